Source: an optimization exercise on an open RTL-to-GDS flow (aim: small area, a short achievable clock period and few clock cycles). Production flows keep margins and buffers that such runs may drop.
RTL that was checked went through simulation tests only; none was proved equivalent to the original.
Order is by start time. A run may have started before the one above it ended, and the first run may already hold edits.
Not every run is shown, and edits may drop behaviour that the tests do not exercise.
No functional check of the RTL was part of runs 3, 4 and 7 to 9.
Power and IR drop assume default switching activity.

==> design/flow/design.v <==
module usbasp_seq (
    input  wire        clk,
    input  wire        rst,
    input  wire        req_valid,
    output wire        req_ready,
    input  wire [1:0]  req_kind,       
    input  wire [63:0] req_data,       
    input  wire [3:0]  req_len,        
    output reg         rsp_valid,
    output reg  [2:0]  rsp_code,
    output reg  [3:0]  rsp_len,
    output reg  [63:0] rsp_data,
    output wire        tgt_valid,
    input  wire        tgt_ready,
    output reg  [4:0]  tgt_op,
    output reg  [31:0] tgt_addr,
    output reg  [63:0] tgt_wdata,
    output reg  [3:0]  tgt_len,
    input  wire [63:0] tgt_rdata,
    input  wire        rx_evt,
    input  wire [7:0]  rx_byte,
    input  wire        tx_evt,
    output wire        line_tx_valid,
    output wire [7:0]  line_tx_data,
    output reg         chan_en,
    output reg         rx_irq_en,
    output reg         tx_irq_en,
    output reg  [15:0] cfg_baud,
    output reg  [5:0]  cfg_mode
);
    localparam [1:0] K_SETUP = 2'd0, K_FILL = 2'd1, K_DRAIN = 2'd2;
    localparam [2:0] R_REPLY = 3'd0, R_MOREPKT = 3'd1, R_DATA = 3'd2,
                     R_MORE  = 3'd3, R_DONE    = 3'd4, R_NOTREADY = 3'd5;
    localparam [7:0] OPC_CONNECT        = 8'd1,
                     OPC_DISCONNECT     = 8'd2,
                     OPC_TRANSMIT       = 8'd3,
                     OPC_READ_FLASH     = 8'd4,
                     OPC_ENABLE_PROG    = 8'd5,
                     OPC_WRITE_FLASH    = 8'd6,
                     OPC_READ_EEPROM    = 8'd7,
                     OPC_WRITE_EEPROM   = 8'd8,
                     OPC_SET_LONG_ADDR  = 8'd9,
                     OPC_SET_ISP_SCK    = 8'd10,
                     OPC_TPI_CONNECT    = 8'd11,
                     OPC_TPI_DISCONNECT = 8'd12,
                     OPC_TPI_RAWREAD    = 8'd13,
                     OPC_TPI_RAWWRITE   = 8'd14,
                     OPC_TPI_READBLOCK  = 8'd15,
                     OPC_TPI_WRITEBLOCK = 8'd16,
                     OPC_UART_CONFIG    = 8'd60,
                     OPC_UART_FLUSHTX   = 8'd61,
                     OPC_UART_FLUSHRX   = 8'd62,
                     OPC_UART_DISABLE   = 8'd63,
                     OPC_UART_TX        = 8'd64,
                     OPC_UART_RX        = 8'd65,
                     OPC_UART_TX_FREE   = 8'd66,
                     OPC_GET_CAPS       = 8'd127;
    localparam [4:0] E_ISP_CONNECT    = 5'd1,
                     E_ISP_DISCONNECT = 5'd2,
                     E_ISP_XFER       = 5'd3,
                     E_ISP_ENTERPROG  = 5'd4,
                     E_ISP_SETSCK     = 5'd5,
                     E_ISP_RDFLASH    = 5'd6,
                     E_ISP_RDEEPROM   = 5'd7,
                     E_ISP_WRFLASH_I  = 5'd8,
                     E_ISP_WRFLASH_P  = 5'd9,
                     E_ISP_FLUSHPAGE  = 5'd10,
                     E_ISP_WREEPROM   = 5'd11,
                     E_TPI_CONNECT    = 5'd12,
                     E_TPI_DISCONNECT = 5'd13,
                     E_TPI_RECV       = 5'd14,
                     E_TPI_SEND       = 5'd15,
                     E_TPI_RDBLOCK    = 5'd16,
                     E_TPI_WRBLOCK    = 5'd17;
    localparam [3:0] OP_IDLE = 4'd0, OP_RFLASH = 4'd1, OP_REEPROM = 4'd2,
                     OP_WFLASH = 4'd3, OP_WEEPROM = 4'd4, OP_RTPI = 4'd5,
                     OP_WTPI = 4'd6, OP_UTX = 4'd7, OP_URX = 4'd8;
    localparam [2:0] S_IDLE = 3'd0, S_DEC = 3'd1, S_EV = 3'd2, S_NEXT = 3'd3,
                     S_URX = 3'd4, S_UTX = 3'd5, S_FIN = 3'd6;
    localparam [2:0] M_CMD = 3'd0, M_RBYTE = 3'd1, M_RTPI = 3'd2,
                     M_WFLASH = 3'd3, M_WEEPROM = 3'd4, M_WTPI = 3'd5;
    reg  [2:0]  state;
    reg  [1:0]  kind_q;
    reg  [63:0] pkt;
    reg  [3:0]  len_q;
    reg  [3:0]  op;
    reg  [31:0] cursor;
    reg  [15:0] remaining;
    reg  [15:0] page_size;
    reg  [15:0] page_counter;
    reg         blk_first;
    reg         blk_last;
    reg         long_mode;
    reg  [2:0]  mode;         
    reg  [4:0]  ev_op;        
    reg         flush_ph;     
    reg  [3:0]  idx;          
    reg  [3:0]  cnt;          
    reg  [63:0] rbuf;         
    reg  [63:0] ev_rdata;     
    reg  [7:0]  rx_buf [0:15];
    reg  [3:0]  rx_w, rx_r;
    reg  [7:0]  tx_buf [0:15];
    reg  [3:0]  tx_w, tx_r;
    wire [7:0]  opcode   = pkt[7:0];
    wire [15:0] addr16   = pkt[23:8];
    wire [7:0]  param_a  = pkt[31:24];
    wire [7:0]  param_b  = pkt[39:32];
    wire [15:0] len16    = pkt[55:40];
    wire        rx_empty = (rx_w == rx_r);
    wire        rx_full  = ((rx_w + 4'd1) == rx_r);
    wire        tx_empty = (tx_w == tx_r);
    wire        tx_full  = ((tx_w + 4'd1) == tx_r);
    wire [3:0]  tx_free  = tx_r - tx_w - 4'd1;
    wire        op_is_read  = (op == OP_RFLASH) || (op == OP_REEPROM) ||
                              (op == OP_RTPI)   || (op == OP_URX);
    wire        op_is_write = (op == OP_WFLASH) || (op == OP_WEEPROM) ||
                              (op == OP_WTPI)   || (op == OP_UTX);
    wire [3:0]  k_req = (remaining < {12'd0, len_q}) ? remaining[3:0] : len_q;
    wire [7:0]  pkt_byte = pkt[idx*8 +: 8];
    assign req_ready = (state == S_IDLE);
    assign tgt_valid = (state == S_EV);
    assign line_tx_valid = tx_evt && tx_irq_en && !tx_empty;
    assign line_tx_data  = tx_buf[tx_r];
    always @(*) begin
        tgt_op    = 5'd0;
        tgt_addr  = cursor;
        tgt_wdata = 64'd0;
        tgt_len   = 4'd1;
        case (mode)
            M_CMD: begin
                tgt_op = ev_op;
                case (ev_op)
                    E_ISP_XFER:    tgt_wdata = {56'd0, pkt[(idx+4'd1)*8 +: 8]};
                    E_ISP_SETSCK:  tgt_wdata = {56'd0, pkt[15:8]};
                    E_TPI_SEND:    tgt_wdata = {56'd0, pkt[15:8]};
                    E_TPI_CONNECT: tgt_wdata = {48'd0, addr16};
                    default:       tgt_wdata = 64'd0;
                endcase
            end
            M_RBYTE:   tgt_op = (op == OP_RFLASH) ? E_ISP_RDFLASH : E_ISP_RDEEPROM;
            M_RTPI: begin
                tgt_op  = E_TPI_RDBLOCK;
                tgt_len = cnt;
            end
            M_WFLASH: begin
                if (flush_ph)
                    tgt_op = E_ISP_FLUSHPAGE;
                else if (page_size == 16'd0)
                    tgt_op = E_ISP_WRFLASH_I;
                else
                    tgt_op = E_ISP_WRFLASH_P;
                tgt_wdata = {56'd0, pkt_byte};
            end
            M_WEEPROM: begin
                tgt_op    = E_ISP_WREEPROM;
                tgt_wdata = {56'd0, pkt_byte};
            end
            M_WTPI: begin
                tgt_op    = E_TPI_WRBLOCK;
                tgt_len   = cnt;
                tgt_wdata = pkt;
            end
            default: ;
        endcase
    end
    wire        paged     = (page_size != 16'd0);
    wire [15:0] pc_dec    = paged ? (page_counter - 16'd1) : page_counter;
    wire        page_full = paged && (pc_dec == 16'd0);
    wire [15:0] pc_next   = page_full ? page_size : pc_dec;
    wire [15:0] rem_dec   = remaining - 16'd1;
    wire        forced    = (rem_dec == 16'd0) && blk_last && (pc_next != page_size);
    always @(posedge clk) begin
        if (rst) begin
            state     <= S_IDLE;
            op        <= OP_IDLE;
            long_mode <= 1'b0;
            rx_w      <= 4'd0;
            rx_r      <= 4'd0;
            tx_w      <= 4'd0;
            tx_r      <= 4'd0;
            chan_en   <= 1'b0;
            rx_irq_en <= 1'b0;
            tx_irq_en <= 1'b0;
            rsp_valid <= 1'b0;
            rsp_code  <= 3'd0;
            rsp_len   <= 4'd0;
            rsp_data  <= 64'd0;
            kind_q    <= 2'd0;
            pkt       <= 64'd0;
            len_q     <= 4'd0;
            mode      <= M_CMD;
            ev_op     <= 5'd0;
            flush_ph  <= 1'b0;
            idx       <= 4'd0;
            cnt       <= 4'd0;
            rbuf      <= 64'd0;
            ev_rdata  <= 64'd0;
        end else begin
            rsp_valid <= 1'b0;
            if (rx_evt && rx_irq_en && !rx_full) begin
                rx_buf[rx_w] <= rx_byte;
                rx_w         <= rx_w + 4'd1;
            end
            if (tx_evt && tx_irq_en) begin
                if (!tx_empty)
                    tx_r <= tx_r + 4'd1;
                else
                    tx_irq_en <= 1'b0;
            end
            case (state)
                S_IDLE: begin
                    if (req_valid) begin
                        kind_q <= req_kind;
                        pkt    <= req_data;
                        len_q  <= req_len;
                        state  <= S_DEC;
                    end
                end
                S_DEC: begin
                    idx      <= 4'd0;
                    rbuf     <= 64'd0;
                    flush_ph <= 1'b0;
                    case (kind_q)
                        K_SETUP: begin
                            mode <= M_CMD;
                            case (opcode)
                                OPC_CONNECT:        begin ev_op <= E_ISP_CONNECT;    state <= S_EV; end
                                OPC_DISCONNECT:     begin ev_op <= E_ISP_DISCONNECT; state <= S_EV; end
                                OPC_TRANSMIT:       begin ev_op <= E_ISP_XFER;       state <= S_EV; end
                                OPC_ENABLE_PROG:    begin ev_op <= E_ISP_ENTERPROG;  state <= S_EV; end
                                OPC_SET_ISP_SCK:    begin ev_op <= E_ISP_SETSCK;     state <= S_EV; end
                                OPC_TPI_CONNECT:    begin ev_op <= E_TPI_CONNECT;    state <= S_EV; end
                                OPC_TPI_DISCONNECT: begin ev_op <= E_TPI_DISCONNECT; state <= S_EV; end
                                OPC_TPI_RAWREAD:    begin ev_op <= E_TPI_RECV;       state <= S_EV; end
                                OPC_TPI_RAWWRITE:   begin ev_op <= E_TPI_SEND;       state <= S_EV; end
                                OPC_SET_LONG_ADDR: begin
                                    cursor    <= pkt[39:8];
                                    long_mode <= 1'b1;
                                    rsp_code  <= R_REPLY; rsp_len <= 4'd0;
                                    rsp_valid <= 1'b1;    state   <= S_IDLE;
                                end
                                OPC_READ_FLASH, OPC_READ_EEPROM, OPC_WRITE_FLASH,
                                OPC_WRITE_EEPROM, OPC_TPI_READBLOCK, OPC_TPI_WRITEBLOCK: begin
                                    if (!long_mode)
                                        cursor <= {16'd0, addr16};
                                    remaining <= len16;
                                    case (opcode)
                                        OPC_READ_FLASH:     op <= OP_RFLASH;
                                        OPC_READ_EEPROM:    op <= OP_REEPROM;
                                        OPC_TPI_READBLOCK:  op <= OP_RTPI;
                                        OPC_TPI_WRITEBLOCK: op <= OP_WTPI;
                                        OPC_WRITE_EEPROM: begin
                                            op        <= OP_WEEPROM;
                                            page_size <= 16'd0;
                                            blk_first <= 1'b0;
                                            blk_last  <= 1'b0;
                                        end
                                        default: begin  
                                            op        <= OP_WFLASH;
                                            page_size <= {4'd0, param_b[7:4], param_a};
                                            blk_first <= param_b[0];
                                            blk_last  <= param_b[1];
                                            if (param_b[0])
                                                page_counter <= {4'd0, param_b[7:4], param_a};
                                        end
                                    endcase
                                    rsp_code  <= R_MOREPKT; rsp_len <= 4'd0;
                                    rsp_valid <= 1'b1;      state   <= S_IDLE;
                                end
                                OPC_UART_TX, OPC_UART_RX: begin
                                    remaining <= len16;
                                    op        <= (opcode == OPC_UART_TX) ? OP_UTX : OP_URX;
                                    rsp_code  <= R_MOREPKT; rsp_len <= 4'd0;
                                    rsp_valid <= 1'b1;      state   <= S_IDLE;
                                end
                                OPC_UART_CONFIG: begin
                                    rx_r      <= rx_w;
                                    tx_r      <= tx_w;
                                    cfg_baud  <= addr16;
                                    cfg_mode  <= param_a[5:0];
                                    chan_en   <= 1'b1;
                                    rx_irq_en <= 1'b1;
                                    tx_irq_en <= 1'b0;
                                    rsp_code  <= R_REPLY; rsp_len <= 4'd0;
                                    rsp_valid <= 1'b1;    state   <= S_IDLE;
                                end
                                OPC_UART_FLUSHTX: begin
                                    tx_r      <= tx_w;
                                    rsp_code  <= R_REPLY; rsp_len <= 4'd0;
                                    rsp_valid <= 1'b1;    state   <= S_IDLE;
                                end
                                OPC_UART_FLUSHRX: begin
                                    rx_r      <= rx_w;
                                    rsp_code  <= R_REPLY; rsp_len <= 4'd0;
                                    rsp_valid <= 1'b1;    state   <= S_IDLE;
                                end
                                OPC_UART_DISABLE: begin
                                    chan_en   <= 1'b0;
                                    rx_irq_en <= 1'b0;
                                    tx_irq_en <= 1'b0;
                                    rsp_code  <= R_REPLY; rsp_len <= 4'd0;
                                    rsp_valid <= 1'b1;    state   <= S_IDLE;
                                end
                                OPC_UART_TX_FREE: begin
                                    rsp_data  <= {48'd0, 4'd0, tx_free, 8'd0};
                                    rsp_code  <= R_REPLY; rsp_len <= 4'd2;
                                    rsp_valid <= 1'b1;    state   <= S_IDLE;
                                end
                                OPC_GET_CAPS: begin
                                    rsp_data  <= {56'd0, 8'h41};
                                    rsp_code  <= R_REPLY; rsp_len <= 4'd4;
                                    rsp_valid <= 1'b1;    state   <= S_IDLE;
                                end
                                default: begin  
                                    rsp_code  <= R_REPLY; rsp_len <= 4'd0;
                                    rsp_valid <= 1'b1;    state   <= S_IDLE;
                                end
                            endcase
                        end
                        K_FILL: begin
                            cnt <= k_req;
                            if (!op_is_read) begin
                                rsp_code  <= R_NOTREADY; rsp_len <= 4'd0;
                                rsp_valid <= 1'b1;       state   <= S_IDLE;
                            end else if (op == OP_URX) begin
                                state <= S_URX;
                            end else if (k_req == 4'd0) begin
                                state <= S_FIN;
                            end else begin
                                mode  <= (op == OP_RTPI) ? M_RTPI : M_RBYTE;
                                state <= S_EV;
                            end
                        end
                        default: begin  
                            cnt <= k_req;
                            if (!op_is_write) begin
                                rsp_code  <= R_NOTREADY; rsp_len <= 4'd0;
                                rsp_valid <= 1'b1;       state   <= S_IDLE;
                            end else if (op == OP_UTX) begin
                                state <= S_UTX;
                            end else if (k_req == 4'd0) begin
                                state <= S_FIN;
                            end else begin
                                case (op)
                                    OP_WFLASH:  mode <= M_WFLASH;
                                    OP_WEEPROM: mode <= M_WEEPROM;
                                    default:    mode <= M_WTPI;
                                endcase
                                state <= S_EV;
                            end
                        end
                    endcase
                end
                S_EV: begin
                    if (tgt_ready) begin
                        ev_rdata <= tgt_rdata;
                        state    <= S_NEXT;
                    end
                end
                S_NEXT: begin
                    state <= S_EV;
                    case (mode)
                        M_CMD: begin
                            case (ev_op)
                                E_ISP_XFER: begin
                                    rbuf[idx*8 +: 8] <= ev_rdata[7:0];
                                    idx <= idx + 4'd1;
                                    if (idx == 4'd3) begin
                                        rsp_data  <= {rbuf[63:32], ev_rdata[7:0], rbuf[23:0]};
                                        rsp_code  <= R_REPLY; rsp_len <= 4'd4;
                                        rsp_valid <= 1'b1;    state   <= S_IDLE;
                                    end
                                end
                                E_ISP_ENTERPROG, E_TPI_RECV: begin
                                    rsp_data  <= {56'd0, ev_rdata[7:0]};
                                    rsp_code  <= R_REPLY; rsp_len <= 4'd1;
                                    rsp_valid <= 1'b1;    state   <= S_IDLE;
                                end
                                E_ISP_SETSCK: begin
                                    rsp_data  <= 64'd0;
                                    rsp_code  <= R_REPLY; rsp_len <= 4'd1;
                                    rsp_valid <= 1'b1;    state   <= S_IDLE;
                                end
                                E_ISP_DISCONNECT, E_TPI_DISCONNECT: begin
                                    op        <= OP_IDLE;
                                    long_mode <= 1'b0;
                                    rsp_code  <= R_REPLY; rsp_len <= 4'd0;
                                    rsp_valid <= 1'b1;    state   <= S_IDLE;
                                end
                                default: begin
                                    rsp_code  <= R_REPLY; rsp_len <= 4'd0;
                                    rsp_valid <= 1'b1;    state   <= S_IDLE;
                                end
                            endcase
                        end
                        M_RBYTE: begin
                            rbuf[idx*8 +: 8] <= ev_rdata[7:0];
                            cursor    <= cursor + 32'd1;
                            remaining <= remaining - 16'd1;
                            idx       <= idx + 4'd1;
                            if (idx + 4'd1 == cnt)
                                state <= S_FIN;
                        end
                        M_RTPI: begin
                            rbuf      <= ev_rdata;
                            cursor    <= cursor + {28'd0, cnt};
                            remaining <= remaining - {12'd0, cnt};
                            idx       <= cnt;
                            state     <= S_FIN;
                        end
                        M_WFLASH: begin
                            if (!flush_ph) begin
                                page_counter <= pc_next;
                                remaining    <= rem_dec;
                                if (rem_dec == 16'd0)
                                    op <= OP_IDLE;
                                if (page_full || forced) begin
                                    flush_ph <= 1'b1;
                                end else begin
                                    cursor <= cursor + 32'd1;
                                    idx    <= idx + 4'd1;
                                    if (idx + 4'd1 == cnt)
                                        state <= S_FIN;
                                end
                            end else begin
                                flush_ph <= 1'b0;
                                cursor   <= cursor + 32'd1;
                                idx      <= idx + 4'd1;
                                if (idx + 4'd1 == cnt)
                                    state <= S_FIN;
                            end
                        end
                        M_WEEPROM: begin
                            remaining <= rem_dec;
                            cursor    <= cursor + 32'd1;
                            idx       <= idx + 4'd1;
                            if (idx + 4'd1 == cnt)
                                state <= S_FIN;
                        end
                        default: begin  
                            cursor    <= cursor + {28'd0, cnt};
                            remaining <= remaining - {12'd0, cnt};
                            state     <= S_FIN;
                        end
                    endcase
                end
                S_URX: begin
                    if (idx != cnt && !rx_empty) begin
                        rbuf[idx*8 +: 8] <= rx_buf[rx_r];
                        rx_r      <= rx_r + 4'd1;
                        remaining <= remaining - 16'd1;
                        idx       <= idx + 4'd1;
                    end else begin
                        state <= S_FIN;
                    end
                end
                S_UTX: begin
                    if (idx != cnt && !tx_full) begin
                        tx_buf[tx_w] <= pkt_byte;
                        tx_w      <= tx_w + 4'd1;
                        tx_irq_en <= 1'b1;
                        remaining <= remaining - 16'd1;
                        idx       <= idx + 4'd1;
                    end else begin
                        state <= S_FIN;
                    end
                end
                S_FIN: begin
                    rsp_valid <= 1'b1;
                    state     <= S_IDLE;
                    if (kind_q == K_FILL) begin
                        rsp_code <= R_DATA;
                        rsp_len  <= idx;
                        rsp_data <= rbuf;
                        if (idx != 4'd8)
                            op <= OP_IDLE;
                    end else begin
                        rsp_len <= 4'd0;
                        if (remaining == 16'd0) begin
                            op       <= OP_IDLE;
                            rsp_code <= R_DONE;
                        end else begin
                            rsp_code <= R_MORE;
                        end
                    end
                end
                default: state <= S_IDLE;
            endcase
        end
    end
endmodule
==> design/flow/run.sh <==
#!/bin/bash
# synth_recipe.tcl (not shown) runs the flow's synth.tcl, then flattens the netlist and writes it again
# the make line also repeats each setting of config.mk as NAME=value (left out here)
make -C /OpenROAD-flow-scripts/flow DESIGN_CONFIG=/design/flow/config.mk WORK_HOME=/design/flow/orfs CLKGATE_MAP_FILE= SYNTH_SCRIPT=/design/flow/synth_recipe.tcl finish
==> design/flow/config.mk <==
export PLATFORM = sky130hd
export DESIGN_NAME = usbasp_seq
export DESIGN_NICKNAME = usbasp_seq
export VERILOG_FILES = /design/flow/design.v
export SDC_FILE = /design/flow/constraint.sdc
export NUM_CORES = 4
export LEC_CHECK = 0
export CAP_MARGIN = 20
export CORE_MARGIN = 2
export CORE_UTILIZATION = 40
export PLACE_DENSITY = 0.6
export SLEW_MARGIN = 20
==> design/flow/constraint.sdc <==
create_clock -name core_clock -period 8.0 [get_ports {clk}]
set_input_delay 1.6000 -clock core_clock [delete_from_list [all_inputs] [get_ports {clk}]]
set_output_delay 1.6000 -clock core_clock [all_outputs]
set_load 0.01 [all_outputs]
==> out/results.txt, run 1 <==
Static Leakage = 12.8 nW
Max Root-Sink Buffers = 3
number of fill cells = 7513
switching power share of the total = 0.250
Comb power frac = 0.078
status = no timing/DRC/antenna violations
final routed DRC violation total = 0
most used cell, CP = a22o_1
IO Port Bufs = 360
post-CTS sizing = 0
Psw = 1.98 mW
Post-synth EDFFs = 355
top cells by count, synth = 549 x nand2_1, 355 x edfxtp_1, 326 x a21oi_1
antenna violations before repair = 3
Mapped Cells = 3397
all-layer global routing usage = 0.257
CTS root buffer = clkbuf_16
CTS Sinks = 671
post-CTS setup buffer count = 0
first-pass GRT wire length = 167 mm
asr flop ratio synth = 0
initial core utilization = 0.404
CTS tree = done
IO Count = 361
count of pins over their slew limit = 0
met2 GRT Util = 0.408
r2r setup slk = 3.07 ns
WL per Instance = 23.5 um
RePlAce Congestion = 0.906
Final #Nets = 3822
internal power = 5.93 mW
Finished Layout Cells = 4770
grt met3 use = 0.0387
Slew @ Worst Pin = 1.10 ns
die area = 85100 um2
Synth area leaders = edfxtp_1 32%, dfxtp_1 19%, nand2_1 6.2%, mux4_2 5.4%, a21oi_1 4.9%
Hold-fix buffers, CTS = 0
slowest CP cell = dfxtp_2
post-synth top area cell = edfxtp_1
H-tree depth = 3
clk_skew = 0.0400 ns
kind of critical path = register to output port
CP Max Fanout = 34
Mean Syn Cell Area = 9.75 um2
primary flip-flop cell chosen by synthesis mapping = edfxtp_1
#FFs+latches synth = 671
Clock Pin Slew Worst Setup and Hold Paths = 0.06 ns
WP buf/inv = 2
Synth Cell Area = 33100 um2
worst skew pair latency = 0.64 ns
dpl cells = 4628
core box area = 82100 um2
WL final = 112 mm
Max VDD drop = 144 uV
type of origin of the critical path = register
num rows = 105
Seq pwr share = 0.487
count leader, synth = nand2_1
crit share post-route = 0.760
RSZ-0062 raised after global routing = no
Setup TNS = 0 ns
Synth cell types = 88
Vias per Instance = 5.80
largest net degree at the start of global routing = 142
final setup fails = 0
final hold violation count = 0
First DRT Iteration DRCs = 3208
Max Cap Viol = 0
Clk pwr share = 0.435
share of layout cells above drive strength 1 = 0.0906
GRT Max-Usage Layer = met2
Cell Chain, Critical Path = buf_4 > mux2i_1 > mux4_2 > nor2_1 > a22o_1 > a22o_1 > clkdlybuf4s50_1
Critical Path AT = 4.48 ns
fin crit period = 6.08 ns
detailed placer's ending HPWL = 76.8 mm
CP peak stage delay = 0.95 ns
Cell Pwr Density = 197 nW/um2
Syn. warnings = 1
Hold/Removal Path Class = register to register
number of CTS-inserted buffers = 76
Die Y = 292 um
drt pass-1 iters = 6
Crit path max-delay family = buffers and inverters
headroom to the max-slew limit = 0.264
Worst Setup End Kind = output port
CP Data Required Time = 6.40 ns
vias in the first global route = 26.0k
Mapped Nets = 3581
maximum clock frequency = 165 MHz
Die Width = 292 um
sequential area share after synthesis = 0.513
synthesis-to-layout area growth = 21.3%
total congestion overflow = 0
met1 GRT Util = 0.359
ANT nets after route = 0
Vias = 27.7k
Yosys top cell area share = 0.322
## sequential cells by signal (all words and copies together), names as in the netlist, 32 cells and up, named ones only
name and cells:
pkt 64, rx_buf 128, cursor 32, rsp_data 64
tx_buf 128, ev_rdata 64, rbuf 64
## area by class of cell
cell class | count | area, um2 | share of cell area
clock buffers | 102 | 2120 | 0.0528
flip-flops and latches | 671 | 17000 | 0.423
diodes | 1 | 2.50 | 0.0000623
inverters | 45 | 169 | 0.00420
well taps | 1070 | 1340 | 0.0333
repair buffers | 416 | 4070 | 0.101
clock inverters | 37 | 335 | 0.00835
multi-input cells | 2428 | 15200 | 0.377
## cell families after synthesis
logic type               after synthesis  synth area share
AO/OA/AOI/OAI                        839             0.151
multiplexers                         171            0.0823
buffers and inverters                298            0.0350
XOR/XNOR                             101            0.0267
adder cells (fa/ha/maj)               36            0.0143
flip-flops                           671             0.513
AND/OR/NAND/NOR                     1281             0.178
## power by group through the flow
stage          Sequential, mW  Combinational [mW]  Clock (mW)
6_report                 3.85               0.615        3.44
5_1_grt                  3.86               0.677        3.62
4_1_cts                  3.84               0.607        3.49
3_5_place_dp             3.92               0.604           0
3_3_place_gp             3.92               0.596           0
2_1_floorplan            3.84               0.381           0
## final timing paths
check / start / end / cells after the start
min reg2reg: rsp_data[14] / rsp_data[14] / 2
max: idx[1] / tgt_wdata[3] / 7
max reg2reg: mode[0] / cursor[30] / 16
min: rsp_data[14] / rsp_data[14] / 2
## routing by layer
metal	share of wire	wire [um]
met1	0.43	47900
met2	0.47	52400
met3	0.073	8200
met4	0.032	3600
met5	0.00016	18
## metrics by stage
| step | instance area, um2 | worst slack, ns | hold WS, ns | power, mW | utilization |
|---|---|---|---|---|---|
| 3_3_place_gp | 37600 | 2.51 | 0.441 | 4.51 | 0.458 |
| 5_1_grt | 40200 | 1.67 | 0.468 | 8.15 | 0.489 |
| 6_report | 40200 | 1.92 | 0.449 | 7.90 | 0.489 |
| 2_1_floorplan | 33100 | 2.91 | 0.433 | 4.22 | - |
| 4_1_cts | 40100 | 1.85 | 0.452 | 7.94 | 0.489 |
| 3_5_place_dp | 37700 | 2.52 | 0.444 | 4.52 | 0.459 |
## cells in the final DEF, fill, tap and decap left out, types with 10 or more instances in the layout
| cell type | count |
|---|---|
| clkbuf_16 | 77 |
| o21ai_0 | 212 |
| clkdlybuf4s50_1 | 359 |
| o22ai_1 | 17 |
| a22oi_1 | 35 |
| mux2i_1 | 79 |
| dfxtp_1 | 311 |
| nor2b_1 | 21 |
| a211oi_1 | 72 |
| clkbuf_1 | 15 |
| nor3_1 | 65 |
| nor2_1 | 268 |
| nand2b_1 | 32 |
| xnor2_1 | 63 |
| inv_1 | 45 |
| nand3_1 | 121 |
| a21oi_1 | 324 |
| a221oi_1 | 15 |
| clkbuf_8 | 10 |
| or3_1 | 14 |
| edfxtp_1 | 355 |
| nor4_1 | 18 |
| and2_1 | 72 |
| nand2_1 | 546 |
| buf_4 | 53 |
| nand4_1 | 17 |
| a22o_1 | 25 |
| clkinv_2 | 12 |
| o21a_1 | 12 |
| ha_1 | 33 |
| and3_1 | 13 |
| a31oi_1 | 41 |
| nor2_2 | 10 |
| clkinv_1 | 10 |
| o221ai_1 | 10 |
| xor2_1 | 38 |
| mux4_2 | 80 |
## worst register-to-register path: stages (launching register included)
cell and delay (ns):
dfxtp_1 0.53, buf_4 0.32, nor2_1 0.77, mux2i_2 0.14, buf_4 0.28, nand2b_1 0.12
ha_1 0.17, inv_1 0.06, fa_1 0.39, nor2b_1 0.12, o21a_1 0.12, o21ai_0 0.15
nor3_1 0.62, nand2_1 0.29, nor3_1 0.30, xnor2_1 0.17, o21ai_0 0.10
Testbench counts, summed over its fixed seeds: cycles 39,594.
==> inputs of run 2 (changes only) <==
==> design/flow/design.v (replaced) <==
module usbasp_seq (
    input  wire        clk,
    input  wire        rst,
    input  wire        req_valid,
    output wire        req_ready,
    input  wire [1:0]  req_kind,       
    input  wire [63:0] req_data,       
    input  wire [3:0]  req_len,        
    output reg         rsp_valid,
    output reg  [2:0]  rsp_code,
    output reg  [3:0]  rsp_len,
    output wire [63:0] rsp_data,
    output wire        tgt_valid,
    input  wire        tgt_ready,
    output reg  [4:0]  tgt_op,
    output wire [31:0] tgt_addr,
    output wire [63:0] tgt_wdata,
    output wire [3:0]  tgt_len,
    input  wire [63:0] tgt_rdata,
    input  wire        rx_evt,
    input  wire [7:0]  rx_byte,
    input  wire        tx_evt,
    output wire        line_tx_valid,
    output wire [7:0]  line_tx_data,
    output reg         chan_en,
    output reg         rx_irq_en,
    output reg         tx_irq_en,
    output reg  [15:0] cfg_baud,
    output reg  [5:0]  cfg_mode
);
    localparam [2:0] R_REPLY = 3'd0, R_MOREPKT = 3'd1, R_DATA = 3'd2,
                     R_MORE  = 3'd3, R_DONE    = 3'd4, R_NOTREADY = 3'd5;
    localparam [4:0] E_ISP_CONNECT    = 5'd1,
                     E_ISP_DISCONNECT = 5'd2,
                     E_ISP_XFER       = 5'd3,
                     E_ISP_ENTERPROG  = 5'd4,
                     E_ISP_SETSCK     = 5'd5,
                     E_ISP_RDFLASH    = 5'd6,
                     E_ISP_RDEEPROM   = 5'd7,
                     E_ISP_WRFLASH_I  = 5'd8,
                     E_ISP_WRFLASH_P  = 5'd9,
                     E_ISP_FLUSHPAGE  = 5'd10,
                     E_ISP_WREEPROM   = 5'd11,
                     E_TPI_CONNECT    = 5'd12,
                     E_TPI_DISCONNECT = 5'd13,
                     E_TPI_RECV       = 5'd14,
                     E_TPI_SEND       = 5'd15,
                     E_TPI_RDBLOCK    = 5'd16,
                     E_TPI_WRBLOCK    = 5'd17;
    localparam [1:0] SUB_FLASH = 2'd0, SUB_EEPROM = 2'd1, SUB_TPI = 2'd2, SUB_UART = 2'd3;
    reg         busy;         
    reg         tv;           
    reg         cmd;          
    reg  [2:0]  mode;         
    reg  [4:0]  cev;          
    reg  [3:0]  idx;          
    reg  [3:0]  cnt;          
    reg         flush_ph;     
    reg  [63:0] dbuf;         
    reg  [3:0]  op;
    reg  [31:0] cursor;
    reg  [15:0] remaining;
    reg  [11:0] page_size;
    reg  [15:0] page_counter;
    reg         blk_last;
    reg         long_mode;
    reg  [7:0]  rx_buf [0:15];
    reg  [3:0]  rx_w, rx_r;
    reg  [7:0]  tx_buf [0:15];
    reg  [3:0]  tx_w, tx_r;
    assign rsp_data  = dbuf;
    assign req_ready = !busy;
    assign tgt_valid = tv;
    assign tgt_addr  = cursor;
    assign tgt_len   = cnt;
    wire        rx_empty = (rx_w == rx_r);
    wire        rx_one   = (rx_w == rx_r + 4'd1);
    wire        rx_full_w = ((rx_w + 4'd1) == rx_r);
    wire        tx_empty = (tx_w == tx_r);
    wire        tx_full  = ((tx_w + 4'd1) == tx_r);
    wire        tx_last  = ((tx_w + 4'd2) == tx_r);    
    wire [3:0]  tx_free  = tx_r - tx_w - 4'd1;
    assign line_tx_valid = tx_evt && tx_irq_en && !tx_empty;
    assign line_tx_data  = tx_buf[tx_r];
    wire [7:0]  bsel = dbuf[idx*8 +: 8];
    assign tgt_wdata = {dbuf[63:16], idx[0] ? dbuf[23:16] : dbuf[15:8], bsel};
    always @(*) begin
        if (cmd)
            tgt_op = cev;
        else case (mode)
            {1'b0, SUB_FLASH}:  tgt_op = E_ISP_RDFLASH;
            {1'b0, SUB_EEPROM}: tgt_op = E_ISP_RDEEPROM;
            {1'b0, SUB_TPI}:    tgt_op = E_TPI_RDBLOCK;
            {1'b1, SUB_FLASH}:  tgt_op = flush_ph ? E_ISP_FLUSHPAGE :
                                         (page_size == 12'd0) ? E_ISP_WRFLASH_I : E_ISP_WRFLASH_P;
            {1'b1, SUB_EEPROM}: tgt_op = E_ISP_WREEPROM;
            {1'b1, SUB_TPI}:    tgt_op = E_TPI_WRBLOCK;
            default:            tgt_op = 5'd0;
        endcase
    end
    wire        acc     = req_valid && !busy;
    wire [7:0]  opcode  = req_data[7:0];
    wire [15:0] addr16  = req_data[23:8];
    wire [7:0]  param_a = req_data[31:24];
    wire [7:0]  param_b = req_data[39:32];
    wire [15:0] len16   = req_data[55:40];
    wire        op_read  = op[3] && !op[2];
    wire        op_write = op[3] &&  op[2];
    wire [3:0]  k_req = (remaining < {12'd0, req_len}) ? remaining[3:0] : req_len;
    wire        setup_acc = acc && req_kind == 2'd0;
    wire        fill_acc  = acc && req_kind == 2'd1;
    wire        drain_acc = acc && req_kind[1];
    wire        urx_acc   = fill_acc  && op_read  && op[1:0] == SUB_UART;
    wire        utx_acc   = drain_acc && op_write && op[1:0] == SUB_UART;
    wire        urx_run   = busy && !cmd && mode == {1'b0, SUB_UART};
    wire        utx_run   = busy && !cmd && mode == {1'b1, SUB_UART};
    wire        urx_on    = urx_acc || urx_run;
    wire        utx_on    = utx_acc || utx_run;
    wire [3:0]  r_pos     = busy ? idx : 4'd0;
    wire [3:0]  r_lim     = busy ? cnt : k_req;
    wire        r_more    = (r_pos != r_lim);
    wire        can_pop   = r_more && !rx_empty;
    wire        can_push  = r_more && !tx_full;
    wire [3:0]  r_pos1    = r_pos + 4'd1;
    wire        pop_done  = !can_pop  || r_pos1 == r_lim || rx_one;
    wire        push_done = !can_push || r_pos1 == r_lim || tx_last;
    wire [7:0]  push_byte = busy ? bsel : req_data[7:0];
    wire [3:0]  pop_len   = can_pop ? r_pos1 : r_pos;
    wire        push_zero = can_push ? (remaining == 16'd1) : (remaining == 16'd0);
    wire        ev_acc    = tv && tgt_ready;
    wire        last_byte = (idx + 4'd1 == cnt);
    wire        paged     = (page_size != 12'd0);
    wire [15:0] pc_dec    = paged ? (page_counter - 16'd1) : page_counter;
    wire        page_full = paged && (pc_dec == 16'd0);
    wire [15:0] pc_next   = page_full ? {4'd0, page_size} : pc_dec;
    wire        rem_one   = (remaining == 16'd1);
    wire        forced    = rem_one && blk_last && (pc_next != {4'd0, page_size});
    integer i;
    always @(posedge clk) begin
        rsp_valid <= 1'b0;
        if (rx_evt && rx_irq_en && !rx_full_w) begin
            rx_buf[rx_w] <= rx_byte;
            rx_w         <= rx_w + 4'd1;
        end
        if (tx_evt && tx_irq_en) begin
            if (!tx_empty)
                tx_r <= tx_r + 4'd1;
            else
                tx_irq_en <= 1'b0;
        end
        if (acc) begin
            busy     <= 1'b1;
            cmd      <= 1'b0;
            mode     <= op[2:0];
            idx      <= 4'd0;
            cnt      <= k_req;
            flush_ph <= 1'b0;
            if (req_kind == 2'd0) begin
                dbuf <= req_data;
                cmd  <= 1'b1;
                idx  <= 4'd1;
                case (opcode)
                    8'd1:  begin cev <= E_ISP_CONNECT;    tv <= 1'b1; end
                    8'd2:  begin cev <= E_ISP_DISCONNECT; tv <= 1'b1; end
                    8'd3:  begin cev <= E_ISP_XFER;       tv <= 1'b1; end
                    8'd5:  begin cev <= E_ISP_ENTERPROG;  tv <= 1'b1; end
                    8'd10: begin cev <= E_ISP_SETSCK;     tv <= 1'b1; end
                    8'd11: begin cev <= E_TPI_CONNECT;    tv <= 1'b1; end
                    8'd12: begin cev <= E_TPI_DISCONNECT; tv <= 1'b1; end
                    8'd13: begin cev <= E_TPI_RECV;       tv <= 1'b1; end
                    8'd14: begin cev <= E_TPI_SEND;       tv <= 1'b1; end
                    8'd9: begin
                        cursor    <= req_data[39:8];
                        long_mode <= 1'b1;
                        busy <= 1'b0; rsp_valid <= 1'b1; rsp_code <= R_REPLY; rsp_len <= 4'd0;
                    end
                    8'd4, 8'd7, 8'd6, 8'd8, 8'd15, 8'd16: begin
                        if (!long_mode)
                            cursor <= {16'd0, addr16};
                        remaining <= len16;
                        case (opcode)
                            8'd4:  op <= {2'b10, SUB_FLASH};
                            8'd7:  op <= {2'b10, SUB_EEPROM};
                            8'd15: op <= {2'b10, SUB_TPI};
                            8'd16: op <= {2'b11, SUB_TPI};
                            8'd8: begin
                                op        <= {2'b11, SUB_EEPROM};
                                page_size <= 12'd0;
                                blk_last  <= 1'b0;
                            end
                            default: begin
                                op        <= {2'b11, SUB_FLASH};
                                page_size <= {param_b[7:4], param_a};
                                blk_last  <= param_b[1];
                                if (param_b[0])
                                    page_counter <= {4'd0, param_b[7:4], param_a};
                            end
                        endcase
                        busy <= 1'b0; rsp_valid <= 1'b1; rsp_code <= R_MOREPKT; rsp_len <= 4'd0;
                    end
                    8'd64, 8'd65: begin
                        remaining <= len16;
                        op        <= opcode[0] ? {2'b10, SUB_UART} : {2'b11, SUB_UART};
                        busy <= 1'b0; rsp_valid <= 1'b1; rsp_code <= R_MOREPKT; rsp_len <= 4'd0;
                    end
                    8'd60: begin
                        rx_r      <= rx_w;
                        tx_r      <= tx_w;
                        cfg_baud  <= addr16;
                        cfg_mode  <= param_a[5:0];
                        chan_en   <= 1'b1;
                        rx_irq_en <= 1'b1;
                        tx_irq_en <= 1'b0;
                        busy <= 1'b0; rsp_valid <= 1'b1; rsp_code <= R_REPLY; rsp_len <= 4'd0;
                    end
                    8'd61: begin
                        tx_r <= tx_w;
                        busy <= 1'b0; rsp_valid <= 1'b1; rsp_code <= R_REPLY; rsp_len <= 4'd0;
                    end
                    8'd62: begin
                        rx_r <= rx_w;
                        busy <= 1'b0; rsp_valid <= 1'b1; rsp_code <= R_REPLY; rsp_len <= 4'd0;
                    end
                    8'd63: begin
                        chan_en   <= 1'b0;
                        rx_irq_en <= 1'b0;
                        tx_irq_en <= 1'b0;
                        busy <= 1'b0; rsp_valid <= 1'b1; rsp_code <= R_REPLY; rsp_len <= 4'd0;
                    end
                    8'd66: begin
                        dbuf[15:0] <= {tx_free, 8'd0};
                        busy <= 1'b0; rsp_valid <= 1'b1; rsp_code <= R_REPLY; rsp_len <= 4'd2;
                    end
                    8'd127: begin
                        dbuf[31:0] <= 32'h0000_0041;
                        busy <= 1'b0; rsp_valid <= 1'b1; rsp_code <= R_REPLY; rsp_len <= 4'd4;
                    end
                    default: begin
                        busy <= 1'b0; rsp_valid <= 1'b1; rsp_code <= R_REPLY; rsp_len <= 4'd0;
                    end
                endcase
            end else if (req_kind == 2'd1) begin
                if (!op_read) begin
                    busy <= 1'b0; rsp_valid <= 1'b1; rsp_code <= R_NOTREADY; rsp_len <= 4'd0;
                end else if (op[1:0] != SUB_UART) begin
                    if (k_req == 4'd0) begin
                        op   <= 4'd0;
                        busy <= 1'b0; rsp_valid <= 1'b1; rsp_code <= R_DATA; rsp_len <= 4'd0;
                    end else
                        tv <= 1'b1;
                end
            end else begin
                dbuf <= req_data;
                if (!op_write) begin
                    busy <= 1'b0; rsp_valid <= 1'b1; rsp_code <= R_NOTREADY; rsp_len <= 4'd0;
                end else if (op[1:0] != SUB_UART) begin
                    if (k_req == 4'd0) begin
                        if (remaining == 16'd0) begin
                            op <= 4'd0; rsp_code <= R_DONE;
                        end else
                            rsp_code <= R_MORE;
                        busy <= 1'b0; rsp_valid <= 1'b1;
                    end else
                        tv <= 1'b1;
                end
            end
        end
        if (urx_on) begin
            if (can_pop) begin
                dbuf[r_pos*8 +: 8] <= rx_buf[rx_r];
                rx_r      <= rx_r + 4'd1;
                remaining <= remaining - 16'd1;
                idx       <= r_pos1;
            end
            if (pop_done) begin
                busy      <= 1'b0;
                rsp_valid <= 1'b1;
                rsp_code  <= R_DATA;
                rsp_len   <= pop_len;
                if (pop_len != 4'd8)
                    op <= 4'd0;
            end
        end
        if (utx_on) begin
            if (can_push) begin
                tx_buf[tx_w] <= push_byte;
                tx_w      <= tx_w + 4'd1;
                tx_irq_en <= 1'b1;
                remaining <= remaining - 16'd1;
                idx       <= r_pos1;
            end
            if (push_done) begin
                busy      <= 1'b0;
                rsp_valid <= 1'b1;
                rsp_code  <= push_zero ? R_DONE : R_MORE;
                if (push_zero)
                    op <= 4'd0;
            end
        end
        if (ev_acc) begin
            if (cmd) begin
                case (cev)
                    E_ISP_XFER: begin
                        dbuf[(idx-4'd1)*8 +: 8] <= tgt_rdata[7:0];
                        idx <= idx + 4'd1;
                        if (idx == 4'd4) begin
                            tv <= 1'b0; busy <= 1'b0; rsp_valid <= 1'b1;
                            rsp_code <= R_REPLY; rsp_len <= 4'd4;
                        end
                    end
                    E_ISP_ENTERPROG, E_TPI_RECV: begin
                        dbuf[7:0] <= tgt_rdata[7:0];
                        tv <= 1'b0; busy <= 1'b0; rsp_valid <= 1'b1;
                        rsp_code <= R_REPLY; rsp_len <= 4'd1;
                    end
                    E_ISP_SETSCK: begin
                        dbuf[7:0] <= 8'd0;
                        tv <= 1'b0; busy <= 1'b0; rsp_valid <= 1'b1;
                        rsp_code <= R_REPLY; rsp_len <= 4'd1;
                    end
                    E_ISP_DISCONNECT, E_TPI_DISCONNECT: begin
                        op        <= 4'd0;
                        long_mode <= 1'b0;
                        tv <= 1'b0; busy <= 1'b0; rsp_valid <= 1'b1;
                        rsp_code <= R_REPLY; rsp_len <= 4'd0;
                    end
                    default: begin
                        tv <= 1'b0; busy <= 1'b0; rsp_valid <= 1'b1;
                        rsp_code <= R_REPLY; rsp_len <= 4'd0;
                    end
                endcase
            end else begin
                case (mode)
                    {1'b0, SUB_TPI}: begin
                        dbuf      <= tgt_rdata;
                        cursor    <= cursor + {28'd0, cnt};
                        remaining <= remaining - {12'd0, cnt};
                        tv <= 1'b0; busy <= 1'b0; rsp_valid <= 1'b1;
                        rsp_code <= R_DATA; rsp_len <= cnt;
                        if (cnt != 4'd8) op <= 4'd0;
                    end
                    {1'b1, SUB_TPI}: begin
                        cursor    <= cursor + {28'd0, cnt};
                        remaining <= remaining - {12'd0, cnt};
                        tv <= 1'b0; busy <= 1'b0; rsp_valid <= 1'b1;
                        if (remaining == {12'd0, cnt}) begin
                            op <= 4'd0; rsp_code <= R_DONE;
                        end else
                            rsp_code <= R_MORE;
                    end
                    {1'b1, SUB_FLASH}: begin
                        if (!flush_ph) begin
                            page_counter <= pc_next;
                            remaining    <= remaining - 16'd1;
                        end
                        if (!flush_ph && (page_full || forced)) begin
                            flush_ph <= 1'b1;
                        end else begin
                            flush_ph <= 1'b0;
                            cursor   <= cursor + 32'd1;
                            idx      <= idx + 4'd1;
                            if (last_byte) begin
                                tv <= 1'b0; busy <= 1'b0; rsp_valid <= 1'b1;
                                if (flush_ph ? (remaining == 16'd0) : rem_one) begin
                                    op <= 4'd0; rsp_code <= R_DONE;
                                end else
                                    rsp_code <= R_MORE;
                            end
                        end
                    end
                    {1'b1, SUB_EEPROM}: begin
                        remaining <= remaining - 16'd1;
                        cursor    <= cursor + 32'd1;
                        idx       <= idx + 4'd1;
                        if (last_byte) begin
                            tv <= 1'b0; busy <= 1'b0; rsp_valid <= 1'b1;
                            if (rem_one) begin
                                op <= 4'd0; rsp_code <= R_DONE;
                            end else
                                rsp_code <= R_MORE;
                        end
                    end
                    default: begin  
                        dbuf[idx*8 +: 8] <= tgt_rdata[7:0];
                        cursor    <= cursor + 32'd1;
                        remaining <= remaining - 16'd1;
                        idx       <= idx + 4'd1;
                        if (last_byte) begin
                            tv <= 1'b0; busy <= 1'b0; rsp_valid <= 1'b1;
                            rsp_code <= R_DATA; rsp_len <= cnt;
                            if (cnt != 4'd8) op <= 4'd0;
                        end
                    end
                endcase
            end
        end
        if (rst) begin
            busy      <= 1'b0;
            tv        <= 1'b0;
            rsp_valid <= 1'b0;
            op        <= 4'd0;
            long_mode <= 1'b0;
            rx_w      <= 4'd0;
            rx_r      <= 4'd0;
            tx_w      <= 4'd0;
            tx_r      <= 4'd0;
            chan_en   <= 1'b0;
            rx_irq_en <= 1'b0;
            tx_irq_en <= 1'b0;
        end
    end
endmodule
==> out/results.txt, run 2 <==
worst skew pair latency = 0.66 ns (was 0.64 ns)
number of fill cells = 6593 (was 7513)
worst slack, placed = 1.95 ns (was 2.52 ns)
Slew @ Worst Pin = 1.22 ns (was 1.10 ns)
Static Leakage = 11.8 nW (was 12.8 nW)
status = no timing/DRC/antenna violations (unchanged)
headroom to the max-slew limit = 0.188 (was 0.264)
drt pass-1 iters = 8 (was 6)
Mapped Nets = 3183 (was 3581)
most common cell after layout, fill and taps aside = clkdlybuf4s50_1 (was nand2_1)
most frequent cells in the layout = 360 x clkdlybuf4s50_1, 306 x nand2_1, 303 x edfxtp_1, 274 x nor2_1, 212 x o21ai_0 (was 546 x nand2_1, 359 x clkdlybuf4s50_1, 355 x edfxtp_1, 324 x a21oi_1, 311 x dfxtp_1)
CTS Sinks = 469 (was 671)
Vias per Instance = 6.48 (was 5.80)
final routed DRC violation total = 0 (unchanged)
sequential area share after synthesis = 0.429 (was 0.513)
CP peak stage delay = 0.74 ns (was 0.95 ns)
WP buf/inv = 1 (was 2)
ANT nets after route = 0 (unchanged)
met1 GRT Util = 0.444 (was 0.359)
Hold Slack = 0.523 ns (was 0.449 ns)
Die Y = 273 um (was 292 um)
core box area = 71500 um2 (was 82100 um2)
Mapped Cells = 2987 (was 3397)
fin crit period = 5.77 ns (was 6.08 ns)
Worst Setup End Kind = register (was output port)
Synth cell types = 90 (was 88)
#FFs+latches synth = 469 (was 671)
all-layer global routing usage = 0.321 (was 0.257)
antenna violations before repair = 10 (was 3)
biggest regs = rx_buf: 128 flops, tx_buf: 128 flops, dbuf: 64 flops (was rx_buf: 128 flops, tx_buf: 128 flops)
grt met3 use = 0.0600 (was 0.0387)
initial core utilization = 0.405 (was 0.404)
slowest CP cell = dfxtp_2 (unchanged)
count of pins over their slew limit = 0 (unchanged)
WL per Instance = 29.4 um (was 23.5 um)
WL final = 124 mm (was 112 mm)
IO Port Bufs = 360 (unchanged)
GRT Max-Usage Layer = met2 (unchanged)
maximum clock frequency = 173 MHz (was 165 MHz)
final core area utilization = 0.488 (was 0.489)
Worst Slack Setup Final = 2.23 ns (was 1.92 ns)
Post-synth EDFFs = 303 (was 355)
kind of critical path = register to register (was register to output port)
post-CTS setup buffer count = 0 (unchanged)
detailed placer's ending HPWL = 89.7 mm (was 76.8 mm)
total congestion overflow = 0 (unchanged)
Hold-fix buffers, CTS = 0 (unchanged)
RePlAce Congestion = 1.00 (was 0.906)
type of origin of the critical path = register (unchanged)
Yosys top cell area share = 0.315 (was 0.322)
primary flip-flop cell chosen by synthesis mapping = edfxtp_1 (unchanged)
Final #Nets = 3406 (was 3822)
Hold/Removal Path Class = register to register (unchanged)
clk_skew = 0.0448 ns (was 0.0400 ns)
First DRT Iteration DRCs = 3800 (was 3208)
Cell Pwr Density = 201 nW/um2 (was 197 nW/um2)
Die Width = 273 um (was 292 um)
synthesis-to-layout area growth = 20.6% (was 21.3%)
first-pass GRT wire length = 178 mm (was 167 mm)
number of CTS-inserted buffers = 55 (was 76)
asr flop ratio synth = 0 (unchanged)
Crit path max-delay family = simple AND/OR/NAND/NOR gates (was buffers and inverters)
IO Count = 361 (unchanged)
Vias = 27.3k (was 27.7k)
Synth area leaders = edfxtp_1 31%, dfxtp_1 11%, mux4_2 7.5%, nand2_1 4.0%, o21ai_0 3.7% (was edfxtp_1 32%, dfxtp_1 19%, nand2_1 6.2%, mux4_2 5.4%, a21oi_1 4.9%)
top cells by count, synth = 308 x nand2_1, 303 x edfxtp_1, 278 x nor2_1 (was 549 x nand2_1, 355 x edfxtp_1, 326 x a21oi_1)
largest net degree at the start of global routing = 55 (was 142)
count leader, synth = nand2_1 (unchanged)
RSZ-0062 raised after global routing = no (unchanged)
Synth Cell Area = 28900 um2 (was 33100 um2)
CTS tree = done (unchanged)
post-CTS sizing = 0 (unchanged)
die area = 74500 um2 (was 85100 um2)
CTS root buffer = clkbuf_16 (unchanged)
crit share post-route = 0.722 (was 0.760)
Clock Pin Slew Worst Setup and Hold Paths = 0.06 ns (about the same)
Max Root-Sink Buffers = 3 (unchanged)
Mean Syn Cell Area = 9.68 um2 (was 9.75 um2)
Setup TNS = 0 ns (unchanged)
vias in the first global route = 25.9k (was 26.0k)
met2 GRT Util = 0.484 (was 0.408)
num rows = 98 (was 105)
H-tree depth = 2 (was 3)
power consumption = 7.01 mW (was 7.90 mW)
Critical Path AT = 6.29 ns (was 4.48 ns)
Cell Chain, Critical Path = inv_1 > ha_1 > nand2_1 > or3_1 > ha_1 > or4b_2 > nor4_1 > o21ai_0 > nor4b_1 > nor2b_1 > nand2_1 > a21oi_1 > o21ai_0 > a22o_1 (was buf_4 > mux2i_1 > mux4_2 > nor2_1 > a22o_1 > a22o_1 > clkdlybuf4s50_1)
final hold violation count = 0 (unchanged)
Syn. warnings = 1 (unchanged)
final setup fails = 0 (unchanged)
post-synth top area cell = edfxtp_1 (unchanged)
CP Data Required Time = 8.52 ns (was 6.40 ns)
CP Max Fanout = 27 (was 34)
Max VDD drop = 172 uV (was 144 uV)
Max Cap Viol = 0 (unchanged)
share of layout cells above drive strength 1 = 0.0953 (was 0.0906)
## run 2: cell count changes in the layout (fill, tap and decap cells not counted), moves of 38 or more
cell      delta
edfxtp_1    -52
and2_1      -39
nand3_1     -46
nand2_1    -240
dfxtp_1    -148
o22ai_1     +50
a21oi_1    -125
a211oi_1    -53
o221ai_1    +38
## run 2: cell type report
cell class                 count  area [um2]  area share
antenna                        1        2.50   0.0000717
inverter                      66         248     0.00710
tap                          950        1190      0.0341
clock buffer                  67        1420      0.0407
clock inverter                34         422      0.0121
sequential                   469       12400       0.356
timing repair buffer         420        4050       0.116
multi-input combinational   2198       15100       0.434
## run 2: per-layer routing
metal	vias to the layer above	share of wire
li1	11700	-
met1	13400	0.41
met2	1706	0.43
met3	378	0.097
met4	12	0.057
met5	-	0.00065
## run 2: path summary, 6_finish.rpt
check                            start  endpoint  slack, ns  cells past startpoint
worst min-delay path             op[0]   mode[0]       0.52                      0
worst max register to register  idx[0]  dbuf[23]       2.23                     14
worst max-delay path            idx[0]  dbuf[23]       2.23                     14
worst min register to register   op[0]   mode[0]       0.52                      0
## run 2: kinds of logic after synthesis
kind of cell               after synthesis  share of synthesized area
muxes                                  192                      0.109
DFF                                    469                      0.429
buffers and inverters                  320                     0.0494
adders and majority gates               48                     0.0215
xor gates and xnor gates               112                     0.0339
AOI/OAI and AO/OA                      867                      0.197
and+or+nand+nor                        979                      0.159
## run 2: report_power, final
| group | internal, mW | total [mW] | switching, mW |
|---|---|---|---|
| combinational | 0.660 | 1.52 | 0.857 |
| sequential | 2.66 | 2.88 | 0.217 |
| clock | 1.52 | 2.61 | 1.09 |
## run 2: per-stage QoR
stage / area (um2) / std cells
detailed placement: 33000 / 4101
floorplan: 28900 / 2987
finish: 34900 / 4205
CTS: 34900 / 4202
global placement: 33000 / 4100
global route: 34900 / 4204
Testbench counts for the RTL of run 2, summed over its fixed seeds: cycles 23,014.
==> inputs of run 3 (changes only) <==
--- a/design/flow/design.v
+++ b/design/flow/design.v
@@ -23,3 +23,3 @@
     output wire        line_tx_valid,
-    output wire [7:0]  line_tx_data,
+    output reg  [7:0]  line_tx_data,
     output reg         chan_en,
@@ -53,3 +53,3 @@
     reg         cmd;          
-    reg  [2:0]  mode;         
+    reg         ring;         
     reg  [4:0]  cev;          
@@ -66,6 +66,6 @@
     reg         long_mode;
-    reg  [7:0]  rx_buf [0:15];
-    reg  [3:0]  rx_w, rx_r;
-    reg  [7:0]  tx_buf [0:15];
-    reg  [3:0]  tx_w, tx_r;
+    reg  [7:0]  rxq [0:14];   
+    reg  [3:0]  rxc;          
+    reg  [7:0]  txq [0:14];   
+    reg  [3:0]  txc;
     assign rsp_data  = dbuf;
@@ -75,12 +75,30 @@
     assign tgt_len   = cnt;
-    wire        rx_empty = (rx_w == rx_r);
-    wire        rx_one   = (rx_w == rx_r + 4'd1);
-    wire        rx_full_w = ((rx_w + 4'd1) == rx_r);
-    wire        tx_empty = (tx_w == tx_r);
-    wire        tx_full  = ((tx_w + 4'd1) == tx_r);
-    wire        tx_last  = ((tx_w + 4'd2) == tx_r);    
-    wire [3:0]  tx_free  = tx_r - tx_w - 4'd1;
+    wire        rx_empty = (rxc == 4'd0);
+    wire        rx_full  = (rxc == 4'd15);
+    wire        tx_empty = (txc == 4'd0);
+    wire        tx_full  = (txc == 4'd15);
+    reg  [7:0]  rx_head;
+    integer j;
+    always @(*) begin
+        rx_head      = rxq[0];
+        line_tx_data = txq[0];
+        for (j = 2; j <= 15; j = j + 1) begin
+            if (rxc == j) rx_head      = rxq[j-1];
+            if (txc == j) line_tx_data = txq[j-1];
+        end
+    end
     assign line_tx_valid = tx_evt && tx_irq_en && !tx_empty;
-    assign line_tx_data  = tx_buf[tx_r];
-    wire [7:0]  bsel = dbuf[idx*8 +: 8];
+    reg  [7:0]  bsel;
+    always @(*) begin
+        case (idx[2:0])
+            3'd0: bsel = dbuf[7:0];
+            3'd1: bsel = dbuf[15:8];
+            3'd2: bsel = dbuf[23:16];
+            3'd3: bsel = dbuf[31:24];
+            3'd4: bsel = dbuf[39:32];
+            3'd5: bsel = dbuf[47:40];
+            3'd6: bsel = dbuf[55:48];
+            default: bsel = dbuf[63:56];
+        endcase
+    end
     assign tgt_wdata = {dbuf[63:16], idx[0] ? dbuf[23:16] : dbuf[15:8], bsel};
@@ -89,3 +107,3 @@
             tgt_op = cev;
-        else case (mode)
+        else case (op[2:0])
             {1'b0, SUB_FLASH}:  tgt_op = E_ISP_RDFLASH;
@@ -96,4 +114,3 @@
             {1'b1, SUB_EEPROM}: tgt_op = E_ISP_WREEPROM;
-            {1'b1, SUB_TPI}:    tgt_op = E_TPI_WRBLOCK;
-            default:            tgt_op = 5'd0;
+            default:            tgt_op = E_TPI_WRBLOCK;
         endcase
@@ -108,41 +125,67 @@
     wire        op_write = op[3] &&  op[2];
-    wire [3:0]  k_req = (remaining < {12'd0, req_len}) ? remaining[3:0] : req_len;
-    wire        setup_acc = acc && req_kind == 2'd0;
-    wire        fill_acc  = acc && req_kind == 2'd1;
-    wire        drain_acc = acc && req_kind[1];
-    wire        urx_acc   = fill_acc  && op_read  && op[1:0] == SUB_UART;
-    wire        utx_acc   = drain_acc && op_write && op[1:0] == SUB_UART;
-    wire        urx_run   = busy && !cmd && mode == {1'b0, SUB_UART};
-    wire        utx_run   = busy && !cmd && mode == {1'b1, SUB_UART};
-    wire        urx_on    = urx_acc || urx_run;
-    wire        utx_on    = utx_acc || utx_run;
-    wire [3:0]  r_pos     = busy ? idx : 4'd0;
-    wire [3:0]  r_lim     = busy ? cnt : k_req;
-    wire        r_more    = (r_pos != r_lim);
+    wire        uart_op  = (op[1:0] == SUB_UART);
+    wire        rem_hi0  = (remaining[15:4] == 12'd0);
+    wire        rem_nz   = (remaining != 16'd0);
+    wire        rem_one  = rem_hi0 && (remaining[3:0] == 4'd1);
+    wire [3:0]  k_req  = (rem_hi0 && remaining[3:0] < req_len) ? remaining[3:0] : req_len;
+    wire        k_nz   = (req_len != 4'd0) && rem_nz;
+    wire        r_more    = (idx != cnt);
+    wire        last_byte = (idx + 4'd1 == cnt);
     wire        can_pop   = r_more && !rx_empty;
     wire        can_push  = r_more && !tx_full;
-    wire [3:0]  r_pos1    = r_pos + 4'd1;
-    wire        pop_done  = !can_pop  || r_pos1 == r_lim || rx_one;
-    wire        push_done = !can_push || r_pos1 == r_lim || tx_last;
-    wire [7:0]  push_byte = busy ? bsel : req_data[7:0];
-    wire [3:0]  pop_len   = can_pop ? r_pos1 : r_pos;
-    wire        push_zero = can_push ? (remaining == 16'd1) : (remaining == 16'd0);
+    wire        urx_on    = busy && ring && !op[2];
+    wire        utx_on    = busy && ring &&  op[2];
+    wire        pop_done  = !can_pop  || last_byte || rxc == 4'd1;
+    wire        push_done = !can_push || last_byte || txc == 4'd14;
+    wire [3:0]  pop_len   = can_pop ? idx + 4'd1 : idx;
+    wire        push_zero = can_push ? rem_one : !rem_nz;
+    wire        do_pop    = urx_on && can_pop;
+    wire        do_push   = utx_on && can_push;
+    wire        rx_push   = rx_evt && rx_irq_en && !rx_full;
+    wire        tx_pop    = tx_evt && tx_irq_en && !tx_empty;
     wire        ev_acc    = tv && tgt_ready;
-    wire        last_byte = (idx + 4'd1 == cnt);
     wire        paged     = (page_size != 12'd0);
     wire [15:0] pc_dec    = paged ? (page_counter - 16'd1) : page_counter;
-    wire        page_full = paged && (pc_dec == 16'd0);
+    wire        page_full = paged && (page_counter == 16'd1);
     wire [15:0] pc_next   = page_full ? {4'd0, page_size} : pc_dec;
-    wire        rem_one   = (remaining == 16'd1);
-    wire        forced    = rem_one && blk_last && (pc_next != {4'd0, page_size});
+    wire        forced    = rem_one && blk_last && !page_full && (pc_dec != {4'd0, page_size});
+    wire [2:0]  wlane     = cmd ? idx[2:0] - 3'd1 : idx[2:0];
+    wire [7:0]  wbyte     = ring ? rx_head : (cmd && cev == E_ISP_SETSCK) ? 8'd0 : tgt_rdata[7:0];
+    wire        wr_byte   = do_pop || (ev_acc && (cmd || op[2:1] == 2'b00));
     integer i;
     always @(posedge clk) begin
-        rsp_valid <= 1'b0;
-        if (rx_evt && rx_irq_en && !rx_full_w) begin
-            rx_buf[rx_w] <= rx_byte;
-            rx_w         <= rx_w + 4'd1;
+        if (rx_push) begin
+            rxq[0] <= rx_byte;
+            for (i = 1; i < 15; i = i + 1)
+                rxq[i] <= rxq[i-1];
+        end
+        if (do_push) begin
+            txq[0] <= bsel;
+            for (i = 1; i < 15; i = i + 1)
+                txq[i] <= txq[i-1];
         end
+    end
+    wire        setup_acc = acc && req_kind == 2'd0;
+    wire        caps_acc  = setup_acc && opcode == 8'd127;
+    wire        free_acc  = setup_acc && opcode == 8'd66;
+    wire        tpi_rd    = ev_acc && !cmd && op[2:0] == {1'b0, SUB_TPI};
+    always @(posedge clk) begin
+        if (caps_acc)
+            dbuf[31:0] <= 32'h0000_0041;
+        else if (free_acc)
+            dbuf[15:0] <= {4'd0, ~txc, 8'd0};
+        else if (acc && !req_kind[0])
+            dbuf <= req_data;
+        else if (tpi_rd)
+            dbuf <= tgt_rdata;
+        else if (wr_byte)
+            dbuf[wlane*8 +: 8] <= wbyte;
+    end
+    always @(posedge clk) begin
+        rsp_valid <= 1'b0;
+        if (rx_push)
+            rxc <= rxc + 4'd1;
         if (tx_evt && tx_irq_en) begin
             if (!tx_empty)
-                tx_r <= tx_r + 4'd1;
+                txc <= txc - 4'd1;
             else
@@ -153,3 +196,3 @@
             cmd      <= 1'b0;
-            mode     <= op[2:0];
+            ring     <= 1'b0;
             idx      <= 4'd0;
@@ -158,3 +201,2 @@
             if (req_kind == 2'd0) begin
-                dbuf <= req_data;
                 cmd  <= 1'b1;
@@ -206,4 +248,4 @@
                     8'd60: begin
-                        rx_r      <= rx_w;
-                        tx_r      <= tx_w;
+                        rxc       <= 4'd0;
+                        txc       <= 4'd0;
                         cfg_baud  <= addr16;
@@ -216,3 +258,3 @@
                     8'd61: begin
-                        tx_r <= tx_w;
+                        txc  <= 4'd0;
                         busy <= 1'b0; rsp_valid <= 1'b1; rsp_code <= R_REPLY; rsp_len <= 4'd0;
@@ -220,3 +262,3 @@
                     8'd62: begin
-                        rx_r <= rx_w;
+                        rxc  <= 4'd0;
                         busy <= 1'b0; rsp_valid <= 1'b1; rsp_code <= R_REPLY; rsp_len <= 4'd0;
@@ -230,3 +272,2 @@
                     8'd66: begin
-                        dbuf[15:0] <= {tx_free, 8'd0};
                         busy <= 1'b0; rsp_valid <= 1'b1; rsp_code <= R_REPLY; rsp_len <= 4'd2;
@@ -234,3 +275,2 @@
                     8'd127: begin
-                        dbuf[31:0] <= 32'h0000_0041;
                         busy <= 1'b0; rsp_valid <= 1'b1; rsp_code <= R_REPLY; rsp_len <= 4'd4;
@@ -244,23 +284,22 @@
                     busy <= 1'b0; rsp_valid <= 1'b1; rsp_code <= R_NOTREADY; rsp_len <= 4'd0;
-                end else if (op[1:0] != SUB_UART) begin
-                    if (k_req == 4'd0) begin
-                        op   <= 4'd0;
-                        busy <= 1'b0; rsp_valid <= 1'b1; rsp_code <= R_DATA; rsp_len <= 4'd0;
-                    end else
-                        tv <= 1'b1;
-                end
+                end else if (uart_op) begin
+                    ring <= 1'b1;
+                end else if (!k_nz) begin
+                    op[3] <= 1'b0;
+                    busy  <= 1'b0; rsp_valid <= 1'b1; rsp_code <= R_DATA; rsp_len <= 4'd0;
+                end else
+                    tv <= 1'b1;
             end else begin
-                dbuf <= req_data;
                 if (!op_write) begin
                     busy <= 1'b0; rsp_valid <= 1'b1; rsp_code <= R_NOTREADY; rsp_len <= 4'd0;
-                end else if (op[1:0] != SUB_UART) begin
-                    if (k_req == 4'd0) begin
-                        if (remaining == 16'd0) begin
-                            op <= 4'd0; rsp_code <= R_DONE;
-                        end else
-                            rsp_code <= R_MORE;
-                        busy <= 1'b0; rsp_valid <= 1'b1;
+                end else if (uart_op) begin
+                    ring <= 1'b1;
+                end else if (!k_nz) begin
+                    if (!rem_nz) begin
+                        op[3] <= 1'b0; rsp_code <= R_DONE;
                     end else
-                        tv <= 1'b1;
-                end
+                        rsp_code <= R_MORE;
+                    busy <= 1'b0; rsp_valid <= 1'b1;
+                end else
+                    tv <= 1'b1;
             end
@@ -269,6 +308,5 @@
             if (can_pop) begin
-                dbuf[r_pos*8 +: 8] <= rx_buf[rx_r];
-                rx_r      <= rx_r + 4'd1;
+                rxc       <= rxc - 4'd1;
                 remaining <= remaining - 16'd1;
-                idx       <= r_pos1;
+                idx       <= idx + 4'd1;
             end
@@ -280,3 +318,3 @@
                 if (pop_len != 4'd8)
-                    op <= 4'd0;
+                    op[3] <= 1'b0;
             end
@@ -285,7 +323,6 @@
             if (can_push) begin
-                tx_buf[tx_w] <= push_byte;
-                tx_w      <= tx_w + 4'd1;
+                txc       <= txc + 4'd1;
                 tx_irq_en <= 1'b1;
                 remaining <= remaining - 16'd1;
-                idx       <= r_pos1;
+                idx       <= idx + 4'd1;
             end
@@ -296,3 +333,3 @@
                 if (push_zero)
-                    op <= 4'd0;
+                    op[3] <= 1'b0;
             end
@@ -303,3 +340,2 @@
                     E_ISP_XFER: begin
-                        dbuf[(idx-4'd1)*8 +: 8] <= tgt_rdata[7:0];
                         idx <= idx + 4'd1;
@@ -310,9 +346,3 @@
                     end
-                    E_ISP_ENTERPROG, E_TPI_RECV: begin
-                        dbuf[7:0] <= tgt_rdata[7:0];
-                        tv <= 1'b0; busy <= 1'b0; rsp_valid <= 1'b1;
-                        rsp_code <= R_REPLY; rsp_len <= 4'd1;
-                    end
-                    E_ISP_SETSCK: begin
-                        dbuf[7:0] <= 8'd0;
+                    E_ISP_ENTERPROG, E_TPI_RECV, E_ISP_SETSCK: begin
                         tv <= 1'b0; busy <= 1'b0; rsp_valid <= 1'b1;
@@ -321,3 +351,3 @@
                     E_ISP_DISCONNECT, E_TPI_DISCONNECT: begin
-                        op        <= 4'd0;
+                        op[3]     <= 1'b0;
                         long_mode <= 1'b0;
@@ -332,5 +362,4 @@
             end else begin
-                case (mode)
+                case (op[2:0])
                     {1'b0, SUB_TPI}: begin
-                        dbuf      <= tgt_rdata;
                         cursor    <= cursor + {28'd0, cnt};
@@ -339,3 +368,3 @@
                         rsp_code <= R_DATA; rsp_len <= cnt;
-                        if (cnt != 4'd8) op <= 4'd0;
+                        if (cnt != 4'd8) op[3] <= 1'b0;
                     end
@@ -345,4 +374,4 @@
                         tv <= 1'b0; busy <= 1'b0; rsp_valid <= 1'b1;
-                        if (remaining == {12'd0, cnt}) begin
-                            op <= 4'd0; rsp_code <= R_DONE;
+                        if (rem_hi0 && remaining[3:0] == cnt) begin
+                            op[3] <= 1'b0; rsp_code <= R_DONE;
                         end else
@@ -363,4 +392,4 @@
                                 tv <= 1'b0; busy <= 1'b0; rsp_valid <= 1'b1;
-                                if (flush_ph ? (remaining == 16'd0) : rem_one) begin
-                                    op <= 4'd0; rsp_code <= R_DONE;
+                                if (flush_ph ? !rem_nz : rem_one) begin
+                                    op[3] <= 1'b0; rsp_code <= R_DONE;
                                 end else
@@ -377,3 +406,3 @@
                             if (rem_one) begin
-                                op <= 4'd0; rsp_code <= R_DONE;
+                                op[3] <= 1'b0; rsp_code <= R_DONE;
                             end else
@@ -383,3 +412,2 @@
                     default: begin  
-                        dbuf[idx*8 +: 8] <= tgt_rdata[7:0];
                         cursor    <= cursor + 32'd1;
@@ -390,3 +418,3 @@
                             rsp_code <= R_DATA; rsp_len <= cnt;
-                            if (cnt != 4'd8) op <= 4'd0;
+                            if (cnt != 4'd8) op[3] <= 1'b0;
                         end
@@ -400,8 +428,6 @@
             rsp_valid <= 1'b0;
-            op        <= 4'd0;
+            op[3]     <= 1'b0;
             long_mode <= 1'b0;
-            rx_w      <= 4'd0;
-            rx_r      <= 4'd0;
-            tx_w      <= 4'd0;
-            tx_r      <= 4'd0;
+            rxc       <= 4'd0;
+            txc       <= 4'd0;
             chan_en   <= 1'b0;
--- a/design/flow/config.mk
+++ b/design/flow/config.mk
@@ -9,4 +9,5 @@
 export CORE_MARGIN = 2
-export CORE_UTILIZATION = 40
-export PLACE_DENSITY = 0.6
+export CORE_UTILIZATION = 55
+export PLACE_DENSITY = 0.7
+export SETUP_SLACK_MARGIN = 3.8
 export SLEW_MARGIN = 20
==> out/results.txt, run 3 <==
IO Port Bufs = 360 (unchanged)
Worst Setup End Kind = output port (was register)
Post-synth EDFFs = 320 (was 303)
largest net degree at the start of global routing = 95 (was 55)
area of placed instances = 29300 um2 (was 33000 um2)
Critical Path AT = 3.08 ns (was 6.29 ns)
CTS tree = done (unchanged)
initial core utilization = 0.553 (was 0.405)
Die Width = 220 um (was 273 um)
Yosys top cell area share = 0.375 (was 0.315)
total congestion overflow = 0 (unchanged)
Hold/Removal Path Class = register to register (unchanged)
CP Max Fanout = 6 (was 27)
Synth area leaders = edfxtp_1 38%, dfxtp_1 9.6%, a21oi_1 3.7%, nor2_1 3.5%, o21ai_0 3.5% (was edfxtp_1 31%, dfxtp_1 11%, mux4_2 7.5%, nand2_1 4.0%, o21ai_0 3.7%)
Vias = 25.8k (was 27.3k)
RSZ-0062 raised after global routing = yes (was no)
Mean Syn Cell Area = 9.35 um2 (was 9.68 um2)
H-tree depth = 2 (unchanged)
num rows = 79 (was 98)
Setup TNS = 0 ns (unchanged)
worst slack, placed = 2.17 ns (was 1.95 ns)
maximum clock frequency = 214 MHz (was 173 MHz)
kind of critical path = register to output port (was register to register)
worst setup path startpoint = txc[0] (was idx[0])
antenna violations before repair = 5 (was 10)
Static Leakage = 11.0 nW (was 11.8 nW)
R2R depth = 8 (was 14)
most frequent cells in the layout = 333 x clkdlybuf4s50_1, 320 x edfxtp_1, 235 x nand2_1, 228 x nor2_1, 171 x o21ai_0 (was 360 x clkdlybuf4s50_1, 306 x nand2_1, 303 x edfxtp_1, 274 x nor2_1, 212 x o21ai_0)
drt pass-1 iters = 9 (was 8)
Final #Nets = 3207 (was 3406)
Max Root-Sink Buffers = 3 (unchanged)
CTS Sinks = 443 (was 469)
Max VDD drop = 239 uV (was 172 uV)
crit share post-route = 0.585 (was 0.722)
detailed placer's ending HPWL = 71.5 mm (was 89.7 mm)
all-layer global routing usage = 0.408 (was 0.321)
Synth cell types = 88 (was 90)
CP Data Required Time = 6.40 ns (was 8.52 ns)
synthesis-to-layout area growth = 26.6% (was 20.6%)
top cells by count, synth = 320 x edfxtp_1, 242 x nor2_1, 239 x nand2_1 (was 308 x nand2_1, 303 x edfxtp_1, 278 x nor2_1)
primary flip-flop cell chosen by synthesis mapping = edfxtp_1 (unchanged)
count leader, synth = edfxtp_1 (was nand2_1)
Crit Reg-Reg Startpoint = remaining[7] (was idx[0])
FF+latch area = 12100 um2 (was 12400 um2)
Setup crit end = line_tx_data[7] (was dbuf[23])
Hold-fix buffers, CTS = 0 (unchanged)
core box area = 46300 um2 (was 71500 um2)
r2r endpoint = cursor[10] (was dbuf[23])
ANT nets after route = 0 (unchanged)
most common cell after layout, fill and taps aside = clkdlybuf4s50_1 (unchanged)
sequential area share after synthesis = 0.472 (was 0.429)
share of layout cells above drive strength 1 = 0.126 (was 0.0953)
clk_skew = 0.0214 ns (was 0.0448 ns)
Die Y = 220 um (was 273 um)
IO Count = 361 (unchanged)
Cell Pwr Density = 195 nW/um2 (was 201 nW/um2)
#FFs+latches synth = 443 (was 469)
Worst Slack Setup Final = 3.32 ns (was 2.23 ns)
design area = 32400 um2 (was 34900 um2)
Max Cap Viol = 0 (unchanged)
Mapped Nets = 2921 (was 3183)
final hold violation count = 0 (unchanged)
Mapped Cells = 2737 (was 2987)
count of pins over their slew limit = 0 (unchanged)
r2r setup slk = 3.91 ns (was 2.23 ns)
final routed DRC violation total = 0 (unchanged)
worst skew pair latency = 0.62 ns (was 0.66 ns)
Synth Cell Area = 25600 um2 (was 28900 um2)
Worst Min Path Start = txq[5][3] (was op[0])
biggest regs = rxq: 120 flops, txq: 120 flops, dbuf: 64 flops (was rx_buf: 128 flops, tx_buf: 128 flops, dbuf: 64 flops)
multi-input logic area = 13000 um2 (was 15100 um2)
first-pass GRT wire length = 149 mm (was 178 mm)
number of fill cells = 3510 (was 6593)
asr flop ratio synth = 0 (unchanged)
WL per Instance = 27.8 um (was 29.4 um)
status = no timing/DRC/antenna violations (unchanged)
RePlAce Congestion = 1.02 (was 1.00)
post-synth top area cell = edfxtp_1 (unchanged)
Syn. warnings = 3 (was 1)
WL final = 102 mm (was 124 mm)
number of CTS-inserted buffers = 49 (was 55)
Slew @ Worst Pin = 1.18 ns (was 1.22 ns)
Clock Pin Slew Worst Setup and Hold Paths = 0.07 ns (was 0.06 ns)
vias in the first global route = 23.8k (was 25.9k)
fin crit period = 4.68 ns (was 5.77 ns)
headroom to the max-slew limit = 0.205 (was 0.188)
First DRT Iteration DRCs = 3911 (was 3800)
type of origin of the critical path = register (unchanged)
final setup fails = 0 (unchanged)
die area = 48300 um2 (was 74500 um2)
Vias per Instance = 7.03 (was 6.48)
CTS root buffer = clkbuf_16 (unchanged)
run 3: cell count changes in the layout (fill, tap and decap cells not counted), moves of 43 or more:
cell and delta:
a221oi_1 +76, dfxtp_1 -49, mux2i_1 -43, mux4_2 -96, nand2_1 -71, nor2_1 -46, nor3_1 +52
run 3: critical path, stage by stage (launching register included):
cell      delay [ns]
dfxtp_4         0.37
inv_4           0.07
ha_4            0.18
inv_8           0.04
nor3_4          0.14
buf_6           0.16
buf_6           0.10
mux2i_4         0.23
o21ai_2         0.12
o21a_1          0.21
nor2_2          0.12
o221ai_2        0.12
a21oi_2         0.27
o22ai_2         0.13
buf_2           0.19
run 3: how the worst min path moves through the flow:
stage                 endpoint  slack [ns]  depth (start not counted)
floorplan           rxq[12][0]        0.42                          0
global placement     rxq[3][3]        0.42                          0
detailed placement   rxq[6][4]        0.43                          0
CTS                 txq[13][6]        0.45                          0
global route        txq[13][6]        0.45                          0
finish               txq[6][3]        0.45                          0
run 3: cells by family (layout without fill, tap and decap cells):
family / after synthesis / in the layout / synth area share
fa+ha+maj: 36 / 36 / 0.0182
flops: 443 / 443 / 0.472
buf+inv: 299 / 622 / 0.0516
simple gates: 932 / 936 / 0.177
compound gates: 899 / 899 / 0.233
mux: 51 / 51 / 0.0208
other cells: 0 / 8 / 0
xor+xnor: 77 / 77 / 0.0275
run 3: layout make-up:
cell class | count | area share
tap | 607 | 0.0234
antenna | 8 | 0.000618
timing repair buffer | 469 | 0.141
clock inverter | 31 | 0.0120
clock buffer | 61 | 0.0402
inverter | 61 | 0.00768
sequential | 443 | 0.373
multi-input combinational | 1999 | 0.402
run 3: power by group:
part | leakage [nW] | switching (mW) | internal, mW
logic | 6.27 | 0.634 | 0.548
registers | 3.93 | 0.210 | 2.53
clock network | 0.809 | 1.01 | 1.39
total | 11.0 | 1.85 | 4.47
run 3: metrics by stage:
stage / hold slack, ns / util / cells / power, mW
after detailed placement: 0.434 / 0.633 / 3504 / 3.87
final: 0.446 / 0.701 / 3679 / 6.33
after global placement: 0.424 / 0.632 / 3503 / 3.85
after global routing: 0.450 / 0.700 / 3672 / 6.48
after CTS: 0.447 / 0.692 / 3658 / 6.27
after floorplan: 0.417 / - / 2737 / 3.30
run 3: routing by layer:
metal  part of all wire  wire length [um]  global-route usage  vias up
met2               0.45             45800               0.633     2031
met4              0.060              6120               0.212        0
li1                   -                 -                   -    11100
met1               0.36             37000               0.525    12300
met5                  0                 0                   0        -
met3               0.13             13300               0.109      387
run 3: timing repair:
item                                    CTS  global route
hold endpoints to repair                  0             0
cloned                                    4             0
setup buffers                            58            13
endpoints found under the setup margin  216           174
resized for setup                       220            59
pin swaps                                54            20
==> inputs of run 4 (changes only) <==
==> design/flow/design.v (replaced) <==
module usbasp_seq (
    input  wire        clk,
    input  wire        rst,
    input  wire        req_valid,
    output wire        req_ready,
    input  wire [1:0]  req_kind,       
    input  wire [63:0] req_data,       
    input  wire [3:0]  req_len,        
    output reg         rsp_valid,
    output reg  [2:0]  rsp_code,
    output reg  [3:0]  rsp_len,
    output wire [63:0] rsp_data,
    output wire        tgt_valid,
    input  wire        tgt_ready,
    output reg  [4:0]  tgt_op,
    output wire [31:0] tgt_addr,
    output wire [63:0] tgt_wdata,
    output wire [3:0]  tgt_len,
    input  wire [63:0] tgt_rdata,
    input  wire        rx_evt,
    input  wire [7:0]  rx_byte,
    input  wire        tx_evt,
    output wire        line_tx_valid,
    output reg  [7:0]  line_tx_data,
    output reg         chan_en,
    output reg         rx_irq_en,
    output reg         tx_irq_en,
    output reg  [15:0] cfg_baud,
    output reg  [5:0]  cfg_mode
);
    localparam [2:0] R_REPLY = 3'd0, R_MOREPKT = 3'd1, R_DATA = 3'd2,
                     R_MORE  = 3'd3, R_DONE    = 3'd4, R_NOTREADY = 3'd5;
    localparam [4:0] E_ISP_CONNECT    = 5'd1,
                     E_ISP_DISCONNECT = 5'd2,
                     E_ISP_XFER       = 5'd3,
                     E_ISP_ENTERPROG  = 5'd4,
                     E_ISP_SETSCK     = 5'd5,
                     E_ISP_RDFLASH    = 5'd6,
                     E_ISP_RDEEPROM   = 5'd7,
                     E_ISP_WRFLASH_I  = 5'd8,
                     E_ISP_WRFLASH_P  = 5'd9,
                     E_ISP_FLUSHPAGE  = 5'd10,
                     E_ISP_WREEPROM   = 5'd11,
                     E_TPI_CONNECT    = 5'd12,
                     E_TPI_DISCONNECT = 5'd13,
                     E_TPI_RECV       = 5'd14,
                     E_TPI_SEND       = 5'd15,
                     E_TPI_RDBLOCK    = 5'd16,
                     E_TPI_WRBLOCK    = 5'd17;
    localparam [1:0] SUB_FLASH = 2'd0, SUB_EEPROM = 2'd1, SUB_TPI = 2'd2, SUB_UART = 2'd3;
    reg         busy;         
    reg         tv;           
    reg         cmd;          
    reg         urx;          
    reg         utx;          
    reg         brd;          
    reg  [4:0]  cev;          
    reg  [3:0]  idx;          
    reg  [3:0]  cnt;          
    reg         flush_ph;     
    reg  [63:0] dbuf;         
    reg  [3:0]  op;
    reg  [31:0] cursor;
    reg  [15:0] remaining;
    reg  [11:0] page_size;
    reg  [15:0] page_counter;
    reg         blk_last;
    reg         long_mode;
    reg  [7:0]  rxq [0:14];   
    reg  [3:0]  rxc;          
    reg  [7:0]  txq [0:14];   
    reg  [3:0]  txc;
    assign rsp_data  = dbuf;
    assign req_ready = !busy;
    assign tgt_valid = tv;
    assign tgt_addr  = cursor;
    assign tgt_len   = cnt;
    wire        rx_empty = (rxc == 4'd0);
    wire        rx_full  = (rxc == 4'd15);
    wire        tx_empty = (txc == 4'd0);
    wire        tx_full  = (txc == 4'd15);
    reg  [7:0]  rx_head;
    always @(*) begin
        case (rxc)
            4'd2:  rx_head = rxq[1];
            4'd3:  rx_head = rxq[2];
            4'd4:  rx_head = rxq[3];
            4'd5:  rx_head = rxq[4];
            4'd6:  rx_head = rxq[5];
            4'd7:  rx_head = rxq[6];
            4'd8:  rx_head = rxq[7];
            4'd9:  rx_head = rxq[8];
            4'd10: rx_head = rxq[9];
            4'd11: rx_head = rxq[10];
            4'd12: rx_head = rxq[11];
            4'd13: rx_head = rxq[12];
            4'd14: rx_head = rxq[13];
            4'd15: rx_head = rxq[14];
            default: rx_head = rxq[0];
        endcase
        case (txc)
            4'd2:  line_tx_data = txq[1];
            4'd3:  line_tx_data = txq[2];
            4'd4:  line_tx_data = txq[3];
            4'd5:  line_tx_data = txq[4];
            4'd6:  line_tx_data = txq[5];
            4'd7:  line_tx_data = txq[6];
            4'd8:  line_tx_data = txq[7];
            4'd9:  line_tx_data = txq[8];
            4'd10: line_tx_data = txq[9];
            4'd11: line_tx_data = txq[10];
            4'd12: line_tx_data = txq[11];
            4'd13: line_tx_data = txq[12];
            4'd14: line_tx_data = txq[13];
            4'd15: line_tx_data = txq[14];
            default: line_tx_data = txq[0];
        endcase
    end
    assign line_tx_valid = tx_evt && tx_irq_en && !tx_empty;
    reg  [7:0]  bsel;
    always @(*) begin
        case (idx[2:0])
            3'd0: bsel = dbuf[7:0];
            3'd1: bsel = dbuf[15:8];
            3'd2: bsel = dbuf[23:16];
            3'd3: bsel = dbuf[31:24];
            3'd4: bsel = dbuf[39:32];
            3'd5: bsel = dbuf[47:40];
            3'd6: bsel = dbuf[55:48];
            default: bsel = dbuf[63:56];
        endcase
    end
    assign tgt_wdata = {dbuf[63:16], idx[0] ? dbuf[23:16] : dbuf[15:8], bsel};
    always @(*) begin
        if (cmd)
            tgt_op = cev;
        else case (op[2:0])
            {1'b0, SUB_FLASH}:  tgt_op = E_ISP_RDFLASH;
            {1'b0, SUB_EEPROM}: tgt_op = E_ISP_RDEEPROM;
            {1'b0, SUB_TPI}:    tgt_op = E_TPI_RDBLOCK;
            {1'b1, SUB_FLASH}:  tgt_op = flush_ph ? E_ISP_FLUSHPAGE :
                                         (page_size == 12'd0) ? E_ISP_WRFLASH_I : E_ISP_WRFLASH_P;
            {1'b1, SUB_EEPROM}: tgt_op = E_ISP_WREEPROM;
            default:            tgt_op = E_TPI_WRBLOCK;
        endcase
    end
    wire        acc     = req_valid && !busy;
    wire [7:0]  opcode  = req_data[7:0];
    wire [15:0] addr16  = req_data[23:8];
    wire [7:0]  param_a = req_data[31:24];
    wire [7:0]  param_b = req_data[39:32];
    wire [15:0] len16   = req_data[55:40];
    wire        k_setup = (req_kind == 2'd0);
    wire        k_fill  = (req_kind == 2'd1);
    wire        k_drain = req_kind[1];
    reg  [4:0]  d_ev;        
    always @(*) begin
        case (opcode)
            8'd1:    d_ev = E_ISP_CONNECT;
            8'd2:    d_ev = E_ISP_DISCONNECT;
            8'd3:    d_ev = E_ISP_XFER;
            8'd5:    d_ev = E_ISP_ENTERPROG;
            8'd10:   d_ev = E_ISP_SETSCK;
            8'd11:   d_ev = E_TPI_CONNECT;
            8'd12:   d_ev = E_TPI_DISCONNECT;
            8'd13:   d_ev = E_TPI_RECV;
            8'd14:   d_ev = E_TPI_SEND;
            default: d_ev = 5'd0;
        endcase
    end
    wire        o_ev    = (d_ev != 5'd0);
    wire        o_long  = (opcode == 8'd9);
    wire        o_saddr = (opcode == 8'd4) || (opcode == 8'd7) || (opcode == 8'd6) ||
                          (opcode == 8'd8) || (opcode == 8'd15) || (opcode == 8'd16);
    wire        o_suart = (opcode[7:1] == 7'd32);             
    wire        o_cfg   = (opcode == 8'd60);
    wire        o_ftx   = (opcode == 8'd61);
    wire        o_frx   = (opcode == 8'd62);
    wire        o_dis   = (opcode == 8'd63);
    wire        o_free  = (opcode == 8'd66);
    wire        o_caps  = (opcode == 8'd127);
    wire        o_wfl   = (opcode == 8'd6);
    wire        o_wee   = (opcode == 8'd8);
    reg  [2:0]  d_op;        
    always @(*) begin
        case (opcode)
            8'd4:    d_op = {1'b0, SUB_FLASH};
            8'd7:    d_op = {1'b0, SUB_EEPROM};
            8'd15:   d_op = {1'b0, SUB_TPI};
            8'd6:    d_op = {1'b1, SUB_FLASH};
            8'd8:    d_op = {1'b1, SUB_EEPROM};
            8'd16:   d_op = {1'b1, SUB_TPI};
            8'd64:   d_op = {1'b1, SUB_UART};
            default: d_op = {1'b0, SUB_UART};
        endcase
    end
    wire        op_read  = op[3] && !op[2];
    wire        op_write = op[3] &&  op[2];
    wire        uart_op  = (op[1:0] == SUB_UART);
    wire        rem_hi0  = (remaining[15:4] == 12'd0);
    wire        rem_nz   = (remaining != 16'd0);
    wire        rem_one  = rem_hi0 && (remaining[3:0] == 4'd1);
    wire [3:0]  k_req  = (rem_hi0 && remaining[3:0] < req_len) ? remaining[3:0] : req_len;
    wire        k_nz   = (req_len != 4'd0) && rem_nz;
    wire        op_ok    = k_fill ? op_read : op_write;         
    wire        s_ring   = !k_setup && op_ok && uart_op;
    wire        s_ev     = k_setup ? o_ev : (op_ok && !uart_op && k_nz);
    wire        start    = s_ring || s_ev;                       
    wire        r_more    = (idx != cnt);
    wire        last_byte = (idx + 4'd1 == cnt);
    wire        can_pop   = r_more && !rx_empty;
    wire        can_push  = r_more && !tx_full;
    wire        pop_done  = !can_pop  || last_byte || rxc == 4'd1;
    wire        push_done = !can_push || last_byte || txc == 4'd14;
    wire [3:0]  pop_len   = can_pop ? idx + 4'd1 : idx;
    wire        push_zero = can_push ? rem_one : !rem_nz;
    wire        do_pop    = urx && can_pop;
    wire        do_push   = utx && can_push;
    wire        fin_ring  = (urx && pop_done) || (utx && push_done);
    wire        rx_push   = rx_evt && rx_irq_en && !rx_full;
    wire        tx_pop    = tx_evt && tx_irq_en && !tx_empty;
    wire        ev_acc    = tv && tgt_ready;
    wire        wflash    = !cmd && op[2:0] == {1'b1, SUB_FLASH};
    wire        is_tpi    = !cmd && op[1:0] == SUB_TPI;
    wire        paged     = (page_size != 12'd0);
    wire [15:0] pc_dec    = paged ? (page_counter - 16'd1) : page_counter;
    wire        page_full = paged && (page_counter == 16'd1);
    wire [15:0] pc_next   = page_full ? {4'd0, page_size} : pc_dec;
    wire        forced    = rem_one && blk_last && !page_full && (pc_dec != {4'd0, page_size});
    wire        to_flush  = wflash && !flush_ph && (page_full || forced);
    wire        ev_last   = cmd ? (cev != E_ISP_XFER || idx == 4'd4) :
                            is_tpi ? 1'b1 : (last_byte && !to_flush);
    wire        ev_zero   = is_tpi ? (rem_hi0 && remaining[3:0] == cnt) :
                            (wflash && flush_ph) ? !rem_nz : rem_one;
    wire        ev_rem    = !cmd && !(wflash && flush_ph);
    wire        ev_adv    = !cmd && !to_flush;
    wire [3:0]  step      = is_tpi ? cnt : 4'd1;
    wire        fin_ev    = ev_acc && ev_last;
    wire        fin       = fin_ev || fin_ring;
    integer i;
    always @(posedge clk) begin
        if (rx_push) begin
            rxq[0] <= rx_byte;
            for (i = 1; i < 15; i = i + 1)
                rxq[i] <= rxq[i-1];
        end
        if (do_push) begin
            txq[0] <= bsel;
            for (i = 1; i < 15; i = i + 1)
                txq[i] <= txq[i-1];
        end
    end
    wire        ld_pkt   = acc && !k_fill;
    wire        tpi_rd   = ev_acc && is_tpi && !op[2];
    wire [2:0]  wlane    = idx[2:0] - {2'd0, cmd};
    wire        wr_byte  = (ev_acc && brd) || do_pop;
    wire [7:0]  wbyte    = urx ? rx_head : tgt_rdata[7:0];
    integer b;
    always @(posedge clk) begin
        for (b = 0; b < 8; b = b + 1) begin
            if (ld_pkt) begin
                dbuf[8*b +: 8] <= req_data[8*b +: 8];
                if (k_setup && o_caps && b < 4)
                    dbuf[8*b +: 8] <= (b == 0) ? 8'h41 : 8'h00;
                if (k_setup && o_free && b == 0)
                    dbuf[8*b +: 8] <= 8'h00;
                if (k_setup && o_free && b == 1)
                    dbuf[8*b +: 8] <= {4'd0, ~txc};
                if (k_setup && opcode == 8'd10 && b == 0)
                    dbuf[8*b +: 8] <= 8'h00;                     
            end else if (tpi_rd)
                dbuf[8*b +: 8] <= tgt_rdata[8*b +: 8];
            else if (wr_byte && wlane == b)
                dbuf[8*b +: 8] <= wbyte;
        end
    end
    always @(posedge clk) begin
        if (acc) begin
            busy     <= start;
            tv       <= s_ev;
            cmd      <= k_setup;
            urx      <= s_ring && k_fill;
            utx      <= s_ring && !k_fill;
            brd      <= k_setup ? (opcode == 8'd3 || opcode == 8'd5 || opcode == 8'd13)
                                : (k_fill && !op[1]);
            cev      <= d_ev;
            idx      <= {3'd0, k_setup};
            cnt      <= k_req;
            flush_ph <= 1'b0;
        end else begin
            if (fin) begin
                busy <= 1'b0;
                tv   <= 1'b0;
                urx  <= 1'b0;
                utx  <= 1'b0;
            end
            if (ev_acc) begin
                if (wflash)
                    flush_ph <= to_flush;
                if (!to_flush)
                    idx <= idx + 4'd1;
            end
            if (do_pop || do_push)
                idx <= idx + 4'd1;
        end
        rsp_valid <= (acc && !start) || fin;
        if (acc) begin
            if (k_setup) begin
                rsp_code <= (o_saddr || o_suart) ? R_MOREPKT : R_REPLY;
                rsp_len  <= o_caps ? 4'd4 : o_free ? 4'd2 : 4'd0;
            end else if (!op_ok)
                rsp_code <= R_NOTREADY;
            else if (k_fill) begin
                rsp_code <= R_DATA;
                rsp_len  <= 4'd0;
            end else
                rsp_code <= rem_nz ? R_MORE : R_DONE;
        end else if (fin_ev) begin
            if (cmd) begin
                rsp_code <= R_REPLY;
                rsp_len  <= (cev == E_ISP_XFER) ? 4'd4 :
                            (cev == E_ISP_ENTERPROG || cev == E_TPI_RECV || cev == E_ISP_SETSCK) ? 4'd1 : 4'd0;
            end else if (!op[2]) begin
                rsp_code <= R_DATA;
                rsp_len  <= cnt;
            end else
                rsp_code <= ev_zero ? R_DONE : R_MORE;
        end else if (fin_ring) begin
            if (urx) begin
                rsp_code <= R_DATA;
                rsp_len  <= pop_len;
            end else
                rsp_code <= push_zero ? R_DONE : R_MORE;
        end
        if (acc && k_setup && (o_saddr || o_suart))
            op <= {1'b1, d_op};
        else if (acc && !k_setup && op_ok && !uart_op && !k_nz && (k_fill || !rem_nz))
            op[3] <= 1'b0;
        else if (fin_ev && (cmd ? (cev == E_ISP_DISCONNECT || cev == E_TPI_DISCONNECT) :
                            !op[2] ? (cnt != 4'd8) : ev_zero))
            op[3] <= 1'b0;
        else if (fin_ring && (urx ? (pop_len != 4'd8) : push_zero))
            op[3] <= 1'b0;
        if (acc && k_setup && o_long)
            long_mode <= 1'b1;
        else if (fin_ev && cmd && (cev == E_ISP_DISCONNECT || cev == E_TPI_DISCONNECT))
            long_mode <= 1'b0;
        if (acc && k_setup && o_long)
            cursor <= req_data[39:8];
        else if (acc && k_setup && o_saddr && !long_mode)
            cursor <= {16'd0, addr16};
        else if (ev_acc && ev_adv)
            cursor <= cursor + {28'd0, step};
        if (acc && k_setup && (o_saddr || o_suart))
            remaining <= len16;
        else if ((ev_acc && ev_rem) || do_pop || do_push)
            remaining <= remaining - {12'd0, step};
        if (acc && k_setup && o_wfl) begin
            page_size <= {param_b[7:4], param_a};
            blk_last  <= param_b[1];
        end else if (acc && k_setup && o_wee) begin
            page_size <= 12'd0;
            blk_last  <= 1'b0;
        end
        if (acc && k_setup && o_wfl && param_b[0])
            page_counter <= {4'd0, param_b[7:4], param_a};
        else if (ev_acc && wflash && !flush_ph)
            page_counter <= pc_next;
        if (acc && k_setup && (o_cfg || o_frx))
            rxc <= 4'd0;
        else if (rx_push)
            rxc <= rxc + 4'd1;
        else if (do_pop)
            rxc <= rxc - 4'd1;
        if (acc && k_setup && (o_cfg || o_ftx))
            txc <= 4'd0;
        else if (tx_pop)
            txc <= txc - 4'd1;
        else if (do_push)
            txc <= txc + 4'd1;
        if (acc && k_setup && o_cfg) begin
            cfg_baud <= addr16;
            cfg_mode <= param_a[5:0];
        end
        if (acc && k_setup && (o_cfg || o_dis)) begin
            chan_en   <= o_cfg;
            rx_irq_en <= o_cfg;
        end
        if (acc && k_setup && (o_cfg || o_dis))
            tx_irq_en <= 1'b0;
        else if (tx_evt && tx_irq_en && tx_empty)
            tx_irq_en <= 1'b0;
        else if (do_push)
            tx_irq_en <= 1'b1;
        if (rst) begin
            busy      <= 1'b0;
            tv        <= 1'b0;
            urx       <= 1'b0;
            utx       <= 1'b0;
            rsp_valid <= 1'b0;
            op[3]     <= 1'b0;
            long_mode <= 1'b0;
            rxc       <= 4'd0;
            txc       <= 4'd0;
            chan_en   <= 1'b0;
            rx_irq_en <= 1'b0;
            tx_irq_en <= 1'b0;
        end
    end
endmodule
--- a/design/flow/config.mk
+++ b/design/flow/config.mk
@@ -11,3 +11,2 @@
 export PLACE_DENSITY = 0.7
-export SETUP_SLACK_MARGIN = 3.8
 export SLEW_MARGIN = 20
==> out/results.txt, run 4 <==
maximum clock frequency = 174 MHz (was 214 MHz)
vias in the first global route = 17.5k (was 23.8k)
post-synth top area cell = edfxtp_1 (unchanged)
Max Cap Viol = 0 (unchanged)
RePlAce Congestion = 0.980 (was 1.02)
first-pass GRT wire length = 109 mm (was 149 mm)
RSZ-0062 raised after global routing = no (was yes)
IO Port Bufs = 360 (unchanged)
count leader, synth = edfxtp_1 (unchanged)
Mapped Nets = 2216 (was 2921)
ANT nets after route = 0 (unchanged)
biggest regs = rxq: 120 flops, txq: 120 flops, dbuf: 64 flops (unchanged)
crit share post-route = 0.717 (was 0.585)
initial core utilization = 0.555 (was 0.553)
final core area utilization = 0.688 (was 0.701)
most frequent cells in the layout = 420 x edfxtp_1, 360 x clkdlybuf4s50_1, 242 x nand2_1, 173 x o21ai_0, 140 x a21oi_1 (was 333 x clkdlybuf4s50_1, 320 x edfxtp_1, 235 x nand2_1, 228 x nor2_1, 171 x o21ai_0)
primary flip-flop cell chosen by synthesis mapping = edfxtp_1 (unchanged)
all-layer global routing usage = 0.348 (was 0.408)
Final #Nets = 2488 (was 3207)
final setup fails = 0 (unchanged)
most common cell after layout, fill and taps aside = edfxtp_1 (was clkdlybuf4s50_1)
Cell Pwr Density = 190 nW/um2 (was 195 nW/um2)
type of origin of the critical path = register (unchanged)
worst skew pair latency = 0.60 ns (was 0.62 ns)
sequential area share after synthesis = 0.581 (was 0.472)
top cells by count, synth = 420 x edfxtp_1, 242 x nand2_1, 174 x o21ai_0 (was 320 x edfxtp_1, 242 x nor2_1, 239 x nand2_1)
Critical Path AT = 4.13 ns (was 3.08 ns)
die area = 42700 um2 (was 48300 um2)
IO Count = 361 (unchanged)
Die Y = 207 um (was 220 um)
Vias per Instance = 6.49 (was 7.03)
Setup TNS = 0 ns (unchanged)
Synth cell types = 87 (was 88)
number of CTS-inserted buffers = 47 (was 49)
Hold-fix buffers, CTS = 0 (unchanged)
WL per Instance = 26.6 um (was 27.8 um)
H-tree depth = 2 (unchanged)
largest net degree at the start of global routing = 93 (was 95)
clk_skew = 0.0209 ns (was 0.0214 ns)
final hold violation count = 0 (unchanged)
Hold/Removal Path Class = register to register (unchanged)
Yosys top cell area share = 0.559 (was 0.375)
headroom to the max-slew limit = 0.208 (was 0.205)
CTS tree = done (unchanged)
Syn. warnings = 3 (unchanged)
drt pass-1 iters = 9 (unchanged)
Slew @ Worst Pin = 1.19 ns (was 1.18 ns)
fin crit period = 5.73 ns (was 4.68 ns)
Post-synth EDFFs = 420 (was 320)
Max Root-Sink Buffers = 3 (unchanged)
Worst Setup End Kind = output port (unchanged)
asr flop ratio synth = 0 (unchanged)
CTS Sinks = 445 (was 443)
#FFs+latches synth = 445 (was 443)
WL final = 76.4 mm (was 102 mm)
detailed placer's ending HPWL = 55.1 mm (was 71.5 mm)
share of layout cells above drive strength 1 = 0.0679 (was 0.126)
Clock Pin Slew Worst Setup and Hold Paths = 0.06 ns (was 0.07 ns)
CP Max Fanout = 18 (was 6)
Mean Syn Cell Area = 11.1 um2 (was 9.35 um2)
Synth area leaders = edfxtp_1 56%, nand2_1 4.0%, o21ai_0 3.9%, a21oi_1 3.1%, dfxtp_1 2.2% (was edfxtp_1 38%, dfxtp_1 9.6%, a21oi_1 3.7%, nor2_1 3.5%, o21ai_0 3.5%)
post-CTS sizing = 0 (was 220)
kind of critical path = register to output port (unchanged)
First DRT Iteration DRCs = 2480 (was 3911)
Vias = 18.7k (was 25.8k)
final routed DRC violation total = 0 (unchanged)
antenna violations before repair = 5 (unchanged)
count of pins over their slew limit = 0 (unchanged)
post-CTS setup buffer count = 0 (was 58)
CP Data Required Time = 6.40 ns (about the same)
Static Leakage = 9.31 nW (was 11.0 nW)
core box area = 40600 um2 (was 46300 um2)
Mapped Cells = 2033 (was 2737)
num rows = 74 (was 79)
Synth Cell Area = 22600 um2 (was 25600 um2)
total congestion overflow = 0 (unchanged)
CTS root buffer = clkbuf_16 (unchanged)
Max VDD drop = 185 uV (was 239 uV)
status = no timing/DRC/antenna violations (unchanged)
synthesis-to-layout area growth = 23.9% (was 26.6%)
Die Width = 207 um (was 220 um)
[run 4: metal layers]
layer | GRT usage | wire (um) | vias up
li1 | - | - | 8191
met1 | 0.488 | 30100 | 9126
met2 | 0.533 | 35000 | 1188
met3 | 0.0727 | 8320 | 180
met4 | 0.139 | 2970 | 4
met5 | 0 | 28 | -
[run 4: final timing paths]
path | from | end | slack [ns] | cells past startpoint
worst max-delay path | idx[0] | tgt_wdata[7] | 2.27 | 5
worst min-delay path | rxq[5][5] | rxq[6][5] | 0.45 | 0
worst max register to register | page_size[0] | cursor[11] | 3.60 | 9
worst min register to register | rxq[5][5] | rxq[6][5] | 0.45 | 0
[run 4: cell families (layout without fill, tap and decap cells)]
family                   after synthesis  in the layout  share of synthesized area
AND/OR/NAND/NOR                      626            626                      0.130
AO/OA/AOI/OAI                        561            561                      0.162
flip-flops                           445            445                      0.581
buffers and inverters                227            537                     0.0468
XOR/XNOR                              82             82                     0.0318
multiplexers                          57             57                     0.0280
adder cells (fa/ha/maj)               35             35                     0.0204
other                                  0              3                          0
[run 4: metrics by stage]
stage / instances / hold slack [ns] / area, um2 / power [mW] / worst slack, ns
3_3_place_gp: 2787 / 0.425 / 26300 / 3.07 / 2.57
2_1_floorplan: 2033 / 0.419 / 22600 / 2.80 / 1.84
3_5_place_dp: 2787 / 0.432 / 26300 / 3.08 / 2.62
6_report: 2878 / 0.447 / 28000 / 5.31 / 2.27
4_1_cts: 2874 / 0.447 / 27900 / 5.33 / 2.33
5_1_grt: 2877 / 0.455 / 28000 / 5.43 / 2.17
[run 4: cell type report]
type	count	area, um2
sequential	445	13100
fill	3019	12700
multi-input combinational	1361	8500
timing repair buffer	396	3880
clock buffer	60	1250
tap	532	666
clock inverter	27	344
inverter	54	203
antenna	3	7.51
[run 4: where the power goes]
part | internal [mW] | total [mW] | switching (mW) | leakage, nW
sequential | 2.56 | 2.62 | 0.0580 | 4.05
combinational | 0.208 | 0.421 | 0.213 | 4.49
clock | 1.34 | 2.27 | 0.936 | 0.768
total | 4.11 | 5.31 | 1.21 | 9.31
[run 4: critical path: stages, from the launching register on]
cell,delay (ns)
edfxtp_1,0.89
inv_1,0.22
ha_1,0.49
a2111o_1,0.69
a21oi_1,0.58
clkdlybuf4s50_1,0.65
==> inputs of run 5 (changes only) <==
--- a/design/flow/design.v
+++ b/design/flow/design.v
@@ -23,3 +23,3 @@
     output wire        line_tx_valid,
-    output reg  [7:0]  line_tx_data,
+    output wire [7:0]  line_tx_data,
     output reg         chan_en,
@@ -56,3 +56,3 @@
     reg         brd;          
-    reg  [4:0]  cev;          
+    reg  [7:0]  wb;           
     reg  [3:0]  idx;          
@@ -72,2 +72,4 @@
     reg  [3:0]  txc;
+    reg         rx_ok;        
+    reg         tx_ok;        
     assign rsp_data  = dbuf;
@@ -100,48 +102,18 @@
         endcase
-        case (txc)
-            4'd2:  line_tx_data = txq[1];
-            4'd3:  line_tx_data = txq[2];
-            4'd4:  line_tx_data = txq[3];
-            4'd5:  line_tx_data = txq[4];
-            4'd6:  line_tx_data = txq[5];
-            4'd7:  line_tx_data = txq[6];
-            4'd8:  line_tx_data = txq[7];
-            4'd9:  line_tx_data = txq[8];
-            4'd10: line_tx_data = txq[9];
-            4'd11: line_tx_data = txq[10];
-            4'd12: line_tx_data = txq[11];
-            4'd13: line_tx_data = txq[12];
-            4'd14: line_tx_data = txq[13];
-            4'd15: line_tx_data = txq[14];
-            default: line_tx_data = txq[0];
-        endcase
     end
-    assign line_tx_valid = tx_evt && tx_irq_en && !tx_empty;
-    reg  [7:0]  bsel;
+    assign line_tx_data  = txq[0];
+    assign line_tx_valid = tx_evt && tx_ok;
+    reg  [7:0]  nb;
     always @(*) begin
         case (idx[2:0])
-            3'd0: bsel = dbuf[7:0];
-            3'd1: bsel = dbuf[15:8];
-            3'd2: bsel = dbuf[23:16];
-            3'd3: bsel = dbuf[31:24];
-            3'd4: bsel = dbuf[39:32];
-            3'd5: bsel = dbuf[47:40];
-            3'd6: bsel = dbuf[55:48];
-            default: bsel = dbuf[63:56];
-        endcase
-    end
-    assign tgt_wdata = {dbuf[63:16], idx[0] ? dbuf[23:16] : dbuf[15:8], bsel};
-    always @(*) begin
-        if (cmd)
-            tgt_op = cev;
-        else case (op[2:0])
-            {1'b0, SUB_FLASH}:  tgt_op = E_ISP_RDFLASH;
-            {1'b0, SUB_EEPROM}: tgt_op = E_ISP_RDEEPROM;
-            {1'b0, SUB_TPI}:    tgt_op = E_TPI_RDBLOCK;
-            {1'b1, SUB_FLASH}:  tgt_op = flush_ph ? E_ISP_FLUSHPAGE :
-                                         (page_size == 12'd0) ? E_ISP_WRFLASH_I : E_ISP_WRFLASH_P;
-            {1'b1, SUB_EEPROM}: tgt_op = E_ISP_WREEPROM;
-            default:            tgt_op = E_TPI_WRBLOCK;
+            3'd0: nb = dbuf[15:8];
+            3'd1: nb = dbuf[23:16];
+            3'd2: nb = dbuf[31:24];
+            3'd3: nb = dbuf[39:32];
+            3'd4: nb = dbuf[47:40];
+            3'd5: nb = dbuf[55:48];
+            default: nb = dbuf[63:56];
         endcase
     end
+    assign tgt_wdata = {dbuf[63:8], wb};
     wire        acc     = req_valid && !busy;
@@ -208,15 +180,22 @@
     wire        start    = s_ring || s_ev;                       
-    wire        r_more    = (idx != cnt);
+    wire        urx_a     = acc && s_ring && k_fill;
+    wire        utx_a     = acc && s_ring && !k_fill;
+    wire        urx_on    = urx_a || urx;
+    wire        utx_on    = utx_a || utx;
     wire        last_byte = (idx + 4'd1 == cnt);
+    wire        k_one     = (k_req == 4'd1);
+    wire [3:0]  r_pos     = acc ? 4'd0 : idx;
+    wire        r_more    = acc ? k_nz  : (idx != cnt);
+    wire        r_last    = acc ? k_one : last_byte;
     wire        can_pop   = r_more && !rx_empty;
     wire        can_push  = r_more && !tx_full;
-    wire        pop_done  = !can_pop  || last_byte || rxc == 4'd1;
-    wire        push_done = !can_push || last_byte || txc == 4'd14;
-    wire [3:0]  pop_len   = can_pop ? idx + 4'd1 : idx;
+    wire        pop_done  = !can_pop  || r_last || rxc == 4'd1;
+    wire        push_done = !can_push || r_last || txc == 4'd14;
+    wire [3:0]  pop_len   = can_pop ? r_pos + 4'd1 : r_pos;
     wire        push_zero = can_push ? rem_one : !rem_nz;
-    wire        do_pop    = urx && can_pop;
-    wire        do_push   = utx && can_push;
-    wire        fin_ring  = (urx && pop_done) || (utx && push_done);
-    wire        rx_push   = rx_evt && rx_irq_en && !rx_full;
-    wire        tx_pop    = tx_evt && tx_irq_en && !tx_empty;
+    wire        do_pop    = urx_on && can_pop;
+    wire        do_push   = utx_on && can_push;
+    wire        fin_ring  = (urx_on && pop_done) || (utx_on && push_done);
+    wire        rx_push   = rx_evt && rx_ok;
+    wire        tx_pop    = tx_evt && tx_ok;
     wire        ev_acc    = tv && tgt_ready;
@@ -230,3 +209,3 @@
     wire        to_flush  = wflash && !flush_ph && (page_full || forced);
-    wire        ev_last   = cmd ? (cev != E_ISP_XFER || idx == 4'd4) :
+    wire        ev_last   = cmd ? (tgt_op != E_ISP_XFER || idx == 4'd4) :
                             is_tpi ? 1'b1 : (last_byte && !to_flush);
@@ -246,6 +225,7 @@
         end
-        if (do_push) begin
-            txq[0] <= bsel;
-            for (i = 1; i < 15; i = i + 1)
-                txq[i] <= txq[i-1];
+        for (i = 0; i < 15; i = i + 1) begin
+            if (tx_pop)
+                txq[i] <= (i == 14) ? 8'd0 : txq[i+1];
+            else if (do_push && txc == i)
+                txq[i] <= acc ? req_data[7:0] : wb;
         end
@@ -254,5 +234,5 @@
     wire        tpi_rd   = ev_acc && is_tpi && !op[2];
-    wire [2:0]  wlane    = idx[2:0] - {2'd0, cmd};
+    wire [2:0]  wlane    = acc ? 3'd0 : idx[2:0] - {2'd0, cmd};
     wire        wr_byte  = (ev_acc && brd) || do_pop;
-    wire [7:0]  wbyte    = urx ? rx_head : tgt_rdata[7:0];
+    wire [7:0]  wbyte    = urx_on ? rx_head : tgt_rdata[7:0];
     integer b;
@@ -262,2 +242,4 @@
                 dbuf[8*b +: 8] <= req_data[8*b +: 8];
+                if (k_setup && b == 1)
+                    dbuf[8*b +: 8] <= req_data[23:16];
                 if (k_setup && o_caps && b < 4)
@@ -278,11 +260,10 @@
         if (acc) begin
-            busy     <= start;
+            busy     <= s_ev || (s_ring && !fin_ring);
             tv       <= s_ev;
             cmd      <= k_setup;
-            urx      <= s_ring && k_fill;
-            utx      <= s_ring && !k_fill;
+            urx      <= urx_a && !pop_done;
+            utx      <= utx_a && !push_done;
             brd      <= k_setup ? (opcode == 8'd3 || opcode == 8'd5 || opcode == 8'd13)
                                 : (k_fill && !op[1]);
-            cev      <= d_ev;
-            idx      <= {3'd0, k_setup};
+            idx      <= {3'd0, k_setup || do_pop || do_push};
             cnt      <= k_req;
@@ -305,4 +286,25 @@
         end
-        rsp_valid <= (acc && !start) || fin;
         if (acc) begin
+            if (k_setup)
+                tgt_op <= d_ev;
+            else case (op[1:0])
+                SUB_FLASH:  tgt_op <= !k_fill ? (paged ? E_ISP_WRFLASH_P : E_ISP_WRFLASH_I) : E_ISP_RDFLASH;
+                SUB_EEPROM: tgt_op <= !k_fill ? E_ISP_WREEPROM : E_ISP_RDEEPROM;
+                default:    tgt_op <= !k_fill ? E_TPI_WRBLOCK  : E_TPI_RDBLOCK;
+            endcase
+            wb <= (k_setup || utx_a) ? req_data[15:8] : req_data[7:0];
+        end else begin
+            if (ev_acc && wflash)
+                tgt_op <= to_flush ? E_ISP_FLUSHPAGE : (paged ? E_ISP_WRFLASH_P : E_ISP_WRFLASH_I);
+            if ((ev_acc && !to_flush) || do_push)
+                wb <= nb;
+        end
+        rsp_valid <= (acc && !start) || fin;
+        if (fin_ring) begin
+            if (urx_on) begin
+                rsp_code <= R_DATA;
+                rsp_len  <= pop_len;
+            end else
+                rsp_code <= push_zero ? R_DONE : R_MORE;
+        end else if (acc) begin
             if (k_setup) begin
@@ -320,4 +322,4 @@
                 rsp_code <= R_REPLY;
-                rsp_len  <= (cev == E_ISP_XFER) ? 4'd4 :
-                            (cev == E_ISP_ENTERPROG || cev == E_TPI_RECV || cev == E_ISP_SETSCK) ? 4'd1 : 4'd0;
+                rsp_len  <= (tgt_op == E_ISP_XFER) ? 4'd4 :
+                            (tgt_op == E_ISP_ENTERPROG || tgt_op == E_TPI_RECV || tgt_op == E_ISP_SETSCK) ? 4'd1 : 4'd0;
             end else if (!op[2]) begin
@@ -327,8 +329,2 @@
                 rsp_code <= ev_zero ? R_DONE : R_MORE;
-        end else if (fin_ring) begin
-            if (urx) begin
-                rsp_code <= R_DATA;
-                rsp_len  <= pop_len;
-            end else
-                rsp_code <= push_zero ? R_DONE : R_MORE;
         end
@@ -338,6 +334,6 @@
             op[3] <= 1'b0;
-        else if (fin_ev && (cmd ? (cev == E_ISP_DISCONNECT || cev == E_TPI_DISCONNECT) :
+        else if (fin_ev && (cmd ? (tgt_op == E_ISP_DISCONNECT || tgt_op == E_TPI_DISCONNECT) :
                             !op[2] ? (cnt != 4'd8) : ev_zero))
             op[3] <= 1'b0;
-        else if (fin_ring && (urx ? (pop_len != 4'd8) : push_zero))
+        else if (fin_ring && (urx_on ? (pop_len != 4'd8) : push_zero))
             op[3] <= 1'b0;
@@ -345,3 +341,3 @@
             long_mode <= 1'b1;
-        else if (fin_ev && cmd && (cev == E_ISP_DISCONNECT || cev == E_TPI_DISCONNECT))
+        else if (fin_ev && cmd && (tgt_op == E_ISP_DISCONNECT || tgt_op == E_TPI_DISCONNECT))
             long_mode <= 1'b0;
@@ -394,3 +390,19 @@
             tx_irq_en <= 1'b1;
+        if (acc && k_setup && (o_cfg || o_dis || o_ftx))
+            tx_ok <= 1'b0;
+        else if (do_push)
+            tx_ok <= 1'b1;
+        else if (tx_pop)
+            tx_ok <= (txc != 4'd1);
+        if (acc && k_setup && (o_cfg || o_dis))
+            rx_ok <= o_cfg;
+        else if (acc && k_setup && o_frx)
+            rx_ok <= rx_irq_en;
+        else if (rx_push)
+            rx_ok <= (rxc != 4'd14);
+        else if (do_pop)
+            rx_ok <= rx_irq_en;
         if (rst) begin
+            rx_ok     <= 1'b0;
+            tx_ok     <= 1'b0;
             busy      <= 1'b0;
--- a/design/flow/config.mk
+++ b/design/flow/config.mk
@@ -9,4 +9,7 @@
 export CORE_MARGIN = 2
-export CORE_UTILIZATION = 55
-export PLACE_DENSITY = 0.7
+export CORE_UTILIZATION = 60
+export CTS_BUF_LIST = sky130_fd_sc_hd__clkbuf_4
+export CTS_CLUSTER_SIZE = 20
+export PLACE_DENSITY = 0.72
+export SETUP_SLACK_MARGIN = 4.0
 export SLEW_MARGIN = 20
==> out/results.txt, run 5 <==
status = no timing/DRC/antenna violations (unchanged)
count leader, synth = edfxtp_1 (unchanged)
biggest regs = rxq: 120 flops, txq: 120 flops, dbuf: 64 flops (unchanged)
Die Y = 202 um (was 207 um)
Max Cap Viol = 0 (unchanged)
Setup TNS = 0 ns (unchanged)
sequential area share after synthesis = 0.569 (was 0.581)
Mean Syn Cell Area = 11.3 um2 (was 11.1 um2)
share of layout cells above drive strength 1 = 0.144 (was 0.0679)
design area = 29100 um2 (was 28000 um2)
final routed DRC violation total = 0 (unchanged)
maximum clock frequency = 242 MHz (was 174 MHz)
First DRT Iteration DRCs = 2565 (was 2480)
Syn. warnings = 3 (unchanged)
Synth area leaders = edfxtp_1 54%, a21o_1 3.9%, dfxtp_1 3.0%, o21ai_0 2.9%, nand2_1 2.7% (was edfxtp_1 56%, nand2_1 4.0%, o21ai_0 3.9%, a21oi_1 3.1%, dfxtp_1 2.2%)
fin crit period = 4.13 ns (was 5.73 ns)
ANT nets after route = 0 (unchanged)
RSZ-0062 raised after global routing = yes (was no)
CTS root buffer = clkbuf_4 (was clkbuf_16)
IO Count = 361 (unchanged)
CTS Sinks = 456 (was 445)
hold path depth = 0 (unchanged)
WL per Instance = 25.6 um (was 26.6 um)
detailed placer's ending HPWL = 55.3 mm (was 55.1 mm)
type of origin of the critical path = input pin (was register)
RePlAce Congestion = 0.993 (was 0.980)
initial core utilization = 0.608 (was 0.555)
first-pass GRT wire length = 115 mm (was 109 mm)
CTS tree = done (unchanged)
Cell Pwr Density = 182 nW/um2 (was 190 nW/um2)
Final #Nets = 2605 (was 2488)
WL final = 77.8 mm (was 76.4 mm)
most frequent cells in the layout = 421 x edfxtp_1, 354 x clkdlybuf4s50_1, 177 x clkbuf_4, 169 x nand2_1, 126 x nor2_1 (was 420 x edfxtp_1, 360 x clkdlybuf4s50_1, 242 x nand2_1, 173 x o21ai_0, 140 x a21oi_1)
crit share post-route = 0.517 (was 0.717)
Vias = 19.7k (was 18.7k)
CP Data Required Time = 8.64 ns (was 6.40 ns)
Die Width = 202 um (was 207 um)
core box area = 38600 um2 (was 40600 um2)
Post-synth EDFFs = 421 (was 420)
R2R depth = 12 (was 9)
total congestion overflow = 0 (unchanged)
Mapped Nets = 2253 (was 2216)
final setup fails = 0 (unchanged)
most common cell after layout, fill and taps aside = edfxtp_1 (unchanged)
final hold violation count = 0 (unchanged)
synthesis-to-layout area growth = 24.2% (was 23.9%)
Hold-fix buffers, CTS = 0 (unchanged)
Yosys top cell area share = 0.540 (was 0.559)
Worst Setup End Kind = register (was output port)
asr flop ratio synth = 0 (unchanged)
r2r setup slk = 4.04 ns (was 3.60 ns)
drt pass-1 iters = 9 (unchanged)
clk_skew = 0.0505 ns (was 0.0209 ns)
headroom to the max-slew limit = 0.189 (was 0.208)
H-tree depth = 3 (was 2)
Clock Pin Slew Worst Setup and Hold Paths = 0.07 ns (was 0.06 ns)
worst skew pair latency = 0.84 ns (was 0.60 ns)
number of fill cells = 2668 (was 3019)
Vias per Instance = 6.48 (was 6.49)
top cells by count, synth = 421 x edfxtp_1, 171 x nand2_1, 135 x o21ai_0 (was 420 x edfxtp_1, 242 x nand2_1, 174 x o21ai_0)
num rows = 72 (was 74)
post-synth top area cell = edfxtp_1 (unchanged)
Slew @ Worst Pin = 1.21 ns (was 1.19 ns)
primary flip-flop cell chosen by synthesis mapping = edfxtp_1 (unchanged)
all-layer global routing usage = 0.374 (was 0.348)
Mapped Cells = 2067 (was 2033)
IO Port Bufs = 360 (unchanged)
Synth Cell Area = 23400 um2 (was 22600 um2)
Hold/Removal Path Class = register to register (unchanged)
Synth cell types = 96 (was 87)
CP Max Fanout = 25 (was 18)
Static Leakage = 10.7 nW (was 9.31 nW)
vias in the first global route = 18.7k (was 17.5k)
number of CTS-inserted buffers = 114 (was 47)
kind of critical path = input pin to register (was register to output port)
Critical Path AT = 4.77 ns (was 4.13 ns)
#FFs+latches synth = 456 (was 445)
die area = 40700 um2 (was 42700 um2)
Max Root-Sink Buffers = 3 (unchanged)
largest net degree at the start of global routing = 78 (was 93)
count of pins over their slew limit = 0 (unchanged)
antenna violations before repair = 7 (was 5)
area of placed instances = 27100 um2 (was 26300 um2)
Max VDD drop = 166 uV (was 185 uV)
run 5: changes by cell type in the layout (fill, tap and decap cells not counted), moves of 15 or more:
cell / previous run / this run
clkbuf_4: 0 / 177
a21o_1: 10 / 121
nand2_1: 242 / 169
o21ai_0: 173 / 114
clkbuf_16: 48 / 0
buf_4: 35 / 58
clkinv_1: 10 / 28
a21oi_1: 140 / 123
a31oi_1: 21 / 36
nor3_1: 46 / 31
run 5: per-stage QoR:
stage	utilization	hold slack [ns]	std cells	power, mW	worst slack (ns)
2_1_floorplan	-	0.418	2067	3.02	3.86
3_3_place_gp	0.702	0.427	2783	3.32	2.44
3_5_place_dp	0.702	0.434	2784	3.33	2.18
4_1_cts	0.747	0.429	3003	5.30	4.00
5_1_grt	0.755	0.445	3036	5.47	3.91
6_report	0.755	0.432	3039	5.30	3.87
run 5: kinds of logic after synthesis:
kind of cell             count (synthesis)  synth area share
AO/OA/AOI/OAI                          640             0.184
AND/OR/NAND/NOR                        563             0.120
flip-flops                             456             0.569
buffers and inverters                  240            0.0515
XOR/XNOR                                83            0.0324
multiplexers                            47            0.0214
adder cells (fa/ha/maj)                 38            0.0209
run 5: routing by layer:
metal,part of all wire,vias up,global-route usage
met5,0.00027,-,0
met4,0.039,4,0.137
met3,0.12,206,0.0901
met2,0.45,1322,0.566
met1,0.40,9576,0.530
li1,-,8590,-
run 5: timing repair:
item	4_1_cts	5_1_grt
gates resized for setup	50	22
pin swaps	4	3
cloned	3	0
setup endpoints to repair	365	284
setup buffers	5	28
run 5: cell type report:
type,count,area (um2),area share
diodes,7,17.5,0.000602
repair buffers,423,4120,0.141
well taps,518,648,0.0223
flip-flops and latches,456,13300,0.458
multi-input cells,1374,9300,0.320
clock buffers,176,1320,0.0454
inverters,50,200,0.00688
clock inverters,35,160,0.00550
run 5: path summary, 6_finish.rpt:
| path | start | to |
|---|---|---|
| worst min-delay path | rxq[6][2] | rxq[7][2] |
| worst max-delay path | req_valid | dbuf[49] |
| worst max register to register | page_counter[1] | cursor[18] |
| worst min register to register | rxq[6][2] | rxq[7][2] |
run 5: where the power goes:
part,total [mW],switching (mW),internal (mW)
combinational,0.597,0.315,0.281
sequential,2.72,0.0626,2.66
clock,1.98,0.974,1.01
run 5: critical path: stages:
cell,delay [ns]
clkdlybuf4s50_1,0.46
nand2b_2,0.12
clkinvlp_4,0.47
a31oi_1,0.77
a21oi_1,0.26
nor2_1,0.76
a21oi_1,0.10
o21ai_0,0.21
Testbench counts for the RTL of run 5, summed over its fixed seeds: cycles 23,014.
==> inputs of run 6 (changes only) <==
==> design/flow/flow/run.sh (new file) <==
#!/bin/bash
set -euo pipefail
export BUFFER_PORTS_ARGS="-buffer_cell sky130_fd_sc_hd__buf_1"
bash standard.sh > standard.log 2>&1
==> design/flow/standard.sh (new file) <==
#!/bin/bash
# synth_recipe.tcl (not shown) runs the flow's synth.tcl, then flattens the netlist and writes it again
# the make line also repeats each setting of config.mk as NAME=value (left out here)
make -C /OpenROAD-flow-scripts/flow DESIGN_CONFIG=/design/flow/config.mk WORK_HOME=/design/flow/orfs CLKGATE_MAP_FILE= SYNTH_SCRIPT=/design/flow/synth_recipe.tcl "${@:-finish}"
removed: design/flow/run.sh
==> out/results.txt, run 6 <==
Static Leakage = 9.73 nW (was 10.7 nW)
First DRT Iteration DRCs = 2742 (was 2565)
total congestion overflow = 0 (unchanged)
switching power share of the total = 0.257 (was 0.255)
final setup fails = 0 (unchanged)
combinational family with the most area after synthesis = compound AO/OA/AOI/OAI gates (unchanged)
Finished Layout Cells = 3023 (was 3039)
clk_skew = 0.0523 ns (was 0.0505 ns)
Comb power frac = 0.090 (was 0.113)
antenna violations before repair = 2 (was 7)
core box area = 38600 um2 (unchanged)
Mapped Cells = 2067 (unchanged)
Worst Slack Setup Final = 4.01 ns (was 3.87 ns)
Critical Path AT = 2.39 ns (was 4.77 ns)
Mean Syn Cell Area = 11.3 um2 (unchanged)
Vias per Instance = 6.41 (was 6.48)
biggest regs = rxq: 120 flops, txq: 120 flops, dbuf: 64 flops (unchanged)
final core area utilization = 0.698 (was 0.755)
Crit path max-delay family = buffers and inverters (was compound AO/OA/AOI/OAI gates)
Synth Cell Area = 23400 um2 (unchanged)
most common cell after layout, fill and taps aside = edfxtp_1 (unchanged)
kind of critical path = input pin to output port (was input pin to register)
#FFs+latches synth = 456 (unchanged)
Psw = 1.36 mW (was 1.35 mW)
synthesis-to-layout area growth = 14.9% (was 24.2%)
fin crit period = 3.99 ns (was 4.13 ns)
asr flop ratio synth = 0 (unchanged)
multiplexer area fraction after synthesis = 0.0214 (unchanged)
Max Root-Sink Buffers = 3 (unchanged)
final hold violation count = 0 (unchanged)
first-pass GRT wire length = 111 mm (was 115 mm)
CP peak stage delay = 0.24 ns (was 0.77 ns)
Slew @ Worst Pin = 1.10 ns (was 1.21 ns)
Compound-Gate Fraction of Synth Area = 0.184 (unchanged)
vias in the first global route = 18.2k (was 18.7k)
maximum clock frequency = 251 MHz (was 242 MHz)
CP Data Required Time = 6.40 ns (was 8.64 ns)
design area = 26900 um2 (was 29100 um2)
primary flip-flop cell chosen by synthesis mapping = edfxtp_1 (unchanged)
post-synthesis adder-cell area fraction = 0.0209 (unchanged)
status = no timing/DRC/antenna violations (unchanged)
Yosys top cell area share = 0.540 (unchanged)
RePlAce Congestion = 1.03 (was 0.993)
internal power = 3.92 mW (was 3.94 mW)
Simple-Gate Fraction of Synth Area = 0.120 (unchanged)
all-layer global routing usage = 0.364 (was 0.374)
area of placed instances = 24800 um2 (was 27100 um2)
Die Width = 202 um (unchanged)
detailed placer's ending HPWL = 54.0 mm (was 55.3 mm)
slowest CP cell = nand2_4 (was a31oi_1)
Die Y = 202 um (unchanged)
most frequent cells in the layout = 421 x edfxtp_1, 358 x buf_1, 176 x clkbuf_4, 169 x nand2_1, 125 x nor2_1 (was 421 x edfxtp_1, 354 x clkdlybuf4s50_1, 177 x clkbuf_4, 169 x nand2_1, 126 x nor2_1)
largest net degree at the start of global routing = 89 (was 78)
share of layout cells above drive strength 1 = 0.140 (was 0.144)
RSZ-0062 raised after global routing = yes (unchanged)
headroom to the max-slew limit = 0.261 (was 0.189)
count leader, synth = edfxtp_1 (unchanged)
Setup TNS = 0 ns (unchanged)
CTS tree = done (unchanged)
CTS Sinks = 456 (unchanged)
drt pass-1 iters = 6 (was 9)
Mapped Nets = 2253 (unchanged)
Post-synth EDFFs = 421 (unchanged)
Cell Chain, Critical Path = clkbuf_2 > nand2_4 > clkinv_16 > buf_1 (was clkdlybuf4s50_1 > nand2b_2 > clkinvlp_4 > a31oi_1 > a21oi_1 > nor2_1 > a21oi_1 > o21ai_0)
Final #Nets = 2592 (was 2605)
Vias = 19.4k (was 19.7k)
IO Count = 361 (unchanged)
Synth area leaders = edfxtp_1 54%, a21o_1 3.9%, dfxtp_1 3.0%, o21ai_0 2.9%, nand2_1 2.7% (unchanged)
Max VDD drop = 237 uV (was 166 uV)
dpl cells = 2784 (unchanged)
worst slack, placed = 2.75 ns (was 2.18 ns)
IO Port Bufs = 360 (unchanged)
WP buf/inv = 3 (was 2)
final routed DRC violation total = 0 (unchanged)
Hold/Removal Path Class = register to register (unchanged)
Clock Pin Slew Worst Setup and Hold Paths = 0.07 ns (about the same)
type of origin of the critical path = input pin (unchanged)
Clk pwr share = 0.395 (was 0.374)
power consumption = 5.28 mW (was 5.30 mW)
Hold Slack = 0.431 ns (was 0.432 ns)
ANT nets after route = 0 (unchanged)
WL final = 76.0 mm (was 77.8 mm)
XOR/XNOR Fraction of Synth Area = 0.0324 (unchanged)
post-synth top area cell = edfxtp_1 (unchanged)
H-tree depth = 3 (unchanged)
Worst Setup End Kind = output port (was register)
CP Max Fanout = 69 (was 25)
Cell Pwr Density = 196 nW/um2 (was 182 nW/um2)
Hold-fix buffers, CTS = 0 (unchanged)
number of CTS-inserted buffers = 113 (was 114)
Seq pwr share = 0.515 (was 0.513)
crit share post-route = 0.499 (was 0.517)
CTS root buffer = clkbuf_4 (unchanged)
die area = 40700 um2 (unchanged)
WL per Instance = 25.1 um (was 25.6 um)
sequential area share after synthesis = 0.569 (unchanged)
Max Cap Viol = 0 (unchanged)
Synth cell types = 96 (unchanged)
Syn. warnings = 3 (unchanged)
initial core utilization = 0.608 (unchanged)
worst skew pair latency = 0.84 ns (about the same)
count of pins over their slew limit = 0 (unchanged)
num rows = 72 (unchanged)
top cells by count, synth = 421 x edfxtp_1, 171 x nand2_1, 135 x o21ai_0 (unchanged)
==> run 6: cell counts after synthesis <==
Identical to the previous run, type by type.
==> run 6: logic make-up (layout without fill, tap and decap cells) <==
logic type,count (synthesis),after routing
AO/OA/AOI/OAI,640,640
AND/OR/NAND/NOR,563,564
flip-flops,456,456
buffers and inverters,240,675
XOR/XNOR,83,83
multiplexers,47,47
adder cells (fa/ha/maj),38,38
other,0,2
==> run 6: worst paths after layout <==
kind	slack (ns)	end	from	depth (start not counted)
worst max-delay path	4.01	line_tx_valid	tx_evt	4
worst min-delay path	0.43	rxq[5][5]	rxq[4][5]	0
worst max register to register	4.07	cursor[5]	page_counter[0]	11
worst min register to register	0.43	rxq[5][5]	rxq[4][5]	0
==> run 6: layout make-up <==
class,count,area [um2]
multi-input combinational,1372,9290
sequential,456,13300
antenna,2,5.00
clock inverter,36,235
timing repair buffer,413,1850
inverter,50,225
fill,3046,11600
clock buffer,176,1320
tap,518,648
==> run 6: timing repair <==
item / in CTS / in global routing
gates resized for setup: 25 / 34
cloned: 0 / 3
setup buffers: 2 / 18
setup endpoints to repair: 206 / 299
pin swaps: 4 / 7
==> run 6: power groups by stage <==
stage | Combinational [mW] | Clock, mW | Sequential [mW]
6_report | 0.476 | 2.09 | 2.72
5_1_grt | 0.507 | 2.23 | 2.72
4_1_cts | 0.456 | 2.11 | 2.71
3_5_place_dp | 0.448 | 0 | 2.76
3_3_place_gp | 0.441 | 0 | 2.77
2_1_floorplan | 0.271 | 0 | 2.75
==> run 6: routing by layer <==
layer	share of wire	wire length [um]	up-vias	GRT usage
met2	0.45	34000	1265	0.535
met5	0	0	-	0
met3	0.12	8950	165	0.0922
li1	-	-	8544	-
met1	0.40	30700	9403	0.525
met4	0.031	2380	0	0.132
==> inputs of run 7 (changes only) <==
--- a/design/flow/design.v
+++ b/design/flow/design.v
@@ -59,2 +59,4 @@
     reg  [3:0]  cnt;          
+    reg         more;         
+    reg         lastb;        
     reg         flush_ph;     
@@ -184,6 +186,6 @@
     wire        utx_on    = utx_a || utx;
-    wire        last_byte = (idx + 4'd1 == cnt);
+    wire        last_byte = lastb;
     wire        k_one     = (k_req == 4'd1);
     wire [3:0]  r_pos     = acc ? 4'd0 : idx;
-    wire        r_more    = acc ? k_nz  : (idx != cnt);
+    wire        r_more    = acc ? k_nz  : more;
     wire        r_last    = acc ? k_one : last_byte;
@@ -195,7 +197,12 @@
     wire        push_zero = can_push ? rem_one : !rem_nz;
-    wire        do_pop    = urx_on && can_pop;
-    wire        do_push   = utx_on && can_push;
+    wire        len_nz    = (req_len != 4'd0);
+    wire        pre_pop   = !busy && op_read  && uart_op && rem_nz && !rx_empty;
+    wire        pre_push  = !busy && op_write && uart_op && rem_nz && !tx_full;
+    wire        pop_a     = req_valid && !req_kind[1] && req_kind[0] && len_nz && pre_pop;
+    wire        push_a    = req_valid &&  req_kind[1] && len_nz && pre_push;
+    wire        do_pop    = pop_a  || (urx && more && !rx_empty);
+    wire        do_push   = push_a || (utx && more && !tx_full);
     wire        fin_ring  = (urx_on && pop_done) || (utx_on && push_done);
     wire        rx_push   = rx_evt && rx_ok;
-    wire        tx_pop    = tx_evt && tx_ok;
+    wire        tx_pop    = tx_evt && tx_irq_en && !tx_empty;
     wire        ev_acc    = tv && tgt_ready;
@@ -207,3 +214,4 @@
     wire [15:0] pc_next   = page_full ? {4'd0, page_size} : pc_dec;
-    wire        forced    = rem_one && blk_last && !page_full && (pc_dec != {4'd0, page_size});
+    wire [15:0] ps_pa     = {4'd0, page_size} + {15'd0, paged};  
+    wire        forced    = rem_one && blk_last && !page_full && (page_counter != ps_pa);
     wire        to_flush  = wflash && !flush_ph && (page_full || forced);
@@ -269,2 +277,4 @@
             cnt      <= k_req;
+            more     <= (do_pop || do_push) ? !k_one : k_nz;
+            lastb    <= (do_pop || do_push) ? (k_req == 4'd2) : k_one;
             flush_ph <= 1'b0;
@@ -280,7 +290,8 @@
                     flush_ph <= to_flush;
-                if (!to_flush)
-                    idx <= idx + 4'd1;
             end
-            if (do_pop || do_push)
-                idx <= idx + 4'd1;
+            if ((ev_acc && !to_flush) || do_pop || do_push) begin
+                idx   <= idx + 4'd1;
+                more  <= !lastb;
+                lastb <= (idx + 4'd2 == cnt);
+            end
         end
--- a/design/flow/config.mk
+++ b/design/flow/config.mk
@@ -13,3 +13,3 @@
 export PLACE_DENSITY = 0.72
-export SETUP_SLACK_MARGIN = 4.0
+export SETUP_SLACK_MARGIN = 4.3
 export SLEW_MARGIN = 20
==> out/results.txt, run 7 <==
status = no timing/DRC/antenna violations (unchanged)
antenna violations before repair = 4 (was 2)
Final #Nets = 2582 (was 2592)
Worst Setup End Kind = register (was output port)
count leader, synth = edfxtp_1 (unchanged)
initial core utilization = 0.606 (was 0.608)
Synth Cell Area = 23300 um2 (was 23400 um2)
most common cell after layout, fill and taps aside = edfxtp_1 (unchanged)
CTS root buffer = clkbuf_4 (unchanged)
met2 GRT Util = 0.559 (was 0.535)
Cell Pwr Density = 194 nW/um2 (was 196 nW/um2)
asr flop ratio synth = 0 (unchanged)
Vias per Instance = 6.31 (was 6.41)
Worst Slack Setup Final = 4.33 ns (was 4.01 ns)
CTS tree = done (unchanged)
final setup fails = 0 (unchanged)
Synth area leaders = edfxtp_1 55%, a21o_1 3.8%, a21oi_1 3.0%, dfxtp_1 3.0%, o21ai_0 2.8% (was edfxtp_1 54%, a21o_1 3.9%, dfxtp_1 3.0%, o21ai_0 2.9%, nand2_1 2.7%)
First DRT Iteration DRCs = 2169 (was 2742)
RePlAce Congestion = 1.01 (was 1.03)
Crit Reg-Reg Startpoint = page_size[4] (was page_counter[0])
GRT Max-Usage Layer = met2 (unchanged)
crit share post-route = 0.459 (was 0.499)
H-tree depth = 3 (unchanged)
total congestion overflow = 0 (unchanged)
Vias = 19.0k (was 19.4k)
sequential area share after synthesis = 0.575 (was 0.569)
Setup TNS = 0 ns (unchanged)
Mean Syn Cell Area = 11.4 um2 (was 11.3 um2)
Worst Min Path Start = rxq[13][6] (was rxq[4][5])
grt met3 use = 0.104 (was 0.0922)
CP Data Required Time = 8.45 ns (was 6.40 ns)
ANT nets after route = 0 (unchanged)
Die Y = 201 um (was 202 um)
Finished Layout Cells = 3007 (was 3023)
Hold/Removal Path Class = register to register (unchanged)
CP Max Fanout = 42 (was 69)
Post-synth EDFFs = 423 (was 421)
kind of critical path = input pin to register (was input pin to output port)
synthesis-to-layout area growth = 14.2% (was 14.9%)
headroom to the max-slew limit = 0.330 (was 0.261)
design area = 26600 um2 (was 26900 um2)
RSZ-0062 raised after global routing = yes (unchanged)
worst skew pair latency = 0.88 ns (was 0.84 ns)
WL final = 74.7 mm (was 76.0 mm)
Max Cap Viol = 0 (unchanged)
die area = 40400 um2 (was 40700 um2)
Hold-fix buffers, CTS = 0 (unchanged)
drt pass-1 iters = 10 (was 6)
area of placed instances = 24800 um2 (about the same)
Synth cell types = 100 (was 96)
post-synth top area cell = edfxtp_1 (unchanged)
CTS Sinks = 458 (was 456)
#FFs+latches synth = 458 (was 456)
Die Width = 201 um (was 202 um)
Yosys top cell area share = 0.545 (was 0.540)
Static Leakage = 9.61 nW (was 9.73 nW)
all-layer global routing usage = 0.364 (about the same)
WHS Endpoint = rxq[14][6] (was rxq[5][5])
WL per Instance = 24.9 um (was 25.1 um)
maximum clock frequency = 272 MHz (was 251 MHz)
IO Port Bufs = 360 (unchanged)
Max VDD drop = 141 uV (was 237 uV)
clk_skew = 0.0729 ns (was 0.0523 ns)
final hold violation count = 0 (unchanged)
hold path depth = 0 (unchanged)
R2R depth = 10 (was 11)
number of fill cells = 3001 (was 3046)
detailed placer's ending HPWL = 53.8 mm (was 54.0 mm)
Clock Pin Slew Worst Setup and Hold Paths = 0.07 ns (about the same)
type of origin of the critical path = input pin (unchanged)
Slew @ Worst Pin = 0.999 ns (was 1.10 ns)
r2r endpoint = wb[2] (was cursor[5])
share of layout cells above drive strength 1 = 0.136 (was 0.140)
first-pass GRT wire length = 110 mm (was 111 mm)
met1 GRT Util = 0.494 (was 0.525)
num rows = 72 (unchanged)
Critical Path AT = 4.13 ns (was 2.39 ns)
final routed DRC violation total = 0 (unchanged)
number of CTS-inserted buffers = 113 (unchanged)
biggest regs = rxq: 120 flops, txq: 120 flops, dbuf: 64 flops (unchanged)
largest net degree at the start of global routing = 101 (was 89)
IO Count = 361 (unchanged)
Syn. warnings = 3 (unchanged)
Mapped Cells = 2052 (was 2067)
dpl cells = 2780 (was 2784)
Max Root-Sink Buffers = 3 (unchanged)
fin crit period = 3.67 ns (was 3.99 ns)
Mapped Nets = 2242 (was 2253)
vias in the first global route = 18.0k (was 18.2k)
most frequent cells in the layout = 423 x edfxtp_1, 357 x buf_1, 168 x nand2_1, 168 x clkbuf_4, 134 x a21oi_1 (was 421 x edfxtp_1, 358 x buf_1, 176 x clkbuf_4, 169 x nand2_1, 125 x nor2_1)
Hold Slack = 0.430 ns (was 0.431 ns)
worst slack, placed = 2.83 ns (was 2.75 ns)
core box area = 38500 um2 (was 38600 um2)
r2r setup slk = 4.36 ns (was 4.07 ns)
primary flip-flop cell chosen by synthesis mapping = edfxtp_1 (unchanged)
count of pins over their slew limit = 0 (unchanged)
top cells by count, synth = 423 x edfxtp_1, 172 x nand2_1, 141 x a21oi_1 (was 421 x edfxtp_1, 171 x nand2_1, 135 x o21ai_0)
run 7: layout make-up:
type / count / area (um2) / share of cell area
Antenna cell: 5 / 12.5 / 0.000470
Clock buffer: 168 / 1260 / 0.0474
Clock inverter: 39 / 181 / 0.00682
Inverter: 50 / 204 / 0.00767
Multi-Input combinational cell: 1360 / 9130 / 0.343
Sequential cell: 458 / 13400 / 0.504
Tap cell: 518 / 648 / 0.0244
Timing Repair Buffer: 408 / 1760 / 0.0662
Timing Repair inverter: 1 / 7.51 / 0.000282
run 7: cells by family (layout without fill, tap and decap cells):
| group | Yosys count | after routing | share of synthesized area |
|---|---|---|---|
| other cells | 0 | 5 | 0 |
| xor+xnor | 85 | 85 | 0.0319 |
| compound gates | 625 | 625 | 0.182 |
| simple gates | 567 | 568 | 0.120 |
| fa+ha+maj | 42 | 42 | 0.0232 |
| mux | 40 | 40 | 0.0200 |
| flops | 458 | 458 | 0.575 |
| buf+inv | 235 | 666 | 0.0484 |
run 7: metal layers:
layer | vias up | wire, um
li1 | 8453 | -
met1 | 9179 | 29100
met2 | 1150 | 34200
met3 | 197 | 8450
met4 | 2 | 2970
met5 | - | 13
run 7: how the worst max path moves through the flow:
| stage | startpoint | slack (ns) | depth (start not counted) | end |
|---|---|---|---|---|
| 6_report | req_valid | 4.33 | 10 | dbuf[55] |
| 2_1_floorplan | rx_evt | 3.55 | 6 | rxc[3] |
| 4_1_cts | page_counter[5] | 4.31 | 7 | wb[2] |
| 5_1_grt | req_valid | 4.29 | 10 | dbuf[55] |
| 3_3_place_gp | req_kind[1] | 3.04 | 8 | dbuf[9] |
| 3_5_place_dp | req_kind[1] | 2.83 | 8 | dbuf[9] |
run 7: timing repair:
item,CTS,global route
setup buffers,7,6
resized for setup,25,12
gates cloned,2,0
pin swaps,5,1
setup endpoints to repair,159,128
run 7: critical path: stages:
cell and delay, ns:
buf_1 0.13, nand2b_2 0.07, buf_6 0.22, clkinv_2 0.09, nand2_2 0.09, a2111oi_4 0.37, o21ai_2 0.22, and2_1 0.23
nand3b_1 0.24, o31ai_2 0.84
run 7: power by group:
part	internal [mW]	switching [mW]	leakage [nW]
clock	0.969	0.987	0.870
combinational	0.157	0.316	4.55
sequential	2.67	0.0538	4.19
total	3.80	1.36	9.61
run 7: stage by stage:
stage	total power [mW]	utilization
global placement	3.22	0.645
CTS	5.16	0.689
global route	5.34	0.691
detailed placement	3.23	0.645
floorplan	3.04	-
finish	5.15	0.692
==> inputs of run 8 (changes only) <==
--- a/design/flow/config.mk
+++ b/design/flow/config.mk
@@ -9,7 +9,7 @@
 export CORE_MARGIN = 2
-export CORE_UTILIZATION = 60
-export CTS_BUF_LIST = sky130_fd_sc_hd__clkbuf_4
-export CTS_CLUSTER_SIZE = 20
-export PLACE_DENSITY = 0.72
-export SETUP_SLACK_MARGIN = 4.3
+export CORE_UTILIZATION = 65
+export CTS_BUF_LIST = sky130_fd_sc_hd__clkbuf_8
+export CTS_CLUSTER_SIZE = 40
+export PLACE_DENSITY = 0.75
+export SETUP_SLACK_MARGIN = 4.4
 export SLEW_MARGIN = 20
==> out/results.txt, run 8 <==
Slew @ Worst Pin = 1.26 ns (was 0.999 ns)
number of CTS-inserted buffers = 76 (was 113)
Setup TNS = 0 ns (unchanged)
multiplexer area fraction after synthesis = 0.0200 (unchanged)
headroom to the max-slew limit = 0.156 (was 0.330)
FF+latch area = 13400 um2 (unchanged)
IO Port Bufs = 360 (unchanged)
total congestion overflow = 0 (unchanged)
worst setup path startpoint = tx_evt (was req_valid)
Cell Chain, Critical Path = buf_6 > and2_1 > buf_2 (was buf_1 > nand2b_2 > buf_6 > clkinv_2 > nand2_2 > a2111oi_4 > o21ai_2 > and2_1 > nand3b_1 > o31ai_2)
Vias = 19.5k (was 19.0k)
post-synthesis adder-cell area fraction = 0.0232 (unchanged)
H-tree depth = 3 (unchanged)
multi-input logic area = 9360 um2 (was 9130 um2)
WL final = 76.5 mm (was 74.7 mm)
all-layer global routing usage = 0.394 (was 0.364)
die area = 37400 um2 (was 40400 um2)
Worst Min Path Start = rxq[6][5] (was rxq[13][6])
drt pass-1 iters = 8 (was 10)
most frequent cells in the layout = 423 x edfxtp_1, 355 x buf_1, 168 x nand2_1, 136 x a21oi_1, 128 x nor2_1 (was 423 x edfxtp_1, 357 x buf_1, 168 x nand2_1, 168 x clkbuf_4, 134 x a21oi_1)
final setup fails = 0 (unchanged)
core box area = 35400 um2 (was 38500 um2)
#FFs+latches synth = 458 (unchanged)
count of pins over their slew limit = 0 (unchanged)
Static Leakage = 9.65 nW (was 9.61 nW)
worst skew pair latency = 0.65 ns (was 0.88 ns)
Hold/Removal Path Class = register to register (unchanged)
initial core utilization = 0.658 (was 0.606)
Mapped Cells = 2052 (unchanged)
IO Count = 361 (unchanged)
final routed DRC violation total = 0 (unchanged)
most common cell after layout, fill and taps aside = edfxtp_1 (unchanged)
Syn. warnings = 3 (unchanged)
Post-synth EDFFs = 423 (unchanged)
share of layout cells above drive strength 1 = 0.114 (was 0.136)
Final #Nets = 2549 (was 2582)
Clk pwr share = 0.374 (was 0.379)
Seq pwr share = 0.527 (was 0.529)
Mapped Nets = 2242 (unchanged)
Max Root-Sink Buffers = 3 (unchanged)
crit share post-route = 0.448 (was 0.459)
slowest CP cell = and2_1 (was o31ai_2)
internal power = 3.81 mW (was 3.80 mW)
Yosys top cell area share = 0.545 (unchanged)
Psw = 1.36 mW (about the same)
combinational family with the most area after synthesis = compound AO/OA/AOI/OAI gates (unchanged)
type of origin of the critical path = input pin (unchanged)
CP Data Required Time = 6.40 ns (was 8.45 ns)
biggest regs = rxq: 120 flops, txq: 120 flops, dbuf: 64 flops (unchanged)
synthesis-to-layout area growth = 15.1% (was 14.2%)
number of fill cells = 2388 (was 3001)
CTS tree = done (unchanged)
RePlAce Congestion = 1.04 (was 1.01)
met2 GRT Util = 0.598 (was 0.559)
Compound-Gate Fraction of Synth Area = 0.182 (unchanged)
clk_skew = 0.0393 ns (was 0.0729 ns)
Die Y = 193 um (was 201 um)
ANT nets after route = 0 (unchanged)
r2r setup slk = 4.45 ns (was 4.36 ns)
kind of critical path = input pin to output port (was input pin to register)
Synth Cell Area = 23300 um2 (unchanged)
Clock Pin Slew Worst Setup and Hold Paths = 0.06 ns (was 0.07 ns)
hold path depth = 0 (unchanged)
met1 GRT Util = 0.545 (was 0.494)
RSZ-0062 raised after global routing = yes (unchanged)
sequential area share after synthesis = 0.575 (unchanged)
Synth cell types = 100 (unchanged)
r2r endpoint = rsp_len[1] (was wb[2])
XOR/XNOR Fraction of Synth Area = 0.0319 (unchanged)
Max VDD drop = 185 uV (was 141 uV)
count leader, synth = edfxtp_1 (unchanged)
asr flop ratio synth = 0 (unchanged)
CP peak stage delay = 0.14 ns (was 0.84 ns)
Critical Path AT = 1.98 ns (was 4.13 ns)
largest net degree at the start of global routing = 114 (was 101)
Vias per Instance = 6.75 (was 6.31)
status = no timing/DRC/antenna violations (unchanged)
Worst Setup End Kind = output port (was register)
Crit Reg-Reg Startpoint = page_size[1] (was page_size[4])
first-pass GRT wire length = 112 mm (was 110 mm)
fin crit period = 3.58 ns (was 3.67 ns)
R2R depth = 12 (was 10)
final core area utilization = 0.758 (was 0.692)
GRT Max-Usage Layer = met2 (unchanged)
First DRT Iteration DRCs = 2596 (was 2169)
CTS root buffer = clkbuf_8 (was clkbuf_4)
top cells by count, synth = 423 x edfxtp_1, 172 x nand2_1, 141 x a21oi_1 (unchanged)
primary flip-flop cell chosen by synthesis mapping = edfxtp_1 (unchanged)
maximum clock frequency = 279 MHz (was 272 MHz)
vias in the first global route = 18.5k (was 18.0k)
Mean Syn Cell Area = 11.4 um2 (unchanged)
Cell Pwr Density = 193 nW/um2 (was 194 nW/um2)
Simple-Gate Fraction of Synth Area = 0.120 (unchanged)
switching power share of the total = 0.263 (about the same)
Synth area leaders = edfxtp_1 55%, a21o_1 3.8%, a21oi_1 3.0%, dfxtp_1 3.0%, o21ai_0 2.8% (unchanged)
antenna violations before repair = 1 (was 4)
WL per Instance = 26.5 um (was 24.9 um)
CP Max Fanout = 4 (was 42)
Comb power frac = 0.099 (was 0.092)
WHS Endpoint = rxq[7][5] (was rxq[14][6])
Max Cap Viol = 0 (unchanged)
detailed placer's ending HPWL = 52.9 mm (was 53.8 mm)
Die Width = 193 um (was 201 um)
post-synth top area cell = edfxtp_1 (unchanged)
CTS Sinks = 458 (unchanged)
final hold violation count = 0 (unchanged)
num rows = 69 (was 72)
grt met3 use = 0.105 (was 0.104)
## run 8: cell counts after synthesis
Identical to the previous run, type by type.
## run 8: power groups by stage
stage | Sequential, mW | Clock, mW | Combinational, mW
5_1_grt | 2.73 | 2.06 | 0.539
6_report | 2.73 | 1.94 | 0.512
2_1_floorplan | 2.77 | 0 | 0.280
3_3_place_gp | 2.78 | 0 | 0.462
3_5_place_dp | 2.77 | 0 | 0.470
4_1_cts | 2.73 | 1.95 | 0.484
## run 8: cells by family after synthesis
family | count (synthesis)
compound gates | 625
simple gates | 567
flops | 458
buf+inv | 235
xor+xnor | 85
fa+ha+maj | 42
mux | 40
## run 8: layer usage
metal	routed length, um	part of all wire
met1	28500	0.37
met2	34700	0.45
met3	9980	0.13
met4	3330	0.043
met5	0	0
## run 8: timing repair
action                     CTS  global route
pin swaps                   11             3
resized for setup           52            32
hold buffers                 0             0
setup buffers               17             7
gates cloned                 4             1
setup endpoints to repair  388           299
## run 8: stage by stage
step           cells  hold slack, ns  setup slack, ns  power, mW  cell area (um2)
3_3_place_gp    2710           0.429             3.14       3.24            24700
2_1_floorplan   2052           0.420             3.55       3.05            23600
5_1_grt         2879           0.457             4.34       5.32            26800
6_report        2882           0.443             4.42       5.18            26800
4_1_cts         2868           0.435             4.23       5.16            26500
3_5_place_dp    2710           0.434             2.94       3.24            24700
## run 8: how the worst max path moves through the flow
stage	slack, ns	endpoint	cells after the start
finish	4.42	line_tx_valid	3
detailed placement	2.94	dbuf[9]	8
floorplan	3.55	rxc[3]	6
global placement	3.14	dbuf[9]	8
global route	4.34	wb[3]	7
CTS	4.23	txq[3][5]	8
## run 8: layout make-up
class / count / share of cell area
Antenna cell: 3 / 0.000280
Clock buffer: 77 / 0.0395
Clock inverter: 60 / 0.0120
Inverter: 50 / 0.00793
Multi-Input combinational cell: 1362 / 0.349
Sequential cell: 458 / 0.500
Tap cell: 461 / 0.0215
Timing Repair Buffer: 409 / 0.0695
Timing Repair inverter: 2 / 0.000560
## run 8: worst max-delay path, delay by kind of cell
kind,cells,cell delay (ns)
buffers and inverters,2,0.24
and+or+nand+nor,1,0.14
==> inputs of run 9 (changes only) <==
--- a/design/flow/config.mk
+++ b/design/flow/config.mk
@@ -11,3 +11,4 @@
 export CTS_BUF_LIST = sky130_fd_sc_hd__clkbuf_8
-export CTS_CLUSTER_SIZE = 40
+export CTS_CLUSTER_DIAMETER = 60
+export CTS_CLUSTER_SIZE = 16
 export PLACE_DENSITY = 0.75
==> out/results.txt, run 9 <==
Crit Reg-Reg Startpoint = rxc[0] (was page_size[1])
primary flip-flop cell chosen by synthesis mapping = edfxtp_1 (unchanged)
Psw = 1.25 mW (was 1.36 mW)
synthesis-to-layout area growth = 12.4% (was 15.1%)
fin crit period = 3.66 ns (was 3.58 ns)
CP Data Required Time = 8.45 ns (was 6.40 ns)
headroom to the max-slew limit = 0.260 (was 0.156)
#FFs+latches synth = 458 (unchanged)
CP Max Fanout = 13 (was 4)
crit share post-route = 0.457 (was 0.448)
Setup crit end = dbuf[13] (was line_tx_valid)
IO Port Bufs = 360 (unchanged)
Vias per Instance = 6.81 (was 6.75)
Yosys top cell area share = 0.545 (unchanged)
CTS root buffer = clkbuf_8 (unchanged)
final core area utilization = 0.740 (was 0.758)
Post-synth EDFFs = 423 (unchanged)
Hold-fix buffers, CTS = 0 (unchanged)
Synth cell types = 100 (unchanged)
Final #Nets = 2515 (was 2549)
Die Y = 193 um (unchanged)
maximum clock frequency = 273 MHz (was 279 MHz)
Max VDD drop = 196 uV (was 185 uV)
vias in the first global route = 18.2k (was 18.5k)
post-synth top area cell = edfxtp_1 (unchanged)
Die Width = 193 um (unchanged)
H-tree depth = 2 (was 3)
number of CTS-inserted buffers = 39 (was 76)
RSZ-0062 raised after global routing = yes (unchanged)
Max Root-Sink Buffers = 3 (unchanged)
internal power = 3.39 mW (was 3.81 mW)
worst setup path startpoint = req_kind[1] (was tx_evt)
drt pass-1 iters = 8 (unchanged)
asr flop ratio synth = 0 (unchanged)
share of layout cells above drive strength 1 = 0.103 (was 0.114)
Synth Cell Area = 23300 um2 (unchanged)
top cells by count, synth = 423 x edfxtp_1, 172 x nand2_1, 141 x a21oi_1 (unchanged)
WL per Instance = 26.9 um (was 26.5 um)
final setup fails = 0 (unchanged)
count of pins over their slew limit = 0 (unchanged)
Clock Pin Slew Worst Setup and Hold Paths = 0.10 ns (was 0.06 ns)
RePlAce Congestion = 1.04 (unchanged)
Static Leakage = 9.25 nW (was 9.65 nW)
r2r endpoint = dbuf[41] (was rsp_len[1])
Seq pwr share = 0.588 (was 0.527)
Cell Pwr Density = 177 nW/um2 (was 193 nW/um2)
most common cell after layout, fill and taps aside = edfxtp_1 (unchanged)
Worst Setup End Kind = register (was output port)
worst skew pair latency = 0.65 ns (about the same)
dpl cells = 2710 (unchanged)
biggest regs = rxq: 120 flops, txq: 120 flops, dbuf: 64 flops (unchanged)
final routed DRC violation total = 0 (unchanged)
WL final = 75.7 mm (was 76.5 mm)
type of origin of the critical path = input pin (unchanged)
R2R depth = 10 (was 12)
total congestion overflow = 0 (unchanged)
First DRT Iteration DRCs = 2545 (was 2596)
Mapped Nets = 2242 (unchanged)
Max Cap Viol = 0 (unchanged)
Vias = 19.2k (was 19.5k)
kind of critical path = input pin to register (was input pin to output port)
IO Count = 361 (unchanged)
count leader, synth = edfxtp_1 (unchanged)
clk_skew = 0.0314 ns (was 0.0393 ns)
Hold/Removal Path Class = register to register (unchanged)
final hold violation count = 0 (unchanged)
Syn. warnings = 3 (unchanged)
Mean Syn Cell Area = 11.4 um2 (unchanged)
Clk pwr share = 0.303 (was 0.374)
Comb power frac = 0.110 (was 0.099)
CTS Sinks = 458 (unchanged)
detailed placer's ending HPWL = 52.9 mm (unchanged)
first-pass GRT wire length = 111 mm (was 112 mm)
Setup TNS = 0 ns (unchanged)
Critical Path AT = 4.11 ns (was 1.98 ns)
largest net degree at the start of global routing = 114 (unchanged)
num rows = 69 (unchanged)
sequential area share after synthesis = 0.575 (unchanged)
core box area = 35400 um2 (unchanged)
die area = 37400 um2 (unchanged)
antenna violations before repair = 6 (was 1)
Mapped Cells = 2052 (unchanged)
most frequent cells in the layout = 423 x edfxtp_1, 355 x buf_1, 168 x nand2_1, 135 x a21oi_1, 128 x nor2_1 (was 423 x edfxtp_1, 355 x buf_1, 168 x nand2_1, 136 x a21oi_1, 128 x nor2_1)
Finished Layout Cells = 2814 (was 2882)
power consumption = 4.63 mW (was 5.18 mW)
switching power share of the total = 0.269 (was 0.263)
ANT nets after route = 0 (unchanged)
r2r setup slk = 4.45 ns (about the same)
Slew @ Worst Pin = 1.11 ns (was 1.26 ns)
CTS tree = done (unchanged)
status = no timing/DRC/antenna violations (unchanged)
initial core utilization = 0.658 (unchanged)
all-layer global routing usage = 0.390 (was 0.394)
Synth area leaders = edfxtp_1 55%, a21o_1 3.8%, a21oi_1 3.0%, dfxtp_1 3.0%, o21ai_0 2.8% (unchanged)
-- run 9: per-stage QoR --
stage                     setup WS, ns  cell area, um2  hold WS [ns]
after floorplan                   3.55           23600         0.420
after global placement            3.14           24700         0.429
after detailed placement          2.94           24700         0.434
after CTS                         4.33           25900         0.426
after global routing              4.31           26200         0.457
final                             4.34           26200         0.446
-- run 9: area by class of cell --
class / count / area (um2)
well taps: 461 / 577
clock inverters: 26 / 233
inverters: 50 / 213
repair inverters: 2 / 15.0
fillers: 2447 / 9200
repair buffers: 412 / 1840
diodes: 4 / 10.0
flip-flops and latches: 458 / 13400
multi-input cells: 1362 / 9370
clock buffers: 39 / 537
-- run 9: repair_timing --
action	4_1_cts	5_1_grt
setup buffers	17	11
endpoints found under the hold margin	0	0
endpoints found under the setup margin	385	325
gates cloned	4	1
gates resized for setup	59	24
pin swaps	10	4
-- run 9: power by group through the flow --
stage	Sequential, mW	Combinational [mW]	Clock, mW
2_1_floorplan	2.77	0.280	0
3_3_place_gp	2.78	0.462	0
3_5_place_dp	2.77	0.470	0
4_1_cts	2.72	0.486	1.41
5_1_grt	2.73	0.536	1.49
6_report	2.72	0.508	1.40
-- run 9: worst min path at each step --
| stage | startpoint | endpoint | depth (start not counted) |
|---|---|---|---|
| final | rxq[6][5] | rxq[7][5] | 0 |
| after CTS | rxq[6][5] | rxq[7][5] | 0 |
| after global routing | rxq[9][1] | rxq[10][1] | 0 |
| after detailed placement | rxq[4][4] | rxq[5][4] | 0 |
| after global placement | rxq[9][0] | rxq[10][0] | 0 |
| after floorplan | rxq[13][4] | rxq[14][4] | 0 |
-- run 9: per-layer routing --
metal / vias to the layer above / part of all wire / GRT usage
li1: 8213 / - / -
met3: 266 / 0.13 / 0.105
met1: 9292 / 0.37 / 0.536
met5: - / 0.00041 / 0
met2: 1397 / 0.45 / 0.592
met4: 6 / 0.049 / 0.163
-- run 9: kinds of logic after synthesis --
| kind of cell | after synthesis | synth area share |
|---|---|---|
| AO/OA/AOI/OAI | 625 | 0.182 |
| AND/OR/NAND/NOR | 567 | 0.120 |
| flip-flops | 458 | 0.575 |
| buffers and inverters | 235 | 0.0484 |
| XOR/XNOR | 85 | 0.0319 |
| adder cells (fa/ha/maj) | 42 | 0.0232 |
| multiplexers | 40 | 0.0200 |
-- run 9: worst max-delay path, stage by stage --
cell and delay (ns):
buf_2 0.26, nand2_1 0.24, a2111oi_4 0.55, or2_2 0.40, nor2_1 0.11, a211oi_2 0.61
a21oi_1 0.12, o22ai_1 0.20
==> inputs of run 10 (changes only) <==
--- a/design/flow/design.v
+++ b/design/flow/design.v
@@ -59,4 +59,2 @@
     reg  [3:0]  cnt;          
-    reg         more;         
-    reg         lastb;        
     reg         flush_ph;     
@@ -186,6 +184,6 @@
     wire        utx_on    = utx_a || utx;
-    wire        last_byte = lastb;
+    wire        last_byte = (idx + 4'd1 == cnt);
     wire        k_one     = (k_req == 4'd1);
     wire [3:0]  r_pos     = acc ? 4'd0 : idx;
-    wire        r_more    = acc ? k_nz  : more;
+    wire        r_more    = acc ? k_nz  : (idx != cnt);
     wire        r_last    = acc ? k_one : last_byte;
@@ -202,4 +200,4 @@
     wire        push_a    = req_valid &&  req_kind[1] && len_nz && pre_push;
-    wire        do_pop    = pop_a  || (urx && more && !rx_empty);
-    wire        do_push   = push_a || (utx && more && !tx_full);
+    wire        do_pop    = pop_a  || (urx && idx != cnt && !rx_empty);
+    wire        do_push   = push_a || (utx && idx != cnt && !tx_full);
     wire        fin_ring  = (urx_on && pop_done) || (utx_on && push_done);
@@ -277,4 +275,2 @@
             cnt      <= k_req;
-            more     <= (do_pop || do_push) ? !k_one : k_nz;
-            lastb    <= (do_pop || do_push) ? (k_req == 4'd2) : k_one;
             flush_ph <= 1'b0;
@@ -290,8 +286,7 @@
                     flush_ph <= to_flush;
+                if (!to_flush)
+                    idx <= idx + 4'd1;
             end
-            if ((ev_acc && !to_flush) || do_pop || do_push) begin
-                idx   <= idx + 4'd1;
-                more  <= !lastb;
-                lastb <= (idx + 4'd2 == cnt);
-            end
+            if (do_pop || do_push)
+                idx <= idx + 4'd1;
         end
==> design/flow/config.mk (replaced) <==
export PLATFORM = sky130hd
export DESIGN_NAME = usbasp_seq
export DESIGN_NICKNAME = usbasp_seq
export VERILOG_FILES = /design/flow/design.v
export SDC_FILE = /design/flow/constraint.sdc
export NUM_CORES = 4
export LEC_CHECK = 0
export CAP_MARGIN = 20
export CORE_MARGIN = 2
export CORE_UTILIZATION = 60
export CTS_BUF_LIST = sky130_fd_sc_hd__clkbuf_4
export CTS_CLUSTER_SIZE = 20
export PLACE_DENSITY = 0.72
export SETUP_SLACK_MARGIN = 4.3
export SLEW_MARGIN = 20
==> out/results.txt, run 10 <==
count leader, synth = edfxtp_1 (unchanged)
top cells by count, synth = 421 x edfxtp_1, 203 x nand2_1, 152 x o21ai_0 (was 423 x edfxtp_1, 172 x nand2_1, 141 x a21oi_1)
Cell Chain, Critical Path = buf_1 > or3b_2 > o31ai_4 > buf_4 > o211ai_1 > o211ai_1 > a21oi_1 > a21o_1 (was buf_2 > nand2_1 > a2111oi_4 > or2_2 > nor2_1 > a211oi_2 > a21oi_1 > o22ai_1)
number of CTS-inserted buffers = 113 (was 39)
Cell Pwr Density = 193 nW/um2 (was 177 nW/um2)
core box area = 37600 um2 (was 35400 um2)
crit share post-route = 0.456 (was 0.457)
maximum clock frequency = 274 MHz (was 273 MHz)
primary flip-flop cell chosen by synthesis mapping = edfxtp_1 (unchanged)
R2R depth = 14 (was 10)
Post-synth EDFFs = 421 (was 423)
final routed DRC violation total = 0 (unchanged)
CTS root buffer = clkbuf_4 (was clkbuf_8)
Die Y = 199 um (was 193 um)
WL final = 71.9 mm (was 75.7 mm)
hold path depth = 0 (unchanged)
Worst Setup End Kind = register (unchanged)
Mapped Cells = 2038 (was 2052)
Setup TNS = 0 ns (unchanged)
clk_skew = 0.0697 ns (was 0.0314 ns)
Clock Pin Slew Worst Setup and Hold Paths = 0.07 ns (was 0.10 ns)
all-layer global routing usage = 0.353 (was 0.390)
CP peak stage delay = 0.57 ns (was 0.61 ns)
biggest regs = rxq: 120 flops, txq: 120 flops, dbuf: 64 flops (unchanged)
Synth Cell Area = 22900 um2 (was 23300 um2)
Die Width = 199 um (was 193 um)
headroom to the max-slew limit = 0.265 (was 0.260)
WHS Endpoint = rxq[3][7] (was rxq[7][5])
Mapped Nets = 2227 (was 2242)
drt pass-1 iters = 8 (unchanged)
most frequent cells in the layout = 421 x edfxtp_1, 355 x buf_1, 201 x nand2_1, 155 x clkbuf_4, 137 x o21ai_0 (was 423 x edfxtp_1, 355 x buf_1, 168 x nand2_1, 135 x a21oi_1, 128 x nor2_1)
Vias = 18.9k (was 19.2k)
Max VDD drop = 139 uV (was 196 uV)
largest net degree at the start of global routing = 106 (was 114)
Finished Layout Cells = 2961 (was 2814)
sequential area share after synthesis = 0.583 (was 0.575)
ANT nets after route = 0 (unchanged)
Final #Nets = 2557 (was 2515)
Critical Path AT = 4.24 ns (was 4.11 ns)
CP Max Fanout = 20 (was 13)
final setup fails = 0 (unchanged)
Max Root-Sink Buffers = 3 (unchanged)
worst skew pair latency = 0.84 ns (was 0.65 ns)
final hold violation count = 0 (unchanged)
vias in the first global route = 17.2k (was 18.2k)
number of fill cells = 2917 (was 2447)
initial core utilization = 0.609 (was 0.658)
CP Data Required Time = 8.59 ns (was 8.45 ns)
Synth area leaders = edfxtp_1 55%, a21o_1 4.1%, nand2_1 3.3%, o21ai_0 3.3%, dfxtp_1 3.1% (was edfxtp_1 55%, a21o_1 3.8%, a21oi_1 3.0%, dfxtp_1 3.0%, o21ai_0 2.8%)
count of pins over their slew limit = 0 (unchanged)
Yosys top cell area share = 0.552 (was 0.545)
Syn. warnings = 3 (unchanged)
first-pass GRT wire length = 103 mm (was 111 mm)
worst slack, placed = 3.09 ns (was 2.94 ns)
r2r setup slk = 4.41 ns (was 4.45 ns)
dpl cells = 2751 (was 2710)
CTS Sinks = 456 (was 458)
most common cell after layout, fill and taps aside = edfxtp_1 (unchanged)
RePlAce Congestion = 0.999 (was 1.04)
Worst Min Path Start = rxq[2][7] (was rxq[6][5])
total congestion overflow = 0 (unchanged)
slowest CP cell = or3b_2 (was a211oi_2)
asr flop ratio synth = 0 (unchanged)
type of origin of the critical path = input pin (unchanged)
die area = 39700 um2 (was 37400 um2)
Slew @ Worst Pin = 1.10 ns (was 1.11 ns)
most used cell, CP = o211ai_1
H-tree depth = 3 (was 2)
detailed placer's ending HPWL = 51.6 mm (was 52.9 mm)
Static Leakage = 9.31 nW (was 9.25 nW)
num rows = 71 (was 69)
IO Count = 361 (unchanged)
Hold-fix buffers, CTS = 0 (unchanged)
post-synth top area cell = edfxtp_1 (unchanged)
share of layout cells above drive strength 1 = 0.122 (was 0.103)
Mean Syn Cell Area = 11.2 um2 (was 11.4 um2)
Worst Slack Setup Final = 4.35 ns (was 4.34 ns)
r2r endpoint = cursor[0] (was dbuf[41])
First DRT Iteration DRCs = 2177 (was 2545)
Hold Slack = 0.439 ns (was 0.446 ns)
Hold/Removal Path Class = register to register (unchanged)
IO Port Bufs = 360 (unchanged)
kind of critical path = input pin to register (unchanged)
RSZ-0062 raised after global routing = yes (unchanged)
WL per Instance = 24.3 um (was 26.9 um)
power consumption = 5.02 mW (was 4.63 mW)
synthesis-to-layout area growth = 14.0% (was 12.4%)
antenna violations before repair = 8 (was 6)
Crit Reg-Reg Startpoint = page_size[0] (was rxc[0])
fin crit period = 3.65 ns (was 3.66 ns)
Max Cap Viol = 0 (unchanged)
status = no timing/DRC/antenna violations (unchanged)
#FFs+latches synth = 456 (was 458)
CTS tree = done (unchanged)
Vias per Instance = 6.37 (was 6.81)
Synth cell types = 86 (was 100)
-- run 10: changes by cell type in the layout (fill, tap and decap cells not counted), moves of 15 or more --
cell	delta
o21ai_1	-15
nand2_1	+33
o21ai_0	+26
clkbuf_8	-39
clkinv_1	+25
clkbuf_4	+155
a22o_1	-28
-- run 10: cell type report --
type,count,area (um2),area share
flip-flops and latches,456,13300,0.511
multi-input cells,1339,8790,0.337
repair buffers,402,1730,0.0663
clock buffers,155,1160,0.0446
well taps,511,639,0.0245
inverters,56,262,0.0100
clock inverters,34,153,0.00585
diodes,8,20.0,0.000767
-- run 10: cells by family (layout without fill, tap and decap cells) --
family | count (synthesis) | after routing | share of synthesized area
AOI/OAI and AO/OA | 629 | 629 | 0.182
xor gates and xnor gates | 90 | 90 | 0.0350
adders and majority gates | 41 | 41 | 0.0231
buffers and inverters | 243 | 647 | 0.0501
DFF | 456 | 456 | 0.583
muxes | 32 | 32 | 0.0151
other | 0 | 8 | 0
and+or+nand+nor | 547 | 547 | 0.112
-- run 10: routing by layer --
metal,up-vias,GRT usage,wire (um)
li1,8329,-,-
met1,9127,0.482,27700
met2,1199,0.543,33000
met3,189,0.0761,8030
met4,6,0.167,3140
met5,-,0,37
-- run 10: where the power goes --
| part | switching (mW) | internal (mW) |
|---|---|---|
| combinational | 0.304 | 0.159 |
| clock | 0.953 | 0.892 |
| sequential | 0.0573 | 2.66 |
| total | 1.31 | 3.71 |
-- run 10: metrics by stage --
stage                     utilization  cell area (um2)
final                           0.695            26100
after global placement          0.650            24400
after floorplan                     -            23200
after CTS                       0.688            25800
after global routing            0.694            26100
after detailed placement        0.650            24400
-- run 10: worst max-delay path by stage --
stage,from,endpoint,slack (ns),cells after the start
2_1_floorplan,rx_evt,rxc[2],4.05,5
3_3_place_gp,req_data[1],dbuf[1],3.13,9
3_5_place_dp,req_data[1],dbuf[1],3.09,9
4_1_cts,idx[2],rsp_len[0],4.24,9
5_1_grt,page_size[0],rsp_len[3],4.28,15
6_report,req_kind[0],dbuf[3],4.35,8
-- run 10: what timing repair did --
action                                 4_1_cts  5_1_grt
setup buffers                                1        9
resized for setup                           18       25
setup endpoints to repair                  200      219
cloned                                       0        2
pin swaps                                    1        5
endpoints found under the hold margin        0        0
-- run 10: critical path: cells and delay by family --
| kind | cells | cell delay [ns] |
|---|---|---|
| AO/OA/AOI/OAI | 5 | 1.40 |
| buffers and inverters | 2 | 0.65 |
| AND/OR/NAND/NOR | 1 | 0.57 |
Testbench counts for the RTL of run 10, summed over its fixed seeds: cycles 23,014.
==> inputs of run 11 (changes only) <==
==> design/flow/flow/run.sh (replaced) <==
#!/bin/bash
set -euo pipefail
export BUFFER_PORTS_ARGS="-buffer_cell sky130_fd_sc_hd__buf_1"
export CTS_ARGS="-sink_clustering_enable -repair_clock_nets -sink_clustering_size 20 -buf_list sky130_fd_sc_hd__clkbuf_4 -dont_use_dummy_load"
bash standard.sh > standard.log 2>&1
==> out/results.txt, run 11 <==
r2r endpoint = cursor[24] (was cursor[0])
die area = 39700 um2 (unchanged)
clk_skew = 0.0896 ns (was 0.0697 ns)
crit share post-route = 0.454 (was 0.456)
final routed DRC violation total = 0 (unchanged)
total congestion overflow = 0 (unchanged)
count of pins over their slew limit = 0 (unchanged)
Cell Chain, Critical Path = buf_1 > xnor2_1 > o32a_1 > nor4_2 > a31o_2 > a21oi_2 > or2_4 > nand3_4 (was buf_1 > or3b_2 > o31ai_4 > buf_4 > o211ai_1 > o211ai_1 > a21oi_1 > a21o_1)
worst skew pair latency = 0.81 ns (was 0.84 ns)
power consumption = 4.66 mW (was 5.02 mW)
all-layer global routing usage = 0.351 (was 0.353)
Final #Nets = 2562 (was 2557)
top cells by count, synth = 421 x edfxtp_1, 203 x nand2_1, 152 x o21ai_0 (unchanged)
Crit Reg-Reg Startpoint = page_size[0] (unchanged)
largest net degree at the start of global routing = 106 (unchanged)
Die Width = 199 um (unchanged)
Vias = 18.6k (was 18.9k)
WHS Endpoint = rxq[3][7] (unchanged)
H-tree depth = 3 (unchanged)
drt pass-1 iters = 9 (was 8)
Die Y = 199 um (unchanged)
Max VDD drop = 126 uV (was 139 uV)
primary flip-flop cell chosen by synthesis mapping = edfxtp_1 (unchanged)
num rows = 71 (unchanged)
Mapped Nets = 2227 (unchanged)
sequential area share after synthesis = 0.583 (unchanged)
RePlAce Congestion = 0.999 (unchanged)
final setup fails = 0 (unchanged)
Max Root-Sink Buffers = 3 (unchanged)
hold path depth = 0 (unchanged)
antenna violations before repair = 7 (was 8)
Clock Pin Slew Worst Setup and Hold Paths = 0.07 ns (about the same)
CTS tree = done (unchanged)
synthesis-to-layout area growth = 12.2% (was 14.0%)
post-synth top area cell = edfxtp_1 (unchanged)
RSZ-0062 raised after global routing = no (was yes)
Critical Path AT = 4.09 ns (was 4.24 ns)
R2R depth = 14 (unchanged)
fin crit period = 3.63 ns (was 3.65 ns)
Setup TNS = 0 ns (unchanged)
most frequent cells in the layout = 421 x edfxtp_1, 355 x buf_1, 201 x nand2_1, 137 x o21ai_0, 127 x a21oi_1 (was 421 x edfxtp_1, 355 x buf_1, 201 x nand2_1, 155 x clkbuf_4, 137 x o21ai_0)
asr flop ratio synth = 0 (unchanged)
Worst Min Path Start = rxq[2][7] (unchanged)
detailed placer's ending HPWL = 51.6 mm (unchanged)
IO Count = 361 (unchanged)
count leader, synth = edfxtp_1 (unchanged)
Cell Pwr Density = 181 nW/um2 (was 193 nW/um2)
initial core utilization = 0.609 (unchanged)
core box area = 37600 um2 (unchanged)
type of origin of the critical path = input pin (unchanged)
Hold/Removal Path Class = register to register (unchanged)
first-pass GRT wire length = 102 mm (was 103 mm)
WL final = 71.6 mm (was 71.9 mm)
Mean Syn Cell Area = 11.2 um2 (unchanged)
most common cell after layout, fill and taps aside = edfxtp_1 (unchanged)
biggest regs = rxq: 120 flops, txq: 120 flops, dbuf: 64 flops (unchanged)
share of layout cells above drive strength 1 = 0.106 (was 0.122)
Worst Setup End Kind = register (unchanged)
Mapped Cells = 2038 (unchanged)
slowest CP cell = buf_1 (was or3b_2)
final hold violation count = 0 (unchanged)
Yosys top cell area share = 0.552 (unchanged)
Max Cap Viol = 0 (unchanged)
#FFs+latches synth = 456 (unchanged)
CP peak stage delay = 0.54 ns (was 0.57 ns)
Static Leakage = 9.07 nW (was 9.31 nW)
Synth cell types = 86 (unchanged)
Syn. warnings = 3 (unchanged)
vias in the first global route = 17.1k (was 17.2k)
CP Data Required Time = 8.46 ns (was 8.59 ns)
kind of critical path = input pin to register (unchanged)
ANT nets after route = 0 (unchanged)
Post-synth EDFFs = 421 (unchanged)
headroom to the max-slew limit = 0.252 (was 0.265)
Vias per Instance = 6.44 (was 6.37)
WL per Instance = 24.8 um (was 24.3 um)
Synth Cell Area = 22900 um2 (unchanged)
Synth area leaders = edfxtp_1 55%, a21o_1 4.1%, nand2_1 3.3%, o21ai_0 3.3%, dfxtp_1 3.1% (unchanged)
CP Max Fanout = 35 (was 20)
CTS Sinks = 456 (unchanged)
IO Port Bufs = 360 (unchanged)
number of CTS-inserted buffers = 113 (unchanged)
maximum clock frequency = 276 MHz (was 274 MHz)
Slew @ Worst Pin = 1.12 ns (was 1.10 ns)
CTS root buffer = clkbuf_4 (unchanged)
status = no timing/DRC/antenna violations (unchanged)
r2r setup slk = 4.40 ns (was 4.41 ns)
First DRT Iteration DRCs = 1994 (was 2177)
[run 11: cell types whose count changed in the layout (fill, tap and decap cells not counted), sizes merged]
cell      previous run  this run
clkbuf             159       117
clkinv              33         2
buf                398       403
inv                 54        52
clkinvlp             3         2
diode                8         9
[run 11: timing repair]
item	CTS	global route
setup endpoints to repair	235	194
pin swaps	1	6
hold buffers	0	0
resized for setup	20	25
cloned	0	2
setup buffers	1	14
[run 11: report_power, final]
part	internal, mW	switching (mW)
logic	0.160	0.303
clock network	0.636	0.841
registers	2.66	0.0572
[run 11: worst max path at each step]
stage | from | to | slack, ns | cells after the start
after global routing | cmd | remaining[14] | 4.25 | 12
after floorplan | rx_evt | rxc[2] | 4.05 | 5
final | req_data[4] | remaining[6] | 4.37 | 8
after CTS | idx[2] | rsp_len[2] | 4.28 | 9
after global placement | req_data[1] | dbuf[1] | 3.13 | 9
after detailed placement | req_data[1] | dbuf[1] | 3.09 | 9
[run 11: cells by family after synthesis]
| group | after synthesis | synth area share |
|---|---|---|
| adder cells (fa/ha/maj) | 41 | 0.0231 |
| XOR/XNOR | 90 | 0.0350 |
| flip-flops | 456 | 0.583 |
| AO/OA/AOI/OAI | 629 | 0.182 |
| AND/OR/NAND/NOR | 547 | 0.112 |
| multiplexers | 32 | 0.0151 |
| buffers and inverters | 243 | 0.0501 |
[run 11: layer usage]
layer,up-vias,track usage,part of all wire
li1,8270,-,-
met1,9036,0.480,0.39
met2,1107,0.542,0.46
met3,191,0.0768,0.10
met4,2,0.158,0.042
met5,-,0,0.00020
[run 11: layout make-up]
class | instances | area, um2
sequential | 456 | 13300
clock buffer | 113 | 848
multi-input combinational | 1339 | 8790
timing repair buffer | 407 | 1780
tap | 511 | 639
inverter | 56 | 262
fill | 2949 | 11900
antenna | 9 | 22.5
[run 11: per-stage QoR]
stage	instance area [um2]	instances	hold WS (ns)	util	setup WS, ns
3_3_place_gp	24400	2751	0.427	0.650	3.13
4_1_cts	25400	2865	0.431	0.675	4.28
6_report	25700	2891	0.432	0.684	4.37
2_1_floorplan	23200	2038	0.418	-	4.05
5_1_grt	25700	2885	0.436	0.683	4.25
3_5_place_dp	24400	2751	0.432	0.650	3.09
[run 11: worst max-delay path, delay by kind of cell]
family          cells  cell delay, ns
simple gates        3            1.11
compound gates      3            0.65
xor+xnor            1            0.16
buf+inv             1            0.54
==> inputs of run 12 (changes only) <==
--- a/design/flow/config.mk
+++ b/design/flow/config.mk
@@ -13,3 +13,3 @@
 export PLACE_DENSITY = 0.72
-export SETUP_SLACK_MARGIN = 4.3
+export SETUP_SLACK_MARGIN = 4.45
 export SLEW_MARGIN = 20
==> out/results.txt, run 12 <==
status = no timing/DRC/antenna violations (unchanged)
H-tree depth = 3 (unchanged)
final routed DRC violation total = 0 (unchanged)
RSZ-0062 raised after global routing = yes (was no)
Vias per Instance = 6.46 (was 6.44)
most frequent cells in the layout = 421 x edfxtp_1, 353 x buf_1, 200 x nand2_1, 140 x o21ai_0, 126 x a21oi_1 (was 421 x edfxtp_1, 355 x buf_1, 201 x nand2_1, 137 x o21ai_0, 127 x a21oi_1)
biggest regs = rxq: 120 flops, txq: 120 flops, dbuf: 64 flops (unchanged)
die area = 39700 um2 (unchanged)
num rows = 71 (unchanged)
Max Cap Viol = 0 (unchanged)
Final #Nets = 2573 (was 2562)
fin crit period = 3.65 ns (was 3.63 ns)
core box area = 37600 um2 (unchanged)
IO Port Bufs = 360 (unchanged)
Max VDD drop = 137 uV (was 126 uV)
Worst Setup End Kind = register (unchanged)
drt pass-1 iters = 8 (was 9)
top cells by count, synth = 421 x edfxtp_1, 203 x nand2_1, 152 x o21ai_0 (unchanged)
maximum clock frequency = 274 MHz (was 276 MHz)
worst skew pair latency = 0.82 ns (was 0.81 ns)
sequential area share after synthesis = 0.583 (unchanged)
Clock Pin Slew Worst Setup and Hold Paths = 0.07 ns (about the same)
total congestion overflow = 0 (unchanged)
Vias = 18.7k (was 18.6k)
first-pass GRT wire length = 106 mm (was 102 mm)
antenna violations before repair = 5 (was 7)
Hold Slack = 0.439 ns (was 0.432 ns)
CP Max Fanout = 7 (was 35)
IO Count = 361 (unchanged)
clk_skew = 0.0601 ns (was 0.0896 ns)
CTS tree = done (unchanged)
Hold-fix buffers, CTS = 0 (unchanged)
Mean Syn Cell Area = 11.2 um2 (unchanged)
Synth Cell Area = 22900 um2 (unchanged)
CTS root buffer = clkbuf_4 (unchanged)
most common cell after layout, fill and taps aside = edfxtp_1 (unchanged)
WL final = 73.8 mm (was 71.6 mm)
count leader, synth = edfxtp_1 (unchanged)
number of CTS-inserted buffers = 115 (was 113)
r2r setup slk = 4.52 ns (was 4.40 ns)
Die Y = 199 um (unchanged)
count of pins over their slew limit = 0 (unchanged)
Cell Pwr Density = 181 nW/um2 (about the same)
Post-synth EDFFs = 421 (unchanged)
Critical Path AT = 4.13 ns (was 4.09 ns)
all-layer global routing usage = 0.364 (was 0.351)
Mapped Nets = 2227 (unchanged)
asr flop ratio synth = 0 (unchanged)
Mapped Cells = 2038 (unchanged)
primary flip-flop cell chosen by synthesis mapping = edfxtp_1 (unchanged)
post-synth top area cell = edfxtp_1 (unchanged)
#FFs+latches synth = 456 (unchanged)
largest net degree at the start of global routing = 74 (was 106)
synthesis-to-layout area growth = 12.9% (was 12.2%)
vias in the first global route = 17.4k (was 17.1k)
final setup fails = 0 (unchanged)
Slew @ Worst Pin = 1.09 ns (was 1.12 ns)
Synth area leaders = edfxtp_1 55%, a21o_1 4.1%, nand2_1 3.3%, o21ai_0 3.3%, dfxtp_1 3.1% (unchanged)
crit share post-route = 0.456 (was 0.454)
First DRT Iteration DRCs = 2134 (was 1994)
Static Leakage = 9.15 nW (was 9.07 nW)
detailed placer's ending HPWL = 52.6 mm (was 51.6 mm)
WL per Instance = 25.5 um (was 24.8 um)
kind of critical path = input pin to register (unchanged)
headroom to the max-slew limit = 0.267 (was 0.252)
Max Root-Sink Buffers = 3 (unchanged)
RePlAce Congestion = 1.01 (was 0.999)
CP Data Required Time = 8.49 ns (was 8.46 ns)
initial core utilization = 0.609 (unchanged)
Die Width = 199 um (unchanged)
Synth cell types = 86 (unchanged)
CTS Sinks = 456 (unchanged)
Yosys top cell area share = 0.552 (unchanged)
share of layout cells above drive strength 1 = 0.118 (was 0.106)
Syn. warnings = 3 (unchanged)
Hold/Removal Path Class = register to register (unchanged)
Setup TNS = 0 ns (unchanged)
ANT nets after route = 0 (unchanged)
final hold violation count = 0 (unchanged)
type of origin of the critical path = input pin (unchanged)
==> run 12: cell families (layout without fill, tap and decap cells) <==
logic type | Yosys count | count (layout) | synth area share
AO/OA/AOI/OAI | 629 | 630 | 0.182
AND/OR/NAND/NOR | 547 | 548 | 0.112
flip-flops | 456 | 456 | 0.583
buffers and inverters | 243 | 585 | 0.0501
XOR/XNOR | 90 | 90 | 0.0350
adder cells (fa/ha/maj) | 41 | 41 | 0.0231
multiplexers | 32 | 32 | 0.0151
other | 0 | 2 | 0
==> run 12: metal layers <==
metal / vias up / share of wire / wire, um / GRT usage
li1: 8273 / - / - / -
met1: 9045 / 0.38 / 28000 / 0.489
met2: 1163 / 0.46 / 34100 / 0.560
met3: 209 / 0.11 / 8180 / 0.0862
met4: 8 / 0.047 / 3480 / 0.173
met5: - / 0.00077 / 57 / 0
==> run 12: layout make-up <==
| class | instances | area (um2) |
|---|---|---|
| Fill cell | 2992 | 11700 |
| Sequential cell | 456 | 13300 |
| Antenna cell | 2 | 5.00 |
| Timing Repair inverter | 2 | 12.5 |
| Clock buffer | 115 | 863 |
| Inverter | 56 | 264 |
| Timing Repair Buffer | 412 | 1830 |
| Tap cell | 511 | 639 |
| Multi-Input combinational cell | 1341 | 8890 |
==> run 12: final timing paths <==
path	startpoint	endpoint	depth (start not counted)
worst max register to register	idx[2]	rsp_len[2]	9
worst max-delay path	req_len[2]	rsp_len[2]	10
worst min-delay path	rxq[2][7]	rxq[3][7]	0
worst min register to register	rxq[2][7]	rxq[3][7]	0
==> run 12: per-stage QoR <==
| step | worst slack, ns | total power [mW] | cell area, um2 | std cells | util |
|---|---|---|---|---|---|
| 2_1_floorplan | 4.05 | 3.03 | 23200 | 2038 | - |
| 3_5_place_dp | 2.99 | 3.22 | 24500 | 2754 | 0.651 |
| 3_3_place_gp | 3.08 | 3.21 | 24500 | 2753 | 0.651 |
| 6_report | 4.35 | 4.67 | 25800 | 2895 | 0.688 |
| 5_1_grt | 4.34 | 4.84 | 25800 | 2894 | 0.688 |
| 4_1_cts | 4.42 | 4.68 | 25500 | 2878 | 0.679 |
==> run 12: repair_timing <==
action	in CTS	in global routing
cloned	2	5
endpoints found under the setup margin	242	228
pin swaps	6	9
gates resized for setup	33	30
setup buffers	7	10
==> run 12: worst max-delay path, cell delays in order <==
cell      delay [ns]
buf_1           0.21
inv_1           0.13
ha_2            0.29
o21a_1          0.21
a211oi_4        0.37
mux2_4          0.36
a21oi_1         0.35
a21o_1          0.31
o21ai_2         0.11
a21oi_4         0.20
==> run 12: where the power goes <==
group          leakage [nW]  total (mW)  internal (mW)  switching (mW)
registers              4.17        2.72           2.66          0.0617
clock network         0.529        1.48          0.647           0.831
logic                  4.45       0.471          0.159           0.312
==> inputs of run 13 (changes only) <==
--- a/design/flow/config.mk
+++ b/design/flow/config.mk
@@ -13,3 +13,4 @@
 export PLACE_DENSITY = 0.72
-export SETUP_SLACK_MARGIN = 4.45
+export SETUP_SLACK_MARGIN = 4.3
 export SLEW_MARGIN = 20
+export TNS_END_PERCENT = 30
==> out/results.txt, run 13 <==
status = no timing/DRC/antenna violations (unchanged)
Worst Min Path Start = rxq[8][7] (was rxq[2][7])
CTS tree = done (unchanged)
Setup TNS = 0 ns (unchanged)
vias in the first global route = 17.5k (was 17.4k)
most common cell after layout, fill and taps aside = edfxtp_1 (unchanged)
r2r endpoint = dbuf[41] (was rsp_len[2])
hold path depth = 0 (unchanged)
Crit Reg-Reg Startpoint = rxc[0] (was idx[2])
Synth Cell Area = 22900 um2 (unchanged)
Vias per Instance = 6.45 (was 6.46)
First DRT Iteration DRCs = 2316 (was 2134)
first-pass GRT wire length = 105 mm (was 106 mm)
IO Count = 361 (unchanged)
maximum clock frequency = 266 MHz (was 274 MHz)
Mapped Cells = 2038 (unchanged)
Cell Pwr Density = 182 nW/um2 (was 181 nW/um2)
R2R depth = 11 (was 9)
drt pass-1 iters = 6 (was 8)
WL final = 72.4 mm (was 73.8 mm)
Post-synth EDFFs = 421 (unchanged)
worst skew pair latency = 0.82 ns (about the same)
final setup fails = 0 (unchanged)
asr flop ratio synth = 0 (unchanged)
Final #Nets = 2568 (was 2573)
r2r setup slk = 4.29 ns (was 4.52 ns)
CTS root buffer = clkbuf_4 (unchanged)
share of layout cells above drive strength 1 = 0.103 (was 0.118)
Syn. warnings = 3 (unchanged)
antenna violations before repair = 7 (was 5)
Mapped Nets = 2227 (unchanged)
kind of critical path = input pin to register (unchanged)
Clock Pin Slew Worst Setup and Hold Paths = 0.06 ns (was 0.07 ns)
count of pins over their slew limit = 0 (unchanged)
final routed DRC violation total = 0 (unchanged)
Synth area leaders = edfxtp_1 55%, a21o_1 4.1%, nand2_1 3.3%, o21ai_0 3.3%, dfxtp_1 3.1% (unchanged)
headroom to the max-slew limit = 0.242 (was 0.267)
largest net degree at the start of global routing = 116 (was 74)
WHS Endpoint = rxq[9][7] (was rxq[3][7])
CP Max Fanout = 14 (was 7)
Hold/Removal Path Class = register to register (unchanged)
Synth cell types = 86 (unchanged)
H-tree depth = 3 (unchanged)
Worst Setup End Kind = register (unchanged)
count leader, synth = edfxtp_1 (unchanged)
fin crit period = 3.76 ns (was 3.65 ns)
Hold-fix buffers, CTS = 0 (unchanged)
Static Leakage = 9.00 nW (was 9.15 nW)
WL per Instance = 25.0 um (was 25.5 um)
Max VDD drop = 117 uV (was 137 uV)
num rows = 71 (unchanged)
Mean Syn Cell Area = 11.2 um2 (unchanged)
Die Width = 199 um (unchanged)
CTS Sinks = 456 (unchanged)
crit share post-route = 0.470 (was 0.456)
RSZ-0062 raised after global routing = yes (unchanged)
Vias = 18.7k (about the same)
all-layer global routing usage = 0.359 (was 0.364)
final hold violation count = 0 (unchanged)
number of CTS-inserted buffers = 114 (was 115)
RePlAce Congestion = 1.00 (was 1.01)
power consumption = 4.65 mW (was 4.67 mW)
ANT nets after route = 0 (unchanged)
primary flip-flop cell chosen by synthesis mapping = edfxtp_1 (unchanged)
biggest regs = rxq: 120 flops, txq: 120 flops, dbuf: 64 flops (unchanged)
initial core utilization = 0.609 (unchanged)
total congestion overflow = 0 (unchanged)
clk_skew = 0.0747 ns (was 0.0601 ns)
Die Y = 199 um (unchanged)
sequential area share after synthesis = 0.583 (unchanged)
Yosys top cell area share = 0.552 (unchanged)
Max Cap Viol = 0 (unchanged)
Critical Path AT = 4.28 ns (was 4.13 ns)
IO Port Bufs = 360 (unchanged)
detailed placer's ending HPWL = 51.9 mm (was 52.6 mm)
die area = 39700 um2 (unchanged)
top cells by count, synth = 421 x edfxtp_1, 203 x nand2_1, 152 x o21ai_0 (unchanged)
Slew @ Worst Pin = 1.12 ns (was 1.09 ns)
#FFs+latches synth = 456 (unchanged)
CP Data Required Time = 8.52 ns (was 8.49 ns)
most frequent cells in the layout = 421 x edfxtp_1, 360 x buf_1, 202 x nand2_1, 143 x o21ai_0, 127 x a21oi_1 (was 421 x edfxtp_1, 353 x buf_1, 200 x nand2_1, 140 x o21ai_0, 126 x a21oi_1)
type of origin of the critical path = input pin (unchanged)
core box area = 37600 um2 (unchanged)
Max Root-Sink Buffers = 3 (unchanged)
synthesis-to-layout area growth = 11.5% (was 12.9%)
post-synth top area cell = edfxtp_1 (unchanged)
-- run 13: layout make-up --
class / count / area [um2]
inverters: 56 / 225
clock buffers: 114 / 856
well taps: 511 / 639
flip-flops and latches: 456 / 13300
repair buffers: 411 / 1760
diodes: 6 / 15.0
multi-input cells: 1340 / 8680
fillers: 2970 / 12100
-- run 13: critical path: stages --
cell and delay, ns:
buf_1 0.31, ha_1 0.43, and3_1 0.21, nand3_1 0.51, and2_1 0.53, nand2_1 0.40
a31oi_1 0.11, nand2_1 0.10, o21ai_0 0.07
-- run 13: cell families (layout without fill, tap and decap cells) --
family	Yosys count	after routing	share of synthesized area
and+or+nand+nor	547	548	0.112
buffers and inverters	243	581	0.0501
AOI/OAI and AO/OA	629	629	0.182
adders and majority gates	41	41	0.0231
xor gates and xnor gates	90	90	0.0350
DFF	456	456	0.583
muxes	32	32	0.0151
other	0	6	0
-- run 13: per-layer routing --
metal	vias to the layer above	global-route usage	wire, um
met5	-	0	33
met2	1179	0.559	33500
met4	4	0.153	2820
li1	8266	-	-
met3	169	0.0834	8090
met1	9034	0.485	28000
-- run 13: worst max path at each step --
stage           startpoint                to  slack, ns  cells past startpoint
4_1_cts         req_len[1]          dbuf[34]       4.17                     10
6_report       req_data[1]           dbuf[1]       4.24                      9
2_1_floorplan       rx_evt            rxc[2]       4.05                      5
3_3_place_gp   req_data[6]  page_counter[11]       3.30                      6
5_1_grt          req_valid             op[3]       4.10                     13
3_5_place_dp    req_len[1]          dbuf[37]       3.31                     10
-- run 13: report_power, final --
| part | switching, mW | internal [mW] |
|---|---|---|
| logic | 0.299 | 0.155 |
| clock network | 0.838 | 0.641 |
| registers | 0.0595 | 2.66 |
-- run 13: timing repair --
item	in CTS	in global routing
setup buffers	1	13
setup endpoints to repair	166	246
cloned	0	1
resized for setup	15	14
pin swaps	1	5
-- run 13: stage by stage --
step           hold WS [ns]   util  setup slack [ns]  instance area (um2)  std cells
2_1_floorplan         0.418      -              4.05                23000       2038
3_3_place_gp          0.430  0.649              3.30                24400       2758
3_5_place_dp          0.434  0.649              3.31                24400       2758
4_1_cts               0.426  0.673              4.17                25300       2873
5_1_grt               0.424  0.679              4.10                25500       2890
6_report              0.427  0.679              4.24                25500       2894
==> inputs of run 14 (changes only) <==
==> design/flow/flow/run.sh (replaced) <==
#!/bin/bash
set -euo pipefail
export BUFFER_PORTS_ARGS="-buffer_cell sky130_fd_sc_hd__buf_1"
export CTS_ARGS="-sink_clustering_enable -repair_clock_nets -sink_clustering_size 12 -sink_clustering_max_diameter 50 -buf_list sky130_fd_sc_hd__clkbuf_8 -dont_use_dummy_load"
bash standard.sh > standard.log 2>&1
--- a/design/flow/config.mk
+++ b/design/flow/config.mk
@@ -10,4 +10,5 @@
 export CORE_UTILIZATION = 60
-export CTS_BUF_LIST = sky130_fd_sc_hd__clkbuf_4
-export CTS_CLUSTER_SIZE = 20
+export CTS_BUF_LIST = sky130_fd_sc_hd__clkbuf_8
+export CTS_CLUSTER_DIAMETER = 50
+export CTS_CLUSTER_SIZE = 12
 export PLACE_DENSITY = 0.72
@@ -15,2 +16 @@
 export SLEW_MARGIN = 20
-export TNS_END_PERCENT = 30
==> out/results.txt, run 14 <==
status = no timing/DRC/antenna violations (unchanged)
CP Data Required Time = 6.40 ns (was 8.52 ns)
WL per Instance = 25.1 um (was 25.0 um)
First DRT Iteration DRCs = 2063 (was 2316)
Cell Pwr Density = 176 nW/um2 (was 182 nW/um2)
synthesis-to-layout area growth = 11.5% (unchanged)
asr flop ratio synth = 0 (unchanged)
Setup TNS = 0 ns (unchanged)
biggest regs = rxq: 120 flops, txq: 120 flops, dbuf: 64 flops (unchanged)
Synth area leaders = edfxtp_1 55%, a21o_1 4.1%, nand2_1 3.3%, o21ai_0 3.3%, dfxtp_1 3.1% (unchanged)
post-synth top area cell = edfxtp_1 (unchanged)
core box area = 37600 um2 (unchanged)
all-layer global routing usage = 0.347 (was 0.359)
Hold-fix buffers, CTS = 0 (unchanged)
Slew @ Worst Pin = 1.10 ns (was 1.12 ns)
Seq pwr share = 0.604 (was 0.585)
#FFs+latches synth = 456 (unchanged)
primary flip-flop cell chosen by synthesis mapping = edfxtp_1 (unchanged)
num rows = 71 (unchanged)
switching power share of the total = 0.252 (was 0.257)
Syn. warnings = 3 (unchanged)
most common cell after layout, fill and taps aside = edfxtp_1 (unchanged)
final setup fails = 0 (unchanged)
IO Port Bufs = 360 (unchanged)
share of layout cells above drive strength 1 = 0.0857 (was 0.103)
WL final = 71.1 mm (was 72.4 mm)
CP Max Fanout = 3 (was 14)
Crit Reg-Reg Startpoint = page_counter[6] (was rxc[0])
IO Count = 361 (unchanged)
crit share post-route = 0.454 (was 0.470)
final core area utilization = 0.679 (unchanged)
Synth Cell Area = 22900 um2 (unchanged)
detailed placer's ending HPWL = 51.6 mm (was 51.9 mm)
Clock Pin Slew Worst Setup and Hold Paths = 0.08 ns (was 0.06 ns)
multi-input logic area = 8790 um2 (was 8680 um2)
Vias per Instance = 6.48 (was 6.45)
Synth cell types = 86 (unchanged)
Die Width = 199 um (unchanged)
maximum clock frequency = 275 MHz (was 266 MHz)
Comb power frac = 0.104 (was 0.097)
Worst Min Path Start = rxq[13][4] (was rxq[8][7])
R2R depth = 8 (was 11)
number of fill cells = 2938 (was 2970)
die area = 39700 um2 (unchanged)
RePlAce Congestion = 0.999 (was 1.00)
internal power = 3.36 mW (was 3.46 mW)
clk_skew = 0.0784 ns (was 0.0747 ns)
fin crit period = 3.63 ns (was 3.76 ns)
Mapped Nets = 2227 (unchanged)
Clk pwr share = 0.293 (was 0.318)
antenna violations before repair = 5 (was 7)
ANT nets after route = 0 (unchanged)
r2r setup slk = 4.37 ns (was 4.29 ns)
H-tree depth = 2 (was 3)
worst setup path startpoint = tx_evt (was req_data[1])
number of CTS-inserted buffers = 49 (was 114)
final routed DRC violation total = 0 (unchanged)
Max VDD drop = 142 uV (was 117 uV)
slowest CP cell = buf_1 (was and2_1)
RSZ-0062 raised after global routing = yes (unchanged)
Max Cap Viol = 0 (unchanged)
Yosys top cell area share = 0.552 (unchanged)
final hold violation count = 0 (unchanged)
Setup crit end = line_tx_valid (was dbuf[1])
type of origin of the critical path = input pin (unchanged)
r2r endpoint = wb[2] (was dbuf[41])
first-pass GRT wire length = 101 mm (was 105 mm)
count of pins over their slew limit = 0 (unchanged)
kind of critical path = input pin to output port (was input pin to register)
initial core utilization = 0.609 (unchanged)
Final #Nets = 2501 (was 2568)
CTS Sinks = 456 (unchanged)
most frequent cells in the layout = 421 x edfxtp_1, 352 x buf_1, 201 x nand2_1, 137 x o21ai_0, 127 x a21oi_1 (was 421 x edfxtp_1, 360 x buf_1, 202 x nand2_1, 143 x o21ai_0, 127 x a21oi_1)
Max Root-Sink Buffers = 3 (unchanged)
FF+latch area = 13300 um2 (unchanged)
Static Leakage = 8.94 nW (was 9.00 nW)
vias in the first global route = 16.5k (was 17.5k)
Critical Path AT = 2.03 ns (was 4.28 ns)
Post-synth EDFFs = 421 (unchanged)
count leader, synth = edfxtp_1 (unchanged)
Vias = 18.3k (was 18.7k)
Mapped Cells = 2038 (unchanged)
CTS root buffer = clkbuf_8 (was clkbuf_4)
Mean Syn Cell Area = 11.2 um2 (unchanged)
headroom to the max-slew limit = 0.261 (was 0.242)
CTS tree = done (unchanged)
largest net degree at the start of global routing = 106 (was 116)
sequential area share after synthesis = 0.583 (unchanged)
power consumption = 4.50 mW (was 4.65 mW)
CP peak stage delay = 0.15 ns (was 0.53 ns)
Hold/Removal Path Class = register to register (unchanged)
Worst Setup End Kind = output port (was register)
worst skew pair latency = 0.65 ns (was 0.82 ns)
top cells by count, synth = 421 x edfxtp_1, 203 x nand2_1, 152 x o21ai_0 (unchanged)
Die Y = 199 um (unchanged)
Cell Chain, Critical Path = buf_2 > and2_1 > buf_1 (was buf_1 > ha_1 > and3_1 > nand3_1 > and2_1 > nand2_1 > a31oi_1 > nand2_1 > o21ai_0)
Psw = 1.13 mW (was 1.20 mW)
drt pass-1 iters = 6 (unchanged)
total congestion overflow = 0 (unchanged)
[run 14: cell counts after synthesis]
Identical to the previous run, type by type.
[run 14: what timing repair did]
action,CTS,global route
gates cloned,0,2
setup buffers,5,13
gates resized for setup,28,27
endpoints found under the setup margin,282,230
pin swaps,3,8
[run 14: power by group through the flow]
| stage | Clock [mW] | Sequential [mW] | Combinational (mW) |
|---|---|---|---|
| floorplan | 0 | 2.75 | 0.274 |
| global placement | 0 | 2.76 | 0.439 |
| detailed placement | 0 | 2.76 | 0.444 |
| CTS | 1.34 | 2.71 | 0.452 |
| global route | 1.40 | 2.71 | 0.497 |
| finish | 1.32 | 2.71 | 0.466 |
[run 14: stage by stage]
stage	instance area [um2]	hold WS [ns]	std cells	setup WS, ns
4_1_cts	25300	0.419	2805	4.31
3_3_place_gp	24400	0.427	2751	3.13
6_report	25500	0.417	2828	4.37
2_1_floorplan	23200	0.418	2038	4.05
3_5_place_dp	24400	0.432	2751	3.09
5_1_grt	25500	0.426	2823	4.26
[run 14: area by class of cell]
type                            instances  area share
Antenna cell                            7    0.000686
Multi-Input combinational cell       1340       0.344
Tap cell                              511      0.0251
Inverter                               56      0.0104
Timing Repair Buffer                  409      0.0701
Clock buffer                           49      0.0264
Sequential cell                       456       0.523
[run 14: critical path: cells and delay by family]
family / cells / cell delay [ns]
buffers and inverters: 2 / 0.29
and+or+nand+nor: 1 / 0.14
[run 14: per-layer routing]
| layer | track usage | wire length (um) |
|---|---|---|
| met5 | 0 | 29 |
| met2 | 0.548 | 32700 |
| met1 | 0.483 | 27900 |
| met4 | 0.133 | 3040 |
| met3 | 0.0628 | 7460 |
[run 14: logic make-up (layout without fill, tap and decap cells)]
group | Yosys count | count (layout) | share of synthesized area
flip-flops | 456 | 456 | 0.583
adder cells (fa/ha/maj) | 41 | 41 | 0.0231
XOR/XNOR | 90 | 90 | 0.0350
AO/OA/AOI/OAI | 629 | 629 | 0.182
buffers and inverters | 243 | 514 | 0.0501
AND/OR/NAND/NOR | 547 | 548 | 0.112
other | 0 | 7 | 0
multiplexers | 32 | 32 | 0.0151
[run 14: worst min-delay path by stage]
stage	end	slack, ns	cells after the start
2_1_floorplan	rxq[11][7]	0.42	0
3_3_place_gp	rxq[14][7]	0.43	0
3_5_place_dp	rxq[11][6]	0.43	0
4_1_cts	rxq[14][4]	0.42	0
5_1_grt	rxq[14][4]	0.43	0
6_report	rxq[14][4]	0.42	0
==> inputs of run 15 (changes only) <==
--- a/design/flow/config.mk
+++ b/design/flow/config.mk
@@ -9,3 +9,3 @@
 export CORE_MARGIN = 2
-export CORE_UTILIZATION = 60
+export CORE_UTILIZATION = 65
 export CTS_BUF_LIST = sky130_fd_sc_hd__clkbuf_8
@@ -13,3 +13,3 @@
 export CTS_CLUSTER_SIZE = 12
-export PLACE_DENSITY = 0.72
+export PLACE_DENSITY = 0.75
 export SETUP_SLACK_MARGIN = 4.3
==> out/results.txt, run 15 <==
Simple-Gate Fraction of Synth Area = 0.112 (unchanged)
primary flip-flop cell chosen by synthesis mapping = edfxtp_1 (unchanged)
Mean Syn Cell Area = 11.2 um2 (unchanged)
Setup TNS = 0 ns (unchanged)
final setup fails = 0 (unchanged)
Compound-Gate Fraction of Synth Area = 0.182 (unchanged)
vias in the first global route = 16.8k (was 16.5k)
Mapped Nets = 2227 (unchanged)
detailed placer's ending HPWL = 51.4 mm (was 51.6 mm)
Max Cap Viol = 0 (unchanged)
First DRT Iteration DRCs = 2434 (was 2063)
crit share post-route = 0.458 (was 0.454)
core box area = 34600 um2 (was 37600 um2)
status = no timing/DRC/antenna violations (unchanged)
fin crit period = 3.66 ns (was 3.63 ns)
Vias = 18.5k (was 18.3k)
Vias per Instance = 6.70 (was 6.48)
final routed DRC violation total = 0 (unchanged)
kind of critical path = register to register (was input pin to output port)
Synth area leaders = edfxtp_1 55%, a21o_1 4.1%, nand2_1 3.3%, o21ai_0 3.3%, dfxtp_1 3.1% (unchanged)
sequential area share after synthesis = 0.583 (unchanged)
Slew @ Worst Pin = 1.15 ns (was 1.10 ns)
Syn. warnings = 3 (unchanged)
worst skew pair latency = 0.65 ns (about the same)
final core area utilization = 0.735 (was 0.679)
all-layer global routing usage = 0.377 (was 0.347)
top cells by count, synth = 421 x edfxtp_1, 203 x nand2_1, 152 x o21ai_0 (unchanged)
antenna violations before repair = 5 (unchanged)
total congestion overflow = 0 (unchanged)
Hold/Removal Path Class = register to register (unchanged)
IO Count = 361 (unchanged)
headroom to the max-slew limit = 0.227 (was 0.261)
multiplexer area fraction after synthesis = 0.0151 (unchanged)
final hold violation count = 0 (unchanged)
share of layout cells above drive strength 1 = 0.0839 (was 0.0857)
die area = 36700 um2 (was 39700 um2)
num rows = 68 (was 71)
Worst Setup End Kind = register (was output port)
initial core utilization = 0.661 (was 0.609)
count leader, synth = edfxtp_1 (unchanged)
first-pass GRT wire length = 103 mm (was 101 mm)
worst setup path startpoint = rxc[0] (was tx_evt)
RePlAce Congestion = 0.969 (was 0.999)
#FFs+latches synth = 456 (unchanged)
clk_skew = 0.0629 ns (was 0.0784 ns)
number of CTS-inserted buffers = 49 (unchanged)
Yosys top cell area share = 0.552 (unchanged)
IO Port Bufs = 360 (unchanged)
Clock Pin Slew Worst Setup and Hold Paths = 0.08 ns (about the same)
Hold-fix buffers, CTS = 0 (unchanged)
WL per Instance = 25.9 um (was 25.1 um)
maximum clock frequency = 273 MHz (was 275 MHz)
Die Width = 192 um (was 199 um)
post-synthesis adder-cell area fraction = 0.0231 (unchanged)
CP Max Fanout = 30 (was 3)
Final #Nets = 2491 (was 2501)
largest net degree at the start of global routing = 110 (was 106)
XOR/XNOR Fraction of Synth Area = 0.0350 (unchanged)
most common cell after layout, fill and taps aside = edfxtp_1 (unchanged)
Die Y = 192 um (was 199 um)
combinational family with the most area after synthesis = compound AO/OA/AOI/OAI gates (unchanged)
Post-synth EDFFs = 421 (unchanged)
count of pins over their slew limit = 0 (unchanged)
asr flop ratio synth = 0 (unchanged)
biggest regs = rxq: 120 flops, txq: 120 flops, dbuf: 64 flops (unchanged)
Synth cell types = 86 (unchanged)
CP Data Required Time = 8.35 ns (was 6.40 ns)
type of origin of the critical path = register (was input pin)
CTS Sinks = 456 (unchanged)
Crit Reg-Reg Startpoint = rxc[0] (was page_counter[6])
Max Root-Sink Buffers = 3 (unchanged)
post-synth top area cell = edfxtp_1 (unchanged)
RSZ-0062 raised after global routing = yes (unchanged)
H-tree depth = 2 (unchanged)
Synth Cell Area = 22900 um2 (unchanged)
CTS tree = done (unchanged)
ANT nets after route = 0 (unchanged)
Worst Min Path Start = rxq[11][2] (was rxq[13][4])
synthesis-to-layout area growth = 11.3% (was 11.5%)
Cell Pwr Density = 177 nW/um2 (was 176 nW/um2)
Static Leakage = 8.87 nW (was 8.94 nW)
CTS root buffer = clkbuf_8 (unchanged)
drt pass-1 iters = 6 (unchanged)
Mapped Cells = 2038 (unchanged)
Critical Path AT = 4.01 ns (was 2.03 ns)
most frequent cells in the layout = 421 x edfxtp_1, 353 x buf_1, 197 x nand2_1, 137 x o21ai_0, 126 x a21oi_1 (was 421 x edfxtp_1, 352 x buf_1, 201 x nand2_1, 137 x o21ai_0, 127 x a21oi_1)
WL final = 71.4 mm (was 71.1 mm)
Max VDD drop = 191 uV (was 142 uV)
## run 15: repair_timing
item	CTS	global route
setup endpoints to repair	283	316
pin swaps	3	9
gates resized for setup	27	36
cloned	1	0
setup buffers	4	10
## run 15: power by group
| part | internal, mW | switching (mW) |
|---|---|---|
| logic | 0.164 | 0.314 |
| clock network | 0.543 | 0.769 |
| registers | 2.66 | 0.0579 |
## run 15: layout make-up
cell class              count  area [um2]
diodes                      5        12.5
clock buffers              49         674
fillers                  2398        9160
inverters                  56         259
multi-input cells        1340        8870
flip-flops and latches    456       13300
well taps                 455         569
repair buffers            399        1740
## run 15: metal layers
| metal | track usage | wire (um) | up-vias |
|---|---|---|---|
| met1 | 0.540 | 27000 | 8861 |
| li1 | - | - | 8076 |
| met3 | 0.0897 | 9310 | 208 |
| met2 | 0.561 | 32100 | 1348 |
| met5 | 0 | 34 | - |
| met4 | 0.146 | 2980 | 6 |
## run 15: cells by family after synthesis
| group | count (synthesis) |
|---|---|
| buf+inv | 243 |
| mux | 32 |
| flops | 456 |
| compound gates | 629 |
| simple gates | 547 |
| xor+xnor | 90 |
| fa+ha+maj | 41 |
## run 15: critical path, stage by stage, from the launching register on
cell and delay [ns]:
dfxtp_1 0.44, inv_1 0.12, ha_1 0.21, buf_4 0.25, nor2b_1 0.24, a32o_1 0.26
a311oi_1 0.25, a41oi_1 0.09, a211oi_1 0.62, a21oi_1 0.44, a21oi_1 0.32, o21ai_0 0.13
## run 15: path summary, 6_finish.rpt
path	endpoint	slack (ns)	depth (start not counted)
max reg2reg	dbuf[1]	4.34	11
min reg2reg	rxq[12][2]	0.43	0
min	rxq[12][2]	0.43	0
max	dbuf[1]	4.34	11
## run 15: stage by stage
stage	power [mW]	worst slack, ns	cell area (um2)	cells	hold WS, ns
finish	4.50	4.34	25500	2760	0.425
global route	4.61	4.22	25500	2755	0.439
CTS	4.48	4.29	25200	2743	0.425
detailed placement	3.21	3.06	24300	2689	0.434
global placement	3.20	3.19	24300	2688	0.428
floorplan	3.03	4.05	23200	2038	0.418
==> inputs of run 16 (changes only) <==
==> design/flow/flow/run.sh (replaced) <==
#!/bin/bash
set -euo pipefail
export BUFFER_PORTS_ARGS="-buffer_cell sky130_fd_sc_hd__buf_1"
export CTS_ARGS="-sink_clustering_enable -repair_clock_nets -sink_clustering_size 16 -sink_clustering_max_diameter 55 -buf_list sky130_fd_sc_hd__clkbuf_8 -dont_use_dummy_load"
bash standard.sh > standard.log 2>&1
--- a/design/flow/config.mk
+++ b/design/flow/config.mk
@@ -9,7 +9,7 @@
 export CORE_MARGIN = 2
-export CORE_UTILIZATION = 65
+export CORE_UTILIZATION = 60
 export CTS_BUF_LIST = sky130_fd_sc_hd__clkbuf_8
-export CTS_CLUSTER_DIAMETER = 50
-export CTS_CLUSTER_SIZE = 12
-export PLACE_DENSITY = 0.75
+export CTS_CLUSTER_DIAMETER = 55
+export CTS_CLUSTER_SIZE = 16
+export PLACE_DENSITY = 0.72
 export SETUP_SLACK_MARGIN = 4.3
==> out/results.txt, run 16 <==
status = no timing/DRC/antenna violations (unchanged)
share of layout cells above drive strength 1 = 0.0829 (was 0.0839)
WP buf/inv = 4 (was 2)
CTS root buffer = clkbuf_8 (unchanged)
first-pass GRT wire length = 101 mm (was 103 mm)
biggest regs = rxq: 120 flops, txq: 120 flops, dbuf: 64 flops (unchanged)
Mapped Nets = 2227 (unchanged)
maximum clock frequency = 272 MHz (was 273 MHz)
Comb power frac = 0.105 (was 0.106)
worst skew pair latency = 0.65 ns (about the same)
internal power = 3.30 mW (was 3.36 mW)
Clk pwr share = 0.279 (was 0.291)
number of CTS-inserted buffers = 43 (was 49)
Post-synth EDFFs = 421 (unchanged)
post-synth top area cell = edfxtp_1 (unchanged)
most frequent cells in the layout = 421 x edfxtp_1, 352 x buf_1, 201 x nand2_1, 137 x o21ai_0, 127 x a21oi_1 (was 421 x edfxtp_1, 353 x buf_1, 197 x nand2_1, 137 x o21ai_0, 126 x a21oi_1)
Psw = 1.11 mW (was 1.14 mW)
final routed DRC violation total = 0 (unchanged)
fin crit period = 3.68 ns (was 3.66 ns)
Cell Pwr Density = 173 nW/um2 (was 177 nW/um2)
Mapped Cells = 2038 (unchanged)
final setup fails = 0 (unchanged)
Vias = 18.2k (was 18.5k)
Worst Setup End Kind = register (unchanged)
initial core utilization = 0.609 (was 0.661)
die area = 39700 um2 (was 36700 um2)
asr flop ratio synth = 0 (unchanged)
IO Port Bufs = 360 (unchanged)
Die Width = 199 um (was 192 um)
final hold violation count = 0 (unchanged)
total congestion overflow = 0 (unchanged)
Synth Cell Area = 22900 um2 (unchanged)
Simple-Gate Fraction of Synth Area = 0.112 (unchanged)
RePlAce Congestion = 0.999 (was 0.969)
CTS tree = done (unchanged)
Max VDD drop = 128 uV (was 191 uV)
XOR/XNOR Fraction of Synth Area = 0.0350 (unchanged)
number of fill cells = 2928 (was 2398)
Cell Chain, Critical Path = buf_1 > nand2b_2 > clkbuf_8 > inv_8 > buf_4 > nor2_1 > ha_1 > o311a_1 > o32ai_1 > o221ai_1 > a21oi_1 (was inv_1 > ha_1 > buf_4 > nor2b_1 > a32o_1 > a311oi_1 > a41oi_1 > a211oi_1 > a21oi_1 > a21oi_1 > o21ai_0)
ANT nets after route = 0 (unchanged)
WL final = 70.6 mm (was 71.4 mm)
CP Data Required Time = 8.56 ns (was 8.35 ns)
Seq pwr share = 0.615 (was 0.603)
count of pins over their slew limit = 0 (unchanged)
crit share post-route = 0.460 (was 0.458)
H-tree depth = 2 (unchanged)
Syn. warnings = 3 (unchanged)
Compound-Gate Fraction of Synth Area = 0.182 (unchanged)
First DRT Iteration DRCs = 1850 (was 2434)
type of origin of the critical path = input pin (was register)
primary flip-flop cell chosen by synthesis mapping = edfxtp_1 (unchanged)
Max Root-Sink Buffers = 3 (unchanged)
drt pass-1 iters = 6 (unchanged)
CP Max Fanout = 37 (was 30)
most common cell after layout, fill and taps aside = edfxtp_1 (unchanged)
slowest CP cell = o32ai_1 (was a211oi_1)
num rows = 71 (was 68)
clk_skew = 0.0732 ns (was 0.0629 ns)
kind of critical path = input pin to register (was register to register)
RSZ-0062 raised after global routing = yes (unchanged)
Slew @ Worst Pin = 1.10 ns (was 1.15 ns)
all-layer global routing usage = 0.347 (was 0.377)
CP peak stage delay = 0.36 ns (was 0.62 ns)
Synth area leaders = edfxtp_1 55%, a21o_1 4.1%, nand2_1 3.3%, o21ai_0 3.3%, dfxtp_1 3.1% (unchanged)
top cells by count, synth = 421 x edfxtp_1, 203 x nand2_1, 152 x o21ai_0 (unchanged)
multiplexer area fraction after synthesis = 0.0151 (unchanged)
WL per Instance = 25.0 um (was 25.9 um)
Max Cap Viol = 0 (unchanged)
IO Count = 361 (unchanged)
headroom to the max-slew limit = 0.263 (was 0.227)
sequential area share after synthesis = 0.583 (unchanged)
Clock Pin Slew Worst Setup and Hold Paths = 0.10 ns (was 0.08 ns)
combinational family with the most area after synthesis = compound AO/OA/AOI/OAI gates (unchanged)
switching power share of the total = 0.252 (was 0.253)
antenna violations before repair = 5 (unchanged)
Die Y = 199 um (was 192 um)
Setup TNS = 0 ns (unchanged)
Static Leakage = 8.89 nW (was 8.87 nW)
power consumption = 4.41 mW (was 4.50 mW)
Yosys top cell area share = 0.552 (unchanged)
synthesis-to-layout area growth = 11.1% (was 11.3%)
Mean Syn Cell Area = 11.2 um2 (unchanged)
Hold/Removal Path Class = register to register (unchanged)
Critical Path AT = 4.24 ns (was 4.01 ns)
Vias per Instance = 6.47 (was 6.70)
CTS Sinks = 456 (unchanged)
count leader, synth = edfxtp_1 (unchanged)
Final #Nets = 2495 (was 2491)
core box area = 37600 um2 (was 34600 um2)
#FFs+latches synth = 456 (unchanged)
vias in the first global route = 16.5k (was 16.8k)
detailed placer's ending HPWL = 51.6 mm (was 51.4 mm)
Crit path max-delay family = compound AO/OA/AOI/OAI gates (unchanged)
largest net degree at the start of global routing = 106 (was 110)
post-synthesis adder-cell area fraction = 0.0231 (unchanged)
Synth cell types = 86 (unchanged)
-- run 16: worst paths after layout --
path / from / end / slack, ns / depth (start not counted)
max reg2reg: page_counter[6] / wb[4] / 4.37 / 8
min reg2reg: rxq[13][2] / rxq[14][2] / 0.42 / 0
min: rxq[13][2] / rxq[14][2] / 0.42 / 0
max: req_valid / op[3] / 4.32 / 11
-- run 16: metrics by stage --
step           instance area [um2]  setup WS, ns   util  std cells  hold WS [ns]
4_1_cts                      25200          4.30  0.671       2800         0.405
6_report                     25400          4.32  0.677       2822         0.422
5_1_grt                      25400          4.27  0.676       2817         0.433
2_1_floorplan                23200          4.05      -       2038         0.418
3_5_place_dp                 24400          3.09  0.650       2751         0.432
3_3_place_gp                 24400          3.13  0.650       2751         0.427
-- run 16: layer usage --
layer  vias up  track usage  wire length, um  share of wire
li1       8096            -                -              -
met5         -            0                0              0
met2      1077        0.542            32500           0.46
met4         0        0.132             2920          0.041
met1      8901        0.482            27800           0.39
met3       175       0.0692             7410           0.10
-- run 16: layout make-up --
cell class,instances,area (um2),share of cell area
Sequential cell,456,13300,0.525
Inverter,56,267,0.0105
Multi-Input combinational cell,1340,8780,0.345
Timing Repair Buffer,409,1790,0.0702
Antenna cell,7,17.5,0.000689
Tap cell,511,639,0.0251
Clock buffer,43,592,0.0233
-- run 16: repair_timing --
action                     CTS  global route
setup buffers                6            13
hold buffers                 0             0
pin swaps                    3             8
gates resized for setup     30            25
cloned                       0             1
setup endpoints to repair  289           228
hold endpoints to repair     0             0
-- run 16: kinds of logic (layout without fill, tap and decap cells) --
group	count (synthesis)	after routing
AOI/OAI and AO/OA	629	629
other	0	7
DFF	456	456
xor gates and xnor gates	90	90
adders and majority gates	41	41
muxes	32	32
and+or+nand+nor	547	548
buffers and inverters	243	508
-- run 16: power groups by stage --
stage / Clock, mW / Sequential, mW / Combinational (mW)
2_1_floorplan: 0 / 2.75 / 0.274
4_1_cts: 1.25 / 2.71 / 0.452
5_1_grt: 1.32 / 2.71 / 0.495
3_5_place_dp: 0 / 2.76 / 0.444
6_report: 1.23 / 2.71 / 0.464
3_3_place_gp: 0 / 2.76 / 0.439
==> inputs of run 17 (changes only) <==
==> design/flow/flow/run.sh (replaced) <==
#!/bin/bash
set -euo pipefail
export BUFFER_PORTS_ARGS="-buffer_cell sky130_fd_sc_hd__buf_1"
export CTS_ARGS="-sink_clustering_enable -repair_clock_nets -sink_clustering_size 12 -sink_clustering_max_diameter 50 -buf_list sky130_fd_sc_hd__clkbuf_8 -dont_use_dummy_load"
bash standard.sh > standard.log 2>&1
--- a/design/flow/config.mk
+++ b/design/flow/config.mk
@@ -11,5 +11,5 @@
 export CTS_BUF_LIST = sky130_fd_sc_hd__clkbuf_8
-export CTS_CLUSTER_DIAMETER = 55
-export CTS_CLUSTER_SIZE = 16
-export PLACE_DENSITY = 0.72
+export CTS_CLUSTER_DIAMETER = 50
+export CTS_CLUSTER_SIZE = 12
+export PLACE_DENSITY = 0.65
 export SETUP_SLACK_MARGIN = 4.3
==> out/results.txt, run 17 <==
IO Count = 361 (unchanged)
final hold violation count = 0 (unchanged)
die area = 39700 um2 (unchanged)
Vias per Instance = 6.50 (was 6.47)
Synth area leaders = edfxtp_1 55%, a21o_1 4.1%, nand2_1 3.3%, o21ai_0 3.3%, dfxtp_1 3.1% (unchanged)
biggest regs = rxq: 120 flops, txq: 120 flops, dbuf: 64 flops (unchanged)
Post-synth EDFFs = 421 (unchanged)
post-synth top area cell = edfxtp_1 (unchanged)
Worst Min Path Start = rxq[5][0] (was rxq[13][2])
clk_skew = 0.0458 ns (was 0.0732 ns)
all-layer global routing usage = 0.349 (was 0.347)
WL final = 71.5 mm (was 70.6 mm)
total congestion overflow = 0 (unchanged)
num rows = 71 (unchanged)
area of placed instances = 24500 um2 (was 24400 um2)
hold path depth = 0 (unchanged)
IO Port Bufs = 360 (unchanged)
dpl cells = 2755 (was 2751)
count leader, synth = edfxtp_1 (unchanged)
final routed DRC violation total = 0 (unchanged)
Mapped Nets = 2227 (unchanged)
Worst Setup End Kind = register (unchanged)
Clock Pin Slew Worst Setup and Hold Paths = 0.08 ns (was 0.10 ns)
CTS tree = done (unchanged)
CP Data Required Time = 8.36 ns (was 8.56 ns)
Hold/Removal Path Class = register to register (unchanged)
Max Cap Viol = 0 (unchanged)
worst skew pair latency = 0.66 ns (was 0.65 ns)
count of pins over their slew limit = 0 (unchanged)
largest net degree at the start of global routing = 102 (was 106)
drt pass-1 iters = 8 (was 6)
r2r endpoint = urx (was wb[4])
Max VDD drop = 130 uV (was 128 uV)
number of CTS-inserted buffers = 49 (was 43)
CTS root buffer = clkbuf_8 (unchanged)
RSZ-0062 raised after global routing = yes (unchanged)
most common cell after layout, fill and taps aside = edfxtp_1 (unchanged)
most frequent cells in the layout = 421 x edfxtp_1, 353 x buf_1, 200 x nand2_1, 143 x o21ai_0, 126 x a21oi_1 (was 421 x edfxtp_1, 352 x buf_1, 201 x nand2_1, 137 x o21ai_0, 127 x a21oi_1)
design area = 25600 um2 (was 25400 um2)
WHS Endpoint = rxq[6][0] (was rxq[14][2])
maximum clock frequency = 268 MHz (was 272 MHz)
detailed placer's ending HPWL = 51.8 mm (was 51.6 mm)
Max Root-Sink Buffers = 3 (unchanged)
worst setup path startpoint = req_len[2] (was req_valid)
Mapped Cells = 2038 (unchanged)
status = no timing/DRC/antenna violations (unchanged)
RePlAce Congestion = 1.01 (was 0.999)
Cell Pwr Density = 176 nW/um2 (was 173 nW/um2)
Synth cell types = 86 (unchanged)
Die Width = 199 um (unchanged)
Synth Cell Area = 22900 um2 (unchanged)
Syn. warnings = 3 (unchanged)
final setup fails = 0 (unchanged)
first-pass GRT wire length = 102 mm (was 101 mm)
#FFs+latches synth = 456 (unchanged)
WL per Instance = 25.3 um (was 25.0 um)
top cells by count, synth = 421 x edfxtp_1, 203 x nand2_1, 152 x o21ai_0 (unchanged)
First DRT Iteration DRCs = 2290 (was 1850)
r2r setup slk = 4.45 ns (was 4.37 ns)
antenna violations before repair = 1 (was 5)
Slew @ Worst Pin = 1.12 ns (was 1.10 ns)
vias in the first global route = 16.6k (was 16.5k)
crit share post-route = 0.466 (was 0.460)
synthesis-to-layout area growth = 11.7% (was 11.1%)
sequential area share after synthesis = 0.583 (unchanged)
worst slack, placed = 2.98 ns (was 3.09 ns)
Vias = 18.4k (was 18.2k)
final core area utilization = 0.680 (was 0.677)
Static Leakage = 8.92 nW (was 8.89 nW)
headroom to the max-slew limit = 0.246 (was 0.263)
Worst Slack Setup Final = 4.28 ns (was 4.32 ns)
fin crit period = 3.72 ns (was 3.68 ns)
core box area = 37600 um2 (unchanged)
Final #Nets = 2505 (was 2495)
type of origin of the critical path = input pin (unchanged)
Setup TNS = 0 ns (unchanged)
initial core utilization = 0.609 (unchanged)
share of layout cells above drive strength 1 = 0.0877 (was 0.0829)
asr flop ratio synth = 0 (unchanged)
CP Max Fanout = 8 (was 37)
H-tree depth = 2 (unchanged)
Critical Path AT = 4.08 ns (was 4.24 ns)
ANT nets after route = 0 (unchanged)
Die Y = 199 um (unchanged)
Crit Reg-Reg Startpoint = page_counter[6] (unchanged)
CTS Sinks = 456 (unchanged)
R2R depth = 8 (unchanged)
kind of critical path = input pin to register (unchanged)
Mean Syn Cell Area = 11.2 um2 (unchanged)
primary flip-flop cell chosen by synthesis mapping = edfxtp_1 (unchanged)
Yosys top cell area share = 0.552 (unchanged)
Hold-fix buffers, CTS = 0 (unchanged)
Finished Layout Cells = 2833 (was 2822)
[run 17: cell counts after synthesis]
Identical to the previous run, type by type.
[run 17: critical path, cell delays in order]
cell and delay [ns]:
buf_1 0.12, inv_1 0.10, ha_2 0.28, o21a_1 0.21
a211oi_4 0.41, mux2_4 0.37, o211ai_1 0.34, a21oi_2 0.21
and2_4 0.25, a21oi_4 0.19
[run 17: layout make-up]
class                   count  area (um2)
inverters                  56         259
well taps                 511         639
repair buffers            413        1830
multi-input cells        1340        8810
diodes                      8        20.0
flip-flops and latches    456       13300
clock buffers              49         674
fillers                  2924       12000
[run 17: worst max-delay path by stage]
| stage | depth (start not counted) | to |
|---|---|---|
| 2_1_floorplan | 5 | rxc[2] |
| 3_3_place_gp | 9 | dbuf[1] |
| 3_5_place_dp | 8 | cursor[14] |
| 4_1_cts | 10 | dbuf[1] |
| 5_1_grt | 10 | rsp_len[0] |
| 6_report | 10 | rsp_len[2] |
[run 17: kinds of logic (layout without fill, tap and decap cells)]
family,Yosys count,after routing,synth area share
simple gates,547,547,0.112
buf+inv,243,518,0.0501
fa+ha+maj,41,41,0.0231
mux,32,32,0.0151
compound gates,629,630,0.182
flops,456,456,0.583
xor+xnor,90,90,0.0350
other cells,0,8,0
[run 17: report_power, final]
part | leakage [nW] | switching, mW | total, mW | internal (mW)
logic | 4.40 | 0.314 | 0.474 | 0.160
registers | 4.17 | 0.0574 | 2.71 | 2.66
clock network | 0.352 | 0.769 | 1.31 | 0.542
total | 8.92 | 1.14 | 4.50 | 3.36
[run 17: routing by layer]
layer | track usage | up-vias | wire length (um)
met5 | 0 | - | 0
met3 | 0.0938 | 187 | 9130
met1 | 0.508 | 8887 | 28400
li1 | - | 8113 | -
met4 | 0.114 | 0 | 2790
met2 | 0.510 | 1220 | 31200
[run 17: per-stage QoR]
stage / total power [mW] / hold slack [ns]
after floorplan: 3.03 / 0.418
after global placement: 3.21 / 0.426
after detailed placement: 3.21 / 0.433
after CTS: 4.49 / 0.446
after global routing: 4.62 / 0.449
final: 4.50 / 0.451
[run 17: what timing repair did]
item / CTS / global route
pin swaps: 5 / 5
setup buffers: 8 / 10
endpoints found under the setup margin: 276 / 220
gates resized for setup: 32 / 26
gates cloned: 1 / 1

-- static timing again, ports no longer ideal --
How much do the figures lean on ideal ports? The routed layouts below were timed once more, with nothing changed but the port constraints.
Step 1 (the two cells are an assumption about what drives the block):
set clk [get_ports {clk}]
set_driving_cell -lib_cell sky130_fd_sc_hd__clkbuf_16 $clk
set_driving_cell -lib_cell sky130_fd_sc_hd__buf_2 [delete_from_list [all_inputs] $clk]
Step 2, shift: input delay + t, output delay - t, t = (earliest + latest rising clock arrival at the registers) / 2. This alone moves slack from input paths to output paths.
a / b / c = ideal / step 1 / step 2; a / b = the first two.
run	t (ns)	setup WS [ns]	worst setup path after step 2	clock arrival spread, ns	slew at the worst register clock pin (ns)
run 1	0.692	1.924 / 1.857 / 2.549	register to output	0.041 / 0.040	0.07 / 0.07
run 2	0.705	2.228 / 2.228 / 1.875	input to register	0.045 / 0.045	0.07 / 0.07
run 3	0.673	3.320 / 3.259 / 3.253	input to register	0.022 / 0.021	0.07 / 0.07
run 4	0.642	2.267 / 2.214 / 2.531	input to register	0.022 / 0.022	0.06 / 0.06
run 5	0.855	3.865 / 3.885 / 3.031	input to register	0.052 / 0.051	0.08 / 0.08
run 6	0.862	4.010 / 3.968 / 3.226	input to register	0.052 / 0.052	0.08 / 0.08
run 7	0.889	4.325 / 4.342 / 3.452	input to register	0.073 / 0.073	0.08 / 0.08
run 8	0.671	4.418 / 4.371 / 3.778	input to register	0.039 / 0.039	0.07 / 0.07
run 9	0.677	4.341 / 4.361 / 3.684	input to register	0.031 / 0.031	0.12 / 0.12
run 10	0.857	4.353 / 4.308 / 3.451	input to register	0.070 / 0.070	0.08 / 0.08
run 11	0.828	4.371 / 4.337 / 3.557	input to register	0.103 / 0.103	0.08 / 0.08
run 12	0.844	4.353 / 4.372 / 3.528	input to register	0.061 / 0.060	0.07 / 0.07
run 13	0.840	4.239 / 4.212 / 3.373	input to register	0.077 / 0.077	0.07 / 0.07
run 14	0.667	4.366 / 4.335 / 3.714	input to register	0.079 / 0.078	0.09 / 0.09
run 15	0.664	4.336 / 4.336 / 3.686	input to register	0.066 / 0.066	0.09 / 0.09
run 16	0.664	4.320 / 4.339 / 3.679	input to register	0.073 / 0.073	0.10 / 0.10
run 17	0.679	4.276 / 4.293 / 3.614	input to register	0.049 / 0.049	0.09 / 0.09
After both steps setup and hold are still met in every run listed. For run 10, which loses most, drivers alone change the setup slack by -0.045 ns; drivers and shift together by -0.902 ns.
